This design comes from an exercise in tuning for a short achievable clock period and few clock cycles on the open sky130 flow, not from production work. Where RTL was checked, it was by simulation tests only, not by an equivalence proof against the original. Order is by start time. A run may have started before the one above it ended, and the first run may already hold edits. Some runs may be left out. An edit can pass the tests and still lose a function that they never use. For runs 1 to 5 and 11 to 13, only the layout was checked, not whether the RTL still works.

==> flow/design.v <==
module tx_drain #(
    parameter [31:0] DESC_MEM_BASE = 32'h4A10_2000,
    parameter [31:0] DESC_MEM_SIZE = 32'h0000_8000,
    parameter integer WALK_LIMIT   = 1024
) (
    input  wire        clk,
    input  wire        rst,
    input  wire        start,
    input  wire [31:0] head,
    output wire        ready,
    output reg         mem_req,
    output reg         mem_we,
    output reg  [31:0] mem_addr,
    output reg  [31:0] mem_wdata,
    input  wire        mem_gnt,
    input  wire [31:0] mem_rdata,
    output reg         tx_valid,
    output reg  [7:0]  tx_data,
    input  wire        tx_ready,
    output reg         done,
    output reg  [1:0]  status,
    output reg  [31:0] cp
);
    localparam [1:0] ST_OK        = 2'd0;
    localparam [1:0] ST_NOT_OWNED = 2'd1;
    localparam [1:0] ST_WALK      = 2'd2;
    localparam [1:0] ST_DESC_OOR  = 2'd3;
    localparam [32:0] WIN_LO = {1'b0, DESC_MEM_BASE};
    localparam [32:0] WIN_HI = {1'b0, DESC_MEM_BASE} + {1'b0, DESC_MEM_SIZE};
    localparam integer VW = $clog2(WALK_LIMIT + 2);
    localparam [2:0] OP_D0  = 3'd0,
                     OP_D1  = 3'd1,
                     OP_D2  = 3'd2,
                     OP_D3  = 3'd3,
                     OP_PAY = 3'd4,
                     OP_WB  = 3'd5;
    localparam [2:0] WB_IDLE = 3'd0,
                     WB_RD0  = 3'd1,
                     WB_WR0  = 3'd2,
                     WB_RD1  = 3'd3,
                     WB_WR1  = 3'd4,
                     WB_DONE = 3'd5;
    function [31:0] crc32_byte;
        input [31:0] c_in;
        input [7:0]  b;
        integer i;
        reg [31:0] c;
        begin
            c = c_in ^ {24'd0, b};
            for (i = 0; i < 8; i = i + 1)
                c = c[0] ? ((c >> 1) ^ 32'hEDB88320) : (c >> 1);
            crc32_byte = c;
        end
    endfunction
    reg         busy;        
    reg         rdy;         
    reg  [2:0]  op;          
    reg         acc;         
    reg         accr;        
    reg  [2:0]  fk;          
    reg  [31:0] faddr;       
    reg  [31:0] faddr4;      
    reg  [VW-1:0] visits;    
    reg         lim_bad;     
    reg         rng_bad;     
    reg         w_end;       
    reg  [31:0] n_w0, n_w1, n_w2;
    reg         n_own, n_pc;
    reg  [31:0] n_w3a;       
    reg         n_full;      
    reg         n_term;      
    reg  [31:0] n_pa;        
    reg  [31:0] n_pa4;       
    reg  [31:0] paddr;
    reg  [31:0] paddr4;
    reg  [15:0] prem;        
    reg         c_term;      
    reg         first;       
    reg         pcrc;        
    reg  [1:0]  pn;          
    reg  [31:0] wb_a0, wb_a1;
    reg  [2:0]  wbs;
    reg  [31:0] f_d [0:3];
    reg  [1:0]  f_n [0:3];
    reg  [1:0]  wp, rp;
    reg  [2:0]  fc;          
    reg  [2:0]  occ;         
    reg  [31:0] hw;
    reg  [2:0]  hn;          
    reg  [31:0] crc;
    reg  [2:0]  cb;          
    reg         sk_valid;
    reg  [7:0]  sk_data;
    wire        in_range = ({1'b0, faddr} >= WIN_LO) &&
                           ({1'b0, faddr} + 33'd16 <= WIN_HI);
    wire        mfree    = busy && !mem_req;
    wire        p_has    = (prem != 16'd0);
    wire        pay_done = c_term && !p_has;
    wire        v_fail   = n_full && (lim_bad || rng_bad || !n_own);
    wire [1:0]  v_stat   = lim_bad ? ST_WALK : rng_bad ? ST_DESC_OOR : ST_NOT_OWNED;
    wire        take     = n_full && !v_fail && !p_has && !c_term;
    wire        wb_go    = (wbs == WB_IDLE && pay_done) ||
                           (wbs == WB_RD1 && acc);
    wire        wb_wr    = (wbs == WB_WR0 || wbs == WB_WR1) && accr;
    wire        is_pay   = mfree && p_has && !occ[2];
    wire        is_desc  = mfree && !is_pay && !fk[2] && !w_end && !take;
    wire        is_wb    = mfree && (wb_go || wb_wr);
    wire        crc_go   = pay_done && (occ == 3'd0) && (hn == 3'd0) &&
                           !pcrc && !cb[2];
    wire        h_has    = (hn != 3'd0);
    wire        pv       = busy && !sk_valid && (h_has || crc_go);
    wire [7:0]  pd       = h_has ? hw[7:0] : ~crc[7:0];
    wire        push_pay = pv && h_has;
    wire        push_crc = pv && !h_has;
    wire        f_wr     = busy && accr && (op == OP_PAY);
    wire        hload    = (fc != 3'd0) && (!h_has || (hn == 3'd1 && push_pay));
    wire        fin      = pay_done && (occ == 3'd0) && !h_has &&
                           (pcrc || cb[2]) && (wbs == WB_DONE) && !mem_req &&
                           !sk_valid;
    wire        out_free = !tx_valid || tx_ready;
    assign ready = rdy;
    always @(posedge clk) begin
        if (rst) begin
            busy     <= 1'b0;
            rdy      <= 1'b1;
            mem_req  <= 1'b0;
            acc      <= 1'b0;
            accr     <= 1'b0;
            tx_valid <= 1'b0;
            sk_valid <= 1'b0;
            done     <= 1'b0;
        end else begin
            acc  <= mem_req && mem_gnt;
            accr <= mem_req && mem_gnt && !mem_we;
            done <= 1'b0;
            if (!busy) begin
                mem_req <= start;
                busy    <= start;
                rdy     <= !start;
            end else if (v_fail) begin
                done     <= 1'b1;
                busy     <= 1'b0;
                rdy      <= 1'b1;
                mem_req  <= 1'b0;
            end else if (fin && out_free) begin
                done     <= 1'b1;
                busy     <= 1'b0;
                rdy      <= 1'b1;
            end else if (mem_req) begin
                mem_req <= !mem_gnt;
            end else begin
                mem_req <= is_pay || is_desc || is_wb;
            end
            if (busy && v_fail) begin
                tx_valid <= 1'b0;
                sk_valid <= 1'b0;
            end else if (out_free) begin
                tx_valid <= sk_valid || pv;
                sk_valid <= 1'b0;
            end else if (pv) begin
                sk_valid <= 1'b1;
            end
        end
    end
    always @(posedge clk) begin
        if (out_free)
            tx_data <= sk_valid ? sk_data : pd;
        if (pv)
            sk_data <= pd;
        if (busy && v_fail)
            status <= v_stat;
        else
            status <= ST_OK;
        faddr4 <= faddr + 32'd4;
        n_term <= (n_w0 == 32'd0);
        n_pa   <= n_w1 + {16'd0, n_w2[31:16]};
        n_pa4  <= n_pa + 32'd4;
        paddr4 <= paddr + 32'd4;
        if (!busy) begin
            mem_addr <= head;
            mem_we   <= 1'b0;
            op       <= OP_D0;
            faddr    <= head;
            fk       <= 3'd1;
            visits   <= {{(VW-1){1'b0}}, 1'b1};
            lim_bad  <= (WALK_LIMIT == 0);
            w_end    <= 1'b0;
            n_full   <= 1'b0;
            prem     <= 16'd0;
            c_term   <= 1'b0;
            first    <= 1'b1;
            wbs      <= WB_IDLE;
            wp       <= 2'd0;
            rp       <= 2'd0;
            fc       <= 3'd0;
            occ      <= 3'd0;
            hn       <= 3'd0;
            crc      <= 32'hFFFF_FFFF;
            cb       <= 3'd0;
        end else begin
            if (fk == 3'd1)
                rng_bad <= !in_range;
            if (accr) begin
                case (op)
                    OP_D0: n_w0 <= mem_rdata;
                    OP_D1: n_w1 <= mem_rdata;
                    OP_D2: n_w2 <= mem_rdata;
                    OP_D3: begin
                        n_own  <= mem_rdata[29];
                        n_pc   <= mem_rdata[26];
                        n_full <= 1'b1;
                    end
                    default: ;
                endcase
            end
            if (take) begin
                n_full <= 1'b0;
                paddr  <= n_pa;
                paddr4 <= n_pa4;
                prem   <= n_w2[15:0];
                first  <= 1'b0;
                if (first) begin
                    pcrc  <= n_pc;
                    wb_a0 <= n_w3a;
                end
                if (n_term) begin
                    c_term <= 1'b1;
                    w_end  <= 1'b1;
                    wb_a1  <= n_w3a;
                    cp     <= n_w1;
                end else begin
                    faddr  <= n_w0;
                    fk     <= 3'd0;
                end
            end
            if (is_pay) begin
                mem_addr <= paddr;
                mem_we   <= 1'b0;
                op       <= OP_PAY;
                paddr    <= paddr4;
                if (prem[15:2] != 14'd0) begin
                    pn   <= 2'd3;
                    prem <= prem - 16'd4;
                end else begin
                    pn   <= prem[1:0] - 2'd1;
                    prem <= 16'd0;
                end
            end else if (is_desc) begin
                mem_we <= 1'b0;
                fk     <= fk + 3'd1;
                case (fk[1:0])
                    2'd0: begin
                        mem_addr <= faddr;
                        op       <= OP_D0;
                        visits   <= visits + 1'b1;
                        lim_bad  <= (visits == WALK_LIMIT);
                    end
                    2'd1: begin
                        mem_addr <= faddr4;
                        faddr    <= faddr4;
                        op       <= OP_D1;
                    end
                    2'd2: begin
                        mem_addr <= faddr4;
                        faddr    <= faddr4;
                        op       <= OP_D2;
                    end
                    default: begin
                        mem_addr <= faddr4;
                        faddr    <= faddr4;
                        n_w3a    <= faddr4;
                        op       <= OP_D3;
                    end
                endcase
            end else if (is_wb) begin
                op <= OP_WB;
                case (wbs)
                    WB_IDLE: begin
                        mem_addr <= wb_a0;
                        mem_we   <= 1'b0;
                        wbs      <= WB_WR0;
                    end
                    WB_WR0: begin
                        mem_we    <= 1'b1;
                        mem_wdata <= mem_rdata & ~32'h2000_0000;
                        wbs       <= WB_RD1;
                    end
                    WB_RD1: begin
                        mem_addr <= wb_a1;
                        mem_we   <= 1'b0;
                        wbs      <= WB_WR1;
                    end
                    default: begin
                        mem_we    <= 1'b1;
                        mem_wdata <= mem_rdata | 32'h1000_0000;
                        wbs       <= WB_DONE;
                    end
                endcase
            end
            if (f_wr) begin
                f_d[wp] <= mem_rdata;
                f_n[wp] <= pn;
                wp      <= wp + 2'd1;
            end
            fc  <= fc + {2'd0, f_wr} - {2'd0, hload};
            occ <= occ + {2'd0, is_pay} - {2'd0, hload};
            if (hload) begin
                hw <= f_d[rp];
                hn <= {1'b0, f_n[rp]} + 3'd1;
                rp <= rp + 2'd1;
            end else if (push_pay) begin
                hw <= {8'd0, hw[31:8]};
                hn <= hn - 3'd1;
            end
            if (push_pay)
                crc <= crc32_byte(crc, hw[7:0]);
            else if (push_crc) begin
                crc <= {8'd0, crc[31:8]};
                cb  <= cb + 3'd1;
            end
        end
    end
endmodule
==> flow/run.sh <==
#!/bin/bash
# synth_recipe.tcl (not shown) runs the flow's synth.tcl, then flattens the netlist and writes it again
# the make line also repeats each setting of config.mk as NAME=value (left out here)
make -C /OpenROAD-flow-scripts/flow DESIGN_CONFIG=/design/flow/config.mk WORK_HOME=/design/flow/orfs CLKGATE_MAP_FILE= SYNTH_SCRIPT=/design/flow/synth_recipe.tcl finish
==> flow/config.mk <==
export PLATFORM = sky130hd
export DESIGN_NAME = tx_drain
export DESIGN_NICKNAME = tx_drain
export VERILOG_FILES = /design/flow/design.v
export SDC_FILE = /design/flow/constraint.sdc
export NUM_CORES = 4
export LEC_CHECK = 0
export CAP_MARGIN = 20
export CORE_MARGIN = 2
export CORE_UTILIZATION = 40
export PLACE_DENSITY = 0.6
export SLEW_MARGIN = 20
==> flow/constraint.sdc <==
create_clock -name core_clock -period 7.0 [get_ports {clk}]
set_input_delay 1.4000 -clock core_clock [delete_from_list [all_inputs] [get_ports {clk}]]
set_output_delay 1.4000 -clock core_clock [all_outputs]
set_load 0.01 [all_outputs]
==> impl_results.md, run 1 <==
- Max FO, Critical Path: 86
- #FFs+latches synth: 772
- Share of the synthesized area in the top cell type: 48.9%
- CP delay by family, top: buffers and inverters
- Rows: 102
- Clock root cell: clkbuf_16
- Period utilization: 61.0%
- Setup Skew: 22.2 ps
- Final WS setup: 2730 ps
- Top post-synthesis cells by area: edfxtp_1, dfxtp_1, nand2_1
- Initial DRC count: 1848
- WL met1: 36.6 mm
- Starting Density: 40.5%
- Antenna Violating Nets Remaining: 0
- Req. time, crit path: 7320 ps
- Average size of a mapped cell: 12.5 um^2
- RePlAce Congestion: 0.895
- DRC: 0
- WL final: 82.6 mm
- Hold EP: n_pa4[0]
- Htree depth: 3
- Most used cell, CP: buf_4
- Status: complete, no violations
- Area leader, netlist: edfxtp_1
- Met2 wire length: 37.5 mm
- Aggregate global-route resource usage: 20.2%
- RSZ-0062 raised after global routing: false
- Metal3 WL: 6.18 mm
- Hold Buf Count CTS: 0
- Top sig layer: met4
- Pre-Repair DR Iteration Count: 5
- Syn-to-layout area delta: 17.1%
- Yosys warns: 1
- Max Root-Sink Buffers: 3
- Final TNS setup: 0 ps
- Nets: 2774
- Total CTS buffers: 80
- CP cell instances: inv_1 -> ha_1 -> nor4b_1 -> and4_1 -> a211oi_4 -> buf_4 -> nor2_2 -> or3_1 -> buf_4
- HP Class: flop to flop
- Hold Path Depth: 0
- Slowest-stage cell, CP: a211oi_4
- Largest net degree at the start of global routing: 87
- Fmax: 0.234 GHz
- Max cap viols: 0
- Max incr delay on CP: 870 ps
- Synth cell count leaders: edfxtp_1, nand2_1, dfxtp_1
- Sequential share of the synthesized area: 65.6%
- Mapped cell area: 31400 um^2
- Distinct cells, synth: 81
- Share of layout cells above drive strength 1: 9.32%
- Final setup violation count: 0
- I/O pin cnt: 180
- R2R Path End: mem_addr[3]
- Tmin final: 4270 ps
- Relative slew slack: 27.6%
- R2R Setup Slk: 2730 ps
- Slew Limit Fails: 0
- FILL cells: 6861
- Clock Sinks: 772
- Via density: 5.40
- Placeable Area: 77500 um^2
- Vias in the first global route: 20100
- DPL Wire Length: 55.0 mm
- Worst-margin pin slew: 1080 ps
- Post-synth ARST share: 0%
- Cells after Synth: 2501
- Most common cell in the netlist: edfxtp_1
- Gr ovfl total: 0
- Wire per inst: 21.9 um
- Post-CTS Setup Bufs: 0
- Antenna cells: 0
- Port Buffer Count: 179
- Reg2Reg Depth: 9
- Die width: 284 um
- Worst setup EP type: flop
- Clock transition at path regs: 60 ps
- RR Startpoint: prem[2]
- Startpoint types: flop
- Die Y: 284 um
- Clock latency (worst-skew pair): 630 ps
- Die Area: 80600 um^2
- CTS tree: built
- Pre-CTS setup slack: 2750 ps
- Min-delay src: n_pa[0]
- Post-synth EDFFs: 510
- Mapped Nets: 2615
- WS Path Type: flop to flop
- WP buf/inv: 3
- Via count: 20300
- Initial antenna violation count: 7
- Ys flop type: edfxtp_1
- First-pass GRT wire length: 124 mm
- Hold Fails Final Rpt: 0
- Crit path DAT: 4590 ps
- Post-CTS sizing: 0
==> flip-flops by register name, summed over array words and instances, names as in the netlist, 11 cells and up, named ones only <==
register,cells
faddr,32
prem,16
cp,32
n_w3a,32
mem_wdata,32
visits,11
paddr4,32
faddr4,32
n_pa4,32
mem_addr,32
wb_a0,32
f_d,128
hw,32
n_w0,32
paddr,32
n_w1,32
n_pa,32
wb_a1,32
n_w2,32
crc,32
==> cell families (layout without fill, tap and decap cells) <==
kind of cell	after synthesis	after routing	synth area share, %
flip-flops	772	772	65.6
adder cells (fa/ha/maj)	46	46	1.90
AO/OA/AOI/OAI	433	433	8.99
buffers and inverters	180	403	2.27
multiplexers	76	76	3.93
AND/OR/NAND/NOR	811	811	12.0
XOR/XNOR	183	183	5.31
==> per-layer routing <==
metal | GRT usage [%] | vias up
li1 | - | 9439
met1 | 28.4 | 10100
met2 | 31.8 | 723
met3 | 3.39 | 118
met4 | 6.81 | 0
met5 | 0 | -
==> final cells by class <==
type | count | area, um^2 | area share, %
clock buffers | 110 | 2230 | 6.08
clock inverters | 36 | 282 | 0.767
inverters | 50 | 188 | 0.511
multi-input cells | 1549 | 10100 | 27.6
flip-flops and latches | 772 | 20600 | 56.0
well taps | 1040 | 1300 | 3.54
repair buffers | 207 | 2010 | 5.49
==> worst max path at each step <==
stage,to,from,cells past startpoint
CTS,mem_addr[5],prem[2],9
floorplan,cp[0],prem[2],8
global route,mem_addr[3],prem[2],9
detailed placement,mem_addr[5],prem[2],9
finish,mem_addr[3],prem[2],9
global placement,mem_addr[4],prem[2],9
==> per-stage QoR <==
step | area (um^2) | utilization (%) | hold slack [ps] | cells
after floorplan | 31400 | - | 331 | 2501
after global placement | 34200 | 44.1 | 350 | 3617
after detailed placement | 34200 | 44.1 | 366 | 3617
after CTS | 36700 | 47.4 | 368 | 3763
after global routing | 36700 | 47.4 | 379 | 3764
final | 36700 | 47.4 | 359 | 3764
==> worst register-to-register path, stage by stage (launching register included) <==
cell and delay [ps]:
dfxtp_1 400, inv_1 110, ha_1 190, nor4b_1 140, and4_1 350, a211oi_4 870
buf_4 850, nor2_2 300, or3_1 430, buf_4 280
==> cell usage in the layout, fill, tap and decap left out, drive strengths merged, types with 30 or more instances in the layout <==
master | netlist | final
edfxtp | 510 | 510
nand2 | 333 | 333
dfxtp | 262 | 262
nor2 | 188 | 188
clkdlybuf4s50 | 0 | 179
a21oi | 176 | 176
xnor2 | 113 | 113
clkbuf | 97 | 110
nand3 | 79 | 79
xor2 | 69 | 69
o21ai | 69 | 69
inv | 50 | 54
ha | 42 | 42
nor2b | 39 | 39
a211oi | 38 | 38
mux2 | 36 | 36
a221o | 34 | 34
mux4 | 34 | 34
a311oi | 33 | 33
nor3 | 30 | 30
Power of run 1 is not shown: the default activity estimate is doubtful for this run.
==> run 2, diff against run 1 <==
--- a/flow/config.mk
+++ b/flow/config.mk
@@ -7,2 +7,3 @@
 export LEC_CHECK = 0
+export ABC_CLOCK_PERIOD_IN_PS = 2400
 export CAP_MARGIN = 20
@@ -11,2 +12,4 @@
 export PLACE_DENSITY = 0.6
+export SETUP_SLACK_MARGIN = 4.6
 export SLEW_MARGIN = 20
+export TNS_END_PERCENT = 100
==> run 2 against run 1 <==
Net effect:
- critical endpoint is now mem_addr[27]
- still clean on timing, DRC and antenna
- setup slack better by 1600 ps
- synthesized cell count unchanged
- core utilization increased by 4.3 points
- routed wire length increased by 18%
==> impl_results.md, run 2 <==
- Status: complete, no violations
- Biggest register: f_d
- Largest net degree at the start of global routing: 69
- First-pass GRT wire length: 134 mm
- #FFs+latches synth: 772
- Starting Density: 40.5%
- HP Class: flop to flop
- Ys flop type: edfxtp_1
- Share of layout cells above drive strength 1: 25.9%
- Top post-synthesis cells by area: edfxtp_1, dfxtp_1, nand2_1
- Req. time, crit path: 5600 ps
- Pre-Repair DR Iteration Count: 8
- WL met1: 40.0 mm
- Max Root-Sink Buffers: 3
- Startpoint types: flop
- Relative slew slack: 37.3%
- Max FO, Critical Path: 1
- CP delay by family, top: flip-flops
- Fmax: 0.370 GHz
- Distinct cells, synth: 81
- Via count: 22000
- DPL Wire Length: 55.3 mm
- Total CTS buffers: 82
- Average size of a mapped cell: 12.5 um^2
- Metal3 WL: 9.03 mm
- Worst-margin pin slew: 938 ps
- Vias in the first global route: 21000
- Post-synth EDFFs: 510
- Worst setup EP type: output pin
- CTS tree: built
- Hold Fails Final Rpt: 0
- Setup Skew: 40.4 ps
- Share of the synthesized area in the top cell type: 48.9%
- Final TNS setup: 0 ps
- Most common cell in the netlist: edfxtp_1
- Max cap viols: 0
- Synth cell count leaders: edfxtp_1, nand2_1, dfxtp_1
- Die width: 284 um
- Mapped Nets: 2615
- CP cell instances: buf_6
- WL final: 97.3 mm
- Via density: 5.57
- Most frequent cells in the layout: edfxtp_1, nand2_1, dfxtp_1
- Gr ovfl total: 0
- Period utilization: 38.6%
- Met2 wire length: 44.1 mm
- Die Y: 284 um
- Mapped cell area: 31400 um^2
- Initial antenna violation count: 8
- Post-synth ARST share: 0%
- Tmin final: 2700 ps
- Top sig layer: met5
- Placeable Area: 77500 um^2
- Syn-to-layout area delta: 27.8%
- Nets: 2943
- Max reg flops: 128
- Hold Buf Count CTS: 0
- Area leader, netlist: edfxtp_1
- Htree depth: 3
- Rows: 102
- WS Path Type: flop to output pin
- Wire per inst: 24.7 um
- Commonest non-fill, non-tap cell in the layout: edfxtp_1
- Sequential share of the synthesized area: 65.6%
- Port Buffer Count: 179
- Aggregate global-route resource usage: 22.1%
- WP buf/inv: 1
- Cells after Synth: 2501
- Slowest-stage cell, CP: edfxtp_1
- Final setup violation count: 0
- Max incr delay on CP: 490 ps
- Crit path DAT: 1300 ps
- RSZ-0062 raised after global routing: true
- Initial DRC count: 2234
- Clock Sinks: 772
- Yosys warns: 1
- DRC: 0
- I/O pin cnt: 180
- Antenna Violating Nets Remaining: 0
- Clock root cell: clkbuf_16
- Slew Limit Fails: 0
- Die Area: 80600 um^2
- Clock transition at path regs: 60 ps
- RePlAce Congestion: 0.855
- Clock latency (worst-skew pair): 640 ps
- FILL cells: 6462
==> run 2: changes by cell type in the layout (fill, tap and decap cells not counted), sizes merged, moves of 2 or more <==
cell           delta
buf             +240
clkinv            +7
clkbuf           +18
bufbuf            +2
and2              +3
nor2              +4
bufinv            +3
clkdlybuf4s50   -112
or4               +3
==> run 2: cell type report <==
cell class	count	area (um^2)	area share, %
timing repair buffer	353	3600	8.99
tap	1040	1300	3.25
timing repair inverter	7	68.8	0.172
sequential	772	20600	51.5
clock buffer	113	2330	5.82
multi-input combinational	1563	11500	28.7
antenna	1	2.50	0.00625
inverter	50	235	0.587
clock inverter	40	407	1.02
==> run 2: final timing paths <==
kind / from / endpoint / slack, ps / cells past startpoint
hold reg to reg: n_pa[0] / n_pa4[0] / 350 / 0
setup / recovery: mem_addr[27] / mem_addr[27] / 4300 / 1
setup reg to reg: prem[3] / mem_wdata[7] / 4470 / 10
hold / removal: n_pa[0] / n_pa4[0] / 350 / 0
==> run 2: what timing repair did <==
action	CTS	global route
resized for setup	601	223
pin swaps	36	113
setup endpoints to repair	841	526
setup buffers	69	60
cloned	19	28
==> run 2: per-stage QoR <==
step / hold WS, ps / cells / worst slack, ps / instance area, um^2 / utilization (%)
finish: 352 / 3939 / 4300 / 40100 / 51.7
global route: 365 / 3939 / 4280 / 40100 / 51.7
CTS: 355 / 3849 / 4290 / 38000 / 49.0
detailed placement: 342 / 3608 / 3080 / 34300 / 44.2
global placement: 349 / 3606 / 3130 / 34200 / 44.2
floorplan: 331 / 2501 / 4230 / 31500 / -
==> run 2: cell families (layout without fill, tap and decap cells) <==
logic type,count (synthesis),after routing,synth area share [%]
AOI/OAI and AO/OA,433,434,8.99
xor gates and xnor gates,183,183,5.31
adders and majority gates,46,46,1.90
buffers and inverters,180,563,2.27
DFF,772,772,65.6
muxes,76,76,3.93
other,0,1,0
and+or+nand+nor,811,824,12.0
==> run 2: metal layers <==
metal / vias to the layer above / GRT usage, %
met3: 215 / 4.27
met1: 10900 / 30.6
met4: 2 / 8.02
met2: 1053 / 34.6
li1: 9830 / -
met5: - / 0
Power of run 2 is not shown: the default activity estimate is doubtful for this run.
==> run 3, diff against run 2 <==
==> flow/design.v (replaced) <==
module tx_drain #(
    parameter [31:0] DESC_MEM_BASE = 32'h4A10_2000,
    parameter [31:0] DESC_MEM_SIZE = 32'h0000_8000,
    parameter integer WALK_LIMIT   = 1024
) (
    input  wire        clk,
    input  wire        rst,
    input  wire        start,
    input  wire [31:0] head,
    output wire        ready,
    output reg         mem_req,
    output reg         mem_we,
    output reg  [31:0] mem_addr,
    output reg  [31:0] mem_wdata,
    input  wire        mem_gnt,
    input  wire [31:0] mem_rdata,
    output reg         tx_valid,
    output reg  [7:0]  tx_data,
    input  wire        tx_ready,
    output reg         done,
    output reg  [1:0]  status,
    output reg  [31:0] cp
);
    localparam [1:0] ST_OK        = 2'd0;
    localparam [1:0] ST_NOT_OWNED = 2'd1;
    localparam [1:0] ST_WALK      = 2'd2;
    localparam [1:0] ST_DESC_OOR  = 2'd3;
    localparam [32:0] WIN_LO = {1'b0, DESC_MEM_BASE};
    localparam [32:0] WIN_HI = {1'b0, DESC_MEM_BASE} + {1'b0, DESC_MEM_SIZE};
    localparam integer VW = $clog2(WALK_LIMIT + 2);
    localparam [2:0] OP_D   = 3'd0,    
                     OP_PAY = 3'd1,    
                     OP_R0  = 3'd2,    
                     OP_W0  = 3'd3,    
                     OP_R1  = 3'd4,    
                     OP_W1  = 3'd5;    
    function [31:0] crc32_byte;
        input [31:0] c_in;
        input [7:0]  b;
        integer i;
        reg [31:0] c;
        begin
            c = c_in ^ {24'd0, b};
            for (i = 0; i < 8; i = i + 1)
                c = c[0] ? ((c >> 1) ^ 32'hEDB88320) : (c >> 1);
            crc32_byte = c;
        end
    endfunction
    reg         busy;        
    reg         rdy;         
    reg  [2:0]  op;          
    reg         acc;         
    reg         accr;        
    reg  [2:0]  fk;          
    reg  [1:0]  dk;          
    reg  [31:0] faddr;       
    reg         rchk;        
    reg  [VW-1:0] visits;    
    reg         lim_bad;     
    reg         rng_bad;     
    reg         w_end;       
    reg  [31:0] n_w0, n_w1, n_w2;
    reg         n_own, n_pc;
    reg         n_full;      
    reg         n_term;      
    reg  [31:0] paddr;       
    reg  [15:0] prem;        
    reg         c_term;      
    reg         first;       
    reg         pcrc;        
    reg  [1:0]  pn;          
    reg  [31:0] wb_a0, wb_a1;
    reg  [2:0]  wbs;         
    reg  [31:0] f_d [0:3];
    reg  [1:0]  f_n [0:3];
    reg  [1:0]  wp, rp;
    reg  [2:0]  fc;          
    reg  [2:0]  occ;         
    reg  [31:0] hw;
    reg  [2:0]  hn;          
    reg  [31:0] crc;
    reg  [2:0]  cb;          
    wire        in_range = ({1'b0, faddr} >= WIN_LO) &&
                           ({1'b0, faddr} + 33'd16 <= WIN_HI);
    wire        mfree    = busy && !mem_req;
    wire        gnt_now  = mem_req && mem_gnt;
    wire        p_has    = (prem != 16'd0);
    wire        pay_done = c_term && !p_has;
    wire        v_fail   = n_full && (lim_bad || rng_bad || !n_own);
    wire [1:0]  v_stat   = lim_bad ? ST_WALK : rng_bad ? ST_DESC_OOR : ST_NOT_OWNED;
    wire        take     = n_full && !v_fail && !p_has && !c_term && !mem_req;
    wire        is_pay   = mfree && p_has && !occ[2];
    wire        is_desc  = mfree && !is_pay && !fk[2] && !w_end;
    wire        wb_want  = (wbs == 3'd0 && pay_done) || (wbs == 3'd2) ||
                           (wbs == 3'd3 && acc) || (wbs == 3'd5);
    wire        is_wb    = mfree && wb_want;
    wire        issue    = is_pay || is_desc || is_wb;
    reg  [2:0]  op_wb;
    always @* begin
        case (wbs)
            3'd0:    op_wb = OP_R0;
            3'd2:    op_wb = OP_W0;
            3'd3:    op_wb = OP_R1;
            default: op_wb = OP_W1;
        endcase
    end
    wire [2:0]  op_next  = !busy   ? OP_D :
                           is_pay  ? OP_PAY :
                           is_desc ? OP_D :
                           is_wb   ? op_wb : op;
    wire        f_wr     = busy && accr && (op == OP_PAY);
    wire        f_has    = (fc != 3'd0);
    wire        avail    = f_has || f_wr;
    wire [31:0] hd_w     = f_has ? f_d[rp] : mem_rdata;
    wire [1:0]  hd_n     = f_has ? f_n[rp] : pn;
    wire        h_has    = (hn != 3'd0);
    wire        ld_n     = !h_has && avail;
    wire [31:0] hw_n     = ld_n ? hd_w : hw;
    wire [2:0]  hn_n     = ld_n ? {1'b0, hd_n} + 3'd1 : hn;
    wire        ld_t     = (hn[2:1] == 2'b00) && avail;
    wire [31:0] hw_t     = ld_t ? hd_w : {8'd0, hw[31:8]};
    wire [2:0]  hn_t     = ld_t ? {1'b0, hd_n} + 3'd1 :
                           h_has ? hn - 3'd1 : 3'd0;
    wire [31:0] crc_t    = h_has ? crc32_byte(crc, hw[7:0]) : {8'd0, crc[31:8]};
    wire [2:0]  cb_t     = h_has ? cb : cb + 3'd1;
    wire        xfer     = tx_valid && tx_ready;
    wire        hload    = xfer ? ld_t : ld_n;
    wire [31:0] hw_nx    = xfer ? hw_t : hw_n;
    wire [2:0]  hn_nx    = xfer ? hn_t : hn_n;
    wire [31:0] crc_nx   = xfer ? crc_t : crc;
    wire [2:0]  cb_nx    = xfer ? cb_t : cb;
    wire        pop      = hload && f_has;
    wire        f_put    = f_wr && !(hload && !f_has);
    wire [2:0]  occ_nx   = occ + {2'd0, is_pay} - {2'd0, hload};
    wire        tail     = pay_done && (occ_nx == 3'd0) && (hn_nx == 3'd0);
    wire        crc_more = tail && !pcrc && !cb_nx[2];
    wire        fin      = tail && (pcrc || cb_nx[2]) && (wbs == 3'd7);
    assign ready = rdy;
    always @(posedge clk) begin
        if (rst) begin
            busy     <= 1'b0;
            rdy      <= 1'b1;
            mem_req  <= 1'b0;
            acc      <= 1'b0;
            accr     <= 1'b0;
            tx_valid <= 1'b0;
            done     <= 1'b0;
        end else begin
            acc      <= gnt_now;
            accr     <= gnt_now && !mem_we;
            done     <= busy && (v_fail || fin);
            tx_valid <= busy && !v_fail && ((hn_nx != 3'd0) || crc_more);
            if (!busy) begin
                mem_req <= start;
                busy    <= start;
                rdy     <= !start;
            end else if (v_fail || fin) begin
                mem_req <= 1'b0;
                busy    <= 1'b0;
                rdy     <= 1'b1;
            end else if (mem_req) begin
                mem_req <= !mem_gnt;
            end else begin
                mem_req <= issue;
            end
        end
    end
    always @(posedge clk) begin
        tx_data   <= (hn_nx != 3'd0) ? hw_nx[7:0] : ~crc_nx[7:0];
        status    <= (busy && v_fail) ? v_stat : ST_OK;
        cp        <= n_w1;
        mem_we    <= busy && (op_next == OP_W0 || op_next == OP_W1);
        mem_wdata <= wbs[2] ? (n_w2 | 32'h1000_0000) : (n_w2 & ~32'h2000_0000);
        if (!busy)
            mem_addr <= head;
        else
            case (op_next)
                OP_D:         mem_addr <= faddr;
                OP_PAY:       mem_addr <= paddr;
                OP_R0, OP_W0: mem_addr <= wb_a0;
                default:      mem_addr <= wb_a1;
            endcase
    end
    always @(posedge clk) begin
        n_term <= (n_w0 == 32'd0);
        op     <= op_next;
        if (!busy) begin
            faddr    <= head;
            rchk     <= 1'b1;
            fk       <= 3'd1;
            dk       <= 2'd0;
            visits   <= {{(VW-1){1'b0}}, 1'b1};
            lim_bad  <= (WALK_LIMIT == 0);
            w_end    <= 1'b0;
            n_full   <= 1'b0;
            prem     <= 16'd0;
            c_term   <= 1'b0;
            first    <= 1'b1;
            wbs      <= 3'd0;
            wp       <= 2'd0;
            rp       <= 2'd0;
            fc       <= 3'd0;
            occ      <= 3'd0;
            hn       <= 3'd0;
            crc      <= 32'hFFFF_FFFF;
            cb       <= 3'd0;
        end else begin
            rchk <= 1'b0;
            if (rchk)
                rng_bad <= !in_range;
            if (gnt_now && op == OP_D && dk != 2'd3)
                faddr <= faddr + 32'd4;
            if (accr && op == OP_D) begin
                case (dk)
                    2'd0: n_w0 <= mem_rdata;
                    2'd1: n_w1 <= mem_rdata;
                    2'd2: n_w2 <= mem_rdata;
                    default: begin
                        n_own  <= mem_rdata[29];
                        n_pc   <= mem_rdata[26];
                        n_full <= 1'b1;
                    end
                endcase
            end
            if (is_desc) begin
                fk <= fk + 3'd1;
                dk <= fk[1:0];
                if (fk == 3'd0) begin
                    visits  <= visits + 1'b1;
                    lim_bad <= (visits == WALK_LIMIT);
                end
            end
            if (take) begin
                n_full <= 1'b0;
                paddr  <= n_w1 + {16'd0, n_w2[31:16]};
                prem   <= n_w2[15:0];
                first  <= 1'b0;
                if (first) begin
                    pcrc  <= n_pc;
                    wb_a0 <= faddr;
                end
                if (n_term) begin
                    c_term <= 1'b1;
                    w_end  <= 1'b1;
                    wb_a1  <= faddr;
                end else begin
                    faddr  <= n_w0;
                    rchk   <= 1'b1;
                    fk     <= 3'd0;
                end
            end
            if (gnt_now && op == OP_PAY)
                paddr <= paddr + 32'd4;
            if (is_pay) begin
                if (prem[15:2] != 14'd0) begin
                    pn   <= 2'd3;
                    prem <= prem - 16'd4;
                end else begin
                    pn   <= prem[1:0] - 2'd1;
                    prem <= 16'd0;
                end
            end
            if (accr && (op == OP_R0 || op == OP_R1))
                n_w2 <= mem_rdata;
            case (wbs)
                3'd0: if (is_wb) wbs <= 3'd1;
                3'd1: if (accr)  wbs <= 3'd2;
                3'd2: if (is_wb) wbs <= 3'd3;
                3'd3: if (is_wb) wbs <= 3'd4;
                3'd4: if (accr)  wbs <= 3'd5;
                3'd5: if (is_wb) wbs <= 3'd6;
                3'd6: if (acc)   wbs <= 3'd7;
                default: ;
            endcase
            if (f_put) begin
                f_d[wp] <= mem_rdata;
                f_n[wp] <= pn;
                wp      <= wp + 2'd1;
            end
            if (pop)
                rp <= rp + 2'd1;
            fc  <= fc + {2'd0, f_put} - {2'd0, pop};
            occ <= occ_nx;
            hw  <= hw_nx;
            hn  <= hn_nx;
            crc <= crc_nx;
            cb  <= cb_nx;
        end
    end
endmodule
==> run 3 against run 2 <==
Net effect:
- sequential cell count down 166
- worst hold slack improved by 32 ps
- via count decreased by 12%
- critical path type is now input pin to flop
- highest routed layer is now met4
- critical path depth grew 16
- first-iteration DRC count decreased by 22%
==> impl_results.md, run 3 <==
- Startpoint types: input pin
- Htree depth: 3
- Ys flop type: edfxtp_1
- Die Y: 259 um
- Worst-margin pin slew: 1100 ps
- Sequential share of the synthesized area: 60.6%
- Gr ovfl total: 0
- Clock transition at path regs: 60 ps
- WHS: 384 ps
- Port Buffer Count: 179
- Share of the synthesized area in the top cell type: 42.4%
- Period utilization: 56.3%
- Setup Skew: 33.9 ps
- Nets: 2618
- Average size of a mapped cell: 12.1 um^2
- Status: complete, no violations
- Initial DRC count: 1741
- Initial antenna violation count: 4
- Hold Fails Final Rpt: 0
- Top sig layer: met4
- Worst setup EP type: flop
- Max reg flops: 128
- Cells after Synth: 2159
- Top post-synthesis cells by area: edfxtp_1, dfxtp_1, xnor2_1
- Via density: 5.63
- Max Root-Sink Buffers: 3
- Most frequent cells in the layout: edfxtp_1, nand2_1, buf_6
- First-pass GRT wire length: 119 mm
- Max FO, Critical Path: 4
- Metal3 WL: 5.89 mm
- Pre-Repair DR Iteration Count: 6
- WS Path Type: input pin to flop
- Rows: 93
- Largest net degree at the start of global routing: 92
- Clock root cell: clkbuf_16
- Placeable Area: 64500 um^2
- FILL cells: 5353
- RSZ-0062 raised after global routing: true
- Clock Sinks: 606
- Yosys warns: 1
- Tmin final: 3940 ps
- Antenna Violating Nets Remaining: 0
- Slew Limit Fails: 0
- Post-synth EDFFs: 368
- Share of layout cells above drive strength 1: 32.1%
- Max cap viols: 0
- Commonest non-fill, non-tap cell in the layout: edfxtp_1
- Req. time, crit path: 7480 ps
- Wire per inst: 24.0 um
- Final setup violation count: 0
- Syn-to-layout area delta: 33.7%
- Clock latency (worst-skew pair): 620 ps
- DRC: 0
- Most common cell in the netlist: edfxtp_1
- DPL Wire Length: 49.9 mm
- #FFs+latches synth: 606
- Distinct cells, synth: 83
- WL final: 82.2 mm
- HP Class: flop to flop
- Fmax: 0.254 GHz
- Vias in the first global route: 18400
- CTS tree: built
- Final TNS setup: 0 ps
- RePlAce Congestion: 0.891
- Met2 wire length: 38.1 mm
- Crit path DAT: 4420 ps
- Total CTS buffers: 66
- Die width: 259 um
- Post-synth ARST share: 0%
- Starting Density: 40.5%
- Area leader, netlist: edfxtp_1
- I/O pin cnt: 180
- Synth cell count leaders: edfxtp_1, nand2_1, dfxtp_1
- WL met1: 35.8 mm
- Aggregate global-route resource usage: 23.6%
- Relative slew slack: 26.7%
- Via count: 19200
- Hold Buf Count CTS: 0
- Die Area: 67300 um^2
- Finished Core Util: 54.1%
- Mapped cell area: 26100 um^2
- Biggest register: f_d
- Mapped Nets: 2269
run 3: cell count changes after synthesis, moves of 37 or more:
| cell | change |
|---|---|
| xor2_1 | -37 |
| edfxtp_1 | -142 |
| nand2_1 | -93 |
| nor2_1 | -52 |
| mux2i_1 | +46 |
| o21ai_0 | +41 |
| a21oi_1 | -117 |
run 3: metal layers:
metal / up-vias / track usage [%]
li1: 8666 / -
met1: 9629 / 33.6
met2: 804 / 37.0
met3: 136 / 3.34
met4: 0 / 7.69
met5: - / 0
run 3: area by class of cell:
cell class | instances | area [um^2] | share of cell area, %
Timing Repair Buffer | 381 | 4190 | 12.0
Antenna cell | 2 | 5.00 | 0.0143
Multi-Input combinational cell | 1387 | 11200 | 32.0
Clock buffer | 89 | 1890 | 5.43
Timing Repair inverter | 1 | 6.26 | 0.0179
Tap cell | 855 | 1070 | 3.07
Clock inverter | 33 | 300 | 0.861
Sequential cell | 606 | 16000 | 45.9
Inverter | 65 | 265 | 0.760
run 3: final timing paths:
check	from	to	slack (ps)	depth (start not counted)
max	tx_ready	mem_req	3060	17
min	n_w2[21]	mem_wdata[21]	380	0
max reg2reg	prem[13]	mem_req	3090	17
min reg2reg	n_w2[21]	mem_wdata[21]	380	0
run 3: kinds of logic (layout without fill, tap and decap cells):
family | after synthesis | count (layout) | synth area share, %
xor gates and xnor gates | 171 | 171 | 5.74
buffers and inverters | 176 | 569 | 2.70
AOI/OAI and AO/OA | 389 | 391 | 10.4
adders and majority gates | 41 | 41 | 2.05
and+or+nand+nor | 670 | 678 | 12.6
DFF | 606 | 606 | 60.6
muxes | 106 | 106 | 5.89
other | 0 | 2 | 0
run 3: critical path, stage by stage:
cell	delay, ps
buf_6	90
and2_4	140
mux2_4	340
nand2_8	80
inv_4	30
ha_4	210
inv_4	50
ha_4	110
inv_2	30
fa_2	350
xnor2_2	160
xnor2_2	140
nor3_1	140
nand4_1	110
or3_1	310
or4_4	460
a31o_4	240
run 3: through the flow:
step,cells,setup slack (ps),cell area (um^2)
2_1_floorplan,2159,2450,26600
3_3_place_gp,3104,1690,29000
3_5_place_dp,3104,1610,29100
4_1_cts,3364,2930,33700
5_1_grt,3417,2990,34900
6_report,3419,3060,34900
run 3: what timing repair did:
item                       CTS  global route
setup buffers              119            52
cloned                      19             1
pin swaps                   51            75
resized for setup          778           202
setup endpoints to repair  657           616
Power of run 3 is not shown: the default activity estimate is doubtful for this run.
==> run 4, diff against run 3 <==
--- a/flow/design.v
+++ b/flow/design.v
@@ -67,2 +67,3 @@
     reg  [15:0] prem;        
+    reg         p_has;       
     reg         c_term;      
@@ -73,2 +74,3 @@
     reg  [2:0]  wbs;         
+    reg         wb_same;     
     reg  [31:0] f_d [0:3];
@@ -86,3 +88,2 @@
     wire        gnt_now  = mem_req && mem_gnt;
-    wire        p_has    = (prem != 16'd0);
     wire        pay_done = c_term && !p_has;
@@ -94,3 +95,3 @@
     wire        wb_want  = (wbs == 3'd0 && pay_done) || (wbs == 3'd2) ||
-                           (wbs == 3'd3 && acc) || (wbs == 3'd5);
+                           (wbs == 3'd3 && acc && !wb_same) || (wbs == 3'd5);
     wire        is_wb    = mfree && wb_want;
@@ -125,2 +126,13 @@
     wire [2:0]  cb_t     = h_has ? cb : cb + 3'd1;
+    wire [2:0]  occ_b    = occ + {2'd0, is_pay};
+    wire [2:0]  occ_n    = occ_b - {2'd0, ld_n};
+    wire [2:0]  occ_t    = occ_b - {2'd0, ld_t};
+    wire        tail_n   = pay_done && (occ_n == 3'd0) && (hn_n == 3'd0);
+    wire        tail_t   = pay_done && (occ_t == 3'd0) && (hn_t == 3'd0);
+    wire        val_n    = (hn_n != 3'd0) || (tail_n && !pcrc && !cb[2]);
+    wire        val_t    = (hn_t != 3'd0) || (tail_t && !pcrc && !cb_t[2]);
+    wire        fin_n    = tail_n && (pcrc || cb[2]);
+    wire        fin_t    = tail_t && (pcrc || cb_t[2]);
+    wire [7:0]  byte_n   = (hn_n != 3'd0) ? hw_n[7:0] : ~crc[7:0];
+    wire [7:0]  byte_t   = (hn_t != 3'd0) ? hw_t[7:0] : ~crc_t[7:0];
     wire        xfer     = tx_valid && tx_ready;
@@ -131,8 +143,7 @@
     wire [2:0]  cb_nx    = xfer ? cb_t : cb;
-    wire        pop      = hload && f_has;
-    wire        f_put    = f_wr && !(hload && !f_has);
-    wire [2:0]  occ_nx   = occ + {2'd0, is_pay} - {2'd0, hload};
-    wire        tail     = pay_done && (occ_nx == 3'd0) && (hn_nx == 3'd0);
-    wire        crc_more = tail && !pcrc && !cb_nx[2];
-    wire        fin      = tail && (pcrc || cb_nx[2]) && (wbs == 3'd7);
+    wire [2:0]  occ_nx   = xfer ? occ_t : occ_n;
+    wire        val_nx   = xfer ? val_t : val_n;
+    wire [7:0]  byte_nx  = xfer ? byte_t : byte_n;
+    wire        fin      = (wbs == 3'd7) && (xfer ? fin_t : fin_n);
+    wire [2:0]  fc_b     = fc + {2'd0, f_wr};
     assign ready = rdy;
@@ -151,3 +162,3 @@
             done     <= busy && (v_fail || fin);
-            tx_valid <= busy && !v_fail && ((hn_nx != 3'd0) || crc_more);
+            tx_valid <= busy && !v_fail && val_nx;
             if (!busy) begin
@@ -168,3 +179,3 @@
     always @(posedge clk) begin
-        tx_data   <= (hn_nx != 3'd0) ? hw_nx[7:0] : ~crc_nx[7:0];
+        tx_data   <= byte_nx;
         status    <= (busy && v_fail) ? v_stat : ST_OK;
@@ -172,3 +183,4 @@
         mem_we    <= busy && (op_next == OP_W0 || op_next == OP_W1);
-        mem_wdata <= wbs[2] ? (n_w2 | 32'h1000_0000) : (n_w2 & ~32'h2000_0000);
+        mem_wdata <= (wbs[2] || wb_same) ? ((n_w2 | 32'h1000_0000) & ~{2'b00, !wbs[2], 29'd0})
+                                         : (n_w2 & ~32'h2000_0000);
         if (!busy)
@@ -184,3 +196,4 @@
     always @(posedge clk) begin
-        n_term <= (n_w0 == 32'd0);
+        n_term  <= (n_w0 == 32'd0);
+        wb_same <= (wb_a0 == wb_a1);
         op     <= op_next;
@@ -196,2 +209,3 @@
             prem     <= 16'd0;
+            p_has    <= 1'b0;
             c_term   <= 1'b0;
@@ -236,2 +250,3 @@
                 prem   <= n_w2[15:0];
+                p_has  <= (n_w2[15:0] != 16'd0);
                 first  <= 1'b0;
@@ -254,2 +269,3 @@
             if (is_pay) begin
+                p_has <= (prem[15:3] != 13'd0) || (prem[2] && prem[1:0] != 2'd0);
                 if (prem[15:2] != 14'd0) begin
@@ -268,3 +284,3 @@
                 3'd2: if (is_wb) wbs <= 3'd3;
-                3'd3: if (is_wb) wbs <= 3'd4;
+                3'd3: if (acc)   wbs <= wb_same ? 3'd7 : 3'd4;
                 3'd4: if (accr)  wbs <= 3'd5;
@@ -274,3 +290,3 @@
             endcase
-            if (f_put) begin
+            if (f_wr) begin
                 f_d[wp] <= mem_rdata;
@@ -279,5 +295,5 @@
             end
-            if (pop)
+            if (hload)
                 rp <= rp + 2'd1;
-            fc  <= fc + {2'd0, f_put} - {2'd0, pop};
+            fc  <= hload ? fc_b - 3'd1 : fc_b;
             occ <= occ_nx;
==> run 4 against run 3 <==
Net effect:
- register-to-register slack improved by 1300 ps
- cell area decreased by 3.6%
- largest cell class unchanged
- critical path type is now flop to flop
- via count fell by 1.8%
- die area increased by 0.47%
- non-clock buffer count is 64 lower
==> impl_results.md, run 4 <==
- Hold Buf Count CTS: 0
- Mapped Nets: 2255
- GR met2 Demand/Resource: 35.4%
- Max Root-Sink Buffers: 3
- Htree depth: 3
- WHS: 379 ps
- Largest family of logic cells by synthesized area: simple AND/OR/NAND/NOR gates
- Finished Core Util: 52.1%
- CTS tree: built
- Final setup violation count: 0
- Ys flop type: edfxtp_1
- Setup Skew: 21.2 ps
- Distinct cells, synth: 83
- Slew Limit Fails: 0
- Initial DRC count: 2128
- Relative slew slack: 42.9%
- Finished Layout Cells: 3340
- Via count: 18900
- Clock root cell: clkbuf_16
- Post-synth EDFFs: 368
- Compound-Gate Fraction of Synth Area: 10.1%
- DPL Wire Length: 51.5 mm
- Total CTS buffers: 67
- Mapped cell area: 26200 um^2
- Grt met3 use: 3.44%
- Most used routing layer in global routing: met2
- Antenna cells: 0
- Die Y: 260 um
- Aggregate global-route resource usage: 23.3%
- Sequential share of the synthesized area: 60.5%
- Period utilization: 37.5%
- Adder-Cell Fraction of Synth Area: 1.99%
- Hold Fails Final Rpt: 0
- R2R Setup Slk: 4380 ps
- RR Startpoint: n_w2[16]
- I/O pin cnt: 180
- Antenna Violating Nets Remaining: 0
- Tmin final: 2620 ps
- Fmax: 0.381 GHz
- HP Class: flop to flop
- Reg2Reg Depth: 10
- Clock Sinks: 608
- Biggest register: f_d
- Via density: 5.66
- Clock latency (worst-skew pair): 610 ps
- Gr ovfl total: 0
- CP cell instances: ha_4 -> inv_2 -> fa_2 -> nor2b_4 -> o2111ai_4 -> a21oi_4 -> o21ai_4 -> a211oi_2 -> xnor2_2 -> a21oi_1
- Placed Instances: 3097
- Port Buffer Count: 179
- Max cap viols: 0
- Synth cell count leaders: edfxtp_1, dfxtp_1, nand2_1
- Syn-to-layout area delta: 28.3%
- Initial antenna violation count: 1
- #FFs+latches synth: 608
- RePlAce Congestion: 0.902
- Simple-Gate Fraction of Synth Area: 11.5%
- Hold EP: cp[15]
- Clock transition at path regs: 60 ps
- Startpoint types: flop
- FILL cells: 5520
- Post-synth ARST share: 0%
- Average size of a mapped cell: 12.2 um^2
- Most common cell in the netlist: edfxtp_1
- Max incr delay on CP: 420 ps
- Pre-Repair DR Iteration Count: 7
- Wire per inst: 24.2 um
- Commonest non-fill, non-tap cell in the layout: edfxtp_1
- RSZ-0062 raised after global routing: true
- WP buf/inv: 1
- Max reg flops: 128
- Most frequent cells in the layout: edfxtp_1, nand2_1, dfxtp_1
- Post-synthesis mux area share: 6.27%
- Worst-margin pin slew: 849 ps
- Rows: 93
- Vias in the first global route: 18200
- Nets: 2542
- Starting Density: 40.6%
- Share of layout cells above drive strength 1: 29.0%
- First-pass GRT wire length: 117 mm
- Final TNS setup: 0 ps
- Min-delay src: n_w1[15]
- Hold Path Depth: 0
- Area leader, netlist: edfxtp_1
- Grt met1 use: 34.1%
- Max FO, Critical Path: 8
- Crit path DAT: 2970 ps
- DRC: 0
- XOR/XNOR share of the synthesized area: 7.35%
- Largest net degree at the start of global routing: 62
- Worst setup EP type: flop
- Yosys warns: 1
- Slowest-stage cell, CP: edfxtp_1
- Die width: 260 um
- Placeable Area: 64600 um^2
- Top post-synthesis cells by area: edfxtp_1, dfxtp_1, xnor2_1
- Req. time, crit path: 7350 ps
- WL final: 80.8 mm
- Share of the synthesized area in the top cell type: 42.2%
- CP delay by family, top: compound AO/OA/AOI/OAI gates
- Die Area: 67600 um^2
- R2R Path End: paddr[24]
- WS Path Type: flop to flop
- Cells after Synth: 2145
- Status: complete, no violations
run 4: changes by cell type in the layout (fill, tap and decap cells not counted), sizes merged, moves of 22 or more:
cell / previous run / this run
a21oi: 61 / 96
inv: 71 / 38
and2: 41 / 19
a31oi: 6 / 28
buf: 308 / 249
xor2: 30 / 93
nand2: 242 / 217
a311oi: 23 / 0
run 4: repair_timing:
action | in CTS | in global routing
pin swaps | 70 | 79
gates cloned | 11 | 1
setup buffers | 77 | 32
setup endpoints to repair | 424 | 281
resized for setup | 722 | 189
run 4: layout make-up:
type | count | area (um^2) | area share (%)
Multi-Input combinational cell | 1407 | 11100 | 33.1
Tap cell | 855 | 1070 | 3.18
Sequential cell | 608 | 16000 | 47.7
Clock buffer | 98 | 2010 | 5.98
Clock inverter | 24 | 240 | 0.714
Inverter | 30 | 143 | 0.424
Timing Repair inverter | 1 | 8.76 | 0.0260
Timing Repair Buffer | 317 | 2970 | 8.84
run 4: cells by family after synthesis:
logic type / Yosys count
muxes: 120
AOI/OAI and AO/OA: 408
adders and majority gates: 41
xor gates and xnor gates: 214
buffers and inverters: 139
DFF: 608
and+or+nand+nor: 615
run 4: through the flow:
stage	cell area, um^2	setup slack (ps)
CTS	32600	4410
detailed placement	29100	3120
finish	33600	4380
global placement	29100	3170
floorplan	26700	4090
global route	33600	4290
run 4: worst max path at each step:
stage	from	to	slack [ps]	cells after the start
CTS	fc[1]	rdy	4410	8
finish	n_w2[16]	paddr[24]	4380	10
global placement	mem_gnt	paddr[29]	3170	4
floorplan	mem_gnt	paddr[10]	4090	4
detailed placement	mem_gnt	paddr[29]	3120	4
global route	n_w2[16]	paddr[24]	4290	10
run 4: metal layers:
metal  up-vias  wire length, um
met5         -                0
met4         0             2220
met3       117             5920
met2       783            36400
met1      9437            36300
li1       8556                -
run 4: worst reg2reg max path, cell delays in order, from the launching register on:
cell	delay, ps
edfxtp_1	420
ha_4	180
inv_2	40
fa_2	390
nor2b_4	160
o2111ai_4	140
a21oi_4	260
o21ai_4	160
a211oi_2	350
xnor2_2	170
a21oi_1	80
Power of run 4 is not shown: the default activity estimate is doubtful for this run.
==> run 5, diff against run 4 <==
--- a/flow/design.v
+++ b/flow/design.v
@@ -55,2 +55,3 @@
     reg  [1:0]  dk;          
+    reg  [1:0]  cap_k;       
     reg  [31:0] faddr;       
@@ -64,2 +65,3 @@
     reg         n_full;      
+    reg         vchk;        
     reg         n_term;      
@@ -89,5 +91,8 @@
     wire        pay_done = c_term && !p_has;
-    wire        v_fail   = n_full && (lim_bad || rng_bad || !n_own);
+    wire        d3_now   = accr && (op == OP_D) && (cap_k == 2'd3);
+    wire        v_fail   = vchk && (lim_bad || rng_bad || !n_own);
     wire [1:0]  v_stat   = lim_bad ? ST_WALK : rng_bad ? ST_DESC_OOR : ST_NOT_OWNED;
-    wire        take     = n_full && !v_fail && !p_has && !c_term && !mem_req;
+    wire        take     = (n_full || d3_now) && !v_fail && !p_has && !c_term &&
+                           !mem_req;
+    wire        pc_in    = n_full ? n_pc : mem_rdata[26];
     wire        is_pay   = mfree && p_has && !occ[2];
@@ -97,2 +102,3 @@
     wire        is_wb    = mfree && wb_want;
+    wire        cont     = gnt_now && (op == OP_D) && !fk[2] && !(p_has && !occ[2]);
     wire        issue    = is_pay || is_desc || is_wb;
@@ -172,3 +178,3 @@
             end else if (mem_req) begin
-                mem_req <= !mem_gnt;
+                mem_req <= !mem_gnt || cont;
             end else begin
@@ -189,3 +195,3 @@
             case (op_next)
-                OP_D:         mem_addr <= faddr;
+                OP_D:         mem_addr <= (gnt_now && op == OP_D) ? faddr + 32'd4 : faddr;
                 OP_PAY:       mem_addr <= paddr;
@@ -208,2 +214,3 @@
             n_full   <= 1'b0;
+            vchk     <= 1'b0;
             prem     <= 16'd0;
@@ -226,4 +233,6 @@
                 faddr <= faddr + 32'd4;
+            cap_k <= dk;
+            vchk  <= d3_now;
             if (accr && op == OP_D) begin
-                case (dk)
+                case (cap_k)
                     2'd0: n_w0 <= mem_rdata;
@@ -238,3 +247,3 @@
             end
-            if (is_desc) begin
+            if (is_desc || cont) begin
                 fk <= fk + 3'd1;
@@ -253,3 +262,3 @@
                 if (first) begin
-                    pcrc  <= n_pc;
+                    pcrc  <= pc_in;
                     wb_a0 <= faddr;
==> run 5 against run 4 <==
Net effect:
- critical endpoint is now tx_data[2]
- count of clock-buffer cells in the layout is 3 lower
- critical path type unchanged
- cell count is 9.0% higher
- sequential share of layout area is 2.7 points lower
- still clean on timing, DRC and antenna
- cell area is 6.6% higher
==> impl_results.md, run 5 <==
- Status: complete, no violations
- Worst setup EP type: flop
- Max reg flops: 128
- Antenna Violating Nets Remaining: 0
- I/O pin cnt: 180
- Total CTS buffers: 67
- Clock latency (worst-skew pair): 610 ps
- Share of layout cells above drive strength 1: 31.4%
- Average size of a mapped cell: 11.5 um^2
- RePlAce Congestion: 0.925
- Biggest register: f_d
- Aggregate global-route resource usage: 26.2%
- Crit path DAT: 3380 ps
- Sequential share of the synthesized area: 58.5%
- RSZ-0062 raised after global routing: true
- Relative slew slack: 33.6%
- WL final: 94.2 mm
- Distinct cells, synth: 104
- Nets: 2823
- Initial antenna violation count: 2
- Pre-Repair DR Iteration Count: 8
- Fmax: 0.352 GHz
- Max FO, Critical Path: 5
- Mapped Nets: 2470
- Clock Sinks: 611
- Max cap viols: 0
- Commonest non-fill, non-tap cell in the layout: edfxtp_1
- Clock root cell: clkbuf_16
- DRC: 0
- Cells after Synth: 2360
- Starting Density: 40.5%
- Slowest-stage cell, CP: mux4_2
- Via density: 5.80
- CP delay by family, top: multiplexers
- Max Root-Sink Buffers: 3
- WP buf/inv: 3
- Syn-to-layout area delta: 31.7%
- Period utilization: 40.6%
- Htree depth: 3
- Largest net degree at the start of global routing: 48
- Most common cell in the netlist: edfxtp_1
- Clock transition at path regs: 60 ps
- Ys flop type: edfxtp_1
- Post-synth EDFFs: 370
- Yosys warns: 1
- Initial DRC count: 2280
- Synth cell count leaders: edfxtp_1, nand2_1, dfxtp_1
- HP Class: flop to flop
- Die width: 265 um
- Max incr delay on CP: 510 ps
- Gr ovfl total: 0
- CTS tree: built
- Hold Fails Final Rpt: 0
- FILL cells: 5680
- Top post-synthesis cells by area: edfxtp_1, dfxtp_1, xnor2_1
- Via count: 21100
- Final setup violation count: 0
- Worst-margin pin slew: 995 ps
- Die Area: 70200 um^2
- Slew Limit Fails: 0
- Area leader, netlist: edfxtp_1
- Vias in the first global route: 20500
- Setup Skew: 19.8 ps
- Hold Buf Count CTS: 0
- WS Path Type: flop to flop
- Die Y: 265 um
- DPL Wire Length: 59.4 mm
- Placeable Area: 67300 um^2
- Req. time, crit path: 7530 ps
- Startpoint types: flop
- Final TNS setup: 0 ps
- First-pass GRT wire length: 137 mm
- CP cell instances: buf_12 -> mux4_2 -> nand2_2 -> nand2_2 -> ha_4 -> nor2b_4 -> or2_4 -> a21oi_4 -> nor3b_4 -> buf_6 -> buf_12 -> mux2_4 -> a21oi_2
- Post-synth ARST share: 0%
- Most frequent cells in the layout: edfxtp_1, nand2_1, nor2_1
- Port Buffer Count: 179
- Share of the synthesized area in the top cell type: 40.8%
- Mapped cell area: 27200 um^2
- #FFs+latches synth: 611
- Tmin final: 2840 ps
- Wire per inst: 25.9 um
- Rows: 95
run 5: cell count changes in the layout (fill, tap and decap cells not counted), moves of 15 or more:
cell / before / now
a21oi_1: 64 / 92
a21o_1: 26 / 11
inv_1: 23 / 46
nand2_1: 206 / 244
mux2i_1: 69 / 25
nand3_1: 37 / 60
buf_4: 105 / 174
xnor2_1: 103 / 129
nor2_1: 122 / 178
run 5: logic make-up after synthesis:
logic type | Yosys count | synth area share [%]
AND/OR/NAND/NOR | 753 | 13.3
flip-flops | 611 | 58.5
AO/OA/AOI/OAI | 456 | 10.9
XOR/XNOR | 245 | 8.09
buffers and inverters | 179 | 2.80
multiplexers | 75 | 4.41
adder cells (fa/ha/maj) | 41 | 1.91
run 5: cell type report:
class | instances | area [um^2] | area share [%]
clock inverters | 28 | 274 | 0.764
clock buffers | 95 | 1940 | 5.40
multi-input cells | 1577 | 12200 | 34.1
inverters | 55 | 246 | 0.688
flip-flops and latches | 611 | 16100 | 45.0
diodes | 1 | 2.50 | 0.00698
well taps | 873 | 1090 | 3.05
repair buffers | 400 | 3920 | 10.9
repair inverters | 1 | 8.76 | 0.0244
run 5: timing repair:
action | 4_1_cts | 5_1_grt
setup buffers | 132 | 52
gates cloned | 16 | 3
pin swaps | 76 | 88
endpoints found under the setup margin | 669 | 287
resized for setup | 849 | 172
run 5: worst register-to-register path: cells and delay by family (launching register included):
kind	cells	cell delay (ps)
and+or+nand+nor	5	760
DFF	1	360
muxes	2	820
adders and majority gates	1	220
AOI/OAI and AO/OA	2	240
buffers and inverters	3	370
run 5: per-layer routing:
layer | GRT usage, % | routed length [um] | up-vias
li1 | - | - | 9367
met1 | 37.3 | 41100 | 10600
met2 | 40.2 | 42300 | 949
met3 | 5.47 | 7920 | 169
met4 | 8.26 | 2910 | 2
met5 | 0 | 13 | -
run 5: final timing paths:
| path | from | to | slack, ps | cells past startpoint |
|---|---|---|---|---|
| max | flop | tx_data[2] | 4160 | 13 |
| min | n_w1[15] | cp[15] | 380 | 0 |
| max reg2reg | flop | tx_data[2] | 4160 | 13 |
| min reg2reg | n_w1[15] | cp[15] | 380 | 0 |
run 5: metrics by stage:
step	instance area [um^2]	hold slack [ps]	std cells	util [%]	setup WS, ps
finish	35800	376	3641	53.3	4160
global route	35800	396	3640	53.3	4080
CTS	34600	376	3585	51.4	4190
detailed placement	30000	364	3314	44.6	2930
global placement	30000	365	3314	44.6	3070
floorplan	27500	348	2360	-	4050
Power of run 5 is not shown: the default activity estimate is doubtful for this run.
==> run 6, diff against run 5 <==
--- a/flow/design.v
+++ b/flow/design.v
@@ -29,3 +29,12 @@
     localparam [32:0] WIN_HI = {1'b0, DESC_MEM_BASE} + {1'b0, DESC_MEM_SIZE};
-    localparam integer VW = $clog2(WALK_LIMIT + 2);
+    function integer cbits;
+        input integer v;
+        integer i;
+        begin
+            cbits = 1;
+            for (i = v; i > 1; i = i / 2)
+                cbits = cbits + 1;
+        end
+    endfunction
+    localparam integer VW = cbits(WALK_LIMIT + 1);
     localparam [2:0] OP_D   = 3'd0,    
@@ -36,2 +45,14 @@
                      OP_W1  = 3'd5;    
+    function [7:0] byte_of;
+        input [31:0] w;
+        input [1:0]  k;
+        begin
+            case (k)
+                2'd0:    byte_of = w[7:0];
+                2'd1:    byte_of = w[15:8];
+                2'd2:    byte_of = w[23:16];
+                default: byte_of = w[31:24];
+            endcase
+        end
+    endfunction
     function [31:0] crc32_byte;
@@ -63,2 +84,3 @@
     reg  [31:0] n_w0, n_w1, n_w2;
+    reg  [16:0] n_lo;        
     reg         n_own, n_pc;
@@ -78,3 +100,3 @@
     reg  [31:0] f_d [0:3];
-    reg  [1:0]  f_n [0:3];
+    reg  [1:0]  f_n [0:3];   
     reg  [1:0]  wp, rp;
@@ -82,4 +104,6 @@
     reg  [2:0]  occ;         
-    reg  [31:0] hw;
-    reg  [2:0]  hn;          
+    reg  [1:0]  bi;
+    reg  [31:0] cq;
+    reg  [1:0]  cq_n;
+    reg         cq_v;
     reg  [31:0] crc;
@@ -118,34 +142,29 @@
     wire        f_wr     = busy && accr && (op == OP_PAY);
-    wire        f_has    = (fc != 3'd0);
-    wire        avail    = f_has || f_wr;
-    wire [31:0] hd_w     = f_has ? f_d[rp] : mem_rdata;
-    wire [1:0]  hd_n     = f_has ? f_n[rp] : pn;
-    wire        h_has    = (hn != 3'd0);
-    wire        ld_n     = !h_has && avail;
-    wire [31:0] hw_n     = ld_n ? hd_w : hw;
-    wire [2:0]  hn_n     = ld_n ? {1'b0, hd_n} + 3'd1 : hn;
-    wire        ld_t     = (hn[2:1] == 2'b00) && avail;
-    wire [31:0] hw_t     = ld_t ? hd_w : {8'd0, hw[31:8]};
-    wire [2:0]  hn_t     = ld_t ? {1'b0, hd_n} + 3'd1 :
-                           h_has ? hn - 3'd1 : 3'd0;
-    wire [31:0] crc_t    = h_has ? crc32_byte(crc, hw[7:0]) : {8'd0, crc[31:8]};
-    wire [2:0]  cb_t     = h_has ? cb : cb + 3'd1;
+    wire        has      = (fc != 3'd0);
+    wire [31:0] hd       = f_d[rp];
+    wire [31:0] nx       = f_d[rp + 2'd1];
+    wire        last_b   = (bi == f_n[rp]);
+    wire        nx_has   = (fc[2:1] != 2'd0);
+    wire [7:0]  crc_b    = ~byte_of(crc, cb[1:0]);
+    wire [7:0]  crc_b1   = ~byte_of(crc, cb[1:0] + 2'd1);
     wire [2:0]  occ_b    = occ + {2'd0, is_pay};
-    wire [2:0]  occ_n    = occ_b - {2'd0, ld_n};
-    wire [2:0]  occ_t    = occ_b - {2'd0, ld_t};
-    wire        tail_n   = pay_done && (occ_n == 3'd0) && (hn_n == 3'd0);
-    wire        tail_t   = pay_done && (occ_t == 3'd0) && (hn_t == 3'd0);
-    wire        val_n    = (hn_n != 3'd0) || (tail_n && !pcrc && !cb[2]);
-    wire        val_t    = (hn_t != 3'd0) || (tail_t && !pcrc && !cb_t[2]);
-    wire        fin_n    = tail_n && (pcrc || cb[2]);
-    wire        fin_t    = tail_t && (pcrc || cb_t[2]);
-    wire [7:0]  byte_n   = (hn_n != 3'd0) ? hw_n[7:0] : ~crc[7:0];
-    wire [7:0]  byte_t   = (hn_t != 3'd0) ? hw_t[7:0] : ~crc_t[7:0];
+    wire [2:0]  fc_b     = fc + {2'd0, f_wr};
+    wire        crc_ok   = pay_done && !pcrc && !cq_v;
+    wire        val_n    = has || f_wr ||
+                           (crc_ok && (occ_b == 3'd0) && !cb[2]);
+    wire [7:0]  byte_n   = has  ? byte_of(hd, bi) :
+                           f_wr ? mem_rdata[7:0] : crc_b;
+    wire        fin_n    = pay_done && (occ_b == 3'd0) && (pcrc || cb[2]);
+    wire        pop_t    = has && last_b;
+    wire [2:0]  occ_t    = occ_b - {2'd0, pop_t};
+    wire [2:0]  cb_t     = has ? cb : cb + 3'd1;
+    wire        val_t    = (has && !last_b) || (pop_t && (nx_has || f_wr)) ||
+                           (crc_ok && (occ_t == 3'd0) && !cb_t[2]);
+    wire [7:0]  byte_t   = (has && !last_b) ? byte_of(hd, bi + 2'd1) :
+                           (pop_t && nx_has) ? nx[7:0] :
+                           (pop_t && f_wr)   ? mem_rdata[7:0] :
+                           has ? crc_b : crc_b1;
+    wire        fin_t    = pay_done && (occ_t == 3'd0) && (pcrc || cb_t[2]);
     wire        xfer     = tx_valid && tx_ready;
-    wire        hload    = xfer ? ld_t : ld_n;
-    wire [31:0] hw_nx    = xfer ? hw_t : hw_n;
-    wire [2:0]  hn_nx    = xfer ? hn_t : hn_n;
-    wire [31:0] crc_nx   = xfer ? crc_t : crc;
-    wire [2:0]  cb_nx    = xfer ? cb_t : cb;
-    wire [2:0]  occ_nx   = xfer ? occ_t : occ_n;
+    wire        pop      = xfer && pop_t;
     wire        val_nx   = xfer ? val_t : val_n;
@@ -153,3 +172,2 @@
     wire        fin      = (wbs == 3'd7) && (xfer ? fin_t : fin_n);
-    wire [2:0]  fc_b     = fc + {2'd0, f_wr};
     assign ready = rdy;
@@ -224,3 +242,4 @@
             occ      <= 3'd0;
-            hn       <= 3'd0;
+            bi       <= 2'd0;
+            cq_v     <= 1'b0;
             crc      <= 32'hFFFF_FFFF;
@@ -239,3 +258,6 @@
                     2'd1: n_w1 <= mem_rdata;
-                    2'd2: n_w2 <= mem_rdata;
+                    2'd2: begin
+                        n_w2 <= mem_rdata;
+                        n_lo <= {1'b0, n_w1[15:0]} + {1'b0, mem_rdata[31:16]};
+                    end
                     default: begin
@@ -257,3 +279,3 @@
                 n_full <= 1'b0;
-                paddr  <= n_w1 + {16'd0, n_w2[31:16]};
+                paddr  <= {n_w1[31:16] + {15'd0, n_lo[16]}, n_lo[15:0]};
                 prem   <= n_w2[15:0];
@@ -304,10 +326,29 @@
             end
-            if (hload)
-                rp <= rp + 2'd1;
-            fc  <= hload ? fc_b - 3'd1 : fc_b;
-            occ <= occ_nx;
-            hw  <= hw_nx;
-            hn  <= hn_nx;
-            crc <= crc_nx;
-            cb  <= cb_nx;
+            if (xfer) begin
+                if (has) begin
+                    bi <= last_b ? 2'd0 : bi + 2'd1;
+                    if (last_b)
+                        rp <= rp + 2'd1;
+                end else begin
+                    cb <= cb + 3'd1;
+                end
+            end
+            fc  <= pop ? fc_b - 3'd1 : fc_b;
+            occ <= pop ? occ_t : occ_b;
+            cq_v <= f_wr;
+            if (f_wr) begin
+                cq   <= mem_rdata;
+                cq_n <= pn;
+            end
+            if (cq_v) begin
+                case (cq_n)
+                    2'd0: crc <= crc32_byte(crc, cq[7:0]);
+                    2'd1: crc <= crc32_byte(crc32_byte(crc, cq[7:0]), cq[15:8]);
+                    2'd2: crc <= crc32_byte(crc32_byte(crc32_byte(crc, cq[7:0]),
+                                                       cq[15:8]), cq[23:16]);
+                    default:
+                          crc <= crc32_byte(crc32_byte(crc32_byte(crc32_byte(crc,
+                                     cq[7:0]), cq[15:8]), cq[23:16]), cq[31:24]);
+                endcase
+            end
         end
==> run 6 against run 5 <==
Net effect:
- critical path depth increased by 1
- worst hold slack got worse by 39 ps
- first-iteration DRC count increased by 27%
- clock skew increased by 12 ps
==> impl_results.md, run 6 <==
- Slew Limit Fails: 0
- Max reg flops: 128
- Synth cell count leaders: edfxtp_1, xnor2_1, dfxtp_1
- DRC: 0
- Setup Skew: 32.0 ps
- Clock latency (worst-skew pair): 630 ps
- Starting Density: 40.5%
- WS Path Type: flop to flop
- Req. time, crit path: 7550 ps
- Most frequent cells in the layout: edfxtp_1, buf_4, nand2_1
- Final WS setup: 2600 ps
- Most used cell, CP: xnor2_1
- Share of the synthesized area in the top cell type: 37.9%
- Die Area: 79400 um^2
- Gr ovfl total: 0
- Pre-CTS setup slack: 1720 ps
- Distinct cells, synth: 71
- Antenna Violating Nets Remaining: 0
- Slowest-stage cell, CP: xor2_1
- Clock Sinks: 630
- Vias in the first global route: 24200
- Syn-to-layout area delta: 43.2%
- Most common cell in the netlist: edfxtp_1
- Initial antenna violation count: 9
- Status: complete, no violations
- Sequential share of the synthesized area: 53.5%
- I/O pin cnt: 180
- Simple-Gate Fraction of Synth Area: 11.1%
- Max FO, Critical Path: 3
- Via count: 24900
- Compound-Gate Fraction of Synth Area: 10.4%
- Post-synthesis mux area share: 4.65%
- Max incr delay on CP: 630 ps
- Post-synth ARST share: 0%
- Wire per inst: 27.2 um
- CTS tree: built
- Startpoint types: flop
- HP Class: flop to flop
- CP cell instances: buf_4 -> xnor2_4 -> buf_8 -> xnor2_4 -> buf_4 -> xor2_1 -> xnor2_1 -> xnor2_1 -> xnor2_1 -> xnor2_1 -> xor2_1 -> xnor2_1 -> mux4_2 -> a22oi_1
- Fmax: 0.227 GHz
- DPL Wire Length: 74.0 mm
- Die width: 282 um
- Mapped cell area: 30800 um^2
- Cells after Synth: 2667
- RR Startpoint: cq[0]
- Htree depth: 3
- Crit path launch: cq[0]
- Clock transition at path regs: 60 ps
- Worst-margin pin slew: 1000 ps
- RSZ-0062 raised after global routing: true
- RePlAce Congestion: 0.946
- Crit path DAT: 4950 ps
- Mapped Nets: 2787
- Period utilization: 62.9%
- Final TNS setup: 0 ps
- Placeable Area: 76200 um^2
- Initial DRC count: 2896
- Adder-Cell Fraction of Synth Area: 2.09%
- Average size of a mapped cell: 11.6 um^2
- Final setup violation count: 0
- Nets: 3360
- #FFs+latches synth: 630
- Total CTS buffers: 71
- First-pass GRT wire length: 167 mm
- Ys flop type: edfxtp_1
- Largest family of logic cells by synthesized area: XOR/XNOR gates
- Grt met1 use: 38.5%
- Port Buffer Count: 179
- Max cap viols: 0
- Hold Fails Final Rpt: 0
- Grt met3 use: 4.53%
- Biggest register: f_d
- Hold Buf Count CTS: 0
- Pre-Repair DR Iteration Count: 9
- Post-synth EDFFs: 389
- Max Root-Sink Buffers: 3
- Via density: 5.75
- Largest net degree at the start of global routing: 79
- Rows: 101
- Aggregate global-route resource usage: 29.1%
- Worst setup EP type: flop
- GR met2 Demand/Resource: 46.9%
- Area leader, netlist: edfxtp_1
- Commonest non-fill, non-tap cell in the layout: edfxtp_1
- Most used routing layer in global routing: met2
- Yosys warns: 1
- Tmin final: 4400 ps
- Share of layout cells above drive strength 1: 38.9%
- XOR/XNOR share of the synthesized area: 15.6%
- Min-delay src: n_w2[26]
- Clock root cell: clkbuf_16
- Relative slew slack: 33.1%
- WL final: 118 mm
- Die Y: 282 um
- Top post-synthesis cells by area: edfxtp_1, dfxtp_1, xnor2_1
==> run 6: layout make-up <==
cell class	instances	area [um^2]
Fill cell	5991	32000
Multi-Input combinational cell	1829	16900
Sequential cell	630	16700
Timing Repair Buffer	622	6310
Clock buffer	88	1970
Tap cell	1030	1290
Clock inverter	44	551
Inverter	83	374
Timing Repair inverter	3	33.8
Antenna cell	6	15.0
==> run 6: worst paths after layout <==
kind | end | slack, ps | cells after the start
worst max-delay path | crc[6] | 2600 | 14
worst min-delay path | mem_wdata[26] | 340 | 0
worst max register to register | crc[6] | 2600 | 14
worst min register to register | mem_wdata[26] | 340 | 0
==> run 6: cells by family after synthesis <==
| logic type | after synthesis |
|---|---|
| adders and majority gates | 51 |
| buffers and inverters | 213 |
| DFF | 630 |
| xor gates and xnor gates | 473 |
| and+or+nand+nor | 733 |
| AOI/OAI and AO/OA | 492 |
| muxes | 75 |
==> run 6: worst max-delay path, delay by kind of cell, from the launching register on <==
| kind | cells | cell delay, ps |
|---|---|---|
| flops | 1 | 400 |
| xor+xnor | 9 | 2800 |
| buf+inv | 3 | 510 |
| compound gates | 1 | 140 |
| mux | 1 | 480 |
==> run 6: what timing repair did <==
action | in CTS | in global routing
gates cloned | 18 | 2
setup buffers | 298 | 91
endpoints found under the setup margin | 705 | 343
pin swaps | 219 | 165
gates resized for setup | 1025 | 249
==> run 6: metrics by stage <==
step / hold WS [ps] / instances / utilization, % / area, um^2
CTS: 341 / 4236 / 55.2 / 42000
detailed placement: 327 / 3788 / 45.5 / 34600
floorplan: 323 / 2667 / - / 31900
global route: 344 / 4329 / 58.0 / 44200
global placement: 329 / 3788 / 45.5 / 34600
finish: 336 / 4335 / 58.0 / 44200
==> run 6: layer usage <==
metal  wire (um)  vias to the layer above  share of wire [%]
li1            -                    10800                  -
met1       46500                    12600                 39
met2       55600                     1224                 47
met3        8960                      328                7.6
met4        6960                        2                5.9
met5           9                        -             0.0076
Testbench counts for the RTL of run 6, summed over its fixed seeds: cycles 223,390.
Power of run 6 is not shown: the default activity estimate is doubtful for this run.
==> run 7, diff against run 6 <==
--- a/flow/design.v
+++ b/flow/design.v
@@ -57,12 +57,38 @@
     endfunction
-    function [31:0] crc32_byte;
-        input [31:0] c_in;
-        input [7:0]  b;
-        integer i;
-        reg [31:0] c;
+    function [31:0] crc_w1;
+        input [31:0] c;
+        input [31:0] d;
         begin
-            c = c_in ^ {24'd0, b};
-            for (i = 0; i < 8; i = i + 1)
-                c = c[0] ? ((c >> 1) ^ 32'hEDB88320) : (c >> 1);
-            crc32_byte = c;
+            crc_w1[0] = ^(c & 32'h00000104) ^ ^(d & 32'h00000004);
+            crc_w1[1] = ^(c & 32'h00000209) ^ ^(d & 32'h00000009);
+            crc_w1[2] = ^(c & 32'h00000413) ^ ^(d & 32'h00000013);
+            crc_w1[3] = ^(c & 32'h00000826) ^ ^(d & 32'h00000026);
+            crc_w1[4] = ^(c & 32'h0000104D) ^ ^(d & 32'h0000004D);
+            crc_w1[5] = ^(c & 32'h0000209A) ^ ^(d & 32'h0000009A);
+            crc_w1[6] = ^(c & 32'h00004030) ^ ^(d & 32'h00000030);
+            crc_w1[7] = ^(c & 32'h00008061) ^ ^(d & 32'h00000061);
+            crc_w1[8] = ^(c & 32'h000100C2) ^ ^(d & 32'h000000C2);
+            crc_w1[9] = ^(c & 32'h00020080) ^ ^(d & 32'h00000080);
+            crc_w1[10] = ^(c & 32'h00040004) ^ ^(d & 32'h00000004);
+            crc_w1[11] = ^(c & 32'h00080008) ^ ^(d & 32'h00000008);
+            crc_w1[12] = ^(c & 32'h00100011) ^ ^(d & 32'h00000011);
+            crc_w1[13] = ^(c & 32'h00200023) ^ ^(d & 32'h00000023);
+            crc_w1[14] = ^(c & 32'h00400046) ^ ^(d & 32'h00000046);
+            crc_w1[15] = ^(c & 32'h0080008C) ^ ^(d & 32'h0000008C);
+            crc_w1[16] = ^(c & 32'h0100001D) ^ ^(d & 32'h0000001D);
+            crc_w1[17] = ^(c & 32'h0200003B) ^ ^(d & 32'h0000003B);
+            crc_w1[18] = ^(c & 32'h04000077) ^ ^(d & 32'h00000077);
+            crc_w1[19] = ^(c & 32'h080000EE) ^ ^(d & 32'h000000EE);
+            crc_w1[20] = ^(c & 32'h100000D8) ^ ^(d & 32'h000000D8);
+            crc_w1[21] = ^(c & 32'h200000B4) ^ ^(d & 32'h000000B4);
+            crc_w1[22] = ^(c & 32'h4000006C) ^ ^(d & 32'h0000006C);
+            crc_w1[23] = ^(c & 32'h800000D8) ^ ^(d & 32'h000000D8);
+            crc_w1[24] = ^(c & 32'h000000B5) ^ ^(d & 32'h000000B5);
+            crc_w1[25] = ^(c & 32'h0000006F) ^ ^(d & 32'h0000006F);
+            crc_w1[26] = ^(c & 32'h000000DF) ^ ^(d & 32'h000000DF);
+            crc_w1[27] = ^(c & 32'h000000BA) ^ ^(d & 32'h000000BA);
+            crc_w1[28] = ^(c & 32'h00000071) ^ ^(d & 32'h00000071);
+            crc_w1[29] = ^(c & 32'h000000E3) ^ ^(d & 32'h000000E3);
+            crc_w1[30] = ^(c & 32'h000000C3) ^ ^(d & 32'h000000C3);
+            crc_w1[31] = ^(c & 32'h00000082) ^ ^(d & 32'h00000082);
         end
@@ -72,2 +98,4 @@
     reg  [2:0]  op;          
+    reg         req_i;       
+    reg         tv_i;        
     reg         acc;         
@@ -84,3 +112,4 @@
     reg  [31:0] n_w0, n_w1, n_w2;
-    reg  [16:0] n_lo;        
+    reg  [31:0] n_pa;        
+    reg         n_pa_ok;     
     reg         n_own, n_pc;
@@ -105,5 +134,3 @@
     reg  [1:0]  bi;
-    reg  [31:0] cq;
-    reg  [1:0]  cq_n;
-    reg         cq_v;
+    reg  [7:0]  td_i;        
     reg  [31:0] crc;
@@ -112,4 +139,4 @@
                            ({1'b0, faddr} + 33'd16 <= WIN_HI);
-    wire        mfree    = busy && !mem_req;
-    wire        gnt_now  = mem_req && mem_gnt;
+    wire        mfree    = busy && !req_i;
+    wire        gnt_now  = req_i && mem_gnt;
     wire        pay_done = c_term && !p_has;
@@ -118,4 +145,4 @@
     wire [1:0]  v_stat   = lim_bad ? ST_WALK : rng_bad ? ST_DESC_OOR : ST_NOT_OWNED;
-    wire        take     = (n_full || d3_now) && !v_fail && !p_has && !c_term &&
-                           !mem_req;
+    wire        take     = (n_full || d3_now) && n_pa_ok && !p_has && !c_term &&
+                           !req_i;
     wire        pc_in    = n_full ? n_pc : mem_rdata[26];
@@ -149,11 +176,14 @@
     wire [7:0]  crc_b1   = ~byte_of(crc, cb[1:0] + 2'd1);
+    wire        pop_t    = has && last_b;
     wire [2:0]  occ_b    = occ + {2'd0, is_pay};
+    wire        empty_n  = (occ == 3'd0);
+    wire        empty_t  = (occ == 3'd0) || ((occ == 3'd1) && pop_t);
     wire [2:0]  fc_b     = fc + {2'd0, f_wr};
-    wire        crc_ok   = pay_done && !pcrc && !cq_v;
+    wire        crc_ok   = pay_done && !pcrc;
+    wire [31:0] crc_t    = crc_w1(crc, {24'd0, td_i});
     wire        val_n    = has || f_wr ||
-                           (crc_ok && (occ_b == 3'd0) && !cb[2]);
+                           (crc_ok && empty_n && !cb[2]);
     wire [7:0]  byte_n   = has  ? byte_of(hd, bi) :
                            f_wr ? mem_rdata[7:0] : crc_b;
-    wire        fin_n    = pay_done && (occ_b == 3'd0) && (pcrc || cb[2]);
-    wire        pop_t    = has && last_b;
+    wire        fin_n    = pay_done && empty_n && (pcrc || cb[2]);
     wire [2:0]  occ_t    = occ_b - {2'd0, pop_t};
@@ -161,3 +191,3 @@
     wire        val_t    = (has && !last_b) || (pop_t && (nx_has || f_wr)) ||
-                           (crc_ok && (occ_t == 3'd0) && !cb_t[2]);
+                           (crc_ok && empty_t && !cb_t[2]);
     wire [7:0]  byte_t   = (has && !last_b) ? byte_of(hd, bi + 2'd1) :
@@ -165,5 +195,5 @@
                            (pop_t && f_wr)   ? mem_rdata[7:0] :
-                           has ? crc_b : crc_b1;
-    wire        fin_t    = pay_done && (occ_t == 3'd0) && (pcrc || cb_t[2]);
-    wire        xfer     = tx_valid && tx_ready;
+                           has ? ~crc_t[7:0] : crc_b1;
+    wire        fin_t    = pay_done && empty_t && (pcrc || cb_t[2]);
+    wire        xfer     = tv_i && tx_ready;
     wire        pop      = xfer && pop_t;
@@ -178,2 +208,4 @@
             mem_req  <= 1'b0;
+            req_i    <= 1'b0;
+            tv_i     <= 1'b0;
             acc      <= 1'b0;
@@ -183,18 +215,22 @@
         end else begin
-            acc      <= gnt_now;
-            accr     <= gnt_now && !mem_we;
+            acc      <= busy && gnt_now;
+            accr     <= busy && gnt_now && !(op == OP_W0 || op == OP_W1);
             done     <= busy && (v_fail || fin);
             tx_valid <= busy && !v_fail && val_nx;
+            tv_i     <= busy && val_nx;
             if (!busy) begin
                 mem_req <= start;
+                req_i   <= start;
                 busy    <= start;
                 rdy     <= !start;
-            end else if (v_fail || fin) begin
+            end else if (fin) begin
                 mem_req <= 1'b0;
+                req_i   <= 1'b0;
                 busy    <= 1'b0;
                 rdy     <= 1'b1;
-            end else if (mem_req) begin
-                mem_req <= !mem_gnt || cont;
             end else begin
-                mem_req <= issue;
+                mem_req <= !v_fail && (req_i ? (!mem_gnt || cont) : issue);
+                req_i   <= req_i ? (!mem_gnt || cont) : issue;
+                busy    <= !v_fail;
+                rdy     <= v_fail;
             end
@@ -221,2 +257,6 @@
         n_term  <= (n_w0 == 32'd0);
+        n_pa    <= n_w1 + {16'd0, n_w2[31:16]};
+        n_pa_ok <= !(accr && op == OP_D && cap_k == 2'd2);
+        if (val_n || val_t)
+            td_i <= byte_nx;
         wb_same <= (wb_a0 == wb_a1);
@@ -243,3 +283,2 @@
             bi       <= 2'd0;
-            cq_v     <= 1'b0;
             crc      <= 32'hFFFF_FFFF;
@@ -258,6 +297,3 @@
                     2'd1: n_w1 <= mem_rdata;
-                    2'd2: begin
-                        n_w2 <= mem_rdata;
-                        n_lo <= {1'b0, n_w1[15:0]} + {1'b0, mem_rdata[31:16]};
-                    end
+                    2'd2: n_w2 <= mem_rdata;
                     default: begin
@@ -272,6 +308,6 @@
                 dk <= fk[1:0];
-                if (fk == 3'd0) begin
-                    visits  <= visits + 1'b1;
-                    lim_bad <= (visits == WALK_LIMIT);
-                end
+            end
+            if (is_desc && fk == 3'd0) begin
+                visits  <= visits + 1'b1;
+                lim_bad <= (visits == WALK_LIMIT);
             end
@@ -279,3 +315,3 @@
                 n_full <= 1'b0;
-                paddr  <= {n_w1[31:16] + {15'd0, n_lo[16]}, n_lo[15:0]};
+                paddr  <= n_pa;
                 prem   <= n_w2[15:0];
@@ -337,18 +373,4 @@
             occ <= pop ? occ_t : occ_b;
-            cq_v <= f_wr;
-            if (f_wr) begin
-                cq   <= mem_rdata;
-                cq_n <= pn;
-            end
-            if (cq_v) begin
-                case (cq_n)
-                    2'd0: crc <= crc32_byte(crc, cq[7:0]);
-                    2'd1: crc <= crc32_byte(crc32_byte(crc, cq[7:0]), cq[15:8]);
-                    2'd2: crc <= crc32_byte(crc32_byte(crc32_byte(crc, cq[7:0]),
-                                                       cq[15:8]), cq[23:16]);
-                    default:
-                          crc <= crc32_byte(crc32_byte(crc32_byte(crc32_byte(crc,
-                                     cq[7:0]), cq[15:8]), cq[23:16]), cq[31:24]);
-                endcase
-            end
+            if (xfer && has)
+                crc <= crc_t;
         end
==> run 7 against run 6 <==
Net effect:
- still clean on timing, DRC and antenna
- die area fell by 12%
- first-iteration DRC count fell by 23%
- register-to-register slack improved by 1900 ps
- clock skew fell by 2.7 ps
- cell count fell by 19%
- cell area fell by 21%
- sequential cell count fell by 9
- critical path depth fell by 13
- highest routed layer is now met4
==> impl_results.md, run 7 <==
- Status: complete, no violations
- Most frequent cells in the layout: edfxtp_1, nand2_1, dfxtp_1
- Total CTS buffers: 70
- Commonest non-fill, non-tap cell in the layout: edfxtp_1
- Slew Limit Fails: 0
- Final WS setup: 4470 ps
- Relative slew slack: 36.3%
- #FFs+latches synth: 621
- Worst-margin pin slew: 954 ps
- Placeable Area: 67000 um^2
- Clock root cell: clkbuf_16
- Req. time, crit path: 5600 ps
- Rows: 95
- Post-synth ARST share: 0%
- Hold Buf Count CTS: 0
- DPL Wire Length: 59.7 mm
- Most common cell in the netlist: edfxtp_1
- Die Y: 264 um
- Max incr delay on CP: 390 ps
- Mapped Nets: 2413
- Via density: 5.82
- WP buf/inv: 1
- Synth cell count leaders: edfxtp_1, dfxtp_1, nand2_1
- Tmin final: 2530 ps
- Period utilization: 36.2%
- Clock transition at path regs: 60 ps
- Startpoint types: flop
- HP Class: flop to flop
- Pre-CTS setup slack: 2960 ps
- Share of the synthesized area in the top cell type: 38.4%
- Slowest-stage cell, CP: dfxtp_4
- Vias in the first global route: 19700
- Die Area: 69700 um^2
- Gr ovfl total: 0
- Mapped cell area: 27000 um^2
- CP delay by family, top: flip-flops
- DRC: 0
- Sequential share of the synthesized area: 58.8%
- Port Buffer Count: 179
- CP cell instances: buf_6
- Final TNS setup: 0 ps
- RSZ-0062 raised after global routing: true
- Ys flop type: edfxtp_1
- Crit path DAT: 1130 ps
- Final setup violation count: 0
- WL final: 92.0 mm
- Post-synth EDFFs: 346
- Via count: 20500
- Share of layout cells above drive strength 1: 28.0%
- Setup Skew: 29.3 ps
- Hold Fails Final Rpt: 0
- Biggest register: f_d
- Clock latency (worst-skew pair): 630 ps
- Largest net degree at the start of global routing: 65
- Pre-Repair DR Iteration Count: 5
- Yosys warns: 1
- WS Path Type: flop to output pin
- Worst setup EP type: output pin
- Aggregate global-route resource usage: 25.7%
- Cells after Synth: 2295
- Htree depth: 3
- Starting Density: 40.3%
- Initial antenna violation count: 5
- First-pass GRT wire length: 133 mm
- Syn-to-layout area delta: 28.4%
- I/O pin cnt: 180
- Fmax: 0.395 GHz
- Top post-synthesis cells by area: edfxtp_1, dfxtp_1, xnor2_1
- FILL cells: 5763
- Clock Sinks: 621
- Die width: 264 um
- Area leader, netlist: edfxtp_1
- Distinct cells, synth: 84
- Max cap viols: 0
- Max FO, Critical Path: 1
- Initial DRC count: 2240
- Wire per inst: 26.1 um
- CTS tree: built
- Antenna Violating Nets Remaining: 0
- Max Root-Sink Buffers: 3
- Nets: 2708
- Average size of a mapped cell: 11.8 um^2
- Max reg flops: 128
- RePlAce Congestion: 0.970
==> run 7: cell types whose count changed after synthesis, sizes merged, moves of 31 or more <==
cell / previous run / this run
xnor2: 280 / 129
xor2: 173 / 120
edfxtp: 389 / 346
nor2: 218 / 176
dfxtp: 241 / 275
inv: 80 / 49
==> run 7: area by class of cell <==
type / count / area [um^2] / area share, %
clock buffer: 95 / 2030 / 5.85
tap: 873 / 1090 / 3.15
timing repair buffer: 335 / 3270 / 9.42
inverter: 49 / 193 / 0.555
sequential: 621 / 16100 / 46.3
multi-input combinational: 1513 / 11700 / 33.6
clock inverter: 34 / 394 / 1.14
antenna: 2 / 5.00 / 0.0144
==> run 7: per-layer routing <==
layer | GRT usage (%) | vias to the layer above | wire [um]
li1 | - | 9148 | -
met1 | 35.0 | 10100 | 38300
met2 | 41.5 | 1023 | 43000
met3 | 3.62 | 200 | 6850
met4 | 9.90 | 0 | 3810
met5 | 0 | - | 0
==> run 7: final timing paths <==
path	startpoint	end	slack, ps	cells past startpoint
worst max-delay path	cp[13]	cp[13]	4470	1
worst min-delay path	n_w2[31]	mem_wdata[31]	390	0
worst max register to register	flop	td_i[5]	4530	9
worst min register to register	n_w2[31]	mem_wdata[31]	390	0
==> run 7: per-stage QoR <==
| stage | instances | hold slack [ps] | util (%) | cell area (um^2) |
|---|---|---|---|---|
| floorplan | 2295 | 348 | - | 27300 |
| global placement | 3250 | 367 | 44.6 | 29900 |
| detailed placement | 3250 | 369 | 44.6 | 29900 |
| CTS | 3459 | 387 | 50.1 | 33600 |
| global route | 3521 | 395 | 51.8 | 34700 |
| finish | 3522 | 390 | 51.8 | 34700 |
==> run 7: kinds of logic after synthesis <==
family                     after synthesis  share of synthesized area, %
and+or+nand+nor                        670                          12.2
DFF                                    621                          58.8
AOI/OAI and AO/OA                      478                          12.0
xor gates and xnor gates               249                          8.12
buffers and inverters                  169                          2.57
muxes                                   59                          4.05
adders and majority gates               49                          2.29
==> run 7: timing repair <==
| item | in CTS | in global routing |
|---|---|---|
| gates cloned | 14 | 3 |
| hold endpoints to repair | 0 | 0 |
| setup buffers | 66 | 58 |
| resized for setup | 742 | 165 |
| setup endpoints to repair | 675 | 316 |
| pin swaps | 45 | 54 |
Testbench counts for the RTL of run 7, summed over its fixed seeds: cycles 223,742.
Power of run 7 is not shown: the default activity estimate is doubtful for this run.
==> run 8, diff against run 7 <==
--- a/flow/config.mk
+++ b/flow/config.mk
@@ -7,3 +7,3 @@
 export LEC_CHECK = 0
-export ABC_CLOCK_PERIOD_IN_PS = 2400
+export ABC_CLOCK_PERIOD_IN_PS = 2000
 export CAP_MARGIN = 20
@@ -12,3 +12,3 @@
 export PLACE_DENSITY = 0.6
-export SETUP_SLACK_MARGIN = 4.6
+export SETUP_SLACK_MARGIN = 4.9
 export SLEW_MARGIN = 20
==> run 8 against run 7 <==
Net effect:
- cell count up 3.7%
- sequential share of layout area down 3.9 points
- register-to-register slack got worse by 20 ps
- core utilization is 4.9 points higher
- cell area up 9.5%
- die area unchanged
- clock skew fell by 12 ps
- still clean
- synthesized cell count unchanged
- critical path type unchanged
- non-clock buffer count rose by 129
- fmax up 0.63%
- critical endpoint is now cp[0]
- critical path depth unchanged
==> impl_results.md, run 8 <==
- Via density: 5.95
- Most frequent cells in the layout: edfxtp_1, buf_4, nand2_1
- Sequential share of the synthesized area: 58.8%
- Grt met3 use: 4.88%
- Die width: 264 um
- Most used routing layer in global routing: met2
- Aggregate global-route resource usage: 27.7%
- Crit path DAT: 1120 ps
- Antenna cells: 0
- Hold Buf Count CTS: 0
- Mapped cell area: 27000 um^2
- Clock Sinks: 621
- Max cap viols: 0
- WS Path Type: flop to output pin
- Largest net degree at the start of global routing: 76
- Tmin final: 2520 ps
- GR met2 Demand/Resource: 45.1%
- Die Area: 69700 um^2
- Total CTS buffers: 69
- FILL cells: 5470
- Max incr delay on CP: 400 ps
- Mapped Nets: 2413
- Max FO, Critical Path: 1
- Share of layout cells above drive strength 1: 39.2%
- CP delay by family, top: flip-flops
- #FFs+latches synth: 621
- Initial antenna violation count: 4
- Hold Fails Final Rpt: 0
- Clock latency (worst-skew pair): 610 ps
- Fmax: 0.397 GHz
- Slew Limit Fails: 0
- Initial DRC count: 2719
- Period utilization: 36.0%
- Commonest non-fill, non-tap cell in the layout: edfxtp_1
- Htree depth: 3
- Share of the synthesized area in the top cell type: 38.4%
- Relative slew slack: 51.8%
- Setup Skew: 17.3 ps
- RSZ-0062 raised after global routing: true
- CTS tree: built
- Cells after Synth: 2295
- Pre-Repair DR Iteration Count: 6
- HP Class: flop to flop
- RePlAce Congestion: 0.977
- Startpoint types: flop
- Placeable Area: 67000 um^2
- Post-synth ARST share: 0%
- Average size of a mapped cell: 11.8 um^2
- Clock transition at path regs: 60 ps
- Syn-to-layout area delta: 40.6%
- Worst-margin pin slew: 714 ps
- Distinct cells, synth: 84
- Wire per inst: 27.5 um
- Worst setup EP type: output pin
- Max Root-Sink Buffers: 3
- Synth cell count leaders: edfxtp_1, dfxtp_1, nand2_1
- Final TNS setup: 0 ps
- Clock root cell: clkbuf_16
- Final setup violation count: 0
- Starting Density: 40.3%
- DPL Wire Length: 61.1 mm
- Most common cell in the netlist: edfxtp_1
- Req. time, crit path: 5600 ps
- Nets: 2841
- Port Buffer Count: 179
- Rows: 95
- Ys flop type: edfxtp_1
- Die Y: 264 um
- Grt met1 use: 36.5%
- Area leader, netlist: edfxtp_1
- Biggest register: f_d
- Gr ovfl total: 0
- Post-synth EDFFs: 346
- Status: complete, no violations
- Max reg flops: 128
- DRC: 0
- Antenna Violating Nets Remaining: 0
- Vias in the first global route: 21200
- First-pass GRT wire length: 143 mm
- WP buf/inv: 1
- Via count: 21700
- CP cell instances: buf_6
- WL final: 101 mm
- Yosys warns: 1
- Top post-synthesis cells by area: edfxtp_1, dfxtp_1, xnor2_1
- I/O pin cnt: 180
- Slowest-stage cell, CP: dfxtp_4
[run 8: logic make-up after synthesis]
group                      after synthesis  synth area share [%]
AOI/OAI and AO/OA                      478                  12.0
DFF                                    621                  58.8
xor gates and xnor gates               249                  8.12
adders and majority gates               49                  2.29
and+or+nand+nor                        670                  12.2
buffers and inverters                  169                  2.57
muxes                                   59                  4.05
[run 8: area by class of cell]
| type | count | area [um^2] | area share, % |
|---|---|---|---|
| repair buffers | 464 | 4900 | 12.9 |
| clock buffers | 98 | 2020 | 5.31 |
| inverters | 49 | 204 | 0.536 |
| flip-flops and latches | 621 | 16100 | 42.4 |
| well taps | 873 | 1090 | 2.87 |
| clock inverters | 29 | 428 | 1.13 |
| multi-input cells | 1518 | 13200 | 34.8 |
[run 8: worst paths after layout]
check                               from            end  slack (ps)  cells after the start
worst max-delay path               cp[0]          cp[0]        4480                      1
worst min-delay path            n_w2[31]  mem_wdata[31]         390                      0
worst max register to register      flop        td_i[4]        4510                      8
worst min register to register  n_w2[31]  mem_wdata[31]         390                      0
[run 8: timing repair]
action / in CTS / in global routing
gates cloned: 26 / 3
setup buffers: 179 / 76
resized for setup: 1030 / 283
pin swaps: 131 / 134
endpoints found under the hold margin: 0 / 0
endpoints found under the setup margin: 689 / 417
[run 8: routing by layer]
metal,share of wire [%],wire (um)
met3,8.5,8540
met5,0,0
met1,40,39800
met2,47,47200
met4,5.0,5010
[run 8: through the flow]
stage,cells,util [%],hold slack [ps],instance area [um^2],setup WS [ps]
floorplan,2295,-,348,27600,4080
global placement,3241,44.7,368,29900,2960
detailed placement,3241,44.7,369,29900,2920
CTS,3573,53.9,379,36100,4470
global route,3652,56.7,396,38000,4460
finish,3652,56.7,389,38000,4480
Power of run 8 is not shown: the default activity estimate is doubtful for this run.
==> run 9, diff against run 8 <==
--- a/flow/config.mk
+++ b/flow/config.mk
@@ -7,8 +7,8 @@
 export LEC_CHECK = 0
-export ABC_CLOCK_PERIOD_IN_PS = 2000
+export ABC_CLOCK_PERIOD_IN_PS = 2400
 export CAP_MARGIN = 20
 export CORE_MARGIN = 2
-export CORE_UTILIZATION = 40
-export PLACE_DENSITY = 0.6
-export SETUP_SLACK_MARGIN = 4.9
+export CORE_UTILIZATION = 60
+export PLACE_DENSITY = 0.7
+export SETUP_SLACK_MARGIN = 4.6
 export SLEW_MARGIN = 20
==> run 9 against run 8 <==
Net effect:
- synthesized cell count is the same
- non-clock buffer count shrank 150
- sequential share of layout area grew 4.7 points
- cell area shrank 10%
- worst hold slack lost 1.7 ps
- count of clock-buffer cells in the layout shrank 14
- routed wire length shrank 10%
- clock skew grew 37 ps
==> impl_results.md, run 9 <==
- Status: complete, no violations
- Slew Limit Fails: 0
- Die Y: 216 um
- R2R Setup Slk: 4460 ps
- Wire per inst: 28.2 um
- Rows: 77
- Hold EP: cp[11]
- Metal3 WL: 9.36 mm
- Placeable Area: 44300 um^2
- Max incr delay on CP: 370 ps
- Largest family of logic cells by synthesized area: simple AND/OR/NAND/NOR gates
- Clock transition at path regs: 70 ps
- Biggest register: f_d
- Vias in the first global route: 20500
- RR Startpoint: wb_same
- Req. time, crit path: 5600 ps
- Reg2Reg Depth: 10
- Die Area: 46800 um^2
- Average size of a mapped cell: 11.8 um^2
- Pre-Repair DR Iteration Count: 11
- Aggregate global-route resource usage: 37.6%
- Antenna Violating Nets Remaining: 0
- Finished Layout Cells: 3202
- Final setup violation count: 0
- Placed Instances: 2969
- Syn-to-layout area delta: 25.8%
- Startpoint types: flop
- Initial antenna violation count: 1
- Adder-Cell Fraction of Synth Area: 2.29%
- Max cap viols: 0
- Synth cell count leaders: edfxtp_1, dfxtp_1, nand2_1
- CTS tree: built
- Most frequent cells in the layout: edfxtp_1, nand2_1, dfxtp_1
- Post-synth EDFFs: 346
- WL met1: 32.1 mm
- Commonest non-fill, non-tap cell in the layout: edfxtp_1
- Via density: 6.64
- #FFs+latches synth: 621
- Nets: 2677
- CP cell instances: buf_6
- Share of the synthesized area in the top cell type: 38.4%
- Final TNS setup: 0 ps
- CP delay by family, top: flip-flops
- Share of layout cells above drive strength 1: 27.4%
- Top sig layer: met5
- Htree depth: 2
- Max FO, Critical Path: 1
- Top post-synthesis cells by area: edfxtp_1, dfxtp_1, xnor2_1
- Via count: 21300
- Worst-margin pin slew: 960 ps
- DPL Wire Length: 56.4 mm
- Min-delay src: n_w1[11]
- DRC: 0
- First-pass GRT wire length: 131 mm
- Post-synth ARST share: 0%
- RSZ-0062 raised after global routing: true
- Most common cell in the netlist: edfxtp_1
- Gr ovfl total: 0
- Clock latency (worst-skew pair): 670 ps
- Clock Sinks: 621
- Clock root cell: clkbuf_16
- Total CTS buffers: 60
- Die width: 216 um
- Slowest-stage cell, CP: dfxtp_2
- Ys flop type: edfxtp_1
- Starting Density: 61.0%
- Pre-CTS setup slack: 2790 ps
- Yosys warns: 1
- Hold Path Depth: 0
- RePlAce Congestion: 0.998
- HP Class: flop to flop
- Largest net degree at the start of global routing: 49
- Port Buffer Count: 179
- I/O pin cnt: 180
- Mapped Nets: 2413
- Max Root-Sink Buffers: 3
- Final WS setup: 4430 ps
- Worst setup EP type: output pin
- WS Path Type: flop to output pin
- Met2 wire length: 42.7 mm
- Relative slew slack: 36.0%
- WL final: 90.2 mm
- Period utilization: 36.7%
- Sequential share of the synthesized area: 58.8%
- XOR/XNOR share of the synthesized area: 8.12%
- Tmin final: 2570 ps
- Cells after Synth: 2295
- Simple-Gate Fraction of Synth Area: 12.2%
- Compound-Gate Fraction of Synth Area: 12.0%
- Hold Fails Final Rpt: 0
- Area leader, netlist: edfxtp_1
- Fmax: 0.390 GHz
- Setup Skew: 54.1 ps
- Crit path DAT: 1170 ps
- Distinct cells, synth: 84
- R2R Path End: mem_addr[17]
- WP buf/inv: 1
- Initial DRC count: 3041
- FILL cells: 2705
- Post-synthesis mux area share: 4.05%
- Mapped cell area: 27000 um^2
- Antenna cells: 0
- Max reg flops: 128
==> run 9: kinds of logic (layout without fill, tap and decap cells) <==
family                     after synthesis  after routing
AOI/OAI and AO/OA                      478            480
and+or+nand+nor                        670            676
adders and majority gates               49             49
DFF                                    621            621
buffers and inverters                  169            476
xor gates and xnor gates               249            249
muxes                                   59             59
==> run 9: cell type report <==
type	instances	area (um^2)	area share, %
flip-flops and latches	621	16100	47.2
multi-input cells	1513	11800	34.5
repair buffers	314	3140	9.22
clock buffers	84	1740	5.12
well taps	592	741	2.18
clock inverters	29	409	1.20
inverters	49	191	0.563
==> run 9: through the flow <==
stage / util (%) / instance area [um^2] / hold slack (ps)
2_1_floorplan: - / 27300 / 348
3_3_place_gp: 66.6 / 29500 / 360
3_5_place_dp: 66.6 / 29500 / 363
4_1_cts: 74.6 / 33100 / 389
5_1_grt: 76.8 / 34000 / 396
6_report: 76.8 / 34000 / 387
==> run 9: per-layer routing <==
layer / vias to the layer above / global-route usage (%)
li1: 9072 / -
met1: 10300 / 47.5
met2: 1529 / 61.0
met3: 364 / 6.47
met4: 2 / 23.1
met5: - / 0
==> run 9: timing repair <==
item,CTS,global route
pin swaps,54,50
hold endpoints to repair,0,0
gates resized for setup,752,160
setup buffers,65,38
gates cloned,16,1
hold buffers,0,0
setup endpoints to repair,649,351
==> run 9: how the worst max path moves through the flow <==
stage                       start          end  slack (ps)  cells after the start
final                      cp[12]       cp[12]        4430                      1
after global placement    mem_gnt    paddr[22]        2790                      5
after global routing      wb_same  mem_addr[3]        4400                     10
after detailed placement  mem_gnt    paddr[23]        2790                      5
after CTS                   cp[8]        cp[8]        4420                      1
after floorplan           mem_gnt    paddr[10]        4070                      6
==> run 9: worst reg2reg max path, cell delays in order (launching register included) <==
cell and delay, ps:
dfxtp_2 330, nand4bb_4 250, a211oi_4 350, buf_6 170, or2_4 140, a311oi_4 130, buf_12 160, buf_12 130
or3_4 400, o2111a_1 290, o21ai_1 110
Power of run 9 is not shown: the default activity estimate is doubtful for this run.
==> run 10, diff against run 9 <==
--- a/flow/config.mk
+++ b/flow/config.mk
@@ -10,4 +10,5 @@
 export CORE_MARGIN = 2
-export CORE_UTILIZATION = 60
-export PLACE_DENSITY = 0.7
+export CORE_UTILIZATION = 50
+export GPL_ROUTABILITY_DRIVEN = 0
+export PLACE_DENSITY = 0.65
 export SETUP_SLACK_MARGIN = 4.6
==> run 10 against run 9 <==
Net effect:
- critical path depth increased by 6
- routed wire length decreased by 3.3%
- area after synthesis unchanged
- sequential cell count unchanged
- first-iteration DRC count decreased by 11%
- die area increased by 20%
- count of clock-buffer cells in the layout increased by 8
- cell count increased by 4.3%
- critical endpoint is now td_i[5]
- largest cell class unchanged
==> impl_results.md, run 10 <==
- Status: complete, no violations
- R2R Path End: td_i[5]
- Req. time, crit path: 7320 ps
- Max Root-Sink Buffers: 3
- Reg2Reg Depth: 7
- HP Class: flop to flop
- Average size of a mapped cell: 11.8 um^2
- Max reg flops: 128
- Post-synth EDFFs: 346
- Htree depth: 3
- Port Buffer Count: 179
- Top post-synthesis cells by area: edfxtp_1, dfxtp_1, xnor2_1
- Share of the synthesized area in the top cell type: 38.4%
- Antenna Violating Nets Remaining: 0
- Crit path DAT: 2840 ps
- Aggregate global-route resource usage: 30.2%
- Worst setup EP type: flop
- Starting Density: 50.5%
- Mapped cell area: 27000 um^2
- Finished Layout Cells: 3340
- Share of layout cells above drive strength 1: 27.2%
- Worst-margin pin slew: 948 ps
- Die Area: 56000 um^2
- Biggest register: f_d
- Antenna cells: 0
- Setup Skew: 29.0 ps
- Hold EP: mem_wdata[31]
- Sequential share of the synthesized area: 58.8%
- Hold Path Depth: 0
- Min-delay src: n_w2[31]
- Mapped Nets: 2413
- Ys flop type: edfxtp_1
- Clock Sinks: 621
- Clock root cell: clkbuf_16
- CP delay by family, top: compound AO/OA/AOI/OAI gates
- Clock transition at path regs: 60 ps
- Slew Limit Fails: 0
- Pre-CTS setup slack: 2930 ps
- Period utilization: 36.0%
- First-pass GRT wire length: 127 mm
- Placed Instances: 3071
- Via count: 20900
- Max incr delay on CP: 550 ps
- Die width: 237 um
- R2R Setup Slk: 4480 ps
- Vias in the first global route: 19900
- Commonest non-fill, non-tap cell in the layout: edfxtp_1
- Initial antenna violation count: 2
- Largest net degree at the start of global routing: 62
- Die Y: 237 um
- Cells after Synth: 2295
- Tmin final: 2520 ps
- Final setup violation count: 0
- Startpoint types: flop
- Yosys warns: 1
- WP buf/inv: 1
- CTS tree: built
- Area leader, netlist: edfxtp_1
- Hold Fails Final Rpt: 0
- Synth cell count leaders: edfxtp_1, dfxtp_1, nand2_1
- Final WS setup: 4480 ps
- Final TNS setup: 0 ps
- Post-synth ARST share: 0%
- Most common cell in the netlist: edfxtp_1
- Placeable Area: 53600 um^2
- Total CTS buffers: 67
- Syn-to-layout area delta: 27.2%
- DPL Wire Length: 55.6 mm
- Gr ovfl total: 0
- Clock latency (worst-skew pair): 610 ps
- Initial DRC count: 2706
- DRC: 0
- Distinct cells, synth: 84
- Nets: 2711
- WS Path Type: flop to flop
- #FFs+latches synth: 621
- I/O pin cnt: 180
- Relative slew slack: 36.8%
- Most frequent cells in the layout: edfxtp_1, nand2_1, dfxtp_1
- Pre-Repair DR Iteration Count: 9
- Fmax: 0.397 GHz
- RSZ-0062 raised after global routing: true
- Wire per inst: 26.1 um
- Via density: 6.25
- Max cap viols: 0
- Max FO, Critical Path: 5
- Slowest-stage cell, CP: mux4_2
- CP cell instances: buf_12 -> mux4_2 -> a222oi_1 -> o21ai_1 -> a31o_2 -> a21oi_4 -> o32ai_4
- Rows: 85
- WL final: 87.2 mm
[run 10: cell counts after synthesis]
Identical to the previous run, type by type.
[run 10: how the worst max path moves through the flow]
| stage | start | endpoint | slack (ps) | cells after the start |
|---|---|---|---|---|
| 2_1_floorplan | mem_gnt | paddr[10] | 4070 | 6 |
| 3_3_place_gp | mem_gnt | paddr[19] | 2950 | 6 |
| 3_5_place_dp | mem_gnt | paddr[17] | 2930 | 6 |
| 4_1_cts | cp[12] | cp[12] | 4500 | 1 |
| 5_1_grt | flop | td_i[5] | 4420 | 7 |
| 6_report | flop | td_i[5] | 4480 | 7 |
[run 10: kinds of logic after synthesis]
kind of cell / Yosys count / synth area share, %
AOI/OAI and AO/OA: 478 / 12.0
adders and majority gates: 49 / 2.29
buffers and inverters: 169 / 2.57
xor gates and xnor gates: 249 / 8.12
and+or+nand+nor: 670 / 12.2
muxes: 59 / 4.05
DFF: 621 / 58.8
[run 10: routing by layer]
metal / vias to the layer above / part of all wire (%) / track usage (%) / wire length [um]
met3: 294 / 9.8 / 7.02 / 8550
met5: - / 0 / 0 / 0
met2: 1317 / 46 / 47.7 / 39900
li1: 9143 / - / - / -
met1: 10100 / 39 / 39.5 / 33600
met4: 0 / 5.9 / 14.6 / 5170
[run 10: what timing repair did]
item,in CTS,in global routing
cloned,15,5
pin swaps,45,56
resized for setup,723,159
setup buffers,61,68
endpoints found under the hold margin,0,0
endpoints found under the setup margin,557,337
hold buffers,0,0
[run 10: cell type report]
cell class / count / area (um^2)
Tap cell: 696 / 871
Inverter: 49 / 198
Sequential cell: 621 / 16100
Fill cell: 4048 / 19200
Clock inverter: 28 / 337
Timing Repair Buffer: 340 / 3290
Multi-Input combinational cell: 1514 / 11700
Clock buffer: 92 / 1950
[run 10: through the flow]
step | hold slack [ps] | cell area (um^2) | utilization [%]
final | 380 | 34400 | 64.2
after global routing | 390 | 34400 | 64.2
after CTS | 380 | 33200 | 61.9
after detailed placement | 365 | 29600 | 55.3
after global placement | 362 | 29600 | 55.3
after floorplan | 348 | 27300 | -
Power of run 10 is not shown: the default activity estimate is doubtful for this run.
==> run 11, diff against run 10 <==
--- a/flow/design.v
+++ b/flow/design.v
@@ -114,2 +114,3 @@
     reg         n_pa_ok;     
+    reg         n_len_nz;    
     reg         n_own, n_pc;
@@ -148,3 +149,5 @@
     wire        pc_in    = n_full ? n_pc : mem_rdata[26];
-    wire        is_pay   = mfree && p_has && !occ[2];
+    wire        p_has_e  = p_has || (take && n_len_nz);
+    wire [15:0] prem_e   = take ? n_w2[15:0] : prem;
+    wire        is_pay   = mfree && p_has_e && !occ[2];
     wire        is_desc  = mfree && !is_pay && !fk[2] && !w_end;
@@ -250,3 +253,3 @@
                 OP_D:         mem_addr <= (gnt_now && op == OP_D) ? faddr + 32'd4 : faddr;
-                OP_PAY:       mem_addr <= paddr;
+                OP_PAY:       mem_addr <= take ? n_pa : paddr;
                 OP_R0, OP_W0: mem_addr <= wb_a0;
@@ -259,2 +262,3 @@
         n_pa_ok <= !(accr && op == OP_D && cap_k == 2'd2);
+        n_len_nz <= (n_w2[15:0] != 16'd0);
         if (val_n || val_t)
@@ -336,8 +340,8 @@
             if (is_pay) begin
-                p_has <= (prem[15:3] != 13'd0) || (prem[2] && prem[1:0] != 2'd0);
-                if (prem[15:2] != 14'd0) begin
+                p_has <= (prem_e[15:3] != 13'd0) || (prem_e[2] && prem_e[1:0] != 2'd0);
+                if (prem_e[15:2] != 14'd0) begin
                     pn   <= 2'd3;
-                    prem <= prem - 16'd4;
+                    prem <= prem_e - 16'd4;
                 end else begin
-                    pn   <= prem[1:0] - 2'd1;
+                    pn   <= prem_e[1:0] - 2'd1;
                     prem <= 16'd0;
--- a/flow/config.mk
+++ b/flow/config.mk
@@ -10,5 +10,4 @@
 export CORE_MARGIN = 2
-export CORE_UTILIZATION = 50
-export GPL_ROUTABILITY_DRIVEN = 0
-export PLACE_DENSITY = 0.65
+export CORE_UTILIZATION = 40
+export PLACE_DENSITY = 0.6
 export SETUP_SLACK_MARGIN = 4.6
==> run 11 against run 10 <==
Net effect:
- cell count rose by 15%
- cell area grew 9.2%
- register-to-register slack worse by 20 ps
- via count rose by 12%
==> impl_results.md, run 11 <==
- Setup Skew: 24.5 ps
- Htree depth: 3
- Starting Density: 40.4%
- Rows: 98
- Max FO, Critical Path: 4
- Wire per inst: 26.5 um
- Ys flop type: edfxtp_1
- WL final: 102 mm
- Nets: 2962
- Initial DRC count: 2934
- Die Y: 273 um
- Biggest register: f_d
- Final setup violation count: 0
- Most frequent cells in the layout: edfxtp_1, nand2_1, buf_4
- Max reg flops: 128
- Mapped Nets: 2645
- Yosys warns: 1
- Slew Limit Fails: 0
- Port Buffer Count: 179
- Commonest non-fill, non-tap cell in the layout: edfxtp_1
- DPL Wire Length: 64.3 mm
- Final WS setup: 4450 ps
- #FFs+latches synth: 622
- I/O pin cnt: 180
- R2R Setup Slk: 4450 ps
- Via count: 23300
- Synth cell count leaders: edfxtp_1, dfxtp_1, nand2_1
- Req. time, crit path: 7340 ps
- Worst setup EP type: flop
- Mapped cell area: 28900 um^2
- Clock latency (worst-skew pair): 630 ps
- Status: complete, no violations
- Pre-CTS setup slack: 2980 ps
- Distinct cells, synth: 108
- DRC: 0
- Area leader, netlist: edfxtp_1
- Die width: 273 um
- RePlAce Congestion: 0.931
- Worst-margin pin slew: 849 ps
- Startpoint types: flop
- Via density: 6.04
- Initial antenna violation count: 5
- Largest net degree at the start of global routing: 66
- FILL cells: 6089
- Reg2Reg Depth: 8
- Top post-synthesis cells by area: edfxtp_1, dfxtp_1, xnor2_1
- Most common cell in the netlist: edfxtp_1
- Tmin final: 2550 ps
- Final instance area: 37600 um^2
- Cells after Synth: 2527
- Sequential share of the synthesized area: 55.1%
- Vias in the first global route: 21900
- Share of the synthesized area in the top cell type: 36.0%
- Period utilization: 36.4%
- Clock root cell: clkbuf_16
- Reg area: 16100 um^2
- Antenna Violating Nets Remaining: 0
- RSZ-0062 raised after global routing: true
- Area after DPL: 31800 um^2
- CTS tree: built
- Post-synth ARST share: 0%
- Max cap viols: 0
- Aggregate global-route resource usage: 26.4%
- Syn-to-layout area delta: 30.1%
- Hold Buf Count CTS: 0
- Share of layout cells above drive strength 1: 31.9%
- Clock transition at path regs: 60 ps
- Pre-Repair DR Iteration Count: 9
- First-pass GRT wire length: 147 mm
- Crit path DAT: 2890 ps
- Fmax: 0.393 GHz
- Hold Fails Final Rpt: 0
- Die Area: 74300 um^2
- Multi-input gate area: 13800 um^2
- Post-synth EDFFs: 346
- WS Path Type: flop to flop
- R2R Path End: td_i[0]
- Max Root-Sink Buffers: 3
- Final TNS setup: 0 ps
- Clock Sinks: 622
- HP Class: flop to flop
- Finished Core Util: 52.5%
- Placeable Area: 71500 um^2
- Crit path to: td_i[0]
- Relative slew slack: 43.4%
- Gr ovfl total: 0
- Average size of a mapped cell: 11.4 um^2
- Total CTS buffers: 70
==> run 11: kinds of logic after synthesis <==
group           count (synthesis)  synth area share (%)
flops                         622                  55.1
simple gates                  768                  13.6
compound gates                554                  13.6
xor+xnor                      202                  6.44
buf+inv                       221                  3.31
fa+ha+maj                      49                  2.15
mux                           111                  5.71
==> run 11: area by class of cell <==
class	count	share of cell area, %
clock inverter	24	0.850
inverter	63	0.670
multi-input combinational	1697	36.7
tap	950	3.17
antenna	1	0.00666
clock buffer	106	5.52
timing repair buffer	390	10.2
sequential	622	43.0
==> run 11: how the worst min path moves through the flow <==
stage / endpoint / from / slack, ps / depth (start not counted)
2_1_floorplan: cp[19] / n_w1[19] / 350 / 0
3_3_place_gp: mem_wdata[18] / n_w2[18] / 370 / 0
3_5_place_dp: mem_wdata[21] / n_w2[21] / 370 / 0
4_1_cts: mem_wdata[18] / n_w2[18] / 390 / 0
5_1_grt: mem_wdata[18] / n_w2[18] / 400 / 0
6_report: mem_wdata[18] / n_w2[18] / 400 / 0
==> run 11: through the flow <==
stage,cells,hold WS [ps]
5_1_grt,3852,402
2_1_floorplan,2527,346
3_3_place_gp,3519,374
4_1_cts,3775,392
3_5_place_dp,3519,375
6_report,3853,397
==> run 11: per-layer routing <==
layer | vias to the layer above | track usage, % | part of all wire [%]
met5 | - | 0 | 0.025
met3 | 219 | 4.62 | 9.1
met1 | 11600 | 37.3 | 42
met2 | 1284 | 41.5 | 45
met4 | 4 | 7.72 | 3.2
li1 | 10200 | - | -
==> run 11: timing repair <==
action | 4_1_cts | 5_1_grt
gates resized for setup | 773 | 209
gates cloned | 19 | 5
setup buffers | 107 | 72
setup endpoints to repair | 664 | 239
pin swaps | 63 | 70
==> run 11: critical path: stages, from the launching register on <==
cell	delay [ps]
dfxtp_4	350
buf_12	110
mux2i_4	250
mux2_4	340
a221o_1	410
nand4_4	150
mux2i_2	240
a211oi_2	110
a211o_1	290
Power of run 11 is not shown: the default activity estimate is doubtful for this run.
==> run 12, diff against run 11 <==
--- a/flow/design.v
+++ b/flow/design.v
@@ -114,3 +114,2 @@
     reg         n_pa_ok;     
-    reg         n_len_nz;    
     reg         n_own, n_pc;
@@ -149,5 +148,3 @@
     wire        pc_in    = n_full ? n_pc : mem_rdata[26];
-    wire        p_has_e  = p_has || (take && n_len_nz);
-    wire [15:0] prem_e   = take ? n_w2[15:0] : prem;
-    wire        is_pay   = mfree && p_has_e && !occ[2];
+    wire        is_pay   = mfree && p_has && !occ[2];
     wire        is_desc  = mfree && !is_pay && !fk[2] && !w_end;
@@ -250,6 +247,6 @@
             mem_addr <= head;
-        else
-            case (op_next)
-                OP_D:         mem_addr <= (gnt_now && op == OP_D) ? faddr + 32'd4 : faddr;
-                OP_PAY:       mem_addr <= take ? n_pa : paddr;
+        else if (req_i)
+            case (op)
+                OP_D:         mem_addr <= mem_gnt ? faddr + 32'd4 : faddr;
+                OP_PAY:       mem_addr <= paddr;
                 OP_R0, OP_W0: mem_addr <= wb_a0;
@@ -257,2 +254,10 @@
             endcase
+        else if (p_has && !occ[2])
+            mem_addr <= paddr;
+        else if (!fk[2] && !w_end)
+            mem_addr <= faddr;
+        else if (wbs == 3'd0 || wbs == 3'd2)
+            mem_addr <= wb_a0;
+        else
+            mem_addr <= wb_a1;
     end
@@ -262,3 +267,2 @@
         n_pa_ok <= !(accr && op == OP_D && cap_k == 2'd2);
-        n_len_nz <= (n_w2[15:0] != 16'd0);
         if (val_n || val_t)
@@ -340,8 +344,8 @@
             if (is_pay) begin
-                p_has <= (prem_e[15:3] != 13'd0) || (prem_e[2] && prem_e[1:0] != 2'd0);
-                if (prem_e[15:2] != 14'd0) begin
+                p_has <= (prem[15:3] != 13'd0) || (prem[2] && prem[1:0] != 2'd0);
+                if (prem[15:2] != 14'd0) begin
                     pn   <= 2'd3;
-                    prem <= prem_e - 16'd4;
+                    prem <= prem - 16'd4;
                 end else begin
-                    pn   <= prem_e[1:0] - 2'd1;
+                    pn   <= prem[1:0] - 2'd1;
                     prem <= 16'd0;
==> run 12 against run 11 <==
Net effect:
- area after synthesis fell by 2.2%
- count of clock-buffer cells in the layout fell by 10
- synthesized cell count rose by 0.71%
- largest cell class unchanged
- still clean on timing, DRC and antenna
- non-clock buffer count decreased by 55
==> impl_results.md, run 12 <==
- Nets: 2920
- Die Y: 270 um
- Min-delay src: n_w1[19]
- I/O pin cnt: 180
- Die Area: 72700 um^2
- Startpoint types: flop
- Req. time, crit path: 5600 ps
- Slowest-stage cell, CP: dfxtp_4
- DPL Wire Length: 65.1 mm
- CP cell instances: buf_6
- Share of the synthesized area in the top cell type: 36.8%
- Max incr delay on CP: 360 ps
- Clock Sinks: 621
- Initial antenna violation count: 5
- Commonest non-fill, non-tap cell in the layout: edfxtp_1
- Max FO, Critical Path: 1
- WHS: 370 ps
- Met2 wire length: 47.9 mm
- Antenna cells: 0
- Average size of a mapped cell: 11.1 um^2
- Area leader, netlist: edfxtp_1
- Distinct cells, synth: 76
- Hold EP: cp[19]
- Worst setup EP type: output pin
- Via count: 22400
- Final TNS setup: 0 ps
- Post-synth ARST share: 0%
- Port Buffer Count: 179
- Cells after Synth: 2545
- Slew Limit Fails: 0
- Hold Path Depth: 0
- Mapped cell area: 28200 um^2
- Hold Fails Final Rpt: 0
- Htree depth: 3
- Clock transition at path regs: 60 ps
- HP Class: flop to flop
- Max reg flops: 128
- WL final: 101 mm
- #FFs+latches synth: 621
- Most frequent cells in the layout: edfxtp_1, nor2_1, nand2_1
- Starting Density: 40.4%
- WL met1: 40.9 mm
- Post-synth EDFFs: 346
- Relative slew slack: 45.7%
- Ys flop type: edfxtp_1
- RSZ-0062 raised after global routing: true
- Rows: 97
- Largest net degree at the start of global routing: 67
- R2R Path End: td_i[0]
- FILL cells: 6215
- Pre-Repair DR Iteration Count: 8
- Worst-margin pin slew: 814 ps
- Via density: 5.90
- Top post-synthesis cells by area: edfxtp_1, dfxtp_1, xnor2_1
- Most common cell in the netlist: edfxtp_1
- Reg2Reg Depth: 9
- Status: complete, no violations
- Crit path DAT: 1130 ps
- Metal3 WL: 7.61 mm
- Final setup violation count: 0
- Sequential share of the synthesized area: 56.3%
- Max cap viols: 0
- Syn-to-layout area delta: 26.5%
- Initial DRC count: 2312
- CTS tree: built
- Max Root-Sink Buffers: 3
- Setup Skew: 42.1 ps
- Placeable Area: 69900 um^2
- Share of layout cells above drive strength 1: 24.6%
- Antenna Violating Nets Remaining: 0
- Wire per inst: 26.5 um
- RePlAce Congestion: 0.927
- Total CTS buffers: 70
- Gr ovfl total: 0
- Clock latency (worst-skew pair): 660 ps
- Vias in the first global route: 21700
- Clock root cell: clkbuf_16
- Biggest register: f_d
- Period utilization: 36.1%
- Synth cell count leaders: edfxtp_1, dfxtp_1, nor2_1
- Yosys warns: 1
- CP delay by family, top: flip-flops
- First-pass GRT wire length: 146 mm
- WP buf/inv: 1
- Tmin final: 2530 ps
- Top sig layer: met5
- Hold Buf Count CTS: 0
- WS Path Type: flop to output pin
- DRC: 0
- Fmax: 0.395 GHz
- Aggregate global-route resource usage: 26.9%
- R2R Setup Slk: 4500 ps
- Mapped Nets: 2663
- Die width: 270 um
==> run 12: cell families (layout without fill, tap and decap cells) <==
group	Yosys count	in the layout	synth area share (%)
compound gates	600	601	13.6
xor+xnor	242	242	7.69
fa+ha+maj	49	49	2.20
buf+inv	220	528	3.17
flops	621	621	56.3
mux	90	90	5.02
simple gates	723	729	12.0
==> run 12: worst max path at each step <==
| stage | startpoint | to | slack [ps] | depth (start not counted) |
|---|---|---|---|---|
| global route | flop | td_i[0] | 4410 | 9 |
| detailed placement | mem_gnt | paddr[19] | 2420 | 6 |
| global placement | mem_gnt | paddr[16] | 2470 | 6 |
| finish | mem_wdata[17] | mem_wdata[17] | 4470 | 1 |
| floorplan | mem_gnt | faddr[15] | 4120 | 9 |
| CTS | mem_wdata[17] | mem_wdata[17] | 4440 | 1 |
==> run 12: stage by stage <==
stage / worst slack (ps) / util, % / area (um^2) / std cells
finish: 4470 / 51.1 / 35700 / 3800
CTS: 4440 / 49.5 / 34600 / 3732
global route: 4410 / 51.1 / 35700 / 3800
floorplan: 4120 / - / 28500 / 2545
detailed placement: 2420 / 44.2 / 30900 / 3531
global placement: 2470 / 44.2 / 30900 / 3530
==> run 12: layout make-up <==
type                            instances  area, um^2  share of cell area [%]
Tap cell                              940        1180                    3.30
Clock inverter                         34         509                    1.43
Sequential cell                       621       16000                    44.9
Multi-Input combinational cell       1711       12600                    35.2
Timing Repair inverter                  1        7.51                  0.0210
Clock buffer                           96        1930                    5.41
Timing Repair Buffer                  335        3210                    8.99
Inverter                               62         248                   0.694
==> run 12: routing by layer <==
layer	global-route usage (%)	vias to the layer above
met5	0	-
met4	10.6	2
met3	4.65	237
met2	44.1	1051
met1	35.3	11300
li1	-	9883
==> run 12: what timing repair did <==
item / CTS / global route
setup buffers: 56 / 67
pin swaps: 32 / 53
gates resized for setup: 728 / 131
setup endpoints to repair: 645 / 207
cloned: 15 / 1
Power of run 12 is not shown: the default activity estimate is doubtful for this run.
==> run 13, diff against run 12 <==
--- a/flow/design.v
+++ b/flow/design.v
@@ -114,2 +114,3 @@
     reg         n_pa_ok;     
+    reg         n_len_nz;    
     reg         n_own, n_pc;
@@ -148,3 +149,5 @@
     wire        pc_in    = n_full ? n_pc : mem_rdata[26];
-    wire        is_pay   = mfree && p_has && !occ[2];
+    wire        p_has_e  = p_has || (take && n_len_nz);
+    wire [15:0] prem_e   = take ? n_w2[15:0] : prem;
+    wire        is_pay   = mfree && p_has_e && !occ[2];
     wire        is_desc  = mfree && !is_pay && !fk[2] && !w_end;
@@ -256,2 +259,4 @@
             mem_addr <= paddr;
+        else if (take && n_len_nz && !occ[2])
+            mem_addr <= n_pa;
         else if (!fk[2] && !w_end)
@@ -267,2 +272,3 @@
         n_pa_ok <= !(accr && op == OP_D && cap_k == 2'd2);
+        n_len_nz <= (n_w2[15:0] != 16'd0);
         if (val_n || val_t)
@@ -344,8 +350,8 @@
             if (is_pay) begin
-                p_has <= (prem[15:3] != 13'd0) || (prem[2] && prem[1:0] != 2'd0);
-                if (prem[15:2] != 14'd0) begin
+                p_has <= (prem_e[15:3] != 13'd0) || (prem_e[2] && prem_e[1:0] != 2'd0);
+                if (prem_e[15:2] != 14'd0) begin
                     pn   <= 2'd3;
-                    prem <= prem - 16'd4;
+                    prem <= prem_e - 16'd4;
                 end else begin
-                    pn   <= prem[1:0] - 2'd1;
+                    pn   <= prem_e[1:0] - 2'd1;
                     prem <= 16'd0;
==> run 13 against run 12 <==
Net effect:
- still clean
- non-clock buffer count grew 95
- synthesized cell count grew 2.4%
- sequential share of layout area fell by 2.9 points
- setup slack lost 13 ps
- core utilization up 2.5 points
- fmax decreased by 0.51%
- register-to-register slack got worse by 40 ps
- sequential cell count is 1 higher
- largest cell class unchanged
==> impl_results.md, run 13 <==
- Total CTS buffers: 69
- Clock latency (worst-skew pair): 650 ps
- DRC: 0
- Initial antenna violation count: 3
- Rows: 98
- Nets: 3068
- CP cell instances: buf_12 -> or4b_4 -> buf_6 -> nor3_4 -> buf_12 -> buf_12 -> buf_4 -> a211oi_1 -> a211oi_1 -> a21oi_1 -> a221o_1
- Placeable Area: 71600 um^2
- Final TNS setup: 0 ps
- RSZ-0062 raised after global routing: true
- Gr ovfl total: 0
- Die Y: 273 um
- WHS: 389 ps
- Pre-Repair DR Iteration Count: 8
- CTS tree: built
- Syn-to-layout area delta: 32.1%
- Yosys warns: 1
- Period utilization: 36.3%
- Area leader, netlist: edfxtp_1
- Mapped Nets: 2726
- Clock root cell: clkbuf_16
- Hold Fails Final Rpt: 0
- RePlAce Congestion: 0.944
- Die Area: 74700 um^2
- Cells after Synth: 2607
- Sequential share of the synthesized area: 54.8%
- #FFs+latches synth: 622
- Most used cell, CP: buf_12
- Most frequent cells in the layout: edfxtp_1, nor2_1, nand2_1
- Startpoint types: flop
- Via density: 6.03
- Synth cell count leaders: edfxtp_1, dfxtp_1, nor2_1
- Max Root-Sink Buffers: 3
- Share of the synthesized area in the top cell type: 35.8%
- Hold Buf Count CTS: 0
- Antenna Violating Nets Remaining: 0
- Most common cell in the netlist: edfxtp_1
- I/O pin cnt: 180
- WS Path Type: flop to flop
- Status: complete, no violations
- Post-synth EDFFs: 346
- HP Class: flop to flop
- Distinct cells, synth: 98
- Tmin final: 2540 ps
- WL final: 110 mm
- Vias in the first global route: 22800
- Max incr delay on CP: 550 ps
- Max cap viols: 0
- Average size of a mapped cell: 11.1 um^2
- Clock Sinks: 622
- Slowest-stage cell, CP: or4b_4
- Worst-margin pin slew: 1030 ps
- Final setup violation count: 0
- Aggregate global-route resource usage: 28.7%
- DPL Wire Length: 68.2 mm
- Via count: 23900
- Biggest register: f_d
- Slew Limit Fails: 0
- Relative slew slack: 31.5%
- Worst setup EP type: flop
- Commonest non-fill, non-tap cell in the layout: edfxtp_1
- Reg area: 16100 um^2
- Multi-input gate area: 14100 um^2
- Mapped cell area: 29000 um^2
- Post-synth ARST share: 0%
- First-pass GRT wire length: 157 mm
- Req. time, crit path: 7530 ps
- Share of layout cells above drive strength 1: 30.4%
- Setup Skew: 31.6 ps
- Clock transition at path regs: 60 ps
- Top post-synthesis cells by area: edfxtp_1, dfxtp_1, xnor2_1
- Port Buffer Count: 179
- Initial DRC count: 3128
- Htree depth: 3
- Starting Density: 40.5%
- FILL cells: 6067
- Die width: 273 um
- Wire per inst: 27.9 um
- Antenna cells: 0
- Fmax: 0.393 GHz
- Largest net degree at the start of global routing: 63
- Max reg flops: 128
- Max FO, Critical Path: 6
- Ys flop type: edfxtp_1
- Crit path DAT: 3070 ps
run 13: cell types whose count changed after synthesis, sizes merged, moves of 9 or more:
| cell | previous run | this run |
|---|---|---|
| a211o | 7 | 21 |
| xnor2 | 134 | 146 |
| o221ai | 12 | 3 |
| a311oi | 31 | 3 |
| nand2 | 209 | 218 |
| mux2i | 37 | 69 |
| a211oi | 25 | 56 |
| o21ai | 181 | 117 |
| o211ai | 44 | 60 |
| and2 | 15 | 26 |
| a31oi | 13 | 32 |
| o22ai | 5 | 14 |
| a21oi | 171 | 140 |
| and3 | 20 | 37 |
run 13: layer usage:
| layer | GRT usage [%] | vias to the layer above | routed length (um) |
|---|---|---|---|
| met5 | 0 | - | 36 |
| met4 | 12.5 | 2 | 5260 |
| met3 | 5.97 | 285 | 10500 |
| met2 | 45.1 | 1393 | 50300 |
| met1 | 38.3 | 11900 | 44100 |
| li1 | - | 10300 | - |
run 13: path summary, 6_finish.rpt:
kind / startpoint / endpoint / slack [ps] / cells past startpoint
max: req_i / mem_addr[16] / 4460 / 11
min: n_w1[10] / cp[10] / 390 / 0
max reg2reg: req_i / mem_addr[16] / 4460 / 11
min reg2reg: n_w1[10] / cp[10] / 390 / 0
run 13: kinds of logic after synthesis:
family | Yosys count | share of synthesized area, %
AOI/OAI and AO/OA | 573 | 13.3
xor gates and xnor gates | 252 | 7.83
adders and majority gates | 50 | 2.18
buffers and inverters | 226 | 3.14
DFF | 622 | 54.8
muxes | 123 | 6.10
and+or+nand+nor | 761 | 12.6
run 13: repair_timing:
item	CTS	global route
pin swaps	104	119
setup buffers	133	75
cloned	26	0
gates resized for setup	835	222
endpoints found under the setup margin	682	263
run 13: through the flow:
stage / worst slack (ps) / instance area [um^2] / std cells / utilization [%]
5_1_grt: 4380 / 38300 / 3956 / 53.5
3_3_place_gp: 2840 / 31800 / 3594 / 44.5
3_5_place_dp: 2780 / 31800 / 3594 / 44.5
4_1_cts: 4460 / 36700 / 3881 / 51.2
6_report: 4460 / 38300 / 3956 / 53.5
2_1_floorplan: 4080 / 29500 / 2607 / -
run 13: critical path, delay by kind of cell (launching register included):
family	cells	cell delay (ps)
AOI/OAI and AO/OA	4	700
DFF	1	350
and+or+nand+nor	2	700
buffers and inverters	5	720
run 13: layout make-up:
class | count | area share, %
clock buffers | 89 | 5.03
repair buffers | 430 | 11.6
flip-flops and latches | 622 | 42.1
multi-input cells | 1768 | 36.8
well taps | 950 | 3.10
clock inverters | 39 | 0.816
inverters | 58 | 0.633
Power of run 13 is not shown: the default activity estimate is doubtful for this run.
==> run 14, diff against run 13 <==
--- a/flow/design.v
+++ b/flow/design.v
@@ -257,6 +257,4 @@
             endcase
-        else if (p_has && !occ[2])
-            mem_addr <= paddr;
-        else if (take && n_len_nz && !occ[2])
-            mem_addr <= n_pa;
+        else if (p_has ? !occ[2] : (n_full || d3_now))
+            mem_addr <= p_has ? paddr : n_pa;
         else if (!fk[2] && !w_end)
==> run 14 against run 13 <==
Net effect:
- still clean
- cell area is 2.0% lower
- via count is 2.3% lower
- largest cell class unchanged
- core utilization is 1.0 points lower
- sequential cell count stayed put
- die area is 0.44% lower
- synthesized cell count is 1.2% lower
- non-clock buffer count is 43 lower
==> impl_results.md, run 14 <==
- Final TNS setup: 0 ps
- Mapped Nets: 2693
- Worst-margin pin slew: 1120 ps
- Crit path launch: n_w1[0]
- #FFs+latches synth: 622
- Post-synth EDFFs: 346
- Tmin final: 2650 ps
- Period utilization: 37.8%
- Ys flop type: edfxtp_1
- Area leader, netlist: edfxtp_1
- Finished Core Util: 52.5%
- Hold Buf Count CTS: 0
- WHS: 411 ps
- Total CTS buffers: 69
- Port Buffer Count: 179
- Top post-synthesis cells by area: edfxtp_1, dfxtp_1, xor2_1
- Via count: 23300
- Aggregate global-route resource usage: 27.0%
- Req. time, crit path: 7510 ps
- Status: complete, no violations
- HP Class: flop to flop
- Vias in the first global route: 22200
- Post-synth ARST share: 0%
- Max reg flops: 128
- Starting Density: 40.4%
- Relative slew slack: 24.3%
- Most common cell in the netlist: edfxtp_1
- Clock Sinks: 622
- Biggest register: f_d
- Htree depth: 3
- WS Path Type: flop to flop
- RR Startpoint: n_w1[0]
- Most frequent cells in the layout: edfxtp_1, nand2_1, dfxtp_1
- Reg2Reg Depth: 12
- I/O pin cnt: 180
- DRC: 0
- Slew Limit Fails: 0
- Yosys warns: 1
- Pre-Repair DR Iteration Count: 9
- Final setup violation count: 0
- R2R Path End: n_pa[24]
- Setup Skew: 19.5 ps
- Distinct cells, synth: 90
- Nets: 2993
- Clock root cell: clkbuf_16
- Largest net degree at the start of global routing: 66
- Worst setup EP type: flop
- Hold Fails Final Rpt: 0
- Crit path DAT: 3160 ps
- Syn-to-layout area delta: 30.0%
- Die width: 273 um
- Via density: 6.01
- Antenna Violating Nets Remaining: 0
- Share of the synthesized area in the top cell type: 36.0%
- Initial DRC count: 3423
- Initial antenna violation count: 2
- WL final: 105 mm
- Clock transition at path regs: 60 ps
- Commonest non-fill, non-tap cell in the layout: edfxtp_1
- Max cap viols: 0
- Share of layout cells above drive strength 1: 27.9%
- Synth cell count leaders: edfxtp_1, dfxtp_1, nand2_1
- Gr ovfl total: 0
- Average size of a mapped cell: 11.2 um^2
- RePlAce Congestion: 0.961
- DPL Wire Length: 66.6 mm
- Wire per inst: 27.1 um
- Cells after Synth: 2575
- CTS tree: built
- Max FO, Critical Path: 3
- RSZ-0062 raised after global routing: true
- Die Area: 74400 um^2
- Sequential share of the synthesized area: 55.1%
- Rows: 98
- Startpoint types: flop
- Crit path to: n_pa[24]
- Max Root-Sink Buffers: 3
- R2R Setup Slk: 4350 ps
- Mapped cell area: 28900 um^2
- Clock latency (worst-skew pair): 640 ps
- Fmax: 0.378 GHz
- Placeable Area: 71500 um^2
- Die Y: 273 um
- First-pass GRT wire length: 149 mm
run 14: cell count changes after synthesis, sizes merged, moves of 16 or more:
| cell | before | now |
|---|---|---|
| o21ai | 117 | 142 |
| a21oi | 140 | 158 |
| nor2 | 224 | 189 |
| and2 | 26 | 10 |
| a222oi | 25 | 42 |
| xnor2 | 146 | 125 |
| and3 | 37 | 16 |
| xor2 | 104 | 120 |
| a211o | 21 | 5 |
| a31oi | 32 | 10 |
run 14: worst min-delay path by stage:
stage             start             to  slack, ps  cells past startpoint
3_3_place_gp   n_w2[19]  mem_wdata[19]        390                      0
2_1_floorplan  n_w1[20]         cp[20]        340                      0
6_report       n_w2[19]  mem_wdata[19]        410                      0
5_1_grt         n_w1[3]          cp[3]        430                      0
3_5_place_dp   n_w2[18]  mem_wdata[18]        370                      0
4_1_cts        n_w2[19]  mem_wdata[19]        410                      0
run 14: metrics by stage:
stage | instances | setup WS, ps | cell area, um^2
final | 3883 | 4350 | 37600
after global routing | 3882 | 4290 | 37600
after CTS | 3812 | 4420 | 36100
after detailed placement | 3571 | 2930 | 31700
after global placement | 3571 | 2990 | 31700
after floorplan | 2575 | 4140 | 29200
run 14: area by class of cell:
cell class / count / area [um^2]
clock inverters: 22 / 327
diodes: 2 / 5.00
inverters: 55 / 220
well taps: 950 / 1190
clock buffers: 105 / 2080
flip-flops and latches: 622 / 16100
fillers: 6008 / 33900
repair buffers: 387 / 3930
multi-input cells: 1740 / 13700
run 14: what timing repair did:
action,CTS,global route
setup buffers,96,65
setup endpoints to repair,654,246
cloned,18,4
hold endpoints to repair,0,0
resized for setup,769,201
pin swaps,77,81
run 14: kinds of logic (layout without fill, tap and decap cells):
family	Yosys count	in the layout	share of synthesized area, %
mux	131	131	6.43
buf+inv	220	569	2.99
simple gates	706	711	11.8
fa+ha+maj	49	49	2.15
other cells	0	2	0
xor+xnor	246	246	7.76
compound gates	601	603	13.8
flops	622	622	55.1
run 14: worst max-delay path, cell delays in order, from the launching register on:
cell and delay, ps:
edfxtp_1 410, ha_4 170, inv_2 40, fa_2 360, nor2b_4 150, o31ai_4 100
a21oi_2 220, o41ai_4 100, buf_4 160, o41ai_4 410, buf_4 210, nand2_2 70
xnor2_2 140
run 14: per-layer routing:
| metal | up-vias | track usage [%] | part of all wire [%] |
|---|---|---|---|
| li1 | 10200 | - | - |
| met1 | 11600 | 36.5 | 40 |
| met2 | 1335 | 43.9 | 47 |
| met3 | 220 | 4.75 | 9.3 |
| met4 | 0 | 8.78 | 3.6 |
| met5 | - | 0 | 0 |
Testbench counts for the RTL of run 14, summed over its fixed seeds: cycles 223,388.
Power of run 14 is not shown: the default activity estimate is doubtful for this run.
==> run 15, diff against run 14 <==
--- a/flow/design.v
+++ b/flow/design.v
@@ -112,3 +112,4 @@
     reg  [31:0] n_w0, n_w1, n_w2;
-    reg  [31:0] n_pa;        
+    reg  [16:0] n_lo;        
+    reg  [15:0] n_hi1;       
     reg         n_pa_ok;     
@@ -135,3 +136,3 @@
     reg  [1:0]  bi;
-    reg  [7:0]  td_i;        
+    reg  [7:0]  td_n;        
     reg  [31:0] crc;
@@ -146,2 +147,3 @@
     wire [1:0]  v_stat   = lim_bad ? ST_WALK : rng_bad ? ST_DESC_OOR : ST_NOT_OWNED;
+    wire [31:0] n_pa     = {n_lo[16] ? n_hi1 : n_w1[31:16], n_lo[15:0]};
     wire        take     = (n_full || d3_now) && n_pa_ok && !p_has && !c_term &&
@@ -185,3 +187,3 @@
     wire        crc_ok   = pay_done && !pcrc;
-    wire [31:0] crc_t    = crc_w1(crc, {24'd0, td_i});
+    wire [31:0] crc_t    = crc_w1(crc, {24'd0, ~td_n});
     wire        val_n    = has || f_wr ||
@@ -268,7 +270,7 @@
         n_term  <= (n_w0 == 32'd0);
-        n_pa    <= n_w1 + {16'd0, n_w2[31:16]};
+        n_lo    <= {1'b0, n_w1[15:0]} + {1'b0, n_w2[31:16]};
+        n_hi1   <= n_w1[31:16] + 16'd1;
         n_pa_ok <= !(accr && op == OP_D && cap_k == 2'd2);
         n_len_nz <= (n_w2[15:0] != 16'd0);
-        if (val_n || val_t)
-            td_i <= byte_nx;
+        td_n    <= ~byte_nx;
         wb_same <= (wb_a0 == wb_a1);
==> run 15 against run 14 <==
Net effect:
- still clean on timing, DRC and antenna
- synthesized cell count barely moved
- cell area fell by 1.1%
- critical path depth fell by 3
- sequential cell count rose by 1
- clock skew rose by 14 ps
- core utilization fell by 0.48 points
- setup slack improved by 71 ps
- first-iteration DRC count fell by 10%
- register-to-register slack improved by 70 ps
- fmax rose by 2.8%
==> impl_results.md, run 15 <==
- Gr ovfl total: 0
- Finished Layout Cells: 3870
- GR met2 Demand/Resource: 41.7%
- Crit path DAT: 3050 ps
- First-pass GRT wire length: 147 mm
- Placeable Area: 71400 um^2
- R2R Setup Slk: 4430 ps
- Vias in the first global route: 21900
- Max Root-Sink Buffers: 3
- Via density: 6.02
- Relative slew slack: 43.7%
- Period utilization: 36.8%
- Most used routing layer in global routing: met2
- Top post-synthesis cells by area: edfxtp_1, dfxtp_1, xnor2_1
- Post-synth EDFFs: 338
- Die Area: 74100 um^2
- Hold Fails Final Rpt: 0
- WHS: 377 ps
- Most common cell in the netlist: edfxtp_1
- Hold Buf Count CTS: 0
- Initial DRC count: 3076
- Share of the synthesized area in the top cell type: 35.3%
- Pre-CTS setup slack: 2510 ps
- Wire per inst: 26.9 um
- Mapped Nets: 2694
- #FFs+latches synth: 623
- Commonest non-fill, non-tap cell in the layout: edfxtp_1
- Synth cell count leaders: edfxtp_1, dfxtp_1, nand2_1
- RSZ-0062 raised after global routing: true
- DRC: 0
- Hold Path Depth: 0
- Aggregate global-route resource usage: 26.7%
- Startpoint types: flop
- Cells after Synth: 2574
- Via count: 23300
- Distinct cells, synth: 83
- Biggest register: f_d
- Average size of a mapped cell: 11.2 um^2
- Req. time, crit path: 7480 ps
- Largest net degree at the start of global routing: 60
- HP Class: flop to flop
- Die width: 272 um
- WL final: 104 mm
- Sequential share of the synthesized area: 55.1%
- Total CTS buffers: 70
- WS Path Type: flop to flop
- I/O pin cnt: 180
- Grt met1 use: 37.0%
- Final TNS setup: 0 ps
- Area leader, netlist: edfxtp_1
- Htree depth: 3
- Max incr delay on CP: 400 ps
- RR Startpoint: op[1]
- Clock root cell: clkbuf_16
- Clock latency (worst-skew pair): 640 ps
- Share of layout cells above drive strength 1: 27.5%
- Yosys warns: 1
- R2R Path End: prem[9]
- Die Y: 272 um
- Clock Sinks: 623
- Syn-to-layout area delta: 29.1%
- Max cap viols: 0
- Post-synth ARST share: 0%
- Slew Limit Fails: 0
- Max FO, Critical Path: 8
- Antenna Violating Nets Remaining: 0
- Pre-Repair DR Iteration Count: 9
- CP cell instances: buf_12 -> nor3_4 -> a41o_4 -> nand3_4 -> mux2_4 -> nor4b_4 -> buf_4 -> a31o_4 -> a211oi_2
- Fmax: 0.388 GHz
- Tmin final: 2570 ps
- Grt met3 use: 5.30%
- Worst-margin pin slew: 845 ps
- Rows: 98
- RePlAce Congestion: 0.960
- Worst setup EP type: flop
- Port Buffer Count: 179
- Hold EP: mem_wdata[30]
- Placed Instances: 3570
- Max reg flops: 128
- Final setup violation count: 0
- Setup Skew: 33.4 ps
- Status: complete, no violations
- CTS tree: built
- Mapped cell area: 28800 um^2
- Slowest-stage cell, CP: mux2_4
- Final WS setup: 4430 ps
- Ys flop type: edfxtp_1
- Nets: 2980
- Reg2Reg Depth: 9
- Min-delay src: n_w2[30]
- Clock transition at path regs: 60 ps
- Initial antenna violation count: 3
- Starting Density: 40.3%
- DPL Wire Length: 65.9 mm
- Most frequent cells in the layout: edfxtp_1, nand2_1, dfxtp_1
run 15: stage by stage:
| step | util (%) | area [um^2] |
|---|---|---|
| floorplan | - | 29200 |
| global placement | 44.4 | 31700 |
| detailed placement | 44.4 | 31700 |
| CTS | 49.5 | 35300 |
| global route | 52.0 | 37100 |
| finish | 52.1 | 37100 |
run 15: layout make-up:
class	instances	area, um^2
inverters	49	209
clock buffers	92	1910
diodes	2	5.00
flip-flops and latches	623	16000
multi-input cells	1745	13600
clock inverters	38	434
well taps	950	1190
fillers	6117	34200
repair buffers	371	3790
run 15: what timing repair did:
action | in CTS | in global routing
cloned | 11 | 8
setup buffers | 73 | 76
setup endpoints to repair | 577 | 448
pin swaps | 56 | 93
resized for setup | 735 | 258
run 15: cell families after synthesis:
group,Yosys count,share of synthesized area (%)
AO/OA/AOI/OAI,561,12.9
flip-flops,623,55.1
adder cells (fa/ha/maj),51,2.24
XOR/XNOR,247,7.62
multiplexers,148,7.05
AND/OR/NAND/NOR,732,12.1
buffers and inverters,212,2.90
run 15: worst max path at each step:
stage                        from  cells after the start   endpoint
after detailed placement  mem_gnt                      8  faddr[21]
after floorplan           mem_gnt                      4  paddr[10]
after global routing        op[1]                      9      pn[0]
final                       op[1]                      9    prem[9]
after CTS                   op[2]                      8      pn[1]
after global placement    mem_gnt                      8  faddr[21]
run 15: layer usage:
metal  routed length (um)  vias to the layer above  part of all wire (%)
met5                    0                        -                     0
li1                     -                    10100                     -
met2                47700                     1409                    46
met4                 3740                        0                   3.6
met3                10900                      213                    10
met1                41900                    11600                    40
run 15: worst max-delay path: cells and delay by family, from the launching register on:
family	cells	cell delay, ps
AO/OA/AOI/OAI	3	600
buffers and inverters	2	310
flip-flops	1	350
multiplexers	1	400
AND/OR/NAND/NOR	3	760
Testbench counts for the RTL of run 15, summed over its fixed seeds: cycles 223,388.
Power of run 15 is not shown: the default activity estimate is doubtful for this run.
==> run 16, diff against run 15 <==
--- a/flow/design.v
+++ b/flow/design.v
@@ -115,3 +115,2 @@
     reg         n_pa_ok;     
-    reg         n_len_nz;    
     reg         n_own, n_pc;
@@ -151,5 +150,3 @@
     wire        pc_in    = n_full ? n_pc : mem_rdata[26];
-    wire        p_has_e  = p_has || (take && n_len_nz);
-    wire [15:0] prem_e   = take ? n_w2[15:0] : prem;
-    wire        is_pay   = mfree && p_has_e && !occ[2];
+    wire        is_pay   = mfree && p_has && !occ[2];
     wire        is_desc  = mfree && !is_pay && !fk[2] && !w_end;
@@ -259,4 +256,4 @@
             endcase
-        else if (p_has ? !occ[2] : (n_full || d3_now))
-            mem_addr <= p_has ? paddr : n_pa;
+        else if (p_has && !occ[2])
+            mem_addr <= paddr;
         else if (!fk[2] && !w_end)
@@ -273,3 +270,2 @@
         n_pa_ok <= !(accr && op == OP_D && cap_k == 2'd2);
-        n_len_nz <= (n_w2[15:0] != 16'd0);
         td_n    <= ~byte_nx;
@@ -350,8 +346,8 @@
             if (is_pay) begin
-                p_has <= (prem_e[15:3] != 13'd0) || (prem_e[2] && prem_e[1:0] != 2'd0);
-                if (prem_e[15:2] != 14'd0) begin
+                p_has <= (prem[15:3] != 13'd0) || (prem[2] && prem[1:0] != 2'd0);
+                if (prem[15:2] != 14'd0) begin
                     pn   <= 2'd3;
-                    prem <= prem_e - 16'd4;
+                    prem <= prem - 16'd4;
                 end else begin
-                    pn   <= prem_e[1:0] - 2'd1;
+                    pn   <= prem[1:0] - 2'd1;
                     prem <= 16'd0;
==> run 16 against run 15 <==
Net effect:
- cell area down 2.2%
- register-to-register slack better by 30 ps
- cell count down 0.59%
- die area down 0.92%
- sequential cell count down 1
- area after synthesis down 0.94%
- worst hold slack better by 6.0 ps
- setup slack better by 29 ps
- routed wire length down 2.2%
- global-route usage down 0.28 points
==> impl_results.md, run 16 <==
- Status: complete, no violations
- Final TNS setup: 0 ps
- Clock root cell: clkbuf_16
- DRC: 0
- CTS tree: built
- Clock Sinks: 622
- Max reg flops: 128
- Post-synth ARST share: 0%
- Reg2Reg Depth: 7
- Die Y: 271 um
- Cells after Synth: 2578
- Post-synth EDFFs: 338
- Hold Buf Count CTS: 0
- Antenna Violating Nets Remaining: 0
- Die width: 271 um
- DPL Wire Length: 64.9 mm
- Aggregate global-route resource usage: 26.4%
- Hold EP: mem_wdata[25]
- Pre-Repair DR Iteration Count: 9
- CP cell instances: nand2_2 -> or3_4 -> or4_4 -> a2111oi_4 -> o2bb2ai_2 -> a21oi_2 -> o41ai_4
- Worst-margin pin slew: 1030 ps
- Mapped Nets: 2697
- Worst setup EP type: flop
- Most common cell in the netlist: edfxtp_1
- Htree depth: 3
- Share of layout cells above drive strength 1: 25.1%
- Wire per inst: 26.5 um
- Ys flop type: edfxtp_1
- Tmin final: 2550 ps
- Commonest non-fill, non-tap cell in the layout: edfxtp_1
- WL final: 102 mm
- Gr ovfl total: 0
- WS Path Type: flop to flop
- Syn-to-layout area delta: 27.5%
- WP buf/inv: 0
- Rows: 97
- Synth cell count leaders: edfxtp_1, dfxtp_1, nand2_1
- Distinct cells, synth: 79
- Nets: 2971
- Max FO, Critical Path: 4
- RSZ-0062 raised after global routing: true
- Final setup violation count: 0
- Share of the synthesized area in the top cell type: 35.6%
- HP Class: flop to flop
- Via density: 6.04
- Via count: 23200
- Total CTS buffers: 69
- Req. time, crit path: 7330 ps
- Reg area: 16100 um^2
- Die Area: 73400 um^2
- R2R Path End: rng_bad
- Multi-input gate area: 13000 um^2
- Average size of a mapped cell: 11.1 um^2
- RePlAce Congestion: 0.973
- CP delay by family, top: simple AND/OR/NAND/NOR gates
- Mapped cell area: 28500 um^2
- Initial antenna violation count: 6
- Max incr delay on CP: 550 ps
- #FFs+latches synth: 622
- Clock latency (worst-skew pair): 630 ps
- Most frequent cells in the layout: edfxtp_1, nand2_1, dfxtp_1
- Relative slew slack: 31.2%
- Clock transition at path regs: 60 ps
- Hold Path Depth: 0
- Slowest-stage cell, CP: or4_4
- Slew Limit Fails: 0
- Initial DRC count: 3034
- Hold Fails Final Rpt: 0
- Top post-synthesis cells by area: edfxtp_1, dfxtp_1, xnor2_1
- Starting Density: 40.6%
- Max cap viols: 0
- Antenna cells: 0
- Crit path DAT: 2880 ps
- RR Startpoint: faddr[14]
- Area leader, netlist: edfxtp_1
- Period utilization: 36.4%
- Yosys warns: 1
- Fmax: 0.393 GHz
- Vias in the first global route: 22200
- Sequential share of the synthesized area: 55.6%
- Startpoint types: flop
- Min-delay src: n_w2[25]
- FILL cells: 6073
- Placeable Area: 70300 um^2
- Setup Skew: 55.8 ps
- Max Root-Sink Buffers: 3
- Biggest register: f_d
- Port Buffer Count: 179
- Largest net degree at the start of global routing: 60
- R2R Setup Slk: 4450 ps
- First-pass GRT wire length: 146 mm
- I/O pin cnt: 180
run 16: cell types whose count changed in the layout (fill, tap and decap cells not counted), sizes merged, moves of 13 or more:
| cell | before | now |
|---|---|---|
| a21oi | 122 | 141 |
| a211oi | 47 | 27 |
| nand2 | 239 | 272 |
| o21ai | 151 | 180 |
| a311oi | 7 | 34 |
| nand3 | 75 | 61 |
| clkinv | 29 | 16 |
| mux2i | 92 | 55 |
| nor2b | 14 | 28 |
| o211ai | 77 | 62 |
run 16: worst max path at each step:
stage / from / end / cells past startpoint / slack, ps
floorplan: mem_gnt / paddr[10] / 5 / 4160
global placement: mem_gnt / faddr[14] / 8 / 2370
detailed placement: mem_gnt / faddr[16] / 8 / 2320
CTS: faddr[20] / rng_bad / 7 / 4460
global route: faddr[7] / rng_bad / 7 / 4420
finish: faddr[14] / rng_bad / 7 / 4450
run 16: repair_timing:
| action | in CTS | in global routing |
|---|---|---|
| setup buffers | 71 | 63 |
| setup endpoints to repair | 498 | 291 |
| pin swaps | 28 | 52 |
| cloned | 9 | 5 |
| resized for setup | 746 | 160 |
run 16: per-stage QoR:
step                cell area, um^2  utilization [%]  hold WS, ps  setup WS (ps)  std cells
floorplan                     28900                -          352           4160       2578
global placement              31400             44.7          359           2370       3572
detailed placement            31400             44.7          370           2320       3573
CTS                           35100             49.9          383           4460       3779
global route                  36300             51.7          398           4420       3847
finish                        36300             51.7          383           4450       3847
run 16: worst reg2reg max path: cells and delay by family (launching register included):
family	cells	cell delay, ps
AO/OA/AOI/OAI	4	770
flip-flops	1	360
AND/OR/NAND/NOR	3	1120
run 16: metal layers:
layer	GRT usage [%]	wire, um	up-vias
li1	-	-	10100
met1	34.4	39600	11500
met2	42.8	47700	1379
met3	5.41	9410	301
met4	10.9	5110	4
met5	0	35	-
run 16: logic make-up (layout without fill, tap and decap cells):
group | after synthesis | after routing | synth area share (%)
compound gates | 578 | 579 | 13.1
xor+xnor | 238 | 238 | 7.55
fa+ha+maj | 50 | 50 | 2.22
buf+inv | 213 | 537 | 2.91
flops | 622 | 622 | 55.6
mux | 112 | 112 | 5.84
simple gates | 765 | 769 | 12.8
run 16: cell type report:
cell class	count	area share [%]
tap	940	3.24
timing repair buffer	354	9.74
clock inverter	23	0.713
sequential	622	44.2
inverter	57	0.648
multi-input combinational	1748	35.8
clock buffer	103	5.65
Testbench counts for the RTL of run 16, summed over its fixed seeds: cycles 223,742.
Power of run 16 is not shown: the default activity estimate is doubtful for this run.
==> run 17, diff against run 16 <==
--- a/flow/design.v
+++ b/flow/design.v
@@ -115,2 +115,6 @@
     reg         n_pa_ok;     
+    reg         n_len_nz;    
+    reg         n_gt4;       
+    reg  [1:0]  n_pn;        
+    reg  [15:0] n_len4;      
     reg         n_own, n_pc;
@@ -138,4 +142,4 @@
     reg  [2:0]  cb;          
-    wire        in_range = ({1'b0, faddr} >= WIN_LO) &&
-                           ({1'b0, faddr} + 33'd16 <= WIN_HI);
+    wire        in_range = ({1'b0, faddr} >= WIN_LO) && (WIN_HI >= 33'd16) &&
+                           ({1'b0, faddr} <= WIN_HI - 33'd16);
     wire        mfree    = busy && !req_i;
@@ -150,3 +154,4 @@
     wire        pc_in    = n_full ? n_pc : mem_rdata[26];
-    wire        is_pay   = mfree && p_has && !occ[2];
+    wire        p_has_e  = p_has || (take && n_len_nz);
+    wire        is_pay   = mfree && p_has_e && !occ[2];
     wire        is_desc  = mfree && !is_pay && !fk[2] && !w_end;
@@ -256,4 +261,4 @@
             endcase
-        else if (p_has && !occ[2])
-            mem_addr <= paddr;
+        else if (p_has ? !occ[2] : (n_full || d3_now))
+            mem_addr <= p_has ? paddr : n_pa;
         else if (!fk[2] && !w_end)
@@ -270,2 +275,6 @@
         n_pa_ok <= !(accr && op == OP_D && cap_k == 2'd2);
+        n_len_nz <= (n_w2[15:0] != 16'd0);
+        n_gt4    <= (n_w2[15:3] != 13'd0) || (n_w2[2] && n_w2[1:0] != 2'd0);
+        n_pn     <= (n_w2[15:2] != 14'd0) ? 2'd3 : n_w2[1:0] - 2'd1;
+        n_len4   <= n_w2[15:0] - 16'd4;
         td_n    <= ~byte_nx;
@@ -345,3 +354,7 @@
                 paddr <= paddr + 32'd4;
-            if (is_pay) begin
+            if (is_pay && take) begin
+                p_has <= n_gt4;
+                pn    <= n_pn;
+                prem  <= n_gt4 ? n_len4 : 16'd0;
+            end else if (is_pay) begin
                 p_has <= (prem[15:3] != 13'd0) || (prem[2] && prem[1:0] != 2'd0);
==> run 17 against run 16 <==
Net effect:
- cell area rose by 1.3%
- synthesized cell count rose by 4.5%
- global-route usage fell by 0.30 points
- critical path type is now flop to output pin
- count of clock-buffer cells in the layout rose by 1
- highest routed layer is now met4
- via count barely moved
- register-to-register slack improved by 140 ps
- still clean
==> impl_results.md, run 17 <==
- Die width: 276 um
- RSZ-0062 raised after global routing: true
- Initial antenna violation count: 2
- Biggest register: f_d
- Placeable Area: 73000 um^2
- DPL Wire Length: 68.1 mm
- Wire per inst: 26.0 um
- Commonest non-fill, non-tap cell in the layout: edfxtp_1
- RR Startpoint: op[2]
- Sequential share of the synthesized area: 54.9%
- Via count: 23200
- Aggregate global-route resource usage: 26.1%
- Clock root cell: clkbuf_16
- Max cap viols: 0
- Status: complete, no violations
- HP Class: flop to flop
- WHS: 397 ps
- DRC: 0
- Hold Buf Count CTS: 0
- Mapped Nets: 2817
- Die Area: 76000 um^2
- Antenna Violating Nets Remaining: 0
- Top post-synthesis cells by area: edfxtp_1, dfxtp_1, xnor2_1
- Final TNS setup: 0 ps
- Initial DRC count: 3153
- Req. time, crit path: 5600 ps
- R2R Setup Slk: 4590 ps
- Post-synth EDFFs: 338
- Yosys warns: 1
- Clock latency (worst-skew pair): 650 ps
- Clock Sinks: 640
- Tmin final: 2540 ps
- Via density: 5.88
- Average size of a mapped cell: 10.9 um^2
- Final instance area: 36800 um^2
- Area after DPL: 32200 um^2
- WS Path Type: flop to output pin
- Die Y: 276 um
- Gr ovfl total: 0
- Max Root-Sink Buffers: 3
- Worst setup EP type: output pin
- Pre-Repair DR Iteration Count: 8
- Vias in the first global route: 21800
- Final setup violation count: 0
- Period utilization: 36.3%
- Max reg flops: 128
- Mapped cell area: 29500 um^2
- Share of the synthesized area in the top cell type: 34.4%
- #FFs+latches synth: 640
- Ys flop type: edfxtp_1
- Share of layout cells above drive strength 1: 22.8%
- Startpoint types: flop
- Post-synth ARST share: 0%
- Largest net degree at the start of global routing: 68
- Port Buffer Count: 179
- Most frequent cells in the layout: edfxtp_1, nand2_1, nor2_1
- Worst-margin pin slew: 748 ps
- Setup Skew: 36.9 ps
- Pre-CTS setup slack: 2700 ps
- CP cell instances: buf_6
- WL final: 103 mm
- Starting Density: 40.4%
- RePlAce Congestion: 0.958
- Cells after Synth: 2695
- Slowest-stage cell, CP: dfxtp_4
- Min-delay src: n_w2[19]
- CTS tree: built
- Syn-to-layout area delta: 24.7%
- Slew Limit Fails: 0
- Nets: 3049
- First-pass GRT wire length: 147 mm
- Relative slew slack: 50.0%
- Max FO, Critical Path: 1
- Max incr delay on CP: 370 ps
- CP delay by family, top: flip-flops
- Most common cell in the netlist: edfxtp_1
- Synth cell count leaders: edfxtp_1, dfxtp_1, nand2_1
- WP buf/inv: 1
- Area leader, netlist: edfxtp_1
- Htree depth: 3
- Final WS setup: 4460 ps
- Hold Fails Final Rpt: 0
- Clock transition at path regs: 60 ps
- I/O pin cnt: 180
- Rows: 99
- Crit path launch: mem_addr[17]
- Fmax: 0.394 GHz
- Crit path DAT: 1140 ps
- Distinct cells, synth: 91
- Total CTS buffers: 72
-- run 17: area by class of cell --
cell class	count	area (um^2)
fillers	6305	36200
flip-flops and latches	640	16400
multi-input cells	1834	13400
repair buffers	308	3010
clock buffers	104	2050
well taps	959	1200
clock inverters	29	440
inverters	71	277
diodes	3	7.51
-- run 17: per-layer routing --
layer | GRT usage (%) | wire length, um | up-vias
met4 | 9.66 | 3780 | 0
met5 | 0 | 0 | -
met1 | 37.1 | 44000 | 11500
met3 | 4.13 | 8490 | 201
li1 | - | - | 10400
met2 | 40.2 | 46300 | 1192
-- run 17: through the flow --
| step | instances | util, % |
|---|---|---|
| after floorplan | 2695 | - |
| after CTS | 3895 | 48.9 |
| after detailed placement | 3704 | 44.2 |
| final | 3948 | 50.4 |
| after global routing | 3947 | 50.4 |
| after global placement | 3704 | 44.2 |
-- run 17: cell families (layout without fill, tap and decap cells) --
logic type                 after synthesis  in the layout  share of synthesized area [%]
DFF                                    640            640                           54.9
AOI/OAI and AO/OA                      578            579                           12.7
xor gates and xnor gates               247            247                           7.63
buffers and inverters                  229            512                           3.10
adders and majority gates               53             53                           2.27
and+or+nand+nor                        814            820                           13.1
other                                    0              3                              0
muxes                                  134            135                           6.29
-- run 17: path summary, 6_finish.rpt --
path,end,depth (start not counted)
worst max-delay path,mem_addr[17],1
worst min-delay path,mem_wdata[19],0
worst max register to register,faddr[4],9
worst min register to register,mem_wdata[19],0
-- run 17: what timing repair did --
item | CTS | global route
setup buffers | 53 | 43
gates resized for setup | 694 | 179
pin swaps | 23 | 39
endpoints found under the setup margin | 652 | 357
gates cloned | 5 | 7
Testbench counts for the RTL of run 17, summed over its fixed seeds: cycles 223,388.
Power of run 17 is not shown: the default activity estimate is doubtful for this run.
==> run 18, diff against run 17 <==
--- a/flow/design.v
+++ b/flow/design.v
@@ -115,6 +115,2 @@
     reg         n_pa_ok;     
-    reg         n_len_nz;    
-    reg         n_gt4;       
-    reg  [1:0]  n_pn;        
-    reg  [15:0] n_len4;      
     reg         n_own, n_pc;
@@ -154,4 +150,3 @@
     wire        pc_in    = n_full ? n_pc : mem_rdata[26];
-    wire        p_has_e  = p_has || (take && n_len_nz);
-    wire        is_pay   = mfree && p_has_e && !occ[2];
+    wire        is_pay   = mfree && p_has && !occ[2];
     wire        is_desc  = mfree && !is_pay && !fk[2] && !w_end;
@@ -261,4 +256,4 @@
             endcase
-        else if (p_has ? !occ[2] : (n_full || d3_now))
-            mem_addr <= p_has ? paddr : n_pa;
+        else if (p_has && !occ[2])
+            mem_addr <= paddr;
         else if (!fk[2] && !w_end)
@@ -275,6 +270,2 @@
         n_pa_ok <= !(accr && op == OP_D && cap_k == 2'd2);
-        n_len_nz <= (n_w2[15:0] != 16'd0);
-        n_gt4    <= (n_w2[15:3] != 13'd0) || (n_w2[2] && n_w2[1:0] != 2'd0);
-        n_pn     <= (n_w2[15:2] != 14'd0) ? 2'd3 : n_w2[1:0] - 2'd1;
-        n_len4   <= n_w2[15:0] - 16'd4;
         td_n    <= ~byte_nx;
@@ -354,7 +345,3 @@
                 paddr <= paddr + 32'd4;
-            if (is_pay && take) begin
-                p_has <= n_gt4;
-                pn    <= n_pn;
-                prem  <= n_gt4 ? n_len4 : 16'd0;
-            end else if (is_pay) begin
+            if (is_pay) begin
                 p_has <= (prem[15:3] != 13'd0) || (prem[2] && prem[1:0] != 2'd0);
==> run 18 against run 17 <==
Net effect:
- fmax rose by 1.4%
- first-iteration DRC count fell by 14%
- critical path depth did not move
- largest cell class unchanged
- clock skew rose by 2.4 ps
- global-route usage fell by 0.22 points
- sequential cell count fell by 18
==> impl_results.md, run 18 <==
- Clock Sinks: 622
- Area leader, netlist: edfxtp_1
- Status: complete, no violations
- Commonest non-fill, non-tap cell in the layout: edfxtp_1
- Max Root-Sink Buffers: 3
- Biggest register: f_d
- DPL Wire Length: 63.7 mm
- Post-synth ARST share: 0%
- CP delay by family, top: flip-flops
- Mapped Nets: 2679
- Max cap viols: 0
- Worst setup EP type: output pin
- Mapped cell area: 28700 um^2
- Die width: 272 um
- Area after DPL: 31500 um^2
- Largest net degree at the start of global routing: 68
- Clock root cell: clkbuf_16
- Placeable Area: 71200 um^2
- WL final: 98.8 mm
- Worst-margin pin slew: 960 ps
- Nets: 2905
- Antenna Violating Nets Remaining: 0
- Req. time, crit path: 5600 ps
- RePlAce Congestion: 0.966
- Pre-Repair DR Iteration Count: 6
- Clock latency (worst-skew pair): 640 ps
- Initial antenna violation count: 7
- Tmin final: 2500 ps
- Most frequent cells in the layout: edfxtp_1, nand2_1, dfxtp_1
- Slew Limit Fails: 0
- Setup Skew: 39.3 ps
- FILL cells: 6311
- Clock transition at path regs: 60 ps
- Aggregate global-route resource usage: 25.9%
- Max incr delay on CP: 360 ps
- Port Buffer Count: 179
- Relative slew slack: 35.4%
- Hold Fails Final Rpt: 0
- Gr ovfl total: 0
- Starting Density: 40.3%
- Max reg flops: 128
- Share of layout cells above drive strength 1: 23.0%
- First-pass GRT wire length: 143 mm
- Ys flop type: edfxtp_1
- CP cell instances: buf_6
- Top post-synthesis cells by area: edfxtp_1, dfxtp_1, xnor2_1
- I/O pin cnt: 180
- Initial DRC count: 2719
- Share of the synthesized area in the top cell type: 35.3%
- Final TNS setup: 0 ps
- Wire per inst: 26.1 um
- Via density: 6.02
- Most common cell in the netlist: edfxtp_1
- Rows: 98
- Placed Instances: 3555
- DRC: 0
- Fmax: 0.400 GHz
- CTS tree: built
- Sequential share of the synthesized area: 55.1%
- Final setup violation count: 0
- Htree depth: 3
- Post-synth EDFFs: 338
- HP Class: flop to flop
- Period utilization: 35.7%
- Yosys warns: 1
- Antenna cells: 0
- Max FO, Critical Path: 1
- Syn-to-layout area delta: 24.0%
- WP buf/inv: 1
- Synth cell count leaders: edfxtp_1, dfxtp_1, nand2_1
- Startpoint types: flop
- WHS: 385 ps
- RSZ-0062 raised after global routing: true
- Hold Buf Count CTS: 0
- WS Path Type: flop to output pin
- Distinct cells, synth: 91
- Final instance area: 35600 um^2
- Cells after Synth: 2560
- Crit path DAT: 1100 ps
- Average size of a mapped cell: 11.2 um^2
- Die Area: 74000 um^2
- #FFs+latches synth: 622
- Vias in the first global route: 21800
- Finished Layout Cells: 3794
- Total CTS buffers: 70
- Slowest-stage cell, CP: dfxtp_4
- Via count: 22800
- Die Y: 272 um
## run 18: cell types whose count changed after synthesis, sizes merged, moves of 14 or more
cell    before  now
a211oi      37   20
clkbuf     112  127
mux2         9   24
a21oi      141  114
dfxtp      302  284
nand3       79   64
a311oi       7   30
inv         70   54
nand2      247  224
mux2i       85   35
o211ai      70   54
a21o        14   28
nor2       245  194
## run 18: cell type report
type	count	area (um^2)	area share, %
flip-flops and latches	622	16000	44.8
inverters	56	233	0.654
repair buffers	306	2820	7.91
well taps	950	1190	3.34
multi-input cells	1730	13000	36.5
clock buffers	101	2050	5.76
clock inverters	29	359	1.01
## run 18: cells by family (layout without fill, tap and decap cells)
family                     count (synthesis)  after routing  share of synthesized area, %
xor gates and xnor gates                 237            237                          7.87
adders and majority gates                 50             50                          2.20
and+or+nand+nor                          746            754                          12.7
AOI/OAI and AO/OA                        588            590                          13.8
muxes                                     99             99                          5.30
buffers and inverters                    218            492                          3.01
DFF                                      622            622                          55.1
## run 18: metrics by stage
| step | worst slack (ps) | utilization (%) |
|---|---|---|
| final | 4500 | 50.0 |
| after global routing | 4480 | 50.0 |
| after CTS | 4470 | 48.8 |
| after global placement | 2200 | 44.2 |
| after floorplan | 4110 | - |
| after detailed placement | 2050 | 44.2 |
## run 18: repair_timing
action / CTS / global route
pin swaps: 32 / 21
setup buffers: 53 / 43
gates cloned: 10 / 3
resized for setup: 665 / 121
endpoints found under the setup margin: 641 / 272
## run 18: final timing paths
check	startpoint	to	slack, ps	cells after the start
setup / recovery	tx_data[7]	tx_data[7]	4500	1
hold / removal	n_w2[23]	mem_wdata[23]	390	0
setup reg to reg	flop	tx_data[0]	4550	6
hold reg to reg	n_w2[23]	mem_wdata[23]	390	0
## run 18: per-layer routing
metal / share of wire [%] / GRT usage [%] / vias to the layer above
li1: - / - / 10000
met5: 0.034 / 0 / -
met4: 4.9 / 11.9 / 4
met3: 8.2 / 4.00 / 250
met2: 47 / 42.5 / 1206
met1: 40 / 33.7 / 11400
## run 18: worst register-to-register path: stages, from the launching register on
cell and delay, ps:
dfxtp_4 440, mux2i_4 340, xnor2_4 120, or3_4 440, a211oi_4 280, mux2_2 380, a311o_1 320
Testbench counts for the RTL of run 18, summed over its fixed seeds: cycles 223,742.
Power of run 18 is not shown: the default activity estimate is doubtful for this run.

-- what the ideal ports hide --
The results above use ideal ports. As a check the final layouts listed here were re-extracted and re-timed, cells and wires unchanged. Step 1, drivers: a clkbuf_16 drives clk and a buf_2 each remaining input, both assumed. Step 2 moves the port delays by t, midway between the first and last clock arrival at a register: inputs arrive t later, outputs are due t later. That takes back most of the time a late clock gives input paths. Slacks: ideal ports / drivers / drivers and shift; pairs: ideal ports / drivers.
| run | shift t [ns] | slack for setup (ns) | worst hold slack (ns) | worst setup path at the end | clock arrival spread, ns |
|---|---|---|---|---|---|
| run 1 | 0.674 | 2.730 / 2.730 / 2.730 | 0.359 / 0.359 / 0.359 | register to register | 0.026 / 0.026 |
| run 2 | 0.678 | 4.297 / 4.240 / 4.131 | 0.352 / 0.352 / 0.352 | input to register | 0.041 / 0.041 |
| run 3 | 0.662 | 3.062 / 3.083 / 2.421 | 0.384 / 0.384 / 0.384 | input to register | 0.034 / 0.034 |
| run 4 | 0.655 | 4.376 / 4.368 / 3.879 | 0.379 / 0.379 / 0.379 | input to register | 0.023 / 0.023 |
| run 5 | 0.658 | 4.155 / 4.155 / 3.786 | 0.376 / 0.376 / 0.376 | input to register | 0.020 / 0.020 |
| run 6 | 0.677 | 2.597 / 2.597 / 2.597 | 0.336 / 0.336 / 0.336 | register to register | 0.032 / 0.032 |
| run 7 | 0.677 | 4.467 / 4.406 / 3.925 | 0.390 / 0.390 / 0.390 | input to register | 0.029 / 0.029 |
| run 8 | 0.661 | 4.483 / 4.423 / 3.893 | 0.389 / 0.389 / 0.389 | input to register | 0.019 / 0.019 |
| run 9 | 0.709 | 4.434 / 4.373 / 3.876 | 0.387 / 0.387 / 0.387 | input to register | 0.059 / 0.058 |
| run 10 | 0.651 | 4.479 / 4.458 / 3.964 | 0.380 / 0.380 / 0.380 | input to register | 0.030 / 0.030 |
| run 11 | 0.674 | 4.454 / 4.426 / 3.929 | 0.397 / 0.397 / 0.397 | input to register | 0.030 / 0.029 |
| run 12 | 0.697 | 4.470 / 4.404 / 3.956 | 0.370 / 0.370 / 0.370 | input to register | 0.051 / 0.052 |
| run 13 | 0.696 | 4.457 / 4.396 / 3.809 | 0.389 / 0.389 / 0.389 | input to register | 0.037 / 0.037 |
| run 14 | 0.697 | 4.354 / 4.354 / 3.803 | 0.411 / 0.411 / 0.411 | input to register | 0.024 / 0.024 |
| run 15 | 0.684 | 4.425 / 4.423 / 3.913 | 0.377 / 0.377 / 0.377 | input to register | 0.035 / 0.036 |
| run 16 | 0.667 | 4.454 / 4.413 / 3.849 | 0.383 / 0.383 / 0.383 | input to register | 0.056 / 0.056 |
| run 17 | 0.694 | 4.461 / 4.397 / 3.947 | 0.397 / 0.397 / 0.397 | input to register | 0.039 / 0.039 |
| run 18 | 0.686 | 4.498 / 4.434 / 3.861 | 0.385 / 0.385 / 0.385 | input to register | 0.044 / 0.044 |
After both steps setup and hold are still met in every run listed. The setup slack of run 13, which loses most, moves by -0.061 ns with the drivers and by -0.648 ns with both steps.
